This design comes from an exercise in tuning for small area, a short achievable clock period and few clock cycles per item on the open sky130 flow, not from production work.
Where RTL was checked, it was by simulation tests only, not by an equivalence proof against the original.
Runs are listed by start time; runs that overlapped did not see each other's results, and the first one shown may already differ from the original design.
The series may have gaps, and a smaller design here may also do less where the tests do not look.
Only the layout flow was run in runs 2 to 7, 18, 20 and 26; the RTL was not checked for function there.
No activity file was given, so power comes from the tool's default toggle rates.

==> design/flow/design.v <==
module cptv_encoder (
    input  wire        clk,
    input  wire        rst,           
    input  wire        cmd_valid,
    output wire        cmd_ready,
    input  wire [4:0]  cmd_width,     
    input  wire [15:0] cmd_count,     
    input  wire        cmd_hist,      
    output reg         cmd_err,       
    input  wire        s_valid,
    output wire        s_ready,
    input  wire [15:0] s_data,
    input  wire        h_valid,
    output wire        h_ready,
    input  wire [15:0] h_data,
    output reg         out_valid,
    input  wire        out_ready,
    output reg  [31:0] out_data,
    output reg         out_last,
    output reg         res_valid,
    output reg  [4:0]  res_width
);
    reg        busy;          
    reg        flushing;      
    reg [4:0]  width;         
    reg        hist;
    reg [15:0] samples_left;
    reg [16:0] tprev;         
    reg [4:0]  maxneed;       
    reg [47:0] acc_q;
    reg [5:0]  nbits;
    assign cmd_ready = !busy && !flushing;
    wire cmd_fire = cmd_valid && cmd_ready;
    wire cmd_ok   = (cmd_width <= 5'd16) && (cmd_count != 16'd0);
    wire slot_free = !out_valid || out_ready;
    wire send_full = (nbits >= 6'd32) && slot_free;
    wire send_last = flushing && (nbits != 6'd0) && (nbits < 6'd32) && slot_free;
    wire can_take = busy && (samples_left != 16'd0) && (nbits < 6'd32);
    assign s_ready = can_take && (!hist || h_valid);
    assign h_ready = can_take && hist && s_valid;
    wire take = can_take && s_valid && (!hist || h_valid);
    wire [15:0] base  = hist ? h_data : 16'd0;
    wire [16:0] t     = {1'b0, s_data} - {1'b0, base};
    wire [17:0] r     = {t[16], t} - {tprev[16], tprev};
    wire [17:0] mag   = r[17] ? ~r : r;
    reg  [4:0]  need;
    integer i;
    always @(*) begin
        need = 5'd1;
        for (i = 0; i < 17; i = i + 1)
            if (mag[i]) need = i[4:0] + 5'd2;
    end
    wire [15:0] code_mask = ~(16'hFFFF << width);
    wire [15:0] code      = r[15:0] & code_mask;
    wire [5:0]  put     = (take && width != 5'd0) ? {1'b0, width} : 6'd0;
    wire [47:0] shifted = send_full ? (acc_q << 32) : acc_q;
    wire [5:0]  held    = send_full ? nbits - 6'd32 : nbits;
    wire [47:0] placed  = ({32'd0, code} << (6'd48 - held - put));
    wire [47:0] acc_next = (put != 6'd0) ? (shifted | placed) : shifted;
    wire [5:0]  nbits_next = held + put;
    always @(posedge clk) begin
        if (rst) begin
            busy         <= 1'b0;
            flushing     <= 1'b0;
            width        <= 5'd0;
            hist         <= 1'b0;
            samples_left <= 16'd0;
            tprev        <= 17'd0;
            maxneed      <= 5'd1;
            acc_q        <= 48'd0;
            nbits        <= 6'd0;
            cmd_err      <= 1'b0;
            out_valid    <= 1'b0;
            out_data     <= 32'd0;
            out_last     <= 1'b0;
            res_valid    <= 1'b0;
            res_width    <= 5'd0;
        end else begin
            cmd_err   <= 1'b0;
            res_valid <= 1'b0;
            if (out_valid && out_ready)
                out_valid <= 1'b0;
            if (cmd_fire) begin
                if (cmd_ok) begin
                    busy         <= 1'b1;
                    width        <= cmd_width;
                    hist         <= cmd_hist;
                    samples_left <= cmd_count;
                    tprev        <= 17'd0;
                    maxneed      <= 5'd1;
                    acc_q        <= 48'd0;
                    nbits        <= 6'd0;
                end else begin
                    cmd_err <= 1'b1;
                end
            end
            if (busy) begin
                acc_q <= acc_next;
                nbits <= nbits_next;
                if (send_full) begin
                    out_valid <= 1'b1;
                    out_data  <= acc_q[47:16];
                    out_last  <= 1'b0;    
                end
                if (take) begin
                    tprev        <= t;
                    samples_left <= samples_left - 16'd1;
                    if (need > maxneed)
                        maxneed <= need;
                    if (samples_left == 16'd1) begin
                        busy      <= 1'b0;
                        flushing  <= 1'b1;
                        res_valid <= 1'b1;
                        res_width <= (need > maxneed) ?
                                     ((need > 5'd16) ? 5'd0 : need) :
                                     ((maxneed > 5'd16) ? 5'd0 : maxneed);
                    end
                end
            end else if (flushing) begin
                if (send_full) begin
                    acc_q     <= acc_q << 32;
                    nbits     <= nbits - 6'd32;
                    out_valid <= 1'b1;
                    out_data  <= acc_q[47:16];
                    out_last  <= (nbits == 6'd32);
                    if (nbits == 6'd32)
                        flushing <= 1'b0;
                end else if (send_last) begin
                    acc_q     <= 48'd0;
                    nbits     <= 6'd0;
                    out_valid <= 1'b1;
                    out_data  <= acc_q[47:16];
                    out_last  <= 1'b1;
                    flushing  <= 1'b0;
                end else if (nbits == 6'd0) begin
                    flushing <= 1'b0;
                end
            end
        end
    end
endmodule
==> design/flow/run.sh <==
#!/bin/bash
# synth_recipe.tcl (not shown) runs the flow's synth.tcl, then flattens the netlist and writes it again
# the make line also repeats each setting of config.mk as NAME=value (left out here)
make -C /OpenROAD-flow-scripts/flow DESIGN_CONFIG=/design/flow/config.mk WORK_HOME=/design/flow/orfs CLKGATE_MAP_FILE= SYNTH_SCRIPT=/design/flow/synth_recipe.tcl finish
==> design/flow/config.mk <==
export PLATFORM = sky130hd
export DESIGN_NAME = cptv_encoder
export DESIGN_NICKNAME = cptv_encoder
export VERILOG_FILES = /design/flow/design.v
export SDC_FILE = /design/flow/constraint.sdc
export NUM_CORES = 4
export LEC_CHECK = 0
export CAP_MARGIN = 20
export CORE_MARGIN = 2
export CORE_UTILIZATION = 40
export SLEW_MARGIN = 20
==> design/flow/constraint.sdc <==
create_clock -name core_clock -period 7.5 [get_ports {clk}]
set_input_delay 1.5000 -clock core_clock [delete_from_list [all_inputs] [get_ports {clk}]]
set_output_delay 1.5000 -clock core_clock [all_outputs]
set_load 0.01 [all_outputs]
==> results by group, run 1 <==
Status
  • Outcome: no timing/DRC/antenna violations

Job
  • Number of max-capacitance violations reported: 0

Floorplanning
  • Die Footprint: around 26000 sq um
  • I/O pin count: 104
  • Initial Utilization: roughly two fifths
  • Core ar.: 24300 sq um
  • Rows: 57
  • Die Width: approximately 160 um
  • Chip height: approximately 160 um

Critical path
  • Critical setup path kind: input port to register
  • Worst setup EP type: register
  • Crit path top cell by count: buf_4
  • CP required: between 7000 and 8000 ps
  • Worst Path Max Fanout: 6
  • Worst Setup Start Kind: input port
  • Signal arrival time at the worst endpoint: between 7000 and 8000 ps
  • Critical Path Slowest Stage Cell: clkdlybuf4s50_1
  • Delay contributed by the slowest stage of the critical path: roughly 450 ps
  • R2r setup slk: about 1100 ps

Detailed routing
  • Final WL: between 30000 and 40000 um
  • Via Count: between 10000 and 15000
  • DRC violations left: 0
  • DRT iter0 DRCs: ~650
  • Detailed Routing Iterations Pass 1: 6
  • Remaining antenna violation count after routing: 0
  • Post-DR vias/cell: 5.76
  • Routed length per placed instance: about 17 um

STA
  • Count of final setup violators: 0
  • Final-report hold violation count: 0
  • Final setup TNS: 0 ps
  • Worst-margin pin slew: 949 ps
  • Post-route clock period utilization: ~100%
  • Slew Limit Headroom: a little under two fifths
  • Min cycle time layout: ~7400 ps
  • Final WS setup: 106 ps
  • Post-Route Skew: around 16 ps
  • Final slew viol count: 0
  • Achievable Freq: 135 MHz
  • Unrepaired setup endpoints after global routing: yes

Synthesis
  • Summed instance area of the synthesized netlist: 9890 sq um
  • Number of cells produced by synthesis: about 1300
  • Top-area cell type share of the netlist area: between 20 and 30%
  • Library cell with the largest summed area after synthesis: dfxtp_1
  • Synth warn: 1
  • Net count after synthesis: 1422
  • Primary FF master, synth: dfxtp_1
  • Count of different cell masters after synthesis: 100
  • Number of enable-type register cells in the synthesized netlist: 0
  • Share of the yosys chip area belonging to registers: between 20 and 30%
  • Post-Syn Area per Cell: ~7.6 sq um
  • Flip-flop and latch count after synthesis: about 140
  • Async set or reset register ratio after synthesis: 0%
  • Most area-consuming cells after synthesis: dfxtp_1 29%, nand2_1 7.0%, ha_1 7.0%

Global routing
  • Overflow left after global routing: 0
  • GRT Util Overall: between 20% and 30%
  • Number of global-route vias before repair: just under 10000
  • Maximum number of pins on one net before global-route repair: 86
  • Number of antenna violations at the first check in global routing: 0
  • First-pass GRT wire length: slightly below 50000 um

Final layout
  • Top register by number of flip-flops: acc_q
  • Number of fill cells: 2380
  • Sequential Area: 2820 sq um
  • Nets@finish: between 1500 and 2000
  • Area of the multi-input gates: between 6000 and 7000 sq um
  • N_diodes: 0
  • Largest registers: acc_q x48, out_data x32, tprev x17
  • Commonest cells after routing, fill and taps aside: 179 x nand2_1, 141 x dfxtp_1, 135 x buf_4
  • Area growth, synth to finish: 30.3%
  • Share of post-route cells with drive strength above 1: between 15 and 20%
  • Flip-flop count of the largest register, all copies and words added: 48
  • Most common cell after layout, fill and taps aside: nand2_1
  • Design area: 12900 sq um

Power
  • Leakage power: roughly 4.8 nW
  • Max VDD drop: around 0.15 mV
  • Power consumption: between 2 and 3 mW
  • Power per standard cell area: 213 nW/um^2

CTS
  • Clock root cell: clkbuf_16
  • CTS Sinks: roughly 140
  • Clk slew on worst S/H paths: 60 ps
  • Cts-stage hold buffer count: 0
  • TritonCTS clock tree: built
  • Worst-skew pair later-pin latency: 440 ps
  • CTS H-tree lvls: 4
  • Num CTS Buffers: 17
  • Maximum count of clock buffers along a single path: 2

Worst hold path
  • Type of the most critical hold path: register to register

Placed design
  • Count of input and output buffers: a little over 100
  • Final weighted congestion in routability-driven placement: a little over 0.9
  • Post-placement setup slack: -827 ps
  • Cell area after placement: approximately 12000 sq um
  • DP HPWL: between 20000 and 25000 um
[cell type report]
type / count / share of cell area (%)
Clock inverter: 14 / 1.00
Inverter: 58 / 1.69
Multi-Input combinational cell: 1025 / 52.8
Tap cell: 324 / 3.15
Clock buffer: 18 / 3.33
Sequential cell: 141 / 21.9
Timing Repair Buffer: 241 / 16.1
[path summary, 6_finish.rpt]
kind | startpoint | cells past startpoint | to
hold reg to reg | out_data[16]$_SDFFE_PP0P_ | 2 | out_data[16]$_SDFFE_PP0P_
setup / recovery | h_data[0] | 34 | res_width[4]$_SDFFE_PP0P_
hold / removal | out_data[16]$_SDFFE_PP0P_ | 2 | out_data[16]$_SDFFE_PP0P_
setup reg to reg | hist$_SDFFE_PP0P_ | 29 | res_width[4]$_SDFFE_PP0P_
[per-layer routing]
metal | routed length (um) | track usage (%) | share of wire [%]
met2 | 14700 | 40.4 | 48
met4 | 898 | 8.16 | 2.9
met3 | 1380 | 3.31 | 4.5
met1 | 13600 | 29.4 | 44
met5 | 0 | 0 | 0
[kinds of logic after synthesis]
group / count (synthesis) / synth area share, %
adders and majority gates: 60 / 7.97
buffers and inverters: 136 / 5.33
and+or+nand+nor: 506 / 24.0
AOI/OAI and AO/OA: 403 / 28.7
DFF: 141 / 28.5
muxes: 24 / 2.57
xor gates and xnor gates: 32 / 2.91
[synthesized netlist by cell type (all sizes together) (20+ instances only)]
master / number
a21o: 23
a21oi: 123
a221oi: 20
a22oi: 31
clkbuf: 69
dfxtp: 141
ha: 55
inv: 57
nand2: 185
nand3: 38
nor2: 124
nor3: 41
o21ai: 57
[timing repair]
action                                  in CTS  in global routing
setup buffers                                5                  6
pin swaps                                   13                 12
endpoints found under the setup margin      10                 10
resized for setup                           25                 32
[through the flow]
step / hold slack [ps] / std cells / util (%)
2_1_floorplan: 431 / 1302 / -
3_3_place_gp: 442 / 1778 / 49.3
3_5_place_dp: 444 / 1778 / 49.3
4_1_cts: 455 / 1815 / 52.2
5_1_grt: 470 / 1821 / 53.0
6_report: 451 / 1821 / 53.0
[critical path: cells and delay by family]
family	cells	cell delay, ps
AOI/OAI and AO/OA	14	2420
and+or+nand+nor	8	1230
buffers and inverters	7	1230
adders and majority gates	4	1170
xor gates and xnor gates	1	170
[power by group]
group / internal (mW) / total, mW / switching, mW / leakage [nW]
combinational: 0.545 / 1.15 / 0.603 / 3.36
clock: 0.435 / 0.818 / 0.383 / 0.257
sequential: 0.764 / 0.780 / 0.0163 / 1.14
total: 1.74 / 2.75 / 1.00 / 4.75
Testbench counts, summed over its fixed seeds: cycles 535,063, samples 462,776.
==> run 2, diff against run 1 <==
==> design/flow/design.v (replaced) <==
module cptv_encoder (
    input  wire        clk,
    input  wire        rst,           
    input  wire        cmd_valid,
    output wire        cmd_ready,
    input  wire [4:0]  cmd_width,     
    input  wire [15:0] cmd_count,     
    input  wire        cmd_hist,      
    output reg         cmd_err,       
    input  wire        s_valid,
    output wire        s_ready,
    input  wire [15:0] s_data,
    input  wire        h_valid,
    output wire        h_ready,
    input  wire [15:0] h_data,
    output reg         out_valid,
    input  wire        out_ready,
    output wire [31:0] out_data,
    output reg         out_last,
    output reg         res_valid,
    output reg  [4:0]  res_width
);
    reg        idle;          
    reg        busy;          
    reg        fin;           
    reg [4:0]  width;         
    reg        hist;
    reg [15:0] cnt;           
    reg        ge2;           
    reg        rp;            
    reg        s_full, h_full;
    reg [15:0] s_reg, h_reg;
    reg [16:0] tprev;         
    reg [15:0] mor;           
    reg        c_full, c_last;
    reg [15:0] c_q;           
    reg [62:0] buf_q;
    reg [5:0]  fill;          
    assign cmd_ready = idle;
    assign out_data  = buf_q[62:31];
    wire accept = cmd_valid && idle;
    wire cmd_ok = (cmd_width <= 5'd16) && (cmd_count != 16'd0);
    wire pack   = (width != 5'd0);
    wire room   = !(fill[5] && fill[4]);
    wire pk     = c_full && room;
    wire c_free = !c_full || room;
    wire h_ok   = h_full || !hist;
    wire mv     = s_full && h_ok && c_free;
    wire last   = !ge2;
    assign s_ready = (busy && !s_full) || (s_full && h_ok && c_free && ge2);
    assign h_ready = hist && ((busy && !h_full) || (h_full && s_full && c_free && ge2));
    wire s_take = s_valid && s_ready;
    wire h_take = h_valid && h_ready;
    wire xfer   = out_valid && out_ready;
    wire [15:0] base  = hist ? h_reg : 16'd0;
    wire [16:0] t     = {1'b0, s_reg} - {1'b0, base};
    wire [17:0] r     = {t[16], t} - {tprev[16], tprev};
    wire [17:0] mag   = r[17] ? ~r : r;
    wire [15:0] mfold = {mag[16] | mag[15], mag[14:0]};
    wire [15:0] mask  = ~(16'hFFFF << width);
    wire [5:0]  pw   = fill + {1'b0, width};      
    wire [5:0]  sh   = ~pw;                       
    wire [30:0] fine = {15'd0, c_q} << sh[3:0];
    wire [3:0]  lane = {4{pk}} & (4'b0001 << sh[5:4]);
    wire [62:0] placed;
    genvar j;
    generate
        for (j = 0; j < 63; j = j + 1) begin : g_place
            if (j < 16)
                assign placed[j] = lane[0] & fine[j];
            else if (j % 16 == 15)
                assign placed[j] = lane[j / 16] & fine[15];
            else
                assign placed[j] = (lane[j / 16] & fine[j % 16]) |
                                   (lane[j / 16 - 1] & fine[16 + j % 16]);
        end
    endgenerate
    wire [62:0] orv      = buf_q | placed;
    wire [5:0]  fill_add = pk ? pw : fill;
    wire [62:0] buf_next  = xfer ? {orv[30:0], 32'd0} : orv;
    wire [5:0]  fill_next = xfer ? {1'b0, fill_add[4:0] & {5{fill_add[5]}}} : fill_add;
    wire        fin_next  = (pk && c_last && pack) || (fin && !(xfer && out_last));
    wire        busy_next = (accept && cmd_ok) || (busy && !(mv && last));
    wire        cf_next   = mv || (c_full && !pk);
    reg [4:0] sel;
    integer i;
    always @(*) begin
        sel = 5'd1;
        for (i = 0; i < 15; i = i + 1)
            if (mor[i]) sel = i[4:0] + 5'd2;
        if (mor[15]) sel = 5'd0;
    end
    always @(posedge clk) begin
        if (accept) begin
            width <= cmd_width;
            hist  <= cmd_hist;
            cnt   <= cmd_count;
            ge2   <= (cmd_count[15:1] != 15'd0);
            tprev <= 17'd0;
            mor   <= 16'd0;
        end else if (mv) begin
            cnt   <= cnt - 16'd1;
            ge2   <= (cnt[15:2] != 14'd0) || (cnt[1] && cnt[0]);
            tprev <= t;
            mor   <= mor | mfold;
        end
        if (mv) begin
            c_q    <= r[15:0] & mask;
            c_last <= last;
        end
        if (s_ready) s_reg <= s_data;
        if (h_ready) h_reg <= h_data;
        res_width <= sel;
        if (rst) begin
            idle      <= 1'b1;
            busy      <= 1'b0;
            fin       <= 1'b0;
            rp        <= 1'b0;
            s_full    <= 1'b0;
            h_full    <= 1'b0;
            c_full    <= 1'b0;
            buf_q     <= 63'd0;
            fill      <= 6'd0;
            out_valid <= 1'b0;
            out_last  <= 1'b0;
            res_valid <= 1'b0;
            cmd_err   <= 1'b0;
        end else begin
            cmd_err   <= accept && !cmd_ok;
            rp        <= mv && last;
            res_valid <= rp;
            busy      <= busy_next;
            c_full    <= cf_next;
            idle      <= !busy_next && !cf_next && !fin_next;
            fin       <= fin_next;
            if (s_take) s_full <= 1'b1;
            else if (mv) s_full <= 1'b0;
            if (h_take) h_full <= 1'b1;
            else if (mv) h_full <= 1'b0;
            buf_q     <= buf_next;
            fill      <= fill_next;
            out_valid <= fill_next[5] || (fin_next && (fill_next != 6'd0));
            out_last  <= fin_next && !(fill_next[5] && (fill_next[4:0] != 5'd0));
        end
    end
endmodule
==> results by group, run 2 <==
Synthesis
  • Number of cells produced by synthesis: 1179
  • Most area-consuming cells after synthesis: dfxtp_1 22%, edfxtp_1 20%, ha_1 4.8%
  • Top-area cell type share of the netlist area: 21.9%
  • Synth warn: 1
  • Library cell with the largest summed area after synthesis: dfxtp_1
  • Post-Syn Area per Cell: between 9 and 10 sq um
  • Share of the yosys chip area belonging to registers: around two fifths
  • Net count after synthesis: between 1000 and 1500
  • Summed instance area of the synthesized netlist: 10800 sq um
  • Async set or reset register ratio after synthesis: 0%
  • Post-synth top cells: 132 x nand2_1, 129 x nor2_1, 118 x dfxtp_1
  • Primary FF master, synth: dfxtp_1
  • Cell with the most instances after synthesis: nand2_1
  • Flip-flop and latch count after synthesis: 190
  • Number of enable-type register cells in the synthesized netlist: between 70 and 80
  • Count of different cell masters after synthesis: between 80 and 90

STA
  • Worst-margin pin slew: 1030 ps
  • Count of final setup violators: 0
  • Min cycle time layout: about 4500 ps
  • Post-route clock period utilization: between 60% and 70%
  • Final-report hold violation count: 0
  • Post-Route Skew: roughly 13 ps
  • Final setup TNS: 0 ps
  • Slew Limit Headroom: between 30% and 40%
  • Final-layout worst hold slack: ~450 ps
  • Achievable Freq: ~220 MHz
  • Final slew viol count: 0
  • Unrepaired setup endpoints after global routing: no

Critical path
  • Worst setup EP type: register
  • Length in cells of the worst reg-to-reg path: 18
  • Worst Setup Start Kind: register
  • Worst reg2reg path startpoint: hist$_DFFE_PP_
  • Setup crit start: hist$_DFFE_PP_
  • Cell family with most CP delay: compound AO/OA/AOI/OAI gates
  • Buffers plus inverters on the worst setup path: 1
  • Logic depth of the worst setup path including buffers: 18
  • Signal arrival time at the worst endpoint: ~4800 ps
  • Delay contributed by the slowest stage of the critical path: roughly 700 ps
  • Critical setup path kind: register to register
  • Crit path top cell by count: a21oi_1
  • Critical Path Slowest Stage Cell: edfxtp_1
  • Chain of cells forming the critical path: and2_1 > ha_1 > inv_1 > fa_1 > nand3_1 > a21boi_0 > o21ai_0 > a21oi_1 > o22ai_1 > xnor2_1 > ha_1 > a21o_1 > a21oi_1 > nor3b_1 > a21oi_1 > a31o_2 > xnor2_1 > o22ai_1
  • CP required: 7790 ps
  • Worst Path Max Fanout: 17

Floorplanning
  • Rows: 60
  • I/O pin count: 104
  • Die Footprint: 28300 sq um
  • Core ar.: ~27000 sq um
  • Initial Utilization: about two fifths
  • Chip height: about 170 um
  • Die Width: roughly 170 um

Final layout
  • Most common cell after layout, fill and taps aside: nand2_1
  • N_diodes: 0
  • Flip-flop count of the largest register, all copies and words added: 63
  • Design area: 12400 sq um
  • Share of post-route cells with drive strength above 1: about 7%
  • Area growth, synth to finish: 15.0%
  • Commonest cells after routing, fill and taps aside: 132 x nand2_1, 129 x nor2_1, 118 x dfxtp_1
  • Post-layout instance count excluding filler cells: roughly 1600
  • Nets@finish: between 1000 and 1500
  • Largest registers: buf_q x63, tprev x17
  • Top register by number of flip-flops: buf_q

Detailed routing
  • Routed length per placed instance: between 15 and 20 um
  • Via Count: ~8600
  • Post-DR vias/cell: 5.44
  • Final WL: between 20000 and 30000 um
  • DRC violations left: 0
  • Detailed Routing Iterations Pass 1: 5
  • Remaining antenna violation count after routing: 0
  • DRT iter0 DRCs: 678

Status
  • Outcome: no timing/DRC/antenna violations

Power
  • Power consumption: between 3 and 4 mW
  • Max VDD drop: between 0.1 and 0.15 mV
  • Leakage power: approximately 4.5 nW
  • Power per standard cell area: between 200 and 250 nW/um^2

CTS
  • Clk slew on worst S/H paths: ~70 ps
  • TritonCTS clock tree: built
  • CTS H-tree lvls: 4
  • CTS Sinks: between 150 and 200
  • # resized after CTS: 0
  • Maximum count of clock buffers along a single path: 2
  • Cts-stage hold buffer count: 0
  • Worst-skew pair later-pin latency: 430 ps
  • Num CTS Buffers: 17
  • Clock root cell: clkbuf_16
  • Number of setup buffers added after CTS: 0

Global routing
  • Overflow left after global routing: 0
  • Maximum number of pins on one net before global-route repair: 54
  • Number of global-route vias before repair: a little over 8000
  • GRT Util Overall: 18.3%
  • First-pass GRT wire length: 41700 um
  • Number of antenna violations at the first check in global routing: 0

Placed design
  • Cell area after placement: 11800 sq um
  • Final weighted congestion in routability-driven placement: between 0.8 and 0.9
  • DP HPWL: 18800 um
  • Number of cells in the design after placement: ~1500
  • Count of input and output buffers: approximately 100

Worst hold path
  • Type of the most critical hold path: register to register
  • Cells on Worst Hold Path: 2
  • Start point of the worst hold path: buf_q[2]$_SDFF_PP0_

Job
  • Number of max-capacitance violations reported: 0
-- run 2: changes by cell type after synthesis, moves of 24 or more --
| cell | delta |
|---|---|
| a211oi_1 | +24 |
| a22oi_1 | -28 |
| buf_4 | +36 |
| clkbuf_1 | -26 |
| edfxtp_1 | +72 |
| nand2_1 | -52 |
-- run 2: worst reg2reg max path, stage by stage (launching register included) --
cell and delay (ps):
edfxtp_1 700, and2_1 220, ha_1 170, inv_1 60, fa_1 400, nand3_1 100, a21boi_0 120, o21ai_0 300
a21oi_1 140, o22ai_1 240, xnor2_1 190, ha_1 380, a21o_1 220, a21oi_1 180, nor3b_1 200, a21oi_1 60
a31o_2 390, xnor2_1 240, o22ai_1 90
-- run 2: cell families after synthesis --
group,Yosys count,synth area share [%]
flops,190,42.0
compound gates,322,19.8
simple gates,390,16.6
fa+ha+maj,44,5.32
xor+xnor,59,5.11
mux,44,4.99
buf+inv,130,6.22
-- run 2: path summary, 6_finish.rpt --
check,to,slack [ps]
worst max-delay path,mor[1]$_SDFFE_PP0P_,2970
worst min-delay path,buf_q[2]$_SDFF_PP0_,450
worst max register to register,mor[1]$_SDFFE_PP0P_,2970
worst min register to register,buf_q[2]$_SDFF_PP0_,450
-- run 2: through the flow --
step,worst slack [ps],util [%]
floorplan,3340,-
global placement,3150,44.1
detailed placement,2980,44.1
CTS,2920,46.4
global route,2520,46.4
finish,2970,46.4
-- run 2: metal layers --
layer	GRT usage [%]	wire length (um)	vias up
li1	-	-	4311
met1	24.2	11700	4029
met4	5.47	376	0
met2	30.9	12400	192
met3	2.89	1010	25
met5	0	0	-
-- run 2: layout make-up --
type	instances	area, sq um
Fill cell	2608	14300
Multi-Input combinational cell	859	5590
Sequential cell	190	4520
Timing Repair Buffer	114	1110
Clock buffer	20	478
Tap cell	341	427
Inverter	37	139
Clock inverter	12	115
-- run 2: report_power, final --
part	total, mW	switching [mW]	internal [mW]
clock network	0.915	0.436	0.479
logic	0.888	0.512	0.376
registers	1.20	0.0430	1.15
==> run 3, diff against run 2 <==
--- a/design/flow/config.mk
+++ b/design/flow/config.mk
@@ -7,2 +7,3 @@
 export LEC_CHECK = 0
+export ABC_CLOCK_PERIOD_IN_PS = 2500
 export CAP_MARGIN = 20
@@ -10,2 +11,3 @@
 export CORE_UTILIZATION = 40
+export SETUP_SLACK_MARGIN = 4.8
 export SLEW_MARGIN = 20
==> results by group, run 3 <==
Status
  • Outcome: no timing/DRC/antenna violations

STA
  • Final setup TNS: 0 ps
  • Post-route clock period utilization: about half
  • Slew Limit Headroom: approximately 44%
  • Unrepaired setup endpoints after global routing: yes
  • Achievable Freq: 258 MHz
  • Final-layout worst hold slack: between 400 and 500 ps
  • Post-Route Skew: 14.8 ps
  • Final slew viol count: 0
  • Final-report hold violation count: 0
  • Worst-margin pin slew: just over 800 ps
  • Count of final setup violators: 0
  • Min cycle time layout: 3880 ps

CTS
  • Clk slew on worst S/H paths: about 70 ps
  • CTS Sinks: between 150 and 200
  • TritonCTS clock tree: built
  • Cts-stage hold buffer count: 0
  • Clock root cell: clkbuf_16
  • CTS H-tree lvls: 4
  • Worst-skew pair later-pin latency: about 450 ps
  • Num CTS Buffers: 17
  • Maximum count of clock buffers along a single path: 2

Power
  • Leakage power: around 6.0 nW
  • Power consumption: roughly 3.7 mW
  • Reg power frac: about 33%
  • Clock share of power: between 20% and 30%
  • Max VDD drop: between 0.1 and 0.15 mV
  • Share of total power in combinational logic: approximately two fifths
  • Total net switching power: roughly 1.3 mW
  • Int Pwr: 2.42 mW
  • Sw Share: between 30% and 40%
  • Power per standard cell area: 232 nW/um^2

Synthesis
  • Post-Syn Area per Cell: 9.14 sq um
  • Summed instance area of the synthesized netlist: 10800 sq um
  • Most area-consuming cells after synthesis: dfxtp_1 22%, edfxtp_1 20%, ha_1 4.8%
  • Cell with the most instances after synthesis: nand2_1
  • Share of the yosys chip area belonging to registers: roughly two fifths
  • Count of different cell masters after synthesis: 83
  • Top-area cell type share of the netlist area: about 22%
  • Primary FF master, synth: dfxtp_1
  • Net count after synthesis: ~1300
  • Post-synth top cells: 132 x nand2_1, 129 x nor2_1, 118 x dfxtp_1
  • Async set or reset register ratio after synthesis: 0%
  • Number of cells produced by synthesis: ~1200
  • Number of enable-type register cells in the synthesized netlist: between 70 and 80
  • Flip-flop and latch count after synthesis: 190
  • Synth warn: 1
  • Library cell with the largest summed area after synthesis: dfxtp_1

Floorplanning
  • Rows: 60
  • Die Width: 168 um
  • Die Footprint: 28300 sq um
  • Core ar.: about 27000 sq um
  • Initial Utilization: approximately two fifths
  • I/O pin count: 104
  • Chip height: about 170 um

Final layout
  • Share of post-route cells with drive strength above 1: 36.5%
  • Area growth, synth to finish: 47.3%
  • Number of fill cells: 2151
  • Commonest cells after routing, fill and taps aside: 117 x dfxtp_1, 115 x nand2_1, 113 x buf_4
  • N_diodes: 0
  • Area of the multi-input gates: 7630 sq um
  • Post-layout instance count excluding filler cells: between 1500 and 2000
  • Nets@finish: between 1000 and 1500
  • Top register by number of flip-flops: buf_q
  • Flip-flop count of the largest register, all copies and words added: between 60 and 70
  • Sequential Area: 4530 sq um
  • End-of-flow core utilization: between 50 and 60%
  • Most common cell after layout, fill and taps aside: dfxtp_1
  • Largest registers: buf_q x63, tprev x17

Detailed routing
  • Detailed Routing Iterations Pass 1: 6
  • Post-DR vias/cell: between 5 and 6
  • Via Count: just under 10000
  • Remaining antenna violation count after routing: 0
  • DRC violations left: 0
  • Routed length per placed instance: ~20 um
  • Final WL: approximately 35000 um
  • DRT iter0 DRCs: 886

Worst hold path
  • Type of the most critical hold path: register to register

Global routing
  • First-pass GRT wire length: about 52000 um
  • GRT Util Overall: approximately 23%
  • Overflow left after global routing: 0
  • Number of antenna violations at the first check in global routing: 0
  • Number of global-route vias before repair: just under 10000
  • Maximum number of pins on one net before global-route repair: 53

Critical path
  • Worst Setup Start Kind: register
  • Critical setup path kind: register to register
  • Worst setup EP type: register
  • Signal arrival time at the worst endpoint: about 4200 ps
  • Worst Path Max Fanout: 8
  • CP required: approximately 8000 ps

Placed design
  • Number of cells in the design after placement: between 1500 and 2000
  • Final weighted congestion in routability-driven placement: 0.897
  • Count of input and output buffers: 103
  • DP HPWL: about 20000 um

Job
  • Number of max-capacitance violations reported: 0
## run 3: power by group through the flow
stage | registers, mW | logic, mW | clock network, mW
finish | 1.20 | 1.51 | 0.972
global route | 1.21 | 1.61 | 1.03
CTS | 1.20 | 1.33 | 0.982
detailed placement | 1.22 | 0.938 | 0
global placement | 1.22 | 0.936 | 0
floorplan | 1.21 | 0.727 | 0
## run 3: metal layers
metal  part of all wire [%]  vias up  wire (um)  track usage, %
li1                       -     4656          -               -
met1                     42     4807      14700            29.8
met2                     48      377      16700            38.8
met3                    5.7      100       1980            4.11
met4                    4.0        0       1390            9.41
met5                      0        -          0               0
## run 3: metrics by stage
| stage | cell area [sq um] | setup WS, ps |
|---|---|---|
| after floorplan | 11000 | 3850 |
| after global placement | 12000 | 3170 |
| after detailed placement | 12000 | 3010 |
| after CTS | 14900 | 3620 |
| after global routing | 15900 | 3400 |
| final | 15900 | 3620 |
## run 3: cell type report
cell class	count	area share, %
Timing Repair inverter	1	0.0473
Tap cell	341	2.69
Clock inverter	10	0.749
Timing Repair Buffer	267	15.9
Clock buffer	22	3.13
Inverter	37	0.899
Sequential cell	190	28.5
Multi-Input combinational cell	863	48.1
## run 3: cells by family (layout without fill, tap and decap cells)
family                   after synthesis  after routing  synth area share (%)
XOR/XNOR                              59             61                  5.11
buffers and inverters                130            337                  6.22
adder cells (fa/ha/maj)               44             44                  5.32
AO/OA/AOI/OAI                        322            323                  19.8
multiplexers                          44             44                  4.99
AND/OR/NAND/NOR                      390            391                  16.6
flip-flops                           190            190                  42.0
## run 3: worst paths after layout
check	startpoint	endpoint	slack, ps	depth (start not counted)
worst max register to register	hist$_DFFE_PP_	mor[8]$_SDFFE_PP0P_	3620	17
worst min-delay path	buf_q[19]$_SDFF_PP0_	buf_q[19]$_SDFF_PP0_	450	2
worst max-delay path	hist$_DFFE_PP_	mor[8]$_SDFFE_PP0P_	3620	17
worst min register to register	buf_q[19]$_SDFF_PP0_	buf_q[19]$_SDFF_PP0_	450	2
## run 3: repair_timing
item                                   in CTS  in global routing
gates cloned                                6                  2
endpoints found under the hold margin       0                  0
setup buffers                             116                 37
setup endpoints to repair                 202                109
pin swaps                                 140                 89
gates resized for setup                   348                134
## run 3: worst max-delay path, cell delays in order, from the launching register on
cell and delay, ps:
edfxtp_1 510, buf_6 170, nand2_4 60, ha_1 230, nor2b_1 150, o21a_4 230
o2111ai_4 270, a21oi_4 100, a21o_1 200, a21o_1 190, xor2_2 160, ha_4 310
nand4_1 140, buf_4 180, o21ai_2 260, a31o_4 310, xor2_1 180, o21ai_0 80
==> run 4, diff against run 3 <==
--- a/design/flow/design.v
+++ b/design/flow/design.v
@@ -10,6 +10,6 @@
     input  wire        s_valid,
-    output wire        s_ready,
+    output reg         s_ready,
     input  wire [15:0] s_data,
     input  wire        h_valid,
-    output wire        h_ready,
+    output reg         h_ready,
     input  wire [15:0] h_data,
@@ -32,2 +32,4 @@
     reg [15:0] s_reg, h_reg;
+    reg        t_full, t_last;
+    reg [16:0] t_q;
     reg [16:0] tprev;         
@@ -42,17 +44,15 @@
     wire cmd_ok = (cmd_width <= 5'd16) && (cmd_count != 16'd0);
+    wire start  = accept && cmd_ok;
     wire pack   = (width != 5'd0);
-    wire room   = !(fill[5] && fill[4]);
-    wire pk     = c_full && room;
-    wire c_free = !c_full || room;
+    wire xfer   = out_valid && out_ready;
+    wire go     = !(fill[5] && fill[4]);
     wire h_ok   = h_full || !hist;
-    wire mv     = s_full && h_ok && c_free;
+    wire pk     = c_full && go;
+    wire mv2    = t_full && go;
+    wire mv1    = s_full && h_ok && go;
     wire last   = !ge2;
-    assign s_ready = (busy && !s_full) || (s_full && h_ok && c_free && ge2);
-    assign h_ready = hist && ((busy && !h_full) || (h_full && s_full && c_free && ge2));
     wire s_take = s_valid && s_ready;
     wire h_take = h_valid && h_ready;
-    wire xfer   = out_valid && out_ready;
-    wire [15:0] base  = hist ? h_reg : 16'd0;
-    wire [16:0] t     = {1'b0, s_reg} - {1'b0, base};
-    wire [17:0] r     = {t[16], t} - {tprev[16], tprev};
+    wire [16:0] t     = {1'b0, s_reg} - {1'b0, h_reg};
+    wire [17:0] r     = {t_q[16], t_q} - {tprev[16], tprev};
     wire [17:0] mag   = r[17] ? ~r : r;
@@ -82,4 +82,12 @@
     wire        fin_next  = (pk && c_last && pack) || (fin && !(xfer && out_last));
-    wire        busy_next = (accept && cmd_ok) || (busy && !(mv && last));
-    wire        cf_next   = mv || (c_full && !pk);
+    wire        busy_next = start || (busy && !(mv1 && last));
+    wire        sf_next   = s_take || (s_full && !mv1);
+    wire        hf_next   = h_take || (h_full && !mv1);
+    wire        tf_next   = go ? (s_full && h_ok) : t_full;
+    wire        cf_next   = go ? t_full : c_full;
+    wire        hist_next = accept ? cmd_hist : hist;
+    wire        ge2_next  = accept ? (cmd_count[15:1] != 15'd0) :
+                            mv1 ? ((cnt[15:2] != 14'd0) || (cnt[1] && cnt[0])) : ge2;
+    wire        go_next   = !(fill_next[5] && fill_next[4]);
+    wire        hok_next  = hf_next || !hist_next;
     reg [4:0] sel;
@@ -97,17 +105,21 @@
             cnt   <= cmd_count;
-            ge2   <= (cmd_count[15:1] != 15'd0);
             tprev <= 17'd0;
             mor   <= 16'd0;
-        end else if (mv) begin
-            cnt   <= cnt - 16'd1;
-            ge2   <= (cnt[15:2] != 14'd0) || (cnt[1] && cnt[0]);
-            tprev <= t;
-            mor   <= mor | mfold;
+        end else begin
+            if (mv1) cnt <= cnt - 16'd1;
+            if (mv2) begin
+                tprev <= t_q;
+                mor   <= mor | mfold;
+            end
         end
-        if (mv) begin
-            c_q    <= r[15:0] & mask;
-            c_last <= last;
-        end
+        ge2 <= ge2_next;
         if (s_ready) s_reg <= s_data;
         if (h_ready) h_reg <= h_data;
+        else if (accept) h_reg <= 16'd0;
+        if (go) begin
+            t_q    <= t;
+            t_last <= last;
+            c_q    <= r[15:0] & mask;
+            c_last <= t_last;
+        end
         res_width <= sel;
@@ -120,2 +132,5 @@
             h_full    <= 1'b0;
+            s_ready   <= 1'b0;
+            h_ready   <= 1'b0;
+            t_full    <= 1'b0;
             c_full    <= 1'b0;
@@ -129,12 +144,15 @@
             cmd_err   <= accept && !cmd_ok;
-            rp        <= mv && last;
+            rp        <= mv2 && t_last;
             res_valid <= rp;
             busy      <= busy_next;
+            s_full    <= sf_next;
+            h_full    <= hf_next;
+            t_full    <= tf_next;
             c_full    <= cf_next;
-            idle      <= !busy_next && !cf_next && !fin_next;
             fin       <= fin_next;
-            if (s_take) s_full <= 1'b1;
-            else if (mv) s_full <= 1'b0;
-            if (h_take) h_full <= 1'b1;
-            else if (mv) h_full <= 1'b0;
+            idle      <= !busy_next && !tf_next && !cf_next && !fin_next;
+            s_ready   <= (busy_next && !sf_next) ||
+                         (sf_next && hok_next && go_next && ge2_next);
+            h_ready   <= hist_next && ((busy_next && !hf_next) ||
+                         (hf_next && sf_next && go_next && ge2_next));
             buf_q     <= buf_next;
--- a/design/flow/config.mk
+++ b/design/flow/config.mk
@@ -7,3 +7,3 @@
 export LEC_CHECK = 0
-export ABC_CLOCK_PERIOD_IN_PS = 2500
+export ABC_AREA = 1
 export CAP_MARGIN = 20
@@ -11,3 +11,2 @@
 export CORE_UTILIZATION = 40
-export SETUP_SLACK_MARGIN = 4.8
 export SLEW_MARGIN = 20
==> results by group, run 4 <==
Detailed routing
  • Remaining antenna violation count after routing: 0
  • Detailed Routing Iterations Pass 1: 6
  • DRC violations left: 0
  • DRT iter0 DRCs: roughly 440
  • Via Count: approximately 9500
  • Post-DR vias/cell: around 4.7
  • Final WL: roughly 26000 um
  • Routed length per placed instance: 12.8 um

Final layout
  • Most common cell after layout, fill and taps aside: nand2_1
  • Post-layout instance count excluding filler cells: just over 2000
  • Nets@finish: ~1700
  • Number of fill cells: between 2000 and 3000
  • Design area: approximately 14000 sq um
  • Share of post-route cells with drive strength above 1: 5.23%
  • Top register by number of flip-flops: buf_q
  • Area of the multi-input gates: between 5000 and 6000 sq um
  • Sequential Area: between 5000 and 6000 sq um
  • N_diodes: 0
  • Commonest cells after routing, fill and taps aside: 471 x nand2_1, 211 x inv_1, 125 x a21oi_1
  • Area growth, synth to finish: 16.3%
  • Largest registers: buf_q x63, t_q x17, tprev x17
  • Flip-flop count of the largest register, all copies and words added: 63

Global routing
  • Number of global-route vias before repair: around 9000
  • Number of antenna violations at the first check in global routing: 0
  • Maximum number of pins on one net before global-route repair: 43
  • GRT Util Overall: around 17%
  • First-pass GRT wire length: 44000 um
  • Overflow left after global routing: 0

STA
  • Final setup TNS: 0 ps
  • Count of final setup violators: 0
  • Post-Route Skew: around 8.4 ps
  • Achievable Freq: between 200 and 300 MHz
  • Min cycle time layout: just under 4000 ps
  • Final-report hold violation count: 0
  • Unrepaired setup endpoints after global routing: no
  • Worst-margin pin slew: 875 ps
  • Post-route clock period utilization: between 50% and 60%
  • Final slew viol count: 0
  • Slew Limit Headroom: between 40% and 50%

Critical path
  • Length in cells of the worst reg-to-reg path: 11
  • Worst reg2reg endpoint: buf_q[21]$_SDFF_PP0_
  • Worst Setup Start Kind: input port
  • Worst Path Max Fanout: 31
  • R2r setup slk: approximately 4100 ps
  • CP required: between 7000 and 8000 ps
  • Signal arrival time at the worst endpoint: between 4000 and 5000 ps
  • Critical setup path kind: input port to register
  • Setup crit start: rst
  • Destination of the critical timing path: buf_q[55]$_SDFF_PP0_
  • Worst setup EP type: register
  • Worst reg2reg path startpoint: width[0]$_DFFE_PP_

Synthesis
  • Top-area cell type share of the netlist area: ~23%
  • Cell with the most instances after synthesis: nand2_1
  • Number of enable-type register cells in the synthesized netlist: slightly below 90
  • Library cell with the largest summed area after synthesis: edfxtp_1
  • Count of different cell masters after synthesis: between 50 and 60
  • Post-synth top cells: 471 x nand2_1, 211 x inv_1, 125 x a21oi_1
  • Net count after synthesis: roughly 1700
  • Post-Syn Area per Cell: 7.46 sq um
  • Flip-flop and latch count after synthesis: approximately 210
  • Async set or reset register ratio after synthesis: 0%
  • Number of cells produced by synthesis: between 1500 and 2000
  • Share of the yosys chip area belonging to registers: about 44%
  • Most area-consuming cells after synthesis: edfxtp_1 23%, dfxtp_1 21%, nand2_1 15%
  • Summed instance area of the synthesized netlist: ~12000 sq um
  • Primary FF master, synth: dfxtp_1
  • Synth warn: 1

Placed design
  • Number of cells in the design after placement: between 1500 and 2000
  • Final weighted congestion in routability-driven placement: 0.825
  • Count of input and output buffers: between 100 and 150
  • DP HPWL: slightly below 20000 um
  • Cell area after placement: about 13000 sq um

Job
  • Number of max-capacitance violations reported: 0

CTS
  • Clock root cell: clkbuf_16
  • Cts-stage hold buffer count: 0
  • CTS Sinks: 211
  • # resized after CTS: 0
  • Maximum count of clock buffers along a single path: 3
  • Clk slew on worst S/H paths: ~60 ps
  • TritonCTS clock tree: built
  • Number of setup buffers added after CTS: 0
  • Worst-skew pair later-pin latency: 540 ps
  • CTS H-tree lvls: 1
  • Num CTS Buffers: 25

Worst hold path
  • Type of the most critical hold path: register to register

Floorplanning
  • Die Width: ~170 um
  • Chip height: between 150 and 200 um
  • I/O pin count: 104
  • Initial Utilization: around two fifths
  • Core ar.: between 20000 and 30000 sq um
  • Die Footprint: slightly above 30000 sq um
  • Rows: 62

Power
  • Leakage power: 6.08 nW
  • Power per standard cell area: ~280 nW/um^2
  • Max VDD drop: 0.184 mV

Status
  • Outcome: no timing/DRC/antenna violations
[run 4: through the flow]
step	power [mW]	setup slack [ps]	utilization (%)	hold WS, ps
6_report	3.85	3620	47.4	412
5_1_grt	4.13	3220	47.4	443
3_3_place_gp	2.69	2450	44.5	397
3_5_place_dp	2.70	3070	44.5	408
4_1_cts	3.89	3610	47.4	415
2_1_floorplan	2.38	4840	-	388
[run 4: report_power, final]
group	leakage, nW	switching [mW]	internal, mW
clock	0.395	0.482	0.694
sequential	1.89	0.0788	1.38
combinational	3.79	0.792	0.431
[run 4: worst max-delay path, stage by stage]
cell and delay, ps:
clkdlybuf4s50_1 760, nor2_4 730, clkinv_1 900, a21oi_1 350, a21o_1 100
[run 4: cell families (layout without fill, tap and decap cells)]
kind of cell,count (synthesis),after routing,synth area share [%]
flip-flops,211,211,43.7
buffers and inverters,299,377,11.2
AO/OA/AOI/OAI,282,282,13.1
adder cells (fa/ha/maj),43,43,4.80
AND/OR/NAND/NOR,697,697,24.5
multiplexers,6,6,0.514
XOR/XNOR,28,28,2.16
[run 4: metal layers]
layer / part of all wire, % / track usage [%]
met1: 48 / 23.0
met2: 45 / 29.2
met3: 3.8 / 2.37
met4: 2.7 / 5.07
met5: 0 / 0
[run 4: layout make-up]
class,instances,share of cell area (%)
timing repair buffer,111,8.03
multi-input combinational,1056,38.8
clock inverter,12,0.792
clock buffer,34,5.15
sequential,211,37.6
tap,384,3.53
inverter,220,6.09
[run 4: how the worst min path moves through the flow]
stage	slack, ps	endpoint	from	cells past startpoint
final	410	res_valid$_SDFF_PP0_	rp$_SDFF_PP0_	2
after CTS	410	res_valid$_SDFF_PP0_	rp$_SDFF_PP0_	2
after global placement	400	res_valid$_SDFF_PP0_	rp$_SDFF_PP0_	2
after detailed placement	410	res_valid$_SDFF_PP0_	rp$_SDFF_PP0_	2
after floorplan	390	res_valid$_SDFF_PP0_	rp$_SDFF_PP0_	2
after global routing	440	res_valid$_SDFF_PP0_	rp$_SDFF_PP0_	2
==> run 5, diff against run 4 <==
--- a/design/flow/config.mk
+++ b/design/flow/config.mk
@@ -7,3 +7,2 @@
 export LEC_CHECK = 0
-export ABC_AREA = 1
 export CAP_MARGIN = 20
==> results by group, run 5 <==
Detailed routing
  • Via Count: 8717
  • Final WL: 25800 um
  • Routed length per placed instance: 15.7 um
  • DRC violations left: 0
  • Remaining antenna violation count after routing: 0
  • Detailed Routing Iterations Pass 1: 5
  • Post-DR vias/cell: roughly 5.3
  • DRT iter0 DRCs: ~470

Global routing
  • Number of global-route vias before repair: 8482
  • Overflow left after global routing: 0
  • First-pass GRT wire length: 42500 um
  • Maximum number of pins on one net before global-route repair: 70
  • Number of antenna violations at the first check in global routing: 0
  • GRT Util Overall: 17.8%

Critical path
  • CP required: 7910 ps
  • Signal arrival time at the worst endpoint: 3900 ps
  • Cell family with most CP delay: compound AO/OA/AOI/OAI gates
  • Chain of cells forming the critical path: ha_1 > a211oi_2 > o21bai_1 > a21oi_1 > mux2i_1 > nand2_1 > a2bb2oi_1 > a221oi_1
  • Buffers plus inverters on the worst setup path: 0
  • Worst Path Max Fanout: 11
  • Delay contributed by the slowest stage of the critical path: approximately 930 ps
  • Worst setup EP type: register
  • Worst Setup Start Kind: register
  • Critical setup path kind: register to register
  • Critical Path Slowest Stage Cell: mux2i_1
  • R2r setup slk: around 4000 ps

Floorplanning
  • Chip height: roughly 170 um
  • Core ar.: approximately 28000 sq um
  • Die Footprint: roughly 30000 sq um
  • I/O pin count: approximately 100
  • Rows: 61
  • Initial Utilization: around two fifths
  • Die Width: between 150 and 200 um

Job
  • Number of max-capacitance violations reported: 0

Synthesis
  • Synth warn: 1
  • Post-synth top cells: 129 x nand2_1, 123 x dfxtp_1, 120 x a21oi_1
  • Summed instance area of the synthesized netlist: between 10000 and 15000 sq um
  • Net count after synthesis: 1301
  • Count of different cell masters after synthesis: 80
  • Share of the yosys chip area belonging to registers: between 40% and 50%
  • Library cell with the largest summed area after synthesis: edfxtp_1
  • Most area-consuming cells after synthesis: edfxtp_1 24%, dfxtp_1 22%, a21oi_1 5.3%
  • Cell with the most instances after synthesis: nand2_1
  • Primary FF master, synth: dfxtp_1
  • Number of enable-type register cells in the synthesized netlist: 88
  • Flip-flop and latch count after synthesis: between 200 and 250
  • Async set or reset register ratio after synthesis: 0%
  • Number of cells produced by synthesis: between 1000 and 1500
  • Top-area cell type share of the netlist area: 23.5%
  • Post-Syn Area per Cell: between 9 and 10 sq um

Final layout
  • Post-layout instance count excluding filler cells: ~1600
  • N_diodes: 0
  • Share of post-route cells with drive strength above 1: approximately 7.1%
  • Sequential Area: 5100 sq um
  • Top register by number of flip-flops: buf_q
  • Commonest cells after routing, fill and taps aside: 129 x nand2_1, 123 x dfxtp_1, 120 x a21oi_1
  • Most common cell after layout, fill and taps aside: nand2_1
  • Largest registers: buf_q x63, t_q x17, tprev x17
  • Area of the multi-input gates: between 5000 and 6000 sq um
  • Area growth, synth to finish: 17.0%
  • Flip-flop count of the largest register, all copies and words added: between 60 and 70
  • End-of-flow core utilization: between 40% and 50%
  • Nets@finish: approximately 1400
  • Number of fill cells: about 2600

CTS
  • Clk slew on worst S/H paths: roughly 60 ps
  • Cts-stage hold buffer count: 0
  • # resized after CTS: 0
  • Maximum count of clock buffers along a single path: 3
  • CTS Sinks: between 200 and 250
  • TritonCTS clock tree: built
  • Worst-skew pair later-pin latency: between 500 and 600 ps
  • Num CTS Buffers: 25
  • Number of setup buffers added after CTS: 0
  • Clock root cell: clkbuf_16
  • CTS H-tree lvls: 1

STA
  • Min cycle time layout: around 3500 ps
  • Final slew viol count: 0
  • Unrepaired setup endpoints after global routing: no
  • Post-Route Skew: approximately 9.6 ps
  • Count of final setup violators: 0
  • Post-route clock period utilization: between 40% and 50%
  • Final setup TNS: 0 ps
  • Final-report hold violation count: 0
  • Achievable Freq: roughly 290 MHz
  • Worst-margin pin slew: 1070 ps
  • Slew Limit Headroom: between 20% and 30%

Power
  • Leakage power: between 4 and 5 nW
  • Max VDD drop: 0.162 mV
  • Power per standard cell area: around 290 nW/um^2

Worst hold path
  • Type of the most critical hold path: register to register

Placed design
  • Number of cells in the design after placement: between 1500 and 2000
  • Final weighted congestion in routability-driven placement: 0.858
  • Count of input and output buffers: between 100 and 150
  • DP HPWL: 18600 um

Status
  • Outcome: no timing/DRC/antenna violations
## run 5: cell count changes after synthesis, sizes merged, moves of 18 or more
| cell | previous run | this run |
|---|---|---|
| nand2 | 477 | 130 |
| inv | 218 | 52 |
| o21ai | 115 | 58 |
| nand3 | 63 | 19 |
| a211oi | 3 | 28 |
| and2 | 3 | 25 |
| xnor2 | 7 | 27 |
| mux2i | 6 | 25 |
| nor4 | 5 | 23 |
## run 5: final cells by class
class                           count  area share [%]
Multi-Input combinational cell    848            41.6
Tap cell                          378            3.59
Timing Repair Buffer              116            8.58
Inverter                           52            1.48
Clock buffer                       40            5.88
Clock inverter                      3           0.114
Sequential cell                   211            38.8
## run 5: metrics by stage
step                      hold slack, ps  total power [mW]  cell area (sq um)  setup WS [ps]
after floorplan                      414              2.35              11200           4390
after global placement               418              2.67              12400           3820
after detailed placement             426              2.68              12400           3770
after CTS                            439              3.85              13200           4060
after global routing                 450              4.04              13200           3700
final                                434              3.81              13200           4010
## run 5: final timing paths
kind,from,to,depth (start not counted)
max,width[1]$_DFFE_PP_,buf_q[40]$_SDFF_PP0_,8
max reg2reg,width[1]$_DFFE_PP_,buf_q[40]$_SDFF_PP0_,8
min reg2reg,rp$_SDFF_PP0_,res_valid$_SDFF_PP0_,1
min,rp$_SDFF_PP0_,res_valid$_SDFF_PP0_,1
## run 5: kinds of logic after synthesis
kind of cell | synth area share, %
fa+ha+maj | 4.98
simple gates | 16.3
buf+inv | 6.06
flops | 45.4
compound gates | 17.8
mux | 5.33
xor+xnor | 4.17
## run 5: power by group
group | internal [mW] | switching, mW
Sequential | 1.37 | 0.0970
Clock | 0.699 | 0.461
Combinational | 0.501 | 0.685
## run 5: metal layers
metal	vias up	part of all wire (%)	GRT usage (%)
met2	203	48	31.4
met5	-	0	0
met3	45	4.9	2.67
li1	4398	-	-
met4	0	2.9	5.42
met1	4071	44	22.5
==> run 6, diff against run 5 <==
--- a/design/flow/config.mk
+++ b/design/flow/config.mk
@@ -10,2 +10,3 @@
 export CORE_UTILIZATION = 40
+export SETUP_SLACK_MARGIN = 4.8
 export SLEW_MARGIN = 20
==> results by group, run 6 <==
Critical path
  • Chain of cells forming the critical path: ha_4 > fa_2 > buf_12 > mux4_2 > mux2_4 > mux2_4 > a21o_1 > a211oi_2 > a211oi_1
  • Crit path top cell by count: mux2_4
  • CP required: ~8000 ps
  • Critical Path Slowest Stage Cell: fa_2
  • Worst Setup Start Kind: register
  • Delay contributed by the slowest stage of the critical path: between 500 and 600 ps
  • Worst setup EP type: register
  • Critical setup path kind: register to register
  • Signal arrival time at the worst endpoint: between 3000 and 4000 ps
  • Worst Path Max Fanout: 5

Global routing
  • Number of global-route vias before repair: 8652
  • GRT Util Overall: 18.8%
  • Maximum number of pins on one net before global-route repair: 70
  • Overflow left after global routing: 0
  • Number of antenna violations at the first check in global routing: 0
  • First-pass GRT wire length: about 44000 um

CTS
  • Clock root cell: clkbuf_16
  • Maximum count of clock buffers along a single path: 3
  • TritonCTS clock tree: built
  • Clk slew on worst S/H paths: around 60 ps
  • Num CTS Buffers: 24
  • Worst-skew pair later-pin latency: about 520 ps
  • CTS H-tree lvls: 1
  • CTS Sinks: between 200 and 250

Synthesis
  • Share of the synthesized area in compound gates (AO/OA/AOI/OAI): about 18%
  • Flip-flop and latch count after synthesis: 211
  • Primary FF master, synth: dfxtp_1
  • Largest family of logic cells by synthesized area: compound AO/OA/AOI/OAI gates
  • Most area-consuming cells after synthesis: edfxtp_1 24%, dfxtp_1 22%, a21oi_1 5.3%
  • Synthesized-area fraction occupied by adder cells: 4.98%
  • Async set or reset register ratio after synthesis: 0%
  • Number of cells produced by synthesis: approximately 1200
  • Simple logic cell fraction of the synthesized area: ~16%
  • Synth warn: 1
  • Post-Syn Area per Cell: around 9.4 sq um
  • Library cell with the largest summed area after synthesis: edfxtp_1
  • Share of the yosys chip area belonging to registers: a little under half
  • Count of different cell masters after synthesis: 80
  • Multiplexer share of the synthesized area: 5.33%
  • Summed instance area of the synthesized netlist: around 11000 sq um
  • Number of enable-type register cells in the synthesized netlist: 88
  • Post-synth top cells: 129 x nand2_1, 123 x dfxtp_1, 120 x a21oi_1
  • Top-area cell type share of the netlist area: between 20% and 30%
  • Cell with the most instances after synthesis: nand2_1
  • Net count after synthesis: 1301
  • Xor-xnor portion of the synthesized cell area: under 10%

Final layout
  • End-of-flow core utilization: ~53%
  • Post-layout instance count excluding filler cells: around 1700
  • Commonest cells after routing, fill and taps aside: 118 x nand2_1, 118 x dfxtp_1, 112 x nor2_1
  • Flip-flop count of the largest register, all copies and words added: 63
  • N_diodes: 0
  • Nets@finish: around 1400
  • Largest registers: buf_q x63, t_q x17, tprev x17
  • Top register by number of flip-flops: buf_q
  • Area growth, synth to finish: 30.9%
  • Share of post-route cells with drive strength above 1: between 20% and 30%

Placed design
  • DP HPWL: around 19000 um
  • Count of input and output buffers: between 100 and 150
  • Number of cells in the design after placement: 1601
  • Final weighted congestion in routability-driven placement: about 0.8

Power
  • Reg power frac: around a third
  • Total net switching power: 1.46 mW
  • Max VDD drop: 0.169 mV
  • Sw Share: about a third
  • Int Pwr: 2.78 mW
  • Leakage power: around 5.6 nW
  • Power per standard cell area: 288 nW/um^2
  • Clock share of power: between 20% and 30%
  • Share of total power in combinational logic: 37.9%
  • Power consumption: ~4.2 mW

STA
  • Final setup TNS: 0 ps
  • Min cycle time layout: about 3100 ps
  • Final-report hold violation count: 0
  • Unrepaired setup endpoints after global routing: yes
  • Final slew viol count: 0
  • Count of final setup violators: 0
  • Achievable Freq: 328 MHz
  • Slew Limit Headroom: roughly 44%
  • Worst-margin pin slew: 840 ps
  • Post-route clock period utilization: between 40% and 50%
  • Post-Route Skew: ~12 ps

Floorplanning
  • Die Footprint: around 29000 sq um
  • Core ar.: between 20000 and 30000 sq um
  • Die Width: 172 um
  • I/O pin count: about 100
  • Chip height: about 170 um
  • Rows: a little over 60
  • Initial Utilization: between 40% and 50%

Detailed routing
  • Post-DR vias/cell: approximately 5.4
  • DRT iter0 DRCs: 489
  • Final WL: 29000 um
  • DRC violations left: 0
  • Via Count: between 9000 and 10000
  • Routed length per placed instance: roughly 17 um
  • Detailed Routing Iterations Pass 1: 5
  • Remaining antenna violation count after routing: 0

Worst hold path
  • Type of the most critical hold path: register to register

Status
  • Outcome: no timing/DRC/antenna violations

Job
  • Number of max-capacitance violations reported: 0
## run 6: cell counts after synthesis
No cell type changed its count.
## run 6: through the flow
stage | hold WS (ps) | worst slack [ps] | instance area (sq um)
after CTS | 450 | 4480 | 13900
after floorplan | 414 | 4600 | 11400
after global routing | 455 | 4350 | 14700
after detailed placement | 437 | 3940 | 12400
after global placement | 432 | 3960 | 12400
final | 445 | 4450 | 14700
## run 6: routing by layer
layer  vias up  routed length [um]  track usage (%)
met5         -                   0                0
met4         0                 672             5.16
met3        45                1150             2.28
met2       230               14600             33.8
met1      4361               12600             23.6
li1       4526                   -                -
## run 6: worst paths after layout
| check | startpoint | end | slack, ps | cells past startpoint |
|---|---|---|---|---|
| worst max register to register | width[0]$_DFFE_PP_ | buf_q[61]$_SDFF_PP0_ | 4450 | 9 |
| worst min register to register | t_last$_DFFE_PN_ | c_last$_DFFE_PN_ | 450 | 0 |
| worst min-delay path | t_last$_DFFE_PN_ | c_last$_DFFE_PN_ | 450 | 0 |
| worst max-delay path | width[0]$_DFFE_PP_ | buf_q[61]$_SDFF_PP0_ | 4450 | 9 |
## run 6: power groups by stage
stage | Clock (mW) | Combinational (mW) | Sequential [mW]
floorplan | 0 | 0.908 | 1.47
global placement | 0 | 1.21 | 1.49
detailed placement | 0 | 1.23 | 1.49
CTS | 1.19 | 1.40 | 1.47
global route | 1.23 | 1.73 | 1.49
finish | 1.16 | 1.61 | 1.47
## run 6: cell families (layout without fill, tap and decap cells)
family | after synthesis | count (layout)
buffers and inverters | 139 | 269
AO/OA/AOI/OAI | 315 | 315
multiplexers | 45 | 45
AND/OR/NAND/NOR | 394 | 395
flip-flops | 211 | 211
XOR/XNOR | 51 | 51
adder cells (fa/ha/maj) | 43 | 43
## run 6: worst max-delay path: cells and delay by family (launching register included)
kind | cells | cell delay [ps]
muxes | 3 | 1110
buffers and inverters | 1 | 130
AOI/OAI and AO/OA | 3 | 450
adders and majority gates | 2 | 790
DFF | 1 | 440
## run 6: timing repair
action                     in CTS  in global routing
setup endpoints to repair     171                 99
setup buffers                  31                 26
pin swaps                      43                 37
hold buffers                    0                  0
resized for setup             160                126
cloned                          3                  2
## run 6: layout make-up
type / instances / area (sq um)
Clock inverter: 9 / 95.1
Multi-Input combinational cell: 849 / 6430
Tap cell: 378 / 473
Sequential cell: 211 / 5110
Fill cell: 2450 / 13000
Inverter: 52 / 199
Clock buffer: 35 / 683
Timing Repair Buffer: 173 / 1730
==> run 7, diff against run 6 <==
--- a/design/flow/config.mk
+++ b/design/flow/config.mk
@@ -10,3 +10,3 @@
 export CORE_UTILIZATION = 40
-export SETUP_SLACK_MARGIN = 4.8
+export SETUP_SLACK_MARGIN = 4.2
 export SLEW_MARGIN = 20
==> results by group, run 7 <==
STA
  • Unrepaired setup endpoints after global routing: no
  • Min cycle time layout: 3240 ps
  • Final-layout worst hold slack: about 430 ps
  • Post-Route Skew: 13.6 ps
  • Achievable Freq: 309 MHz
  • Slew Limit Headroom: a little under two fifths
  • Count of final setup violators: 0
  • Final-report hold violation count: 0
  • Final slew viol count: 0
  • Worst-margin pin slew: a little over 900 ps
  • Final setup TNS: 0 ps
  • Post-route clock period utilization: ~43%

CTS
  • Clock root cell: clkbuf_16
  • CTS H-tree lvls: 1
  • Num CTS Buffers: 25
  • Worst-skew pair later-pin latency: 520 ps
  • CTS Sinks: between 200 and 250
  • TritonCTS clock tree: built
  • Clk slew on worst S/H paths: ~70 ps
  • Maximum count of clock buffers along a single path: 3
  • Cts-stage hold buffer count: 0

Detailed routing
  • DRC violations left: 0
  • Post-DR vias/cell: 5.26
  • Routed length per placed instance: 15.7 um
  • Detailed Routing Iterations Pass 1: 5
  • DRT iter0 DRCs: approximately 430
  • Final WL: 26100 um
  • Via Count: 8727
  • Remaining antenna violation count after routing: 0

Final layout
  • Post-layout instance count excluding filler cells: about 1700
  • Top register by number of flip-flops: buf_q
  • Commonest cells after routing, fill and taps aside: 129 x nand2_1, 123 x dfxtp_1, 118 x nor2_1, 118 x a21oi_1, 103 x clkdlybuf4s50_1
  • Share of post-route cells with drive strength above 1: under 10%
  • N_diodes: 0
  • Number of fill cells: about 2600
  • Nets@finish: ~1400
  • Most common cell after layout, fill and taps aside: nand2_1
  • Area growth, synth to finish: 18.8%
  • Largest registers: buf_q x63, t_q x17, tprev x17
  • Flip-flop count of the largest register, all copies and words added: 63

Critical path
  • Worst reg2reg endpoint: buf_q[61]$_SDFF_PP0_
  • Chain of cells forming the critical path: buf_8 > clkdlybuf4s50_1
  • Critical Path Slowest Stage Cell: clkdlybuf4s50_1
  • Worst reg2reg path startpoint: width[0]$_DFFE_PP_
  • Length in cells of the worst reg-to-reg path: 9
  • R2r setup slk: 4310 ps
  • CP required: 6000 ps
  • Critical setup path kind: register to primary output
  • Worst Path Max Fanout: 17
  • Worst Setup Start Kind: register
  • Signal arrival time at the worst endpoint: 1740 ps
  • Setup crit start: s_ready$_SDFF_PP0_
  • Worst setup EP type: primary output
  • Destination of the critical timing path: s_ready
  • Delay contributed by the slowest stage of the critical path: 560 ps

Global routing
  • Number of antenna violations at the first check in global routing: 0
  • Overflow left after global routing: 0
  • GRT Util Overall: ~18%
  • First-pass GRT wire length: 42800 um
  • Maximum number of pins on one net before global-route repair: 70
  • Number of global-route vias before repair: 8530

Floorplanning
  • I/O pin count: between 100 and 150
  • Chip height: around 170 um
  • Die Width: approximately 170 um
  • Core ar.: around 28000 sq um
  • Initial Utilization: between 40 and 50%
  • Rows: 61
  • Die Footprint: 29500 sq um

Power
  • Share of total power in combinational logic: roughly a third
  • Total net switching power: approximately 1.3 mW
  • Max VDD drop: 0.162 mV
  • Power per standard cell area: ~290 nW/um^2
  • Reg power frac: around two fifths
  • Sw Share: between 30% and 40%
  • Int Pwr: 2.59 mW
  • Leakage power: ~4.9 nW
  • Clock share of power: ~30%

Synthesis
  • Async set or reset register ratio after synthesis: 0%
  • Number of enable-type register cells in the synthesized netlist: 88
  • Most area-consuming cells after synthesis: edfxtp_1 24%, dfxtp_1 22%, a21oi_1 5.3%
  • Count of different cell masters after synthesis: 80
  • Top-area cell type share of the netlist area: 23.5%
  • Post-Syn Area per Cell: ~9.4 sq um
  • Synth warn: 1
  • Net count after synthesis: approximately 1300
  • Library cell with the largest summed area after synthesis: edfxtp_1
  • Cell with the most instances after synthesis: nand2_1
  • Share of the yosys chip area belonging to registers: between 40% and 50%
  • Summed instance area of the synthesized netlist: between 10000 and 15000 sq um
  • Post-synth top cells: 129 x nand2_1, 123 x dfxtp_1, 120 x a21oi_1
  • Flip-flop and latch count after synthesis: between 200 and 250
  • Number of cells produced by synthesis: between 1000 and 1500
  • Primary FF master, synth: dfxtp_1

Worst hold path
  • Cells on Worst Hold Path: 1
  • Type of the most critical hold path: register to register

Placed design
  • Count of input and output buffers: a little over 100
  • Number of cells in the design after placement: between 1500 and 2000
  • Final weighted congestion in routability-driven placement: between 0.8 and 0.9
  • DP HPWL: 18600 um

Status
  • Outcome: no timing/DRC/antenna violations

Job
  • Number of max-capacitance violations reported: 0
-- run 7: cell counts after synthesis --
Identical to the previous run, type by type.
-- run 7: repair_timing --
action | in CTS | in global routing
gates resized for setup | 7 | 21
setup endpoints to repair | 21 | 35
pin swaps | 0 | 2
setup buffers | 1 | 10
cloned | 0 | 1
-- run 7: cell families after synthesis --
family,synth area share [%]
AO/OA/AOI/OAI,17.8
XOR/XNOR,4.17
adder cells (fa/ha/maj),4.98
buffers and inverters,6.06
flip-flops,45.4
multiplexers,5.33
AND/OR/NAND/NOR,16.3
-- run 7: per-layer routing --
| metal | part of all wire, % | vias to the layer above | track usage [%] |
|---|---|---|---|
| li1 | - | 4421 | - |
| met1 | 44 | 4086 | 22.8 |
| met2 | 48 | 175 | 31.5 |
| met3 | 4.5 | 45 | 2.67 |
| met4 | 2.8 | 0 | 5.42 |
| met5 | 0 | - | 0 |
-- run 7: cell type report --
type / count / area, sq um / area share (%)
tap: 378 / 473 / 3.54
sequential: 211 / 5100 / 38.2
clock buffer: 40 / 773 / 5.79
inverter: 52 / 199 / 1.49
multi-input combinational: 848 / 5540 / 41.4
clock inverter: 3 / 15.0 / 0.112
timing repair buffer: 128 / 1260 / 9.46
-- run 7: power groups by stage --
stage,logic [mW],clock network (mW),registers (mW)
6_report,1.21,1.16,1.47
5_1_grt,1.35,1.24,1.49
4_1_cts,1.20,1.19,1.47
3_5_place_dp,1.19,0,1.49
3_3_place_gp,1.18,0,1.49
2_1_floorplan,0.885,0,1.47
-- run 7: worst min-delay path by stage --
| stage | to | slack (ps) | from |
|---|---|---|---|
| 2_1_floorplan | res_valid$_SDFF_PP0_ | 410 | rp$_SDFF_PP0_ |
| 3_3_place_gp | res_valid$_SDFF_PP0_ | 420 | rp$_SDFF_PP0_ |
| 3_5_place_dp | res_valid$_SDFF_PP0_ | 430 | rp$_SDFF_PP0_ |
| 4_1_cts | res_valid$_SDFF_PP0_ | 440 | rp$_SDFF_PP0_ |
| 5_1_grt | res_valid$_SDFF_PP0_ | 450 | rp$_SDFF_PP0_ |
| 6_report | res_valid$_SDFF_PP0_ | 430 | rp$_SDFF_PP0_ |
-- run 7: through the flow --
step                setup WS (ps)  total power, mW  instance area [sq um]  utilization (%)
floorplan                    4390             2.35                  11200                -
global placement             3820             2.67                  12400             44.6
detailed placement           3770             2.68                  12400             44.6
CTS                          4210             3.86                  13200             47.6
global route                 4200             4.07                  13400             48.2
finish                       4260             3.84                  13400             48.2
-- run 7: critical path, delay by kind of cell, from the launching register on --
family                 cells  cell delay, ps
flip-flops                 1             420
buffers and inverters      2             780
==> run 8, diff against run 7 <==
--- a/design/flow/design.v
+++ b/design/flow/design.v
@@ -32,3 +32,3 @@
     reg [15:0] s_reg, h_reg;
-    reg        t_full, t_last;
+    reg        t_full;
     reg [16:0] t_q;
@@ -36,3 +36,3 @@
     reg [15:0] mor;           
-    reg        c_full, c_last;
+    reg        c_full;
     reg [15:0] c_q;           
@@ -40,2 +40,3 @@
     reg [5:0]  fill;          
+    reg [5:0]  sh;            
     assign cmd_ready = idle;
@@ -47,3 +48,3 @@
     wire xfer   = out_valid && out_ready;
-    wire go     = !(fill[5] && fill[4]);
+    reg  go;
     wire h_ok   = h_full || !hist;
@@ -53,2 +54,4 @@
     wire last   = !ge2;
+    wire t_last = !busy;
+    wire c_last = !busy && !t_full;
     wire s_take = s_valid && s_ready;
@@ -60,4 +63,3 @@
     wire [15:0] mask  = ~(16'hFFFF << width);
-    wire [5:0]  pw   = fill + {1'b0, width};      
-    wire [5:0]  sh   = ~pw;                       
+    wire [5:0]  pw   = ~sh;                       
     wire [30:0] fine = {15'd0, c_q} << sh[3:0];
@@ -80,3 +82,3 @@
     wire [62:0] buf_next  = xfer ? {orv[30:0], 32'd0} : orv;
-    wire [5:0]  fill_next = xfer ? {1'b0, fill_add[4:0] & {5{fill_add[5]}}} : fill_add;
+    wire [5:0]  fill_next = xfer ? fill_x : fill_add;
     wire        fin_next  = (pk && c_last && pack) || (fin && !(xfer && out_last));
@@ -91,3 +93,6 @@
     wire        go_next   = !(fill_next[5] && fill_next[4]);
+    wire [5:0]  fill_x    = {1'b0, fill_add[4:0] & {5{fill_add[5]}}};
     wire        hok_next  = hf_next || !hist_next;
+    wire [5:0]  sh_add    = pk ? sh - {1'b0, width} : sh;
+    wire [5:0]  sh_next   = accept ? ~{1'b0, cmd_width} : {sh_add[5] ^ xfer, sh_add[4:0]};
     reg [4:0] sel;
@@ -115,10 +120,9 @@
         ge2 <= ge2_next;
-        if (s_ready) s_reg <= s_data;
-        if (h_ready) h_reg <= h_data;
-        else if (accept) h_reg <= 16'd0;
+        if (!s_full || mv1) s_reg <= s_data;
+        if (accept) h_reg <= 16'd0;
+        else if (hist && (!h_full || mv1)) h_reg <= h_data;
+        sh <= sh_next;
         if (go) begin
             t_q    <= t;
-            t_last <= last;
             c_q    <= r[15:0] & mask;
-            c_last <= t_last;
         end
@@ -127,2 +131,3 @@
             idle      <= 1'b1;
+            go        <= 1'b1;
             busy      <= 1'b0;
@@ -159,2 +164,3 @@
             fill      <= fill_next;
+            go        <= go_next;
             out_valid <= fill_next[5] || (fin_next && (fill_next != 6'd0));
--- a/design/flow/config.mk
+++ b/design/flow/config.mk
@@ -10,3 +10,3 @@
 export CORE_UTILIZATION = 40
-export SETUP_SLACK_MARGIN = 4.2
+export SETUP_SLACK_MARGIN = 4.3
 export SLEW_MARGIN = 20
==> results by group, run 8 <==
CTS
  • Clock root cell: clkbuf_16
  • CTS Sinks: about 220
  • Num CTS Buffers: 25
  • CTS H-tree lvls: 1
  • TritonCTS clock tree: built
  • Clk slew on worst S/H paths: 60 ps
  • Worst-skew pair later-pin latency: 530 ps
  • Number of setup buffers added after CTS: 0
  • Maximum count of clock buffers along a single path: 3

Final layout
  • Area growth, synth to finish: 17.5%
  • N_diodes: 0
  • Nets@finish: 1378
  • Most common cell after layout, fill and taps aside: nand2_1
  • Design area: approximately 13000 sq um
  • Flip-flop count of the largest register, all copies and words added: 63
  • Commonest cells after routing, fill and taps aside: 157 x nand2_1, 141 x dfxtp_1, 129 x nor2_1
  • Share of post-route cells with drive strength above 1: 6.35%
  • Top register by number of flip-flops: buf_q
  • Post-layout instance count excluding filler cells: 1670
  • Largest registers: buf_q x63, t_q x17, tprev x17

Synthesis
  • Multiplexer share of the synthesized area: under 10%
  • Count of different cell masters after synthesis: 65
  • Library cell with the largest summed area after synthesis: dfxtp_1
  • Most area-consuming cells after synthesis: dfxtp_1 25%, edfxtp_1 20%, a21oi_1 5.5%
  • Flip-flop and latch count after synthesis: about 220
  • Net count after synthesis: around 1300
  • Synth warn: 1
  • Async set or reset register ratio after synthesis: 0%
  • Largest family of logic cells by synthesized area: compound AO/OA/AOI/OAI gates
  • Share of the synthesized area in compound gates (AO/OA/AOI/OAI): between 10% and 20%
  • Simple logic cell fraction of the synthesized area: 15.9%
  • Share of the yosys chip area belonging to registers: 45.5%
  • Post-Syn Area per Cell: around 9.1 sq um
  • Post-synth top cells: 158 x nand2_1, 141 x dfxtp_1, 129 x nor2_1
  • Synthesized-area fraction occupied by adder cells: 5.03%
  • Number of enable-type register cells in the synthesized netlist: between 70 and 80
  • Top-area cell type share of the netlist area: 25.3%
  • Xor-xnor portion of the synthesized cell area: 4.32%
  • Number of cells produced by synthesis: ~1200
  • Summed instance area of the synthesized netlist: approximately 11000 sq um
  • Cell with the most instances after synthesis: nand2_1
  • Primary FF master, synth: dfxtp_1

Placed design
  • Post-placement setup slack: 3610 ps
  • Count of input and output buffers: between 100 and 150
  • DP HPWL: between 15000 and 20000 um
  • Final weighted congestion in routability-driven placement: around 0.86
  • Number of cells in the design after placement: between 1500 and 2000
  • Cell area after placement: 12200 sq um

Detailed routing
  • Post-DR vias/cell: approximately 5.2
  • Detailed Routing Iterations Pass 1: 5
  • DRT iter0 DRCs: between 600 and 700
  • Remaining antenna violation count after routing: 0
  • Routed length per placed instance: between 15 and 20 um
  • DRC violations left: 0
  • Final WL: 25100 um
  • Via Count: 8758

STA
  • Post-route clock period utilization: between 40% and 50%
  • Min cycle time layout: about 3000 ps
  • Post-Route Skew: 12.8 ps
  • Worst-margin pin slew: between 900 and 1000 ps
  • Final slew viol count: 0
  • Count of final setup violators: 0
  • Achievable Freq: 327 MHz
  • Slew Limit Headroom: around 34%
  • Unrepaired setup endpoints after global routing: no
  • Final WS setup: 4440 ps
  • Final setup TNS: 0 ps
  • Final-report hold violation count: 0

Global routing
  • Number of global-route vias before repair: 8140
  • Number of antenna violations at the first check in global routing: 0
  • GRT Util Overall: roughly 17%
  • Overflow left after global routing: 0
  • First-pass GRT wire length: slightly above 40000 um
  • Maximum number of pins on one net before global-route repair: 72

Floorplanning
  • Chip height: 171 um
  • Initial Utilization: between 40% and 50%
  • Rows: 61
  • Die Width: approximately 170 um
  • Core ar.: between 20000 and 30000 sq um
  • Die Footprint: about 29000 sq um
  • I/O pin count: 104

Critical path
  • R2r setup slk: 4540 ps
  • Length in cells of the worst reg-to-reg path: 9
  • CP required: 7940 ps
  • Worst Path Max Fanout: 4
  • Worst reg2reg path startpoint: t_q[1]$_DFFE_PP_
  • Critical setup path kind: input port to register
  • Worst Setup Start Kind: input port
  • Worst reg2reg endpoint: mor[5]$_SDFFE_PP0P_
  • Worst setup EP type: register
  • Signal arrival time at the worst endpoint: 3500 ps

Power
  • Max VDD drop: 0.216 mV
  • Leakage power: ~4.8 nW
  • Power per standard cell area: about 300 nW/um^2

Worst hold path
  • Cells on Worst Hold Path: 1
  • Type of the most critical hold path: register to register
  • Worst Hold End: res_valid$_SDFF_PP0_
  • Start point of the worst hold path: rp$_SDFF_PP0_

Job
  • Number of max-capacitance violations reported: 0

Status
  • Outcome: no timing/DRC/antenna violations
## run 8: metrics by stage
stage / power, mW / hold WS (ps) / util (%)
2_1_floorplan: 2.35 / 406 / -
3_3_place_gp: 2.65 / 434 / 44.3
3_5_place_dp: 2.66 / 441 / 44.3
4_1_cts: 3.90 / 455 / 47.4
5_1_grt: 4.09 / 469 / 47.4
6_report: 3.87 / 444 / 47.4
## run 8: what timing repair did
action / CTS / global route
pin swaps: 0 / 1
hold buffers: 0 / 0
setup endpoints to repair: 2 / 4
resized for setup: 1 / 4
## run 8: where the power goes
| part | leakage [nW] | internal [mW] | switching [mW] | total [mW] |
|---|---|---|---|---|
| logic | 2.44 | 0.485 | 0.680 | 1.16 |
| registers | 1.92 | 1.38 | 0.105 | 1.49 |
| clock network | 0.420 | 0.741 | 0.477 | 1.22 |
## run 8: worst max path at each step
stage | startpoint | end | slack (ps) | depth (start not counted)
after floorplan | go$_SDFF_PP1_ | s_ready$_SDFF_PP0_ | 4650 | 6
after global placement | cmd_valid | s_ready$_SDFF_PP0_ | 3670 | 8
after detailed placement | cmd_valid | s_ready$_SDFF_PP0_ | 3610 | 8
after CTS | cmd_valid | s_ready$_SDFF_PP0_ | 4380 | 8
after global routing | t_q[8]$_DFFE_PP_ | mor[7]$_SDFFE_PP0P_ | 4300 | 9
final | cmd_width[2] | h_ready$_SDFF_PP0_ | 4440 | 7
## run 8: cells by family after synthesis
logic type	after synthesis
fa+ha+maj	43
mux	32
xor+xnor	55
buf+inv	158
compound gates	323
flops	216
simple gates	402
## run 8: layout make-up
class / count / area (sq um)
Sequential cell: 216 / 5070
Clock buffer: 40 / 815
Timing Repair Buffer: 115 / 1130
Tap cell: 378 / 473
Inverter: 62 / 233
Multi-Input combinational cell: 855 / 5350
Fill cell: 2694 / 14500
Clock inverter: 4 / 27.5
## run 8: critical path, stage by stage
cell,delay (ps)
clkdlybuf4s50_1,510
o41ai_1,660
o21ai_0,230
o21a_1,260
nor2_1,110
a21oi_1,50
nor3_1,180
## run 8: metal layers
metal | wire, um | track usage (%) | vias up
met5 | 0 | 0 | -
met4 | 556 | 5.16 | 0
met3 | 1100 | 2.61 | 36
met2 | 12000 | 29.1 | 186
met1 | 11500 | 22.7 | 4098
li1 | - | - | 4438
Testbench counts for the RTL of run 8, summed over its fixed seeds: cycles 463,669, samples 462,776.
==> run 9, diff against run 8 <==
--- a/design/flow/config.mk
+++ b/design/flow/config.mk
@@ -10,3 +10,3 @@
 export CORE_UTILIZATION = 40
-export SETUP_SLACK_MARGIN = 4.3
+export SETUP_SLACK_MARGIN = 4.7
 export SLEW_MARGIN = 20
==> results by group, run 9 <==
Status
  • Outcome: no timing/DRC/antenna violations

Floorplanning
  • Die Width: between 150 and 200 um
  • Core ar.: 27600 sq um
  • Chip height: 171 um
  • Rows: 61
  • Initial Utilization: around 40%
  • I/O pin count: between 100 and 150
  • Die Footprint: slightly below 30000 sq um

Synthesis
  • Top-area cell type share of the netlist area: around 25%
  • Summed instance area of the synthesized netlist: around 11000 sq um
  • Synth warn: 1
  • Share of the yosys chip area belonging to registers: 45.5%
  • Net count after synthesis: between 1000 and 1500
  • Async set or reset register ratio after synthesis: 0%
  • Cell with the most instances after synthesis: nand2_1
  • Post-Syn Area per Cell: roughly 9 sq um
  • Library cell with the largest summed area after synthesis: dfxtp_1
  • Number of cells produced by synthesis: 1229
  • Most area-consuming cells after synthesis: dfxtp_1 25%, edfxtp_1 20%, a21oi_1 5.5%
  • Flip-flop and latch count after synthesis: roughly 220
  • Post-synth top cells: 158 x nand2_1, 141 x dfxtp_1, 129 x nor2_1
  • Number of enable-type register cells in the synthesized netlist: 75
  • Count of different cell masters after synthesis: 65
  • Primary FF master, synth: dfxtp_1

Detailed routing
  • Routed length per placed instance: around 16 um
  • Remaining antenna violation count after routing: 0
  • Final WL: around 26000 um
  • Via Count: 8741
  • DRC violations left: 0
  • Post-DR vias/cell: roughly 5.2
  • Detailed Routing Iterations Pass 1: 6
  • DRT iter0 DRCs: about 540

Global routing
  • GRT Util Overall: 17.2%
  • Number of global-route vias before repair: around 8000
  • Maximum number of pins on one net before global-route repair: 72
  • First-pass GRT wire length: around 41000 um
  • Overflow left after global routing: 0
  • Number of antenna violations at the first check in global routing: 0

Critical path
  • Setup crit start: out_ready
  • Worst Setup Start Kind: input port
  • Worst reg2reg path startpoint: s_reg[0]$_DFFE_PN_
  • CP required: 7950 ps
  • R2r setup slk: between 4000 and 5000 ps
  • Worst Path Max Fanout: 23
  • Length in cells of the worst reg-to-reg path: 11
  • Worst reg2reg endpoint: t_q[16]$_DFFE_PP_
  • Signal arrival time at the worst endpoint: approximately 3200 ps
  • Critical setup path kind: input port to register
  • Worst setup EP type: register

CTS
  • Clk slew on worst S/H paths: approximately 60 ps
  • TritonCTS clock tree: built
  • CTS Sinks: about 220
  • CTS H-tree lvls: 1
  • Maximum count of clock buffers along a single path: 3
  • Cts-stage hold buffer count: 0
  • Num CTS Buffers: 25
  • Clock root cell: clkbuf_16
  • Worst-skew pair later-pin latency: about 520 ps

Final layout
  • Top register by number of flip-flops: buf_q
  • N_diodes: 0
  • Post-layout instance count excluding filler cells: around 1700
  • Share of post-route cells with drive strength above 1: about 8.4%
  • Flip-flop count of the largest register, all copies and words added: between 60 and 70
  • Most common cell after layout, fill and taps aside: nand2_1
  • Largest registers: buf_q x63, t_q x17, tprev x17
  • End-of-flow core utilization: between 40% and 50%
  • Number of fill cells: 2700
  • Area growth, synth to finish: 19.0%
  • Nets@finish: roughly 1400
  • Commonest cells after routing, fill and taps aside: 154 x nand2_1, 140 x dfxtp_1, 129 x nor2_1

STA
  • Post-route clock period utilization: 37.0%
  • Count of final setup violators: 0
  • Slew Limit Headroom: roughly 44%
  • Final setup TNS: 0 ps
  • Final slew viol count: 0
  • Achievable Freq: ~360 MHz
  • Min cycle time layout: roughly 2800 ps
  • Post-Route Skew: 12.5 ps
  • Worst-margin pin slew: 840 ps
  • Unrepaired setup endpoints after global routing: yes
  • Final-report hold violation count: 0

Placed design
  • DP HPWL: around 18000 um
  • Count of input and output buffers: just over 100
  • Final weighted congestion in routability-driven placement: 0.865
  • Number of cells in the design after placement: around 1600

Job
  • Number of max-capacitance violations reported: 0

Power
  • Power consumption: 3.79 mW
  • Leakage power: between 5 and 6 nW
  • Max VDD drop: 0.174 mV
  • Power per standard cell area: 286 nW/um^2

Worst hold path
  • Type of the most critical hold path: register to register
  • Start point of the worst hold path: rp$_SDFF_PP0_
  • Cells on Worst Hold Path: 1
  • Worst Hold End: res_valid$_SDFF_PP0_
[run 9: cell counts after synthesis]
Identical to the previous run, type by type.
[run 9: what timing repair did]
action / in CTS / in global routing
pin swaps: 3 / 13
gates cloned: 0 / 2
setup buffers: 6 / 6
endpoints found under the setup margin: 137 / 58
gates resized for setup: 60 / 31
[run 9: cells by family after synthesis]
family	after synthesis	synth area share, %
simple gates	402	15.9
mux	32	3.85
compound gates	323	18.8
xor+xnor	55	4.32
fa+ha+maj	43	5.03
buf+inv	158	6.64
flops	216	45.5
[run 9: worst max-delay path by stage]
stage | endpoint | cells past startpoint | slack, ps
after floorplan | h_ready$_SDFF_PP0_ | 7 | 4720
after global placement | s_ready$_SDFF_PP0_ | 8 | 3870
after detailed placement | s_ready$_SDFF_PP0_ | 8 | 3810
after CTS | s_ready$_SDFF_PP0_ | 7 | 4580
after global routing | s_ready$_SDFF_PP0_ | 7 | 4680
final | s_ready$_SDFF_PP0_ | 7 | 4720
[run 9: cell type report]
class	count	area, sq um	area share (%)
Tap cell	378	473	3.57
Sequential cell	216	5080	38.3
Timing Repair Buffer	127	1270	9.57
Clock buffer	35	683	5.15
Clock inverter	9	48.8	0.368
Multi-Input combinational cell	855	5480	41.3
Inverter	62	233	1.75
[run 9: where the power goes]
part | internal [mW] | total (mW) | switching, mW
Clock | 0.633 | 1.10 | 0.471
Combinational | 0.511 | 1.21 | 0.699
Sequential | 1.38 | 1.48 | 0.0981
Total | 2.53 | 3.79 | 1.27
[run 9: through the flow]
| stage | hold WS (ps) | worst slack, ps | instance area, sq um |
|---|---|---|---|
| after detailed placement | 426 | 3810 | 12200 |
| after floorplan | 406 | 4720 | 11200 |
| after global placement | 427 | 3870 | 12200 |
| after CTS | 440 | 4580 | 13000 |
| final | 436 | 4720 | 13300 |
| after global routing | 459 | 4680 | 13300 |
[run 9: critical path: stages]
cell	delay [ps]
clkdlybuf4s50_1	480
and2_2	240
buf_12	200
nor2_1	100
a2111oi_4	400
o21ai_0	140
a21oi_1	150
[run 9: metal layers]
layer / track usage, % / wire length [um] / up-vias
met4: 4.38 / 620 / 0
met1: 22.8 / 12100 / 4065
met2: 29.5 / 12400 / 173
met3: 2.61 / 1080 / 49
met5: 0 / 0 / -
li1: - / - / 4454
==> run 10, diff against run 9 <==
==> design/flow/flow/run.sh (new file) <==
#!/bin/bash
# The standard layout (standard.sh, unchanged synthesis and steps), with the
# port buffers that ORFS inserts made plain buffers instead of delay cells.
set -euo pipefail
export BUFFER_PORTS_ARGS="-buffer_cell sky130_fd_sc_hd__buf_2"
bash standard.sh > standard.log 2>&1
==> design/flow/standard.sh (new file) <==
#!/bin/bash
# synth_recipe.tcl (not shown) runs the flow's synth.tcl, then flattens the netlist and writes it again
# the make line also repeats each setting of config.mk as NAME=value (left out here)
make -C /OpenROAD-flow-scripts/flow DESIGN_CONFIG=/design/flow/config.mk WORK_HOME=/design/flow/orfs CLKGATE_MAP_FILE= SYNTH_SCRIPT=/design/flow/synth_recipe.tcl "${@:-finish}"
--- a/design/flow/config.mk
+++ b/design/flow/config.mk
@@ -10,3 +10,3 @@
 export CORE_UTILIZATION = 40
-export SETUP_SLACK_MARGIN = 4.7
+export SETUP_SLACK_MARGIN = 4.9
 export SLEW_MARGIN = 20
removed: design/flow/run.sh
==> results by group, run 10 <==
Status
  • Outcome: no timing/DRC/antenna violations

CTS
  • Clk slew on worst S/H paths: 60 ps
  • Worst-skew pair later-pin latency: ~530 ps
  • CTS Sinks: roughly 220
  • Cts-stage hold buffer count: 0
  • Clock root cell: clkbuf_16
  • CTS H-tree lvls: 1
  • Num CTS Buffers: 26
  • TritonCTS clock tree: built
  • Maximum count of clock buffers along a single path: 3

Global routing
  • Overflow left after global routing: 0
  • Routing usage on met3: 2.80%
  • GRT Util Overall: between 10% and 20%
  • First-pass GRT wire length: 42600 um
  • Met2 usage in global routing: 30.6%
  • Number of antenna violations at the first check in global routing: 1
  • Maximum number of pins on one net before global-route repair: 47
  • Number of global-route vias before repair: roughly 8300
  • Busiest layer in global routing: met2
  • Met1 track utilization from global routing: about a quarter

Synthesis
  • Cell with the most instances after synthesis: nand2_1
  • Flip-flop and latch count after synthesis: approximately 220
  • Number of cells produced by synthesis: about 1200
  • Async set or reset register ratio after synthesis: 0%
  • Post-Syn Area per Cell: 9.07 sq um
  • Synth warn: 1
  • Share of the yosys chip area belonging to registers: roughly 46%
  • Library cell with the largest summed area after synthesis: dfxtp_1
  • Synthesized-area fraction occupied by adder cells: 5.03%
  • Multiplexer share of the synthesized area: 3.85%
  • Primary FF master, synth: dfxtp_1
  • Number of enable-type register cells in the synthesized netlist: 75
  • Post-synth top cells: 158 x nand2_1, 141 x dfxtp_1, 129 x nor2_1
  • Largest family of logic cells by synthesized area: compound AO/OA/AOI/OAI gates
  • Top-area cell type share of the netlist area: 25.3%
  • Share of the synthesized area in compound gates (AO/OA/AOI/OAI): between 10% and 20%
  • Simple logic cell fraction of the synthesized area: between 10% and 20%
  • Xor-xnor portion of the synthesized cell area: under 10%
  • Net count after synthesis: between 1000 and 1500
  • Most area-consuming cells after synthesis: dfxtp_1 25%, edfxtp_1 20%, a21oi_1 5.5%
  • Summed instance area of the synthesized netlist: about 11000 sq um
  • Count of different cell masters after synthesis: 65

Detailed routing
  • Final WL: between 20000 and 30000 um
  • Remaining antenna violation count after routing: 0
  • Via Count: approximately 9000
  • DRT iter0 DRCs: 547
  • DRC violations left: 0
  • Post-DR vias/cell: between 5 and 6
  • Routed length per placed instance: ~16 um
  • Detailed Routing Iterations Pass 1: 4

STA
  • Count of final setup violators: 0
  • Final-layout worst hold slack: between 400 and 500 ps
  • Unrepaired setup endpoints after global routing: yes
  • Achievable Freq: about 390 MHz
  • Post-route clock period utilization: 34.3%
  • Worst-margin pin slew: about 740 ps
  • Final-report hold violation count: 0
  • Final setup TNS: 0 ps
  • Final slew viol count: 0
  • Min cycle time layout: roughly 2600 ps
  • Post-Route Skew: around 8.0 ps
  • Slew Limit Headroom: 50.2%

Final layout
  • Top register by number of flip-flops: buf_q
  • Flip-flop count of the largest register, all copies and words added: 63
  • Most common cell after layout, fill and taps aside: nand2_1
  • Area growth, synth to finish: 16.9%
  • Nets@finish: roughly 1400
  • Share of post-route cells with drive strength above 1: a little under a fifth
  • Design area: ~13000 sq um
  • Commonest cells after routing, fill and taps aside: 153 x nand2_1, 138 x dfxtp_1, 127 x nor2_1
  • N_diodes: 0
  • Largest registers: buf_q x63, t_q x17, tprev x17

Floorplanning
  • Initial Utilization: between 40 and 50%
  • Chip height: 171 um
  • Die Width: 171 um
  • Die Footprint: between 20000 and 30000 sq um
  • I/O pin count: ~100
  • Rows: a little over 60
  • Core ar.: 27600 sq um

Power
  • Clock share of power: 31.3%
  • Total net switching power: about 1.3 mW
  • Reg power frac: 36.8%
  • Share of total power in combinational logic: between 30% and 40%
  • Sw Share: ~33%
  • Int Pwr: 2.68 mW
  • Power per standard cell area: approximately 300 nW/um^2
  • Max VDD drop: 0.195 mV
  • Power consumption: ~4 mW
  • Leakage power: between 5 and 6 nW

Critical path
  • Critical Path Slowest Stage Cell: o41ai_1
  • Worst Path Max Fanout: 4
  • Signal arrival time at the worst endpoint: between 3000 and 4000 ps
  • CP required: slightly below 8000 ps
  • Critical setup path kind: input port to register
  • Worst setup EP type: register
  • Worst Setup Start Kind: input port
  • Delay contributed by the slowest stage of the critical path: around 590 ps
  • Chain of cells forming the critical path: buf_2 > o41ai_1 > o21ai_0 > o21a_1 > nand2b_1 > a21oi_1

Placed design
  • Count of input and output buffers: 103
  • Cell area after placement: 11700 sq um
  • DP HPWL: 18000 um
  • Final weighted congestion in routability-driven placement: ~0.85

Job
  • Number of max-capacitance violations reported: 0

Worst hold path
  • Type of the most critical hold path: register to register
==> run 10: layer usage <==
metal  vias to the layer above  wire [um]
li1                       4479          -
met1                      4092      12100
met2                       181      12800
met3                        31       1230
met4                         2        480
met5                         -         13
==> run 10: cell families (layout without fill, tap and decap cells) <==
logic type	after synthesis	after routing
simple gates	402	403
compound gates	323	323
flops	216	216
buf+inv	158	244
xor+xnor	55	55
fa+ha+maj	43	43
mux	32	32
==> run 10: worst paths after layout <==
path,depth (start not counted),end,startpoint,slack (ps)
max reg2reg,12,mor[10]$_SDFFE_PP0P_,t_q[0]$_DFFE_PP_,4970
max,6,s_ready$_SDFF_PP0_,cmd_width[3],4930
min,1,res_valid$_SDFF_PP0_,rp$_SDFF_PP0_,450
min reg2reg,1,res_valid$_SDFF_PP0_,rp$_SDFF_PP0_,450
==> run 10: worst max-delay path: cells and delay by family <==
family	cells	cell delay, ps
AO/OA/AOI/OAI	4	1240
buffers and inverters	1	140
AND/OR/NAND/NOR	1	150
==> run 10: area by class of cell <==
| type | count | area (sq um) |
|---|---|---|
| flip-flops and latches | 216 | 5080 |
| inverters | 62 | 249 |
| repair inverters | 1 | 8.76 |
| repair buffers | 133 | 801 |
| multi-input cells | 856 | 5530 |
| clock buffers | 39 | 821 |
| well taps | 378 | 473 |
| clock inverters | 9 | 66.3 |
| fillers | 2712 | 14600 |
==> run 10: power by group through the flow <==
stage	sequential, mW	combinational, mW	clock, mW
after global routing	1.50	1.41	1.33
after floorplan	1.47	0.878	0
after CTS	1.48	1.21	1.29
after global placement	1.51	1.12	0
after detailed placement	1.51	1.13	0
final	1.48	1.28	1.26
==> run 10: through the flow <==
step	utilization [%]	worst slack (ps)	std cells
after floorplan	-	4760	1229
after global placement	42.5	4040	1621
after detailed placement	42.5	4010	1621
after CTS	46.5	4910	1685
after global routing	47.2	4840	1694
final	47.2	4930	1694
==> run 10: what timing repair did <==
action                                  CTS  global route
resized for setup                        25            32
cloned                                    2             2
pin swaps                                14            24
setup buffers                            14             7
endpoints found under the hold margin     0             0
endpoints found under the setup margin   83            66
==> run 11, diff against run 10 <==
--- a/design/flow/config.mk
+++ b/design/flow/config.mk
@@ -10,2 +10,3 @@
 export CORE_UTILIZATION = 40
+export CTS_BUF_LIST = sky130_fd_sc_hd__clkbuf_4 sky130_fd_sc_hd__clkbuf_8
 export SETUP_SLACK_MARGIN = 4.9
==> results by group, run 11 <==
CTS
  • Clk slew on worst S/H paths: approximately 60 ps
  • CTS H-tree lvls: 2
  • Clock root cell: clkbuf_8
  • Cts-stage hold buffer count: 0
  • Maximum count of clock buffers along a single path: 3
  • Worst-skew pair later-pin latency: approximately 540 ps
  • TritonCTS clock tree: built
  • CTS Sinks: ~220
  • Num CTS Buffers: 40

STA
  • Slew Limit Headroom: 48.2%
  • Final slew viol count: 0
  • Final-report hold violation count: 0
  • Post-route clock period utilization: 34.2%
  • Post-Route Skew: between 15 and 20 ps
  • Min cycle time layout: around 2600 ps
  • Final setup TNS: 0 ps
  • Achievable Freq: around 400 MHz
  • Unrepaired setup endpoints after global routing: yes
  • Count of final setup violators: 0
  • Worst-margin pin slew: ~770 ps

Job
  • Number of max-capacitance violations reported: 0

Floorplanning
  • I/O pin count: about 100
  • Initial Utilization: about two fifths
  • Die Width: between 150 and 200 um
  • Chip height: between 150 and 200 um
  • Rows: about 60
  • Die Footprint: 29200 sq um
  • Core ar.: ~28000 sq um

Final layout
  • Top register by number of flip-flops: buf_q
  • N_diodes: 0
  • Most common cell after layout, fill and taps aside: nand2_1
  • Share of post-route cells with drive strength above 1: between 10% and 20%
  • Flip-flop count of the largest register, all copies and words added: 63
  • Post-layout instance count excluding filler cells: 1715
  • Nets@finish: around 1400
  • End-of-flow core utilization: 46.8%
  • Commonest cells after routing, fill and taps aside: 153 x nand2_1, 138 x dfxtp_1, 129 x nor2_1
  • Area growth, synth to finish: 16.1%
  • Largest registers: buf_q x63, t_q x17, tprev x17

Synthesis
  • Count of different cell masters after synthesis: 65
  • Number of cells produced by synthesis: roughly 1200
  • Synth warn: 1
  • Post-synth top cells: 158 x nand2_1, 141 x dfxtp_1, 129 x nor2_1
  • Library cell with the largest summed area after synthesis: dfxtp_1
  • Net count after synthesis: about 1300
  • Async set or reset register ratio after synthesis: 0%
  • Summed instance area of the synthesized netlist: ~11000 sq um
  • Top-area cell type share of the netlist area: 25.3%
  • Number of enable-type register cells in the synthesized netlist: 75
  • Flip-flop and latch count after synthesis: between 200 and 250
  • Cell with the most instances after synthesis: nand2_1
  • Post-Syn Area per Cell: about 9.1 sq um
  • Share of the yosys chip area belonging to registers: 45.5%
  • Most area-consuming cells after synthesis: dfxtp_1 25%, edfxtp_1 20%, a21oi_1 5.5%
  • Primary FF master, synth: dfxtp_1

Power
  • Power consumption: 3.90 mW
  • Max VDD drop: 0.145 mV
  • Power per standard cell area: ~300 nW/um^2
  • Leakage power: 5.04 nW

Global routing
  • Maximum number of pins on one net before global-route repair: 47
  • Overflow left after global routing: 0
  • First-pass GRT wire length: 43000 um
  • GRT Util Overall: 18.3%
  • Number of antenna violations at the first check in global routing: 1
  • Number of global-route vias before repair: 8493

Placed design
  • Final weighted congestion in routability-driven placement: approximately 0.85
  • Number of cells in the design after placement: around 1600
  • DP HPWL: 18000 um
  • Count of input and output buffers: 103

Critical path
  • Cell family with most CP delay: flip-flops
  • Delay contributed by the slowest stage of the critical path: approximately 380 ps
  • Critical Path Slowest Stage Cell: dfxtp_1
  • Signal arrival time at the worst endpoint: 1060 ps
  • Worst setup EP type: primary output
  • Worst Path Max Fanout: 2
  • Chain of cells forming the critical path: buf_2
  • Critical setup path kind: register to primary output
  • CP required: roughly 6000 ps
  • Worst Setup Start Kind: register
  • Buffers plus inverters on the worst setup path: 1

Detailed routing
  • Post-DR vias/cell: 5.18
  • Via Count: approximately 8900
  • Detailed Routing Iterations Pass 1: 5
  • Routed length per placed instance: ~16 um
  • DRT iter0 DRCs: ~590
  • DRC violations left: 0
  • Final WL: 26800 um
  • Remaining antenna violation count after routing: 0

Status
  • Outcome: no timing/DRC/antenna violations

Worst hold path
  • Type of the most critical hold path: register to register
==> run 11: changes by cell type in the layout (fill, tap and decap cells not counted), moves of 3 or more <==
| cell | change |
|---|---|
| a21oi_1 | +3 |
| a21oi_2 | -3 |
| clkbuf_16 | -27 |
| clkbuf_4 | +8 |
| clkbuf_8 | +38 |
| clkinv_1 | +3 |
==> run 11: stage by stage <==
stage | hold slack, ps | setup WS [ps] | cell area (sq um)
floorplan | 406 | 4760 | 11200
global placement | 433 | 4040 | 11700
detailed placement | 437 | 4010 | 11700
CTS | 450 | 4910 | 12800
global route | 475 | 4850 | 12900
finish | 447 | 4940 | 12900
==> run 11: cell families (layout without fill, tap and decap cells) <==
group / count (synthesis) / count (layout) / share of synthesized area [%]
simple gates: 402 / 403 / 15.9
compound gates: 323 / 323 / 18.8
flops: 216 / 216 / 45.5
buf+inv: 158 / 265 / 6.64
xor+xnor: 55 / 55 / 4.32
fa+ha+maj: 43 / 43 / 5.03
mux: 32 / 32 / 3.85
==> run 11: repair_timing <==
action	CTS	global route
endpoints found under the setup margin	85	66
setup buffers	13	8
cloned	2	1
pin swaps	12	17
resized for setup	25	25
==> run 11: path summary, 6_finish.rpt <==
path	slack [ps]	end	start	cells after the start
setup / recovery	4940	out_data[31]	buf_q[62]$_SDFF_PP0_	1
hold / removal	450	res_valid$_SDFF_PP0_	rp$_SDFF_PP0_	1
setup reg to reg	4990	mor[10]$_SDFFE_PP0P_	t_q[0]$_DFFE_PP_	12
hold reg to reg	450	res_valid$_SDFF_PP0_	rp$_SDFF_PP0_	1
==> run 11: cell type report <==
cell class | instances | area, sq um
Timing Repair inverter | 1 | 8.76
Tap cell | 378 | 473
Clock inverter | 14 | 101
Multi-Input combinational cell | 856 | 5500
Clock buffer | 56 | 721
Timing Repair Buffer | 132 | 805
Sequential cell | 216 | 5080
Fill cell | 2717 | 14700
Inverter | 62 | 249
==> run 11: power by group <==
| part | internal [mW] | total [mW] | switching (mW) |
|---|---|---|---|
| logic | 0.534 | 1.27 | 0.733 |
| clock network | 0.657 | 1.15 | 0.494 |
| registers | 1.38 | 1.48 | 0.0964 |
| total | 2.57 | 3.90 | 1.32 |
==> run 11: layer usage <==
metal | vias up | global-route usage [%] | part of all wire (%)
met3 | 46 | 3.35 | 4.5
li1 | 4507 | - | -
met4 | 2 | 5.34 | 2.0
met2 | 190 | 30.7 | 48
met5 | - | 0 | 0.049
met1 | 4133 | 24.1 | 46
==> run 12, diff against run 11 <==
--- a/design/flow/config.mk
+++ b/design/flow/config.mk
@@ -9,3 +9,3 @@
 export CORE_MARGIN = 2
-export CORE_UTILIZATION = 40
+export CORE_UTILIZATION = 60
 export CTS_BUF_LIST = sky130_fd_sc_hd__clkbuf_4 sky130_fd_sc_hd__clkbuf_8
==> results by group, run 12 <==
Global routing
  • Number of antenna violations at the first check in global routing: 0
  • First-pass GRT wire length: 41200 um
  • Number of global-route vias before repair: 8260
  • Maximum number of pins on one net before global-route repair: 73
  • Overflow left after global routing: 0
  • GRT Util Overall: 25.6%

Power
  • Leakage power: approximately 5.0 nW
  • Reg power frac: a little under two fifths
  • Int Pwr: 2.55 mW
  • Max VDD drop: between 0.2 and 0.25 mV
  • Clock share of power: between 20% and 30%
  • Power per standard cell area: approximately 300 nW/um^2
  • Power consumption: between 3 and 4 mW
  • Sw Share: between 30% and 40%
  • Share of total power in combinational logic: about a third
  • Total net switching power: roughly 1.3 mW

Synthesis
  • Simple logic cell fraction of the synthesized area: 15.9%
  • Share of the synthesized area in compound gates (AO/OA/AOI/OAI): 18.8%
  • Xor-xnor portion of the synthesized cell area: 4.32%
  • Primary FF master, synth: dfxtp_1
  • Flip-flop and latch count after synthesis: between 200 and 250
  • Top-area cell type share of the netlist area: 25.3%
  • Multiplexer share of the synthesized area: between 3 and 4%
  • Post-synth top cells: 158 x nand2_1, 141 x dfxtp_1, 129 x nor2_1
  • Cell with the most instances after synthesis: nand2_1
  • Count of different cell masters after synthesis: between 60 and 70
  • Number of cells produced by synthesis: approximately 1200
  • Async set or reset register ratio after synthesis: 0%
  • Largest family of logic cells by synthesized area: compound AO/OA/AOI/OAI gates
  • Net count after synthesis: between 1000 and 1500
  • Post-Syn Area per Cell: 9.07 sq um
  • Number of enable-type register cells in the synthesized netlist: 75
  • Synthesized-area fraction occupied by adder cells: 5.03%
  • Library cell with the largest summed area after synthesis: dfxtp_1
  • Summed instance area of the synthesized netlist: about 11000 sq um
  • Share of the yosys chip area belonging to registers: between 40 and 50%
  • Most area-consuming cells after synthesis: dfxtp_1 25%, edfxtp_1 20%, a21oi_1 5.5%
  • Synth warn: 1

Floorplanning
  • Core ar.: 18100 sq um
  • Die Footprint: ~20000 sq um
  • Die Width: between 100 and 150 um
  • Rows: between 40 and 50
  • Chip height: 140 um
  • Initial Utilization: 61.6%
  • I/O pin count: ~100

CTS
  • CTS H-tree lvls: 2
  • Clk slew on worst S/H paths: around 60 ps
  • Cts-stage hold buffer count: 0
  • Num CTS Buffers: 37
  • CTS Sinks: approximately 220
  • Worst-skew pair later-pin latency: around 520 ps
  • TritonCTS clock tree: built
  • Maximum count of clock buffers along a single path: 3
  • Clock root cell: clkbuf_8

Detailed routing
  • Remaining antenna violation count after routing: 0
  • Via Count: a little over 9000
  • Final WL: ~26000 um
  • DRT iter0 DRCs: 649
  • Post-DR vias/cell: slightly below 6
  • DRC violations left: 0
  • Detailed Routing Iterations Pass 1: 5
  • Routed length per placed instance: 16.9 um

STA
  • Final slew viol count: 0
  • Worst-margin pin slew: ~920 ps
  • Count of final setup violators: 0
  • Post-route clock period utilization: roughly 36%
  • Final setup TNS: 0 ps
  • Achievable Freq: 375 MHz
  • Final-report hold violation count: 0
  • Post-Route Skew: 21.2 ps
  • Min cycle time layout: between 2000 and 3000 ps
  • Unrepaired setup endpoints after global routing: yes
  • Slew Limit Headroom: around two fifths

Final layout
  • Nets@finish: ~1400
  • Flip-flop count of the largest register, all copies and words added: 63
  • Area growth, synth to finish: 14.7%
  • Largest registers: buf_q x63, t_q x17, tprev x17
  • Top register by number of flip-flops: buf_q
  • Design area: about 13000 sq um
  • Most common cell after layout, fill and taps aside: nand2_1
  • Share of post-route cells with drive strength above 1: 20.1%
  • Sequential Area: ~5100 sq um
  • Area of the multi-input gates: between 5000 and 6000 sq um
  • Commonest cells after routing, fill and taps aside: 154 x nand2_1, 139 x dfxtp_1, 128 x nor2_1
  • N_diodes: 0
  • Number of fill cells: 1433

Placed design
  • DP HPWL: roughly 17000 um
  • Final weighted congestion in routability-driven placement: roughly 0.85
  • Count of input and output buffers: 103
  • Cell area after placement: 11500 sq um

Critical path
  • Critical Path Slowest Stage Cell: edfxtp_1
  • Critical setup path kind: register to register
  • Worst Path Max Fanout: 2
  • Delay contributed by the slowest stage of the critical path: 380 ps
  • Signal arrival time at the worst endpoint: 3070 ps
  • Worst setup EP type: register
  • Worst Setup Start Kind: register
  • Chain of cells forming the critical path: inv_1 > ha_2 > inv_2 > fa_2 > a211oi_4 > o21ai_2 > a31oi_1 > o21bai_1 > a21oi_2 > xor2_2 > xor2_1 > o21ai_1
  • CP required: 7910 ps

Worst hold path
  • Type of the most critical hold path: register to register

Status
  • Outcome: no timing/DRC/antenna violations

Job
  • Number of max-capacitance violations reported: 0
[run 12: changes by cell type in the layout (fill, tap and decap cells not counted), moves of 3 or more]
cell      delta
xnor2_1      -3
o21ai_1      -3
clkbuf_4     +6
o21ai_0      +3
clkbuf_8     -3
xnor2_2      +3
[run 12: through the flow]
stage | std cells | hold WS [ps] | setup slack, ps | util (%)
floorplan | 1229 | 406 | 4760 | -
global placement | 1472 | 436 | 4040 | 63.8
detailed placement | 1472 | 437 | 4020 | 63.8
CTS | 1547 | 444 | 4910 | 68.9
global route | 1563 | 462 | 4710 | 70.7
finish | 1563 | 433 | 4840 | 70.7
[run 12: routing by layer]
metal  track usage (%)  share of wire [%]  wire length (um)  vias to the layer above
met5                 0                  0                 0                        -
met4              7.39                2.0               526                        0
met3              3.69                5.5              1450                       53
met2              40.6                 46             12200                      287
met1              36.7                 46             12200                     4229
li1                  -                  -                 -                     4505
[run 12: final cells by class]
type	instances	share of cell area [%]
repair buffers	132	6.28
clock buffers	59	5.67
flip-flops and latches	216	39.8
inverters	62	2.03
well taps	229	2.24
repair inverters	2	0.176
multi-input cells	856	43.6
clock inverters	7	0.284
[run 12: cells by family after synthesis]
family / after synthesis
flops: 216
fa+ha+maj: 43
xor+xnor: 55
compound gates: 323
mux: 32
simple gates: 402
buf+inv: 158
[run 12: timing repair]
item / in CTS / in global routing
cloned: 1 / 3
endpoints found under the hold margin: 0 / 0
pin swaps: 5 / 19
resized for setup: 20 / 40
endpoints found under the setup margin: 78 / 79
setup buffers: 8 / 13
[run 12: final timing paths]
path	cells after the start	slack [ps]	from	end
max	12	4840	t_q[0]$_DFFE_PP_	mor[10]$_SDFFE_PP0P_
min reg2reg	1	430	mor[15]$_SDFFE_PP0P_	res_width[4]$_SDFF_PP0_
max reg2reg	12	4840	t_q[0]$_DFFE_PP_	mor[10]$_SDFFE_PP0P_
min	1	430	mor[15]$_SDFFE_PP0P_	res_width[4]$_SDFF_PP0_
[run 12: power by group through the flow]
stage / registers [mW] / clock network (mW) / logic [mW]
after floorplan: 1.47 / 0 / 0.878
after CTS: 1.48 / 1.10 / 1.17
after detailed placement: 1.51 / 0 / 1.12
after global placement: 1.51 / 0 / 1.11
final: 1.48 / 1.08 / 1.32
after global routing: 1.50 / 1.15 / 1.45
[run 12: critical path: cells and delay by family, from the launching register on]
family	cells	cell delay [ps]
fa+ha+maj	2	560
flops	1	380
xor+xnor	2	450
compound gates	6	1030
buf+inv	2	110
==> run 13, diff against run 12 <==
--- a/design/flow/config.mk
+++ b/design/flow/config.mk
@@ -9,4 +9,6 @@
 export CORE_MARGIN = 2
-export CORE_UTILIZATION = 60
-export CTS_BUF_LIST = sky130_fd_sc_hd__clkbuf_4 sky130_fd_sc_hd__clkbuf_8
+export CORE_UTILIZATION = 40
+export CTS_BUF_LIST = sky130_fd_sc_hd__clkbuf_16
+export CTS_CLUSTER_DIAMETER = 80
+export CTS_CLUSTER_SIZE = 20
 export SETUP_SLACK_MARGIN = 4.9
==> results by group, run 13 <==
Status
  • Outcome: no timing/DRC/antenna violations

Power
  • Power per standard cell area: around 290 nW/um^2
  • Leakage power: about 5 nW
  • Max VDD drop: ~0.17 mV
  • Power consumption: around 3.6 mW

Floorplanning
  • Chip height: around 170 um
  • Die Width: roughly 170 um
  • Rows: between 60 and 70
  • Core ar.: around 28000 sq um
  • Die Footprint: roughly 29000 sq um
  • Initial Utilization: 40.3%
  • I/O pin count: about 100

STA
  • Final setup TNS: 0 ps
  • Final-report hold violation count: 0
  • Final slew viol count: 0
  • Post-route clock period utilization: ~34%
  • Worst-margin pin slew: 757 ps
  • Min cycle time layout: 2540 ps
  • Achievable Freq: 393 MHz
  • Slew Limit Headroom: roughly half
  • Count of final setup violators: 0
  • Post-Route Skew: ~27 ps
  • Unrepaired setup endpoints after global routing: yes

Synthesis
  • Post-Syn Area per Cell: between 9 and 10 sq um
  • Post-synth top cells: 158 x nand2_1, 141 x dfxtp_1, 129 x nor2_1
  • Most area-consuming cells after synthesis: dfxtp_1 25%, edfxtp_1 20%, a21oi_1 5.5%
  • Number of cells produced by synthesis: between 1000 and 1500
  • Library cell with the largest summed area after synthesis: dfxtp_1
  • Number of enable-type register cells in the synthesized netlist: 75
  • Cell with the most instances after synthesis: nand2_1
  • Async set or reset register ratio after synthesis: 0%
  • Synth warn: 1
  • Share of the yosys chip area belonging to registers: a little under half
  • Net count after synthesis: 1332
  • Summed instance area of the synthesized netlist: between 10000 and 15000 sq um
  • Flip-flop and latch count after synthesis: approximately 220
  • Count of different cell masters after synthesis: between 60 and 70
  • Primary FF master, synth: dfxtp_1
  • Top-area cell type share of the netlist area: 25.3%

CTS
  • Num CTS Buffers: 16
  • CTS H-tree lvls: 1
  • CTS Sinks: 216
  • Maximum count of clock buffers along a single path: 3
  • Cts-stage hold buffer count: 0
  • TritonCTS clock tree: built
  • Worst-skew pair later-pin latency: around 500 ps
  • Clock root cell: clkbuf_16
  • Clk slew on worst S/H paths: about 90 ps

Detailed routing
  • Detailed Routing Iterations Pass 1: 7
  • Remaining antenna violation count after routing: 0
  • Final WL: 26300 um
  • DRT iter0 DRCs: 602
  • Post-DR vias/cell: around 5.2
  • DRC violations left: 0
  • Via Count: ~8700
  • Routed length per placed instance: between 15 and 20 um

Global routing
  • GRT Util Overall: approximately 18%
  • Overflow left after global routing: 0
  • Maximum number of pins on one net before global-route repair: 47
  • First-pass GRT wire length: approximately 42000 um
  • Number of global-route vias before repair: roughly 8300
  • Number of antenna violations at the first check in global routing: 1

Placed design
  • Count of input and output buffers: approximately 100
  • Final weighted congestion in routability-driven placement: about 0.85
  • DP HPWL: approximately 18000 um

Final layout
  • Most common cell after layout, fill and taps aside: nand2_1
  • Top register by number of flip-flops: buf_q
  • Area growth, synth to finish: 13.5%
  • Flip-flop count of the largest register, all copies and words added: 63
  • Share of post-route cells with drive strength above 1: approximately 17%
  • Largest registers: buf_q x63, t_q x17, tprev x17
  • Commonest cells after routing, fill and taps aside: 153 x nand2_1, 139 x dfxtp_1, 127 x nor2_1
  • Nets@finish: between 1000 and 1500
  • N_diodes: 0

Critical path
  • Chain of cells forming the critical path: inv_1 > ha_2 > inv_2 > fa_2 > a211oi_4 > o21ai_2 > a31oi_2 > o21bai_1 > a21oi_2 > xor2_2 > nor2_1
  • Signal arrival time at the worst endpoint: approximately 2800 ps
  • Worst setup EP type: register
  • Critical Path Slowest Stage Cell: edfxtp_1
  • Buffers plus inverters on the worst setup path: 2
  • Critical setup path kind: register to register
  • Cell family with most CP delay: compound AO/OA/AOI/OAI gates
  • Worst Setup Start Kind: register
  • Delay contributed by the slowest stage of the critical path: roughly 400 ps
  • Worst Path Max Fanout: 2
  • CP required: around 7700 ps

Worst hold path
  • Type of the most critical hold path: register to register

Job
  • Number of max-capacitance violations reported: 0
## run 13: logic make-up after synthesis
group	after synthesis	synth area share, %
AND/OR/NAND/NOR	402	15.9
AO/OA/AOI/OAI	323	18.8
flip-flops	216	45.5
buffers and inverters	158	6.64
XOR/XNOR	55	4.32
adder cells (fa/ha/maj)	43	5.03
multiplexers	32	3.85
## run 13: metrics by stage
step	area, sq um	hold WS [ps]	setup WS [ps]	util [%]	std cells
after floorplan	11200	406	4760	-	1229
after global placement	11700	433	4040	42.5	1621
after detailed placement	11700	437	4010	42.5	1621
after CTS	12500	454	4900	45.2	1666
after global routing	12700	477	4840	45.8	1675
final	12700	449	4960	45.8	1675
## run 13: area by class of cell
type	instances	area (sq um)
sequential	216	5080
timing repair buffer	135	801
tap	378	473
multi-input combinational	856	5530
inverter	62	249
clock inverter	9	63.8
fill	2744	15000
timing repair inverter	1	8.76
clock buffer	18	450
## run 13: what timing repair did
| action | 4_1_cts | 5_1_grt |
|---|---|---|
| setup buffers | 16 | 8 |
| resized for setup | 27 | 30 |
| pin swaps | 14 | 17 |
| cloned | 2 | 1 |
| setup endpoints to repair | 90 | 49 |
## run 13: worst paths after layout
kind	startpoint	end	slack (ps)	cells past startpoint
max reg2reg	t_q[0]$_DFFE_PP_	c_q[10]$_DFFE_PP_	4960	11
max	t_q[0]$_DFFE_PP_	c_q[10]$_DFFE_PP_	4960	11
min	rp$_SDFF_PP0_	res_valid$_SDFF_PP0_	450	1
min reg2reg	rp$_SDFF_PP0_	res_valid$_SDFF_PP0_	450	1
## run 13: where the power goes
part	leakage (nW)	switching [mW]	total (mW)	internal, mW
Clock	0.270	0.430	0.873	0.442
Sequential	1.92	0.0974	1.48	1.38
Combinational	2.70	0.738	1.27	0.537
## run 13: per-layer routing
layer | wire (um) | part of all wire, % | GRT usage, %
met5 | 13 | 0.049 | 0
met4 | 524 | 2.0 | 4.46
met3 | 1150 | 4.4 | 2.15
met2 | 12700 | 48 | 30.6
met1 | 12000 | 45 | 24.1
==> run 14, diff against run 13 <==
==> design/flow/run.sh (new file) <==
#!/bin/bash
# synth_recipe.tcl (not shown) runs the flow's synth.tcl, then flattens the netlist and writes it again
# the make line also repeats each setting of config.mk as NAME=value (left out here)
make -C /OpenROAD-flow-scripts/flow DESIGN_CONFIG=/design/flow/config.mk WORK_HOME=/design/flow/orfs CLKGATE_MAP_FILE= SYNTH_SCRIPT=/design/flow/synth_recipe.tcl finish
--- a/design/flow/config.mk
+++ b/design/flow/config.mk
@@ -10,6 +10,6 @@
 export CORE_UTILIZATION = 40
-export CTS_BUF_LIST = sky130_fd_sc_hd__clkbuf_16
-export CTS_CLUSTER_DIAMETER = 80
-export CTS_CLUSTER_SIZE = 20
-export SETUP_SLACK_MARGIN = 4.9
+export CTS_BUF_LIST = sky130_fd_sc_hd__clkbuf_4 sky130_fd_sc_hd__clkbuf_8
+export CTS_CLUSTER_DIAMETER = 70
+export CTS_CLUSTER_SIZE = 14
+export SETUP_SLACK_MARGIN = 4.7
 export SLEW_MARGIN = 20
removed: design/flow/flow/run.sh
removed: design/flow/standard.sh
==> results by group, run 14 <==
CTS
  • Num CTS Buffers: 20
  • Maximum count of clock buffers along a single path: 3
  • CTS H-tree lvls: 1
  • Cts-stage hold buffer count: 0
  • Worst-skew pair later-pin latency: ~530 ps
  • TritonCTS clock tree: built
  • Clk slew on worst S/H paths: roughly 100 ps
  • CTS Sinks: approximately 220
  • Clock root cell: clkbuf_8

Global routing
  • First-pass GRT wire length: about 41000 um
  • Number of global-route vias before repair: approximately 8100
  • Overflow left after global routing: 0
  • GRT Util Overall: between 15 and 20%
  • Maximum number of pins on one net before global-route repair: ~70
  • Number of antenna violations at the first check in global routing: 0

STA
  • Slew Limit Headroom: a little over two fifths
  • Min cycle time layout: 2810 ps
  • Post-Route Skew: 19.9 ps
  • Count of final setup violators: 0
  • Final WS setup: 4690 ps
  • Final-layout worst hold slack: 443 ps
  • Final slew viol count: 0
  • Post-route clock period utilization: a little under two fifths
  • Unrepaired setup endpoints after global routing: yes
  • Achievable Freq: 355 MHz
  • Final setup TNS: 0 ps
  • Final-report hold violation count: 0
  • Worst-margin pin slew: approximately 840 ps

Final layout
  • End-of-flow core utilization: between 40 and 50%
  • Nets@finish: 1385
  • Largest registers: buf_q x63, t_q x17, tprev x17
  • Number of fill cells: ~2700
  • Area growth, synth to finish: 15.5%
  • Commonest cells after routing, fill and taps aside: 154 x nand2_1, 138 x dfxtp_1, 129 x nor2_1
  • Share of post-route cells with drive strength above 1: 8.27%
  • Flip-flop count of the largest register, all copies and words added: 63
  • N_diodes: 0
  • Top register by number of flip-flops: buf_q
  • Most common cell after layout, fill and taps aside: nand2_1

Floorplanning
  • Initial Utilization: 40.3%
  • Die Width: 171 um
  • I/O pin count: between 100 and 150
  • Core ar.: between 20000 and 30000 sq um
  • Die Footprint: approximately 29000 sq um
  • Chip height: between 150 and 200 um
  • Rows: between 60 and 70

Synthesis
  • Most area-consuming cells after synthesis: dfxtp_1 25%, edfxtp_1 20%, a21oi_1 5.5%
  • Synth warn: 1
  • Number of cells produced by synthesis: between 1000 and 1500
  • Count of different cell masters after synthesis: between 60 and 70
  • Post-Syn Area per Cell: 9.07 sq um
  • Flip-flop and latch count after synthesis: 216
  • Post-synth top cells: 158 x nand2_1, 141 x dfxtp_1, 129 x nor2_1
  • Top-area cell type share of the netlist area: between 20% and 30%
  • Number of enable-type register cells in the synthesized netlist: 75
  • Library cell with the largest summed area after synthesis: dfxtp_1
  • Share of the yosys chip area belonging to registers: a little under half
  • Primary FF master, synth: dfxtp_1
  • Cell with the most instances after synthesis: nand2_1
  • Summed instance area of the synthesized netlist: between 10000 and 15000 sq um
  • Net count after synthesis: between 1000 and 1500
  • Async set or reset register ratio after synthesis: 0%

Power
  • Power consumption: 3.46 mW
  • Power per standard cell area: between 200 and 300 nW/um^2
  • Leakage power: just under 5 nW
  • Max VDD drop: 0.166 mV

Critical path
  • Critical setup path kind: input port to register
  • Buffers plus inverters on the worst setup path: 3
  • Worst Setup Start Kind: input port
  • Delay contributed by the slowest stage of the critical path: 490 ps
  • Worst Path Max Fanout: 4
  • Worst setup EP type: register
  • Signal arrival time at the worst endpoint: 3220 ps
  • Critical Path Slowest Stage Cell: or4_4
  • Chain of cells forming the critical path: clkdlybuf4s50_1 > nand2_4 > buf_12 > inv_2 > or4_4 > nor4_4 > a2111oi_2 > a21oi_1 > nor3_1
  • Cell family with most CP delay: simple AND/OR/NAND/NOR gates
  • CP required: 7910 ps

Status
  • Outcome: no timing/DRC/antenna violations

Detailed routing
  • DRC violations left: 0
  • WL met2: 12400 um
  • Uppermost routed layer: met4
  • DRT iter0 DRCs: ~630
  • Routed length per placed instance: 15.5 um
  • Detailed Routing Iterations Pass 1: 5
  • Total length of routed met3 wires: 1040 um
  • Final WL: around 26000 um
  • Remaining antenna violation count after routing: 0
  • Post-DR vias/cell: approximately 5.2
  • Routed length on met1: between 10000 and 15000 um
  • Via Count: about 8700

Placed design
  • Count of input and output buffers: slightly above 100
  • Final weighted congestion in routability-driven placement: slightly below 0.9
  • Post-placement setup slack: roughly 3800 ps
  • DP HPWL: ~18000 um

Job
  • Number of max-capacitance violations reported: 0

Worst hold path
  • Type of the most critical hold path: register to register
[run 14: through the flow]
stage / instance area, sq um / instances
floorplan: 11200 / 1229
global placement: 12200 / 1624
detailed placement: 12200 / 1624
CTS: 12800 / 1671
global route: 12900 / 1672
finish: 12900 / 1672
[run 14: final cells by class]
type | instances | area [sq um] | area share (%)
sequential | 216 | 5080 | 39.5
inverter | 62 | 233 | 1.81
clock inverter | 4 | 75.1 | 0.583
clock buffer | 30 | 357 | 2.77
tap | 378 | 473 | 3.67
timing repair buffer | 127 | 1230 | 9.54
multi-input combinational | 855 | 5430 | 42.2
[run 14: where the power goes]
part           internal, mW  switching [mW]  total, mW
sequential             1.38          0.0984       1.48
combinational         0.508           0.698       1.21
clock                 0.377           0.401      0.778
total                  2.26            1.20       3.46
[run 14: logic make-up (layout without fill, tap and decap cells)]
logic type / count (synthesis) / after routing / share of synthesized area, %
AO/OA/AOI/OAI: 323 / 323 / 18.8
XOR/XNOR: 55 / 55 / 4.32
adder cells (fa/ha/maj): 43 / 43 / 5.03
buffers and inverters: 158 / 223 / 6.64
flip-flops: 216 / 216 / 45.5
multiplexers: 32 / 32 / 3.85
AND/OR/NAND/NOR: 402 / 402 / 15.9
[run 14: final timing paths]
check,from,end,slack (ps),cells past startpoint
setup / recovery,cmd_valid,h_ready$_SDFF_PP0_,4690,9
hold / removal,rp$_SDFF_PP0_,res_valid$_SDFF_PP0_,440,1
setup reg to reg,s_reg[0]$_DFFE_PN_,t_q[16]$_DFFE_PP_,4870,11
hold reg to reg,rp$_SDFF_PP0_,res_valid$_SDFF_PP0_,440,1
[run 14: repair_timing]
item                                    4_1_cts  5_1_grt
pin swaps                                     5        5
endpoints found under the setup margin      137       56
resized for setup                            67       12
gates cloned                                  1        0
setup buffers                                12        1
[run 14: per-layer routing]
layer | vias to the layer above | GRT usage (%)
met4 | 0 | 3.98
met5 | - | 0
met2 | 182 | 30.3
met1 | 4035 | 23.2
li1 | 4437 | -
met3 | 26 | 2.34
[run 14: worst register-to-register path: cells and delay by family, from the launching register on]
family / cells / cell delay [ps]
AOI/OAI and AO/OA: 7 / 1270
adders and majority gates: 2 / 620
buffers and inverters: 1 / 40
DFF: 1 / 330
and+or+nand+nor: 1 / 120
==> run 15, diff against run 14 <==
==> design/flow/flow/run.sh (new file) <==
#!/bin/bash
# The standard layout (standard.sh, unchanged synthesis and steps), with the
# port buffers that ORFS inserts made plain buffers instead of delay cells.
set -euo pipefail
export BUFFER_PORTS_ARGS="-buffer_cell sky130_fd_sc_hd__buf_2"
bash standard.sh > standard.log 2>&1
==> design/flow/standard.sh (new file) <==
#!/bin/bash
# synth_recipe.tcl (not shown) runs the flow's synth.tcl, then flattens the netlist and writes it again
# the make line also repeats each setting of config.mk as NAME=value (left out here)
make -C /OpenROAD-flow-scripts/flow DESIGN_CONFIG=/design/flow/config.mk WORK_HOME=/design/flow/orfs CLKGATE_MAP_FILE= SYNTH_SCRIPT=/design/flow/synth_recipe.tcl "${@:-finish}"
--- a/design/flow/config.mk
+++ b/design/flow/config.mk
@@ -13,3 +13,3 @@
 export CTS_CLUSTER_SIZE = 14
-export SETUP_SLACK_MARGIN = 4.7
+export SETUP_SLACK_MARGIN = 4.9
 export SLEW_MARGIN = 20
removed: design/flow/run.sh
==> results by group, run 15 <==
Detailed routing
  • DRC violations left: 0
  • Remaining antenna violation count after routing: 0
  • Post-DR vias/cell: about 5.2
  • Detailed Routing Iterations Pass 1: 5
  • DRT iter0 DRCs: about 480
  • Routed length per placed instance: 15.6 um
  • Via Count: between 8000 and 9000
  • Final WL: 26200 um

Critical path
  • Signal arrival time at the worst endpoint: about 1100 ps
  • Cell family with most CP delay: flip-flops
  • Delay contributed by the slowest stage of the critical path: around 440 ps
  • Critical setup path kind: register to primary output
  • Chain of cells forming the critical path: buf_6
  • Critical Path Slowest Stage Cell: dfxtp_4
  • Worst setup EP type: primary output
  • CP required: around 6000 ps
  • Worst Setup Start Kind: register
  • Buffers plus inverters on the worst setup path: 1
  • Worst Path Max Fanout: 3

Final layout
  • Top register by number of flip-flops: buf_q
  • Area growth, synth to finish: 12.7%
  • Nets@finish: ~1400
  • Number of fill cells: ~2700
  • Area of the multi-input gates: roughly 5500 sq um
  • Commonest cells after routing, fill and taps aside: 154 x nand2_1, 128 x nor2_1, 125 x dfxtp_1
  • Share of post-route cells with drive strength above 1: between 10% and 20%
  • Flip-flop count of the largest register, all copies and words added: 63
  • End-of-flow core utilization: 45.5%
  • N_diodes: 0
  • Sequential Area: 5100 sq um
  • Most common cell after layout, fill and taps aside: nand2_1
  • Largest registers: buf_q x63, t_q x17, tprev x17
  • Post-layout instance count excluding filler cells: ~1700

Synthesis
  • Top-area cell type share of the netlist area: 25.3%
  • Net count after synthesis: 1332
  • Count of different cell masters after synthesis: 65
  • Primary FF master, synth: dfxtp_1
  • Most area-consuming cells after synthesis: dfxtp_1 25%, edfxtp_1 20%, a21oi_1 5.5%
  • Flip-flop and latch count after synthesis: ~220
  • Summed instance area of the synthesized netlist: around 11000 sq um
  • Number of enable-type register cells in the synthesized netlist: 75
  • Library cell with the largest summed area after synthesis: dfxtp_1
  • Cell with the most instances after synthesis: nand2_1
  • Number of cells produced by synthesis: between 1000 and 1500
  • Post-Syn Area per Cell: between 9 and 10 sq um
  • Post-synth top cells: 158 x nand2_1, 141 x dfxtp_1, 129 x nor2_1
  • Synth warn: 1
  • Share of the yosys chip area belonging to registers: 45.5%
  • Async set or reset register ratio after synthesis: 0%

Status
  • Outcome: no timing/DRC/antenna violations

Floorplanning
  • Rows: 61
  • Die Footprint: a little under 30000 sq um
  • Chip height: between 150 and 200 um
  • I/O pin count: around 100
  • Initial Utilization: between 40% and 50%
  • Die Width: around 170 um
  • Core ar.: 27600 sq um

STA
  • Unrepaired setup endpoints after global routing: yes
  • Final setup TNS: 0 ps
  • Count of final setup violators: 0
  • Final slew viol count: 0
  • Post-route clock period utilization: 34.8%
  • Achievable Freq: ~380 MHz
  • Min cycle time layout: approximately 2600 ps
  • Post-Route Skew: about 35 ps
  • Final-layout worst hold slack: 454 ps
  • Final-report hold violation count: 0
  • Worst-margin pin slew: between 700 and 800 ps
  • Slew Limit Headroom: between 40% and 50%

Global routing
  • Number of global-route vias before repair: slightly above 8000
  • Overflow left after global routing: 0
  • GRT Util Overall: between 15 and 20%
  • Number of antenna violations at the first check in global routing: 1
  • Maximum number of pins on one net before global-route repair: 73
  • First-pass GRT wire length: 41700 um

CTS
  • CTS H-tree lvls: 1
  • Clock root cell: clkbuf_8
  • Maximum count of clock buffers along a single path: 3
  • Clk slew on worst S/H paths: approximately 80 ps
  • Cts-stage hold buffer count: 0
  • Num CTS Buffers: 21
  • TritonCTS clock tree: built
  • Worst-skew pair later-pin latency: roughly 560 ps
  • CTS Sinks: approximately 220

Placed design
  • Count of input and output buffers: roughly 100
  • DP HPWL: roughly 18000 um
  • Number of cells in the design after placement: approximately 1600
  • Final weighted congestion in routability-driven placement: roughly 0.85

Job
  • Number of max-capacitance violations reported: 0

Power
  • Leakage power: roughly 4.8 nW
  • Power per standard cell area: 280 nW/um^2
  • Max VDD drop: roughly 0.13 mV
  • Power consumption: around 3.5 mW

Worst hold path
  • Type of the most critical hold path: register to register
-- run 15: cell counts after synthesis --
Identical to the previous run, type by type.
-- run 15: kinds of logic after synthesis --
kind of cell	count (synthesis)	share of synthesized area [%]
AOI/OAI and AO/OA	323	18.8
xor gates and xnor gates	55	4.32
adders and majority gates	43	5.03
buffers and inverters	158	6.64
DFF	216	45.5
muxes	32	3.85
and+or+nand+nor	402	15.9
-- run 15: cell type report --
cell class | count | area share [%]
clock inverters | 8 | 0.608
multi-input cells | 856 | 43.8
inverters | 62 | 1.98
flip-flops and latches | 216 | 40.6
clock buffers | 28 | 2.82
repair buffers | 132 | 6.38
well taps | 378 | 3.77
-- run 15: power breakdown --
group / internal [mW] / switching, mW
Clock: 0.349 / 0.426
Combinational: 0.532 / 0.728
Sequential: 1.38 / 0.0978
Total: 2.26 / 1.25
-- run 15: final timing paths --
path,from,end,slack (ps),cells past startpoint
max,idle$_SDFF_PP1_,cmd_ready,4890,1
min,rp$_SDFF_PP0_,res_valid$_SDFF_PP0_,450,1
max reg2reg,t_q[0]$_DFFE_PP_,mor[10]$_SDFFE_PP0P_,4960,12
min reg2reg,rp$_SDFF_PP0_,res_valid$_SDFF_PP0_,450,1
-- run 15: per-stage QoR --
step,setup WS (ps),area [sq um]
after floorplan,4760,11200
after global placement,4040,11700
after detailed placement,4010,11700
after CTS,4800,12300
after global routing,4840,12600
final,4890,12600
-- run 15: timing repair --
item	4_1_cts	5_1_grt
setup endpoints to repair	88	87
resized for setup	30	38
setup buffers	10	11
pin swaps	14	19
cloned	0	2
endpoints found under the hold margin	0	0
-- run 15: layer usage --
layer  GRT usage (%)  up-vias  share of wire, %
met4            4.31        2               1.7
met3            2.45       35               4.2
met2            29.7      189                48
li1                -     4454                 -
met5               0        -             0.050
met1            23.4     4068                46
==> run 16, diff against run 15 <==
--- a/design/flow/flow/run.sh
+++ b/design/flow/flow/run.sh
@@ -4,3 +4,3 @@
 set -euo pipefail
-export BUFFER_PORTS_ARGS="-buffer_cell sky130_fd_sc_hd__buf_2"
+export BUFFER_PORTS_ARGS="-buffer_cell sky130_fd_sc_hd__buf_1"
 bash standard.sh > standard.log 2>&1
==> results by group, run 16 <==
STA
  • Worst-margin pin slew: about 800 ps
  • Final setup TNS: 0 ps
  • Final-report hold violation count: 0
  • Min cycle time layout: roughly 2600 ps
  • Slew Limit Headroom: a little under half
  • Post-route clock period utilization: between 30% and 40%
  • Post-Route Skew: 43.2 ps
  • Final-layout worst hold slack: between 400 and 500 ps
  • Unrepaired setup endpoints after global routing: yes
  • Achievable Freq: 390 MHz
  • Final slew viol count: 0
  • Count of final setup violators: 0

Power
  • Int Pwr: roughly 2.2 mW
  • Share of total power in combinational logic: a little under two fifths
  • Sw Share: between 30 and 40%
  • Max VDD drop: 0.139 mV
  • Reg power frac: around two fifths
  • Power consumption: 3.52 mW
  • Power per standard cell area: about 280 nW/um^2
  • Clock share of power: a little over a fifth
  • Leakage power: approximately 4.6 nW
  • Total net switching power: around 1.3 mW

Critical path
  • CP required: 7920 ps
  • Critical setup path kind: register to register
  • Destination of the critical timing path: mor[10]$_SDFFE_PP0P_
  • Worst setup EP type: register
  • Worst reg2reg endpoint: mor[10]$_SDFFE_PP0P_
  • Worst reg2reg path startpoint: t_q[0]$_DFFE_PP_
  • R2r setup slk: around 4900 ps
  • Setup crit start: t_q[0]$_DFFE_PP_
  • Length in cells of the worst reg-to-reg path: 12
  • Signal arrival time at the worst endpoint: 2990 ps
  • Worst Path Max Fanout: 3
  • Worst Setup Start Kind: register

Synthesis
  • Number of cells produced by synthesis: between 1000 and 1500
  • Async set or reset register ratio after synthesis: 0%
  • Summed instance area of the synthesized netlist: 11100 sq um
  • Share of the yosys chip area belonging to registers: a little under half
  • Post-Syn Area per Cell: approximately 9.1 sq um
  • Count of different cell masters after synthesis: 65
  • Flip-flop and latch count after synthesis: between 200 and 250
  • Number of enable-type register cells in the synthesized netlist: between 70 and 80
  • Library cell with the largest summed area after synthesis: dfxtp_1
  • Primary FF master, synth: dfxtp_1
  • Cell with the most instances after synthesis: nand2_1
  • Top-area cell type share of the netlist area: 25.3%
  • Synth warn: 1
  • Net count after synthesis: 1332
  • Post-synth top cells: 158 x nand2_1, 141 x dfxtp_1, 129 x nor2_1
  • Most area-consuming cells after synthesis: dfxtp_1 25%, edfxtp_1 20%, a21oi_1 5.5%

Detailed routing
  • Routed length per placed instance: 15.6 um
  • Via Count: about 9000
  • Remaining antenna violation count after routing: 0
  • DRT iter0 DRCs: around 600
  • Detailed Routing Iterations Pass 1: 5
  • DRC violations left: 0
  • Final WL: approximately 26000 um
  • Post-DR vias/cell: about 5.3

Final layout
  • N_diodes: 0
  • Area growth, synth to finish: 12.6%
  • Commonest cells after routing, fill and taps aside: 153 x nand2_1, 126 x nor2_1, 120 x dfxtp_1
  • Flip-flop count of the largest register, all copies and words added: 63
  • Share of post-route cells with drive strength above 1: 15.2%
  • Most common cell after layout, fill and taps aside: nand2_1
  • Nets@finish: ~1400
  • Largest registers: buf_q x63, t_q x17, tprev x17
  • Top register by number of flip-flops: buf_q
  • Number of fill cells: about 2700

Status
  • Outcome: no timing/DRC/antenna violations

CTS
  • Clock root cell: clkbuf_8
  • Num CTS Buffers: 21
  • CTS Sinks: 216
  • Worst-skew pair later-pin latency: ~560 ps
  • Clk slew on worst S/H paths: 90 ps
  • Maximum count of clock buffers along a single path: 3
  • TritonCTS clock tree: built
  • CTS H-tree lvls: 1

Placed design
  • DP HPWL: roughly 18000 um
  • Count of input and output buffers: a little over 100
  • Final weighted congestion in routability-driven placement: 0.840

Floorplanning
  • Rows: between 60 and 70
  • Die Width: roughly 170 um
  • Chip height: approximately 170 um
  • I/O pin count: 104
  • Core ar.: approximately 28000 sq um
  • Initial Utilization: between 40% and 50%
  • Die Footprint: 29200 sq um

Global routing
  • Number of global-route vias before repair: approximately 8400
  • Number of antenna violations at the first check in global routing: 0
  • Maximum number of pins on one net before global-route repair: 73
  • GRT Util Overall: approximately 18%
  • Overflow left after global routing: 0
  • First-pass GRT wire length: around 43000 um

Worst hold path
  • Type of the most critical hold path: register to register

Job
  • Number of max-capacitance violations reported: 0
## run 16: cell type report
type | instances | area (sq um) | share of cell area, %
timing repair buffer | 136 | 761 | 6.06
sequential | 216 | 5110 | 40.7
clock buffer | 28 | 354 | 2.82
clock inverter | 8 | 52.6 | 0.419
tap | 378 | 473 | 3.77
multi-input combinational | 856 | 5560 | 44.3
inverter | 62 | 245 | 1.95
## run 16: power by group through the flow
stage / Sequential (mW) / Combinational, mW / Clock, mW
after floorplan: 1.47 / 0.878 / 0
after global placement: 1.51 / 1.11 / 0
after detailed placement: 1.51 / 1.12 / 0
after CTS: 1.48 / 1.23 / 0.764
after global routing: 1.50 / 1.43 / 0.809
final: 1.48 / 1.30 / 0.742
## run 16: cells by family after synthesis
| group | Yosys count | synth area share, % |
|---|---|---|
| simple gates | 402 | 15.9 |
| compound gates | 323 | 18.8 |
| flops | 216 | 45.5 |
| buf+inv | 158 | 6.64 |
| xor+xnor | 55 | 4.32 |
| fa+ha+maj | 43 | 5.03 |
| mux | 32 | 3.85 |
## run 16: repair_timing
item	4_1_cts	5_1_grt
gates cloned	1	0
gates resized for setup	53	64
setup buffers	22	4
pin swaps	14	21
hold buffers	0	0
endpoints found under the setup margin	105	95
## run 16: worst min-delay path by stage
stage	from	to	slack [ps]	depth (start not counted)
detailed placement	rp$_SDFF_PP0_	res_valid$_SDFF_PP0_	440	1
global route	tprev[4]$_SDFFE_PP0P_	tprev[4]$_SDFFE_PP0P_	470	2
CTS	rp$_SDFF_PP0_	res_valid$_SDFF_PP0_	460	1
floorplan	mor[15]$_SDFFE_PP0P_	res_width[4]$_SDFF_PP0_	410	1
finish	rp$_SDFF_PP0_	res_valid$_SDFF_PP0_	450	1
global placement	buf_q[13]$_SDFF_PP0_	buf_q[13]$_SDFF_PP0_	430	2
## run 16: stage by stage
stage | area (sq um) | utilization (%) | setup slack, ps | instances
global placement | 11600 | 42.0 | 4010 | 1621
detailed placement | 11600 | 42.0 | 4000 | 1621
CTS | 12400 | 44.7 | 4880 | 1680
finish | 12600 | 45.4 | 4940 | 1684
floorplan | 11200 | - | 4760 | 1229
global route | 12600 | 45.4 | 4760 | 1684
## run 16: routing by layer
layer	GRT usage (%)	wire length [um]	up-vias
met5	0	0	-
li1	-	-	4473
met1	24.1	12200	4191
met2	30.3	12400	172
met3	2.29	974	48
met4	5.78	734	0
## run 16: critical path, cell delays in order (launching register included)
cell and delay (ps):
edfxtp_1 390, inv_1 70, ha_2 180, inv_2 40, fa_2 400, a211oi_4 250, o21ai_2 110, a31oi_2 200
o21bai_1 110, a21oi_2 180, xor2_2 260, xor2_1 170, o21ai_1 70
==> run 17, diff against run 16 <==
--- a/design/flow/flow/run.sh
+++ b/design/flow/flow/run.sh
@@ -4,3 +4,3 @@
 set -euo pipefail
-export BUFFER_PORTS_ARGS="-buffer_cell sky130_fd_sc_hd__buf_1"
+export BUFFER_PORTS_ARGS="-buffer_cell sky130_fd_sc_hd__buf_2"
 bash standard.sh > standard.log 2>&1
--- a/design/flow/config.mk
+++ b/design/flow/config.mk
@@ -13,3 +13,3 @@
 export CTS_CLUSTER_SIZE = 14
-export SETUP_SLACK_MARGIN = 4.9
+export SETUP_SLACK_MARGIN = 5.0
 export SLEW_MARGIN = 20
==> results by group, run 17 <==
Detailed routing
  • Routed length per placed instance: between 15 and 20 um
  • DRT iter0 DRCs: between 400 and 500
  • Detailed Routing Iterations Pass 1: 5
  • DRC violations left: 0
  • Final WL: about 27000 um
  • Post-DR vias/cell: approximately 5.2
  • Via Count: ~9000
  • Remaining antenna violation count after routing: 0

Synthesis
  • Number of cells produced by synthesis: roughly 1200
  • Async set or reset register ratio after synthesis: 0%
  • Largest family of logic cells by synthesized area: compound AO/OA/AOI/OAI gates
  • Multiplexer share of the synthesized area: 3.85%
  • Share of the yosys chip area belonging to registers: between 40% and 50%
  • Post-Syn Area per Cell: slightly above 9 sq um
  • Number of enable-type register cells in the synthesized netlist: 75
  • Synth warn: 1
  • Library cell with the largest summed area after synthesis: dfxtp_1
  • Synthesized-area fraction occupied by adder cells: 5.03%
  • Simple logic cell fraction of the synthesized area: around 16%
  • Primary FF master, synth: dfxtp_1
  • Xor-xnor portion of the synthesized cell area: 4.32%
  • Net count after synthesis: roughly 1300
  • Top-area cell type share of the netlist area: approximately 25%
  • Most area-consuming cells after synthesis: dfxtp_1 25%, edfxtp_1 20%, a21oi_1 5.5%
  • Count of different cell masters after synthesis: 65
  • Summed instance area of the synthesized netlist: around 11000 sq um
  • Post-synth top cells: 158 x nand2_1, 141 x dfxtp_1, 129 x nor2_1
  • Share of the synthesized area in compound gates (AO/OA/AOI/OAI): 18.8%
  • Cell with the most instances after synthesis: nand2_1
  • Flip-flop and latch count after synthesis: around 220

Global routing
  • First-pass GRT wire length: ~43000 um
  • Met1 track utilization from global routing: 23.9%
  • Routing usage on met3: under 10%
  • Met2 usage in global routing: a little under a third
  • Number of global-route vias before repair: ~8500
  • Maximum number of pins on one net before global-route repair: between 70 and 80
  • GRT Util Overall: about 18%
  • Busiest layer in global routing: met2
  • Overflow left after global routing: 0
  • Number of antenna violations at the first check in global routing: 0

Floorplanning
  • Rows: 61
  • Initial Utilization: about 40%
  • Core ar.: around 28000 sq um
  • Die Width: ~170 um
  • Chip height: 171 um
  • Die Footprint: 29200 sq um
  • I/O pin count: roughly 100

Critical path
  • Signal arrival time at the worst endpoint: 2850 ps
  • Setup crit start: t_q[0]$_DFFE_PP_
  • Critical setup path kind: register to register
  • Worst setup EP type: register
  • Worst Setup Start Kind: register
  • Worst reg2reg path startpoint: t_q[0]$_DFFE_PP_
  • CP required: between 7000 and 8000 ps
  • Length in cells of the worst reg-to-reg path: 11
  • Worst Path Max Fanout: 2

Final layout
  • Largest registers: buf_q x63, t_q x17, tprev x17
  • Area growth, synth to finish: 18.8%
  • Nets@finish: 1436
  • Share of post-route cells with drive strength above 1: between 20% and 30%
  • Most common cell after layout, fill and taps aside: nand2_1
  • Top register by number of flip-flops: buf_q
  • Flip-flop count of the largest register, all copies and words added: 63
  • Post-layout instance count excluding filler cells: approximately 1700
  • Commonest cells after routing, fill and taps aside: 153 x nand2_1, 127 x nor2_1, 116 x a21oi_1
  • N_diodes: 0

Power
  • Total net switching power: approximately 1.3 mW
  • Share of total power in combinational logic: a little under two fifths
  • Power per standard cell area: approximately 270 nW/um^2
  • Reg power frac: 41.5%
  • Leakage power: about 5 nW
  • Max VDD drop: ~0.16 mV
  • Int Pwr: roughly 2.3 mW
  • Sw Share: a little over a third
  • Clock share of power: between 20% and 30%
  • Power consumption: approximately 3.6 mW

Placed design
  • Number of cells in the design after placement: roughly 1600
  • Final weighted congestion in routability-driven placement: 0.838
  • DP HPWL: ~18000 um
  • Post-placement setup slack: 4030 ps
  • Count of input and output buffers: 103

CTS
  • CTS H-tree lvls: 1
  • Num CTS Buffers: 20
  • Clk slew on worst S/H paths: 90 ps
  • CTS Sinks: 216
  • Worst-skew pair later-pin latency: approximately 540 ps
  • Maximum count of clock buffers along a single path: 3
  • TritonCTS clock tree: built
  • Clock root cell: clkbuf_8

STA
  • Slew Limit Headroom: between 40% and 50%
  • Achievable Freq: 389 MHz
  • Min cycle time layout: 2570 ps
  • Worst-margin pin slew: just under 900 ps
  • Post-route clock period utilization: roughly 34%
  • Count of final setup violators: 0
  • Final WS setup: a little under 5000 ps
  • Final-report hold violation count: 0
  • Final setup TNS: 0 ps
  • Final slew viol count: 0
  • Unrepaired setup endpoints after global routing: yes
  • Post-Route Skew: around 12 ps

Worst hold path
  • Type of the most critical hold path: register to register
  • Start point of the worst hold path: rp$_SDFF_PP0_
  • Cells on Worst Hold Path: 1

Job
  • Number of max-capacitance violations reported: 0

Status
  • Outcome: no timing/DRC/antenna violations
run 17: changes by cell type in the layout (fill, tap and decap cells not counted), moves of 14 or more:
cell	previous run	this run
buf_4	26	62
buf_2	22	62
buf_6	3	45
dfxtp_1	120	101
buf_1	65	0
clkbuf_2	14	0
dfxtp_2	19	38
run 17: final cells by class:
class,instances,area [sq um]
clock buffer,29,368
multi-input combinational,856,5550
clock inverter,4,46.3
tap,378,473
inverter,62,263
fill,2671,14400
sequential,216,5130
timing repair inverter,3,27.5
timing repair buffer,174,1400
run 17: cells by family after synthesis:
kind of cell	Yosys count
AO/OA/AOI/OAI	323
XOR/XNOR	55
adder cells (fa/ha/maj)	43
buffers and inverters	158
flip-flops	216
multiplexers	32
AND/OR/NAND/NOR	402
run 17: layer usage:
metal  up-vias  routed length [um]
li1       4540                   -
met1      4211               12400
met2       214               13300
met3        34                1180
met4         0                 595
met5         -                   0
run 17: repair_timing:
action                     CTS  global route
setup buffers               43            20
hold buffers                 0             0
gates cloned                 1             4
gates resized for setup    114            33
setup endpoints to repair  138            99
pin swaps                   21            23
run 17: worst max-delay path: stages, from the launching register on:
cell and delay, ps:
edfxtp_1 420, inv_1 80, ha_2 190, inv_2 40
fa_2 340, a211oi_2 230, o21ai_1 130, a31oi_1 250
o21bai_1 110, a21oi_2 190, xor2_2 250, nor2_1 100
run 17: path summary, 6_finish.rpt:
kind	slack, ps	endpoint
worst max-delay path	4930	c_q[10]$_DFFE_PP_
worst min-delay path	450	res_valid$_SDFF_PP0_
worst max register to register	4930	c_q[10]$_DFFE_PP_
worst min register to register	450	res_valid$_SDFF_PP0_
run 17: power groups by stage:
stage / clock [mW] / sequential, mW / combinational (mW)
6_report: 0.762 / 1.48 / 1.32
5_1_grt: 0.825 / 1.50 / 1.45
4_1_cts: 0.784 / 1.48 / 1.26
3_5_place_dp: 0 / 1.51 / 1.13
3_3_place_gp: 0 / 1.51 / 1.12
2_1_floorplan: 0 / 1.47 / 0.878
run 17: stage by stage:
step           utilization (%)  hold WS (ps)  cell area [sq um]
2_1_floorplan                -           406              11200
3_3_place_gp              42.5           428              11700
3_5_place_dp              42.5           434              11700
4_1_cts                   46.7           454              12900
5_1_grt                   47.9           475              13200
6_report                  47.9           447              13200
==> run 18, diff against run 17 <==
--- a/design/flow/design.v
+++ b/design/flow/design.v
@@ -64,3 +64,7 @@
     wire [5:0]  pw   = ~sh;                       
-    wire [30:0] fine = {15'd0, c_q} << sh[3:0];
+    wire [15:0] f0 = c_q;
+    wire [16:0] f1 = sh[0] ? {f0, 1'b0} : {1'b0, f0};
+    wire [18:0] f2 = sh[1] ? {f1, 2'b0} : {2'b0, f1};
+    wire [22:0] f3 = sh[2] ? {f2, 4'b0} : {4'b0, f2};
+    wire [30:0] fine = sh[3] ? {f3, 8'b0} : {8'b0, f3};
     wire [3:0]  lane = {4{pk}} & (4'b0001 << sh[5:4]);
--- a/design/flow/flow/run.sh
+++ b/design/flow/flow/run.sh
@@ -4,3 +4,3 @@
 set -euo pipefail
-export BUFFER_PORTS_ARGS="-buffer_cell sky130_fd_sc_hd__buf_2"
+export BUFFER_PORTS_ARGS="-buffer_cell sky130_fd_sc_hd__buf_1"
 bash standard.sh > standard.log 2>&1
--- a/design/flow/config.mk
+++ b/design/flow/config.mk
@@ -13,3 +13,3 @@
 export CTS_CLUSTER_SIZE = 14
-export SETUP_SLACK_MARGIN = 5.0
+export SETUP_SLACK_MARGIN = 4.9
 export SLEW_MARGIN = 20
==> results by group, run 18 <==
Worst hold path
  • Start point of the worst hold path: mor[15]$_SDFFE_PP0P_
  • Worst Hold End: res_width[4]$_SDFF_PP0_
  • Cells on Worst Hold Path: 1
  • Type of the most critical hold path: register to register

STA
  • Worst-margin pin slew: around 870 ps
  • Count of final setup violators: 0
  • Final WS setup: 4640 ps
  • Slew Limit Headroom: 42.1%
  • Final setup TNS: 0 ps
  • Post-route clock period utilization: between 30% and 40%
  • Post-Route Skew: between 30 and 40 ps
  • Achievable Freq: around 350 MHz
  • Unrepaired setup endpoints after global routing: yes
  • Final-report hold violation count: 0
  • Min cycle time layout: approximately 2900 ps
  • Final slew viol count: 0

Global routing
  • First-pass GRT wire length: between 40000 and 50000 um
  • Routing usage on met3: under 10%
  • Overflow left after global routing: 0
  • Number of antenna violations at the first check in global routing: 0
  • Number of global-route vias before repair: between 8000 and 9000
  • GRT Util Overall: around 18%
  • Busiest layer in global routing: met2
  • Maximum number of pins on one net before global-route repair: 70
  • Met1 track utilization from global routing: between 20% and 30%
  • Met2 usage in global routing: a little under a third

Synthesis
  • Library cell with the largest summed area after synthesis: dfxtp_1
  • Post-Syn Area per Cell: about 9.1 sq um
  • Synthesized-area fraction occupied by adder cells: 5.06%
  • Flip-flop and latch count after synthesis: between 200 and 250
  • Share of the synthesized area in compound gates (AO/OA/AOI/OAI): between 20% and 30%
  • Simple logic cell fraction of the synthesized area: between 10% and 20%
  • Largest family of logic cells by synthesized area: compound AO/OA/AOI/OAI gates
  • Number of enable-type register cells in the synthesized netlist: 75
  • Count of different cell masters after synthesis: 65
  • Cell with the most instances after synthesis: nand2_1
  • Share of the yosys chip area belonging to registers: 45.8%
  • Top-area cell type share of the netlist area: around 25%
  • Xor-xnor portion of the synthesized cell area: 4.34%
  • Number of cells produced by synthesis: approximately 1200
  • Primary FF master, synth: dfxtp_1
  • Net count after synthesis: 1319
  • Summed instance area of the synthesized netlist: ~11000 sq um
  • Multiplexer share of the synthesized area: around 2.3%
  • Most area-consuming cells after synthesis: dfxtp_1 25%, edfxtp_1 20%, nand2_1 5.1%
  • Async set or reset register ratio after synthesis: 0%
  • Synth warn: 1
  • Post-synth top cells: 151 x nand2_1, 141 x dfxtp_1, 109 x nor2_1

Status
  • Outcome: no timing/DRC/antenna violations

CTS
  • CTS Sinks: roughly 220
  • CTS H-tree lvls: 1
  • Clk slew on worst S/H paths: approximately 90 ps
  • Clock root cell: clkbuf_8
  • Cts-stage hold buffer count: 0
  • TritonCTS clock tree: built
  • Num CTS Buffers: 20
  • Maximum count of clock buffers along a single path: 3
  • Worst-skew pair later-pin latency: ~550 ps

Critical path
  • Worst Setup Start Kind: register
  • Worst reg2reg path startpoint: t_q[0]$_DFFE_PP_
  • CP required: 7920 ps
  • Worst setup EP type: register
  • Worst reg2reg endpoint: mor[15]$_SDFFE_PP0P_
  • Critical setup path kind: register to register
  • Length in cells of the worst reg-to-reg path: 13
  • Signal arrival time at the worst endpoint: between 3000 and 4000 ps
  • Worst Path Max Fanout: 3
  • R2r setup slk: 4640 ps

Detailed routing
  • DRT iter0 DRCs: between 500 and 600
  • Remaining antenna violation count after routing: 0
  • DRC violations left: 0
  • Post-DR vias/cell: approximately 5.3
  • Final WL: around 26000 um
  • Detailed Routing Iterations Pass 1: 5
  • Routed length per placed instance: 15.7 um
  • Via Count: around 9000

Final layout
  • Area growth, synth to finish: 14.4%
  • Nets@finish: ~1400
  • Most common cell after layout, fill and taps aside: nand2_1
  • End-of-flow core utilization: a little under half
  • Top register by number of flip-flops: buf_q
  • Number of fill cells: between 2000 and 3000
  • Flip-flop count of the largest register, all copies and words added: 63
  • Commonest cells after routing, fill and taps aside: 149 x nand2_1, 135 x dfxtp_1, 106 x nor2_1
  • Share of post-route cells with drive strength above 1: 13.6%
  • Post-layout instance count excluding filler cells: 1669
  • N_diodes: 0
  • Design area: between 10000 and 15000 sq um
  • Largest registers: buf_q x63, t_q x17, tprev x17

Placed design
  • Count of input and output buffers: slightly above 100
  • DP HPWL: 18300 um
  • Number of cells in the design after placement: ~1600
  • Post-placement setup slack: between 4000 and 5000 ps
  • Final weighted congestion in routability-driven placement: ~0.84
  • Cell area after placement: between 10000 and 15000 sq um

Floorplanning
  • Die Width: around 170 um
  • Initial Utilization: ~41%
  • Core ar.: between 20000 and 30000 sq um
  • Chip height: ~170 um
  • Die Footprint: 29100 sq um
  • Rows: 60
  • I/O pin count: between 100 and 150

Power
  • Int Pwr: 2.41 mW
  • Share of total power in combinational logic: about two fifths
  • Leakage power: around 4.8 nW
  • Total net switching power: 1.29 mW
  • Power per standard cell area: roughly 290 nW/um^2
  • Clock share of power: between 20% and 30%
  • Reg power frac: about two fifths
  • Sw Share: between 30% and 40%
  • Max VDD drop: 0.170 mV

Job
  • Number of max-capacitance violations reported: 0
==> run 18: layout make-up <==
cell class	instances	area (sq um)	area share (%)
inverters	72	270	2.13
well taps	372	465	3.67
clock buffers	31	370	2.92
multi-input cells	832	5660	44.6
repair buffers	142	783	6.18
clock inverters	4	47.5	0.375
flip-flops and latches	216	5090	40.1
==> run 18: metal layers <==
layer | share of wire (%) | up-vias
met1 | 46 | 4111
met5 | 0 | -
li1 | - | 4449
met3 | 4.6 | 36
met4 | 2.0 | 0
met2 | 47 | 187
==> run 18: logic make-up (layout without fill, tap and decap cells) <==
family	after synthesis	count (layout)
compound gates	346	346
xor+xnor	54	54
fa+ha+maj	43	43
buf+inv	168	249
flops	216	216
mux	20	20
simple gates	369	369
==> run 18: how the worst max path moves through the flow <==
stage | startpoint | to | slack [ps] | cells past startpoint
after detailed placement | cmd_valid | h_ready$_SDFF_PP0_ | 4150 | 9
after global routing | t_q[0]$_DFFE_PP_ | mor[15]$_SDFFE_PP0P_ | 4530 | 13
after floorplan | t_q[0]$_DFFE_PP_ | mor[15]$_SDFFE_PP0P_ | 4790 | 13
final | t_q[0]$_DFFE_PP_ | mor[15]$_SDFFE_PP0P_ | 4640 | 13
after global placement | cmd_valid | h_ready$_SDFF_PP0_ | 4200 | 9
after CTS | t_q[10]$_DFFE_PP_ | mor[15]$_SDFFE_PP0P_ | 4640 | 10
==> run 18: through the flow <==
step                hold WS [ps]  total power [mW]
detailed placement           434              2.69
global placement             425              2.67
global route                 465              3.92
floorplan                    414              2.40
finish                       431              3.71
CTS                          448              3.62
==> run 18: repair_timing <==
item / in CTS / in global routing
pin swaps: 10 / 10
setup buffers: 16 / 10
endpoints found under the setup margin: 89 / 89
resized for setup: 40 / 60
cloned: 1 / 0
==> run 18: critical path, stage by stage, from the launching register on <==
cell and delay, ps:
edfxtp_1 390, inv_1 80, ha_2 180, inv_2 40, fa_2 340, a211oi_2 210, o21ai_1 120, a21oi_2 180
o21bai_1 110, or4_4 450, a21oi_2 160, nor2b_1 140, a41oi_1 50, a221o_1 300
==> run 18: power groups by stage <==
| stage | clock (mW) | sequential, mW | combinational [mW] |
|---|---|---|---|
| floorplan | 0 | 1.47 | 0.925 |
| global placement | 0 | 1.50 | 1.17 |
| detailed placement | 0 | 1.50 | 1.18 |
| CTS | 0.786 | 1.48 | 1.36 |
| global route | 0.825 | 1.49 | 1.61 |
| finish | 0.758 | 1.47 | 1.47 |
==> run 19, diff against run 18 <==
--- a/design/flow/design.v
+++ b/design/flow/design.v
@@ -64,7 +64,3 @@
     wire [5:0]  pw   = ~sh;                       
-    wire [15:0] f0 = c_q;
-    wire [16:0] f1 = sh[0] ? {f0, 1'b0} : {1'b0, f0};
-    wire [18:0] f2 = sh[1] ? {f1, 2'b0} : {2'b0, f1};
-    wire [22:0] f3 = sh[2] ? {f2, 4'b0} : {4'b0, f2};
-    wire [30:0] fine = sh[3] ? {f3, 8'b0} : {8'b0, f3};
+    wire [30:0] fine = {15'd0, c_q} << sh[3:0];
     wire [3:0]  lane = {4{pk}} & (4'b0001 << sh[5:4]);
--- a/design/flow/config.mk
+++ b/design/flow/config.mk
@@ -9,3 +9,3 @@
 export CORE_MARGIN = 2
-export CORE_UTILIZATION = 40
+export CORE_UTILIZATION = 47
 export CTS_BUF_LIST = sky130_fd_sc_hd__clkbuf_4 sky130_fd_sc_hd__clkbuf_8
==> results by group, run 19 <==
Status
  • Outcome: no timing/DRC/antenna violations

STA
  • Post-route clock period utilization: between 30% and 40%
  • Final-report hold violation count: 0
  • Final slew viol count: 0
  • Post-Route Skew: between 30 and 40 ps
  • Achievable Freq: ~380 MHz
  • Min cycle time layout: roughly 2600 ps
  • Count of final setup violators: 0
  • Final setup TNS: 0 ps
  • Unrepaired setup endpoints after global routing: yes
  • Slew Limit Headroom: ~38%
  • Worst-margin pin slew: around 920 ps

Critical path
  • CP required: 6000 ps
  • Chain of cells forming the critical path: buf_6
  • Worst setup EP type: primary output
  • Delay contributed by the slowest stage of the critical path: roughly 450 ps
  • Critical Path Slowest Stage Cell: dfxtp_4
  • Worst Setup Start Kind: register
  • Cell family with most CP delay: flip-flops
  • R2r setup slk: between 4000 and 5000 ps
  • Buffers plus inverters on the worst setup path: 1
  • Worst Path Max Fanout: 3
  • Signal arrival time at the worst endpoint: 1110 ps
  • Critical setup path kind: register to primary output

Final layout
  • Flip-flop count of the largest register, all copies and words added: 63
  • Share of post-route cells with drive strength above 1: between 10% and 20%
  • N_diodes: 0
  • Area growth, synth to finish: 10.7%
  • Largest registers: buf_q x63, t_q x17, tprev x17
  • Nets@finish: around 1400
  • Top register by number of flip-flops: buf_q
  • Commonest cells after routing, fill and taps aside: 154 x nand2_1, 131 x dfxtp_1, 125 x nor2_1
  • Most common cell after layout, fill and taps aside: nand2_1

Synthesis
  • Most area-consuming cells after synthesis: dfxtp_1 25%, edfxtp_1 20%, a21oi_1 5.5%
  • Summed instance area of the synthesized netlist: around 11000 sq um
  • Number of cells produced by synthesis: approximately 1200
  • Number of enable-type register cells in the synthesized netlist: 75
  • Top-area cell type share of the netlist area: around a quarter
  • Flip-flop and latch count after synthesis: 216
  • Post-synth top cells: 158 x nand2_1, 141 x dfxtp_1, 129 x nor2_1
  • Count of different cell masters after synthesis: between 60 and 70
  • Cell with the most instances after synthesis: nand2_1
  • Net count after synthesis: approximately 1300
  • Async set or reset register ratio after synthesis: 0%
  • Synth warn: 1
  • Library cell with the largest summed area after synthesis: dfxtp_1
  • Share of the yosys chip area belonging to registers: a little under half
  • Post-Syn Area per Cell: between 9 and 10 sq um
  • Primary FF master, synth: dfxtp_1

Placed design
  • Final weighted congestion in routability-driven placement: between 0.8 and 0.9
  • DP HPWL: about 18000 um
  • Count of input and output buffers: 103

CTS
  • Num CTS Buffers: 19
  • Maximum count of clock buffers along a single path: 3
  • Cts-stage hold buffer count: 0
  • CTS Sinks: between 200 and 250
  • Clk slew on worst S/H paths: approximately 100 ps
  • TritonCTS clock tree: built
  • Worst-skew pair later-pin latency: about 540 ps
  • Clock root cell: clkbuf_8
  • CTS H-tree lvls: 1

Floorplanning
  • Die Width: ~160 um
  • Chip height: approximately 160 um
  • Initial Utilization: 47.6%
  • I/O pin count: 104
  • Rows: 56
  • Die Footprint: 25000 sq um
  • Core ar.: around 23000 sq um

Power
  • Leakage power: 4.51 nW
  • Max VDD drop: approximately 0.18 mV
  • Power consumption: between 3 and 4 mW
  • Power per standard cell area: 280 nW/um^2

Detailed routing
  • Remaining antenna violation count after routing: 0
  • Via Count: ~8800
  • DRT iter0 DRCs: approximately 510
  • DRC violations left: 0
  • Post-DR vias/cell: 5.47
  • Detailed Routing Iterations Pass 1: 5
  • Final WL: 26100 um
  • Routed length per placed instance: between 15 and 20 um

Worst hold path
  • Type of the most critical hold path: register to register

Global routing
  • Number of global-route vias before repair: approximately 8100
  • GRT Util Overall: just over 20%
  • First-pass GRT wire length: around 42000 um
  • Overflow left after global routing: 0
  • Maximum number of pins on one net before global-route repair: 73
  • Number of antenna violations at the first check in global routing: 0

Job
  • Number of max-capacitance violations reported: 0
## run 19: changes by cell type after synthesis, sizes merged, moves of 4 or more
| cell | change |
|---|---|
| a21oi | +16 |
| o21bai | -4 |
| a211oi | -8 |
| nor3 | +11 |
| nand3 | +4 |
| a21o | -17 |
| mux4 | +4 |
| o22ai | -4 |
| nor2 | +21 |
| mux2 | +5 |
| nor3b | -4 |
| inv | -10 |
| and2 | -7 |
| nand2 | +8 |
## run 19: power by group
| group | switching, mW | internal, mW | total, mW |
|---|---|---|---|
| registers | 0.100 | 1.38 | 1.48 |
| clock network | 0.397 | 0.288 | 0.685 |
| logic | 0.743 | 0.551 | 1.29 |
## run 19: logic make-up (layout without fill, tap and decap cells)
| logic type | after synthesis | after routing | synth area share (%) |
|---|---|---|---|
| muxes | 32 | 32 | 3.85 |
| buffers and inverters | 158 | 224 | 6.64 |
| AOI/OAI and AO/OA | 323 | 323 | 18.8 |
| DFF | 216 | 216 | 45.5 |
| xor gates and xnor gates | 55 | 55 | 4.32 |
| adders and majority gates | 43 | 43 | 5.03 |
| and+or+nand+nor | 402 | 403 | 15.9 |
## run 19: metrics by stage
| step | hold slack [ps] | utilization, % | instances | setup WS [ps] | cell area [sq um] |
|---|---|---|---|---|---|
| global route | 474 | 52.7 | 1615 | 4820 | 12300 |
| finish | 446 | 52.7 | 1615 | 4890 | 12300 |
| detailed placement | 433 | 49.3 | 1562 | 3990 | 11500 |
| CTS | 448 | 51.6 | 1604 | 4750 | 12100 |
| global placement | 432 | 49.3 | 1562 | 4010 | 11500 |
| floorplan | 406 | - | 1229 | 4760 | 11200 |
## run 19: routing by layer
metal | GRT usage (%) | share of wire (%)
met1 | 30.1 | 49
met2 | 32.3 | 45
met3 | 2.55 | 4.3
met4 | 6.18 | 2.1
met5 | 0 | 0
## run 19: path summary, 6_finish.rpt
kind,startpoint,to,depth (start not counted)
worst min register to register,mor[15]$_SDFFE_PP0P_,res_width[4]$_SDFF_PP0_,1
worst min-delay path,mor[15]$_SDFFE_PP0P_,res_width[4]$_SDFF_PP0_,1
worst max-delay path,idle$_SDFF_PP1_,cmd_ready,1
worst max register to register,t_q[0]$_DFFE_PP_,c_q[10]$_DFFE_PP_,11
## run 19: timing repair
action,CTS,global route
cloned,0,1
gates resized for setup,29,57
pin swaps,13,16
setup buffers,11,10
setup endpoints to repair,93,103
## run 19: layout make-up
cell class              instances  area (sq um)
clock buffers                  29           337
clock inverters                 2          16.3
fillers                      2277         11100
inverters                      62           249
multi-input cells             856          5540
flip-flops and latches        216          5090
well taps                     319           399
repair buffers                131           703
Testbench counts for the RTL of run 19, summed over its fixed seeds: cycles 463,669, samples 462,776.
==> run 20, diff against run 19 <==
--- a/design/flow/design.v
+++ b/design/flow/design.v
@@ -60,4 +60,4 @@
     wire [17:0] r     = {t_q[16], t_q} - {tprev[16], tprev};
-    wire [17:0] mag   = r[17] ? ~r : r;
-    wire [15:0] mfold = {mag[16] | mag[15], mag[14:0]};
+    wire [16:0] dif   = r[16:0] ^ r[17:1];
+    wire [15:0] mfold = {dif[16] | dif[15], dif[14:0]};
     wire [15:0] mask  = ~(16'hFFFF << width);
==> results by group, run 20 <==
STA
  • Count of final setup violators: 0
  • Unrepaired setup endpoints after global routing: yes
  • Final-report hold violation count: 0
  • Worst-margin pin slew: about 770 ps
  • Final setup TNS: 0 ps
  • Slew Limit Headroom: 48.4%
  • Post-Route Skew: approximately 21 ps
  • Achievable Freq: around 380 MHz
  • Min cycle time layout: between 2000 and 3000 ps
  • Post-route clock period utilization: a little over a third
  • Final slew viol count: 0

Final layout
  • Nets@finish: 1399
  • End-of-flow core utilization: 52.0%
  • Largest registers: buf_q x63, t_q x17, tprev x17
  • Most common cell after layout, fill and taps aside: nand2_1
  • Area growth, synth to finish: 9.84%
  • Number of fill cells: about 2400
  • Commonest cells after routing, fill and taps aside: 140 x nand2_1, 133 x dfxtp_1, 124 x nor2_1
  • Flip-flop count of the largest register, all copies and words added: 63
  • Top register by number of flip-flops: buf_q
  • Share of post-route cells with drive strength above 1: approximately 11%
  • N_diodes: 0

Synthesis
  • Synth warn: 1
  • Share of the yosys chip area belonging to registers: 44.5%
  • Post-Syn Area per Cell: a little over 9 sq um
  • Most area-consuming cells after synthesis: dfxtp_1 25%, edfxtp_1 20%, a21oi_1 4.9%
  • Primary FF master, synth: dfxtp_1
  • Top-area cell type share of the netlist area: 24.7%
  • Post-synth top cells: 143 x nand2_1, 141 x dfxtp_1, 124 x nor2_1
  • Flip-flop and latch count after synthesis: 216
  • Library cell with the largest summed area after synthesis: dfxtp_1
  • Summed instance area of the synthesized netlist: 11400 sq um
  • Cell with the most instances after synthesis: nand2_1
  • Number of cells produced by synthesis: approximately 1200
  • Number of enable-type register cells in the synthesized netlist: 75
  • Count of different cell masters after synthesis: between 60 and 70
  • Async set or reset register ratio after synthesis: 0%
  • Net count after synthesis: between 1000 and 1500

CTS
  • CTS H-tree lvls: 1
  • Clk slew on worst S/H paths: about 100 ps
  • CTS Sinks: 216
  • TritonCTS clock tree: built
  • Maximum count of clock buffers along a single path: 3
  • Num CTS Buffers: 20
  • Clock root cell: clkbuf_8
  • Worst-skew pair later-pin latency: between 500 and 600 ps

Critical path
  • Worst Setup Start Kind: register
  • Worst setup EP type: register
  • CP required: ~7900 ps
  • Critical Path Slowest Stage Cell: or4_1
  • Cell family with most CP delay: compound AO/OA/AOI/OAI gates
  • Critical setup path kind: register to register
  • Buffers plus inverters on the worst setup path: 2
  • Signal arrival time at the worst endpoint: about 3000 ps
  • Worst Path Max Fanout: 4
  • Delay contributed by the slowest stage of the critical path: approximately 470 ps
  • Chain of cells forming the critical path: inv_1 > ha_2 > inv_2 > fa_2 > a21o_1 > a221oi_4 > a21bo_2 > a21boi_2 > or4_1 > a31oi_1 > nor2_1

Detailed routing
  • DRC violations left: 0
  • Detailed Routing Iterations Pass 1: 5
  • DRT iter0 DRCs: 608
  • Post-DR vias/cell: 5.51
  • Via Count: between 8000 and 9000
  • Remaining antenna violation count after routing: 0
  • Routed length per placed instance: ~16 um
  • Final WL: 26700 um

Placed design
  • Count of input and output buffers: 103
  • Final weighted congestion in routability-driven placement: between 0.7 and 0.8
  • DP HPWL: 18400 um

Power
  • Reg power frac: around 41%
  • Power per standard cell area: roughly 290 nW/um^2
  • Int Pwr: roughly 2.3 mW
  • Total net switching power: 1.31 mW
  • Clock share of power: between 20% and 30%
  • Max VDD drop: between 0.15 and 0.2 mV
  • Sw Share: 36.0%
  • Leakage power: ~4.7 nW
  • Share of total power in combinational logic: roughly 39%

Global routing
  • First-pass GRT wire length: 43300 um
  • Met1 track utilization from global routing: 30.2%
  • Number of global-route vias before repair: between 8000 and 9000
  • Number of antenna violations at the first check in global routing: 0
  • Maximum number of pins on one net before global-route repair: 48
  • Overflow left after global routing: 0
  • Routing usage on met3: roughly 2.9%
  • Met2 usage in global routing: a little under a third
  • Busiest layer in global routing: met2
  • GRT Util Overall: 20.3%

Floorplanning
  • I/O pin count: 104
  • Rows: 57
  • Die Footprint: around 26000 sq um
  • Core ar.: between 20000 and 25000 sq um
  • Initial Utilization: approximately 47%
  • Die Width: between 150 and 200 um
  • Chip height: between 150 and 200 um

Job
  • Number of max-capacitance violations reported: 0

Worst hold path
  • Type of the most critical hold path: register to register

Status
  • Outcome: no timing/DRC/antenna violations
[run 20: cell count changes after synthesis, sizes merged, moves of 4 or more]
cell    delta
a21boi     +6
a21o      +14
a21oi     -12
mux4       +4
nand2     -16
nor2       -6
nor2b      +4
o211ai     +4
o21ai      -8
o22ai      +5
or3        +5
xor2       -7
[run 20: path summary, 6_finish.rpt]
check                          to  slack [ps]  depth (start not counted)              from
max          mor[10]$_SDFFE_PP0P_        4870                         11  t_q[0]$_DFFE_PP_
min          res_valid$_SDFF_PP0_         440                          1     rp$_SDFF_PP0_
max reg2reg  mor[10]$_SDFFE_PP0P_        4870                         11  t_q[0]$_DFFE_PP_
min reg2reg  res_valid$_SDFF_PP0_         440                          1     rp$_SDFF_PP0_
[run 20: layout make-up]
class                      instances  area, sq um  share of cell area, %
multi-input combinational        867         5750                   45.8
sequential                       216         5090                   40.6
timing repair buffer             129          671                   5.35
tap                              324          405                   3.23
clock buffer                      31          364                   2.90
inverter                          62          235                   1.88
clock inverter                     3         25.0                  0.200
[run 20: metrics by stage]
stage	instances	power [mW]	cell area, sq um	hold WS, ps	setup WS (ps)
3_3_place_gp	1582	2.78	11800	429	4130
4_1_cts	1627	3.61	12400	446	4860
6_report	1632	3.63	12500	436	4870
2_1_floorplan	1241	2.48	11400	406	4920
5_1_grt	1632	3.85	12500	461	4750
3_5_place_dp	1582	2.79	11800	429	4040
[run 20: repair_timing]
action / 4_1_cts / 5_1_grt
endpoints found under the setup margin: 105 / 77
pin swaps: 8 / 13
setup buffers: 11 / 5
hold buffers: 0 / 0
gates resized for setup: 41 / 39
hold endpoints to repair: 0 / 0
[run 20: power by group through the flow]
stage	Clock [mW]	Combinational, mW	Sequential [mW]
after global routing	0.796	1.54	1.51
after CTS	0.756	1.36	1.49
after global placement	0	1.26	1.52
final	0.734	1.40	1.49
after detailed placement	0	1.27	1.52
after floorplan	0	0.997	1.48
[run 20: per-layer routing]
layer  routed length [um]  vias to the layer above
met1                13300                     4206
met5                    0                        -
li1                     -                     4524
met4                  375                        0
met2                11600                      232
met3                 1410                       28
[run 20: logic make-up (layout without fill, tap and decap cells)]
logic type,after synthesis,in the layout,share of synthesized area (%)
flip-flops,216,216,44.5
buffers and inverters,158,225,6.43
AO/OA/AOI/OAI,339,339,19.6
AND/OR/NAND/NOR,401,401,15.9
XOR/XNOR,48,48,3.92
multiplexers,36,36,4.84
adder cells (fa/ha/maj),43,43,4.91
==> run 21, diff against run 20 <==
--- a/design/flow/design.v
+++ b/design/flow/design.v
@@ -60,4 +60,4 @@
     wire [17:0] r     = {t_q[16], t_q} - {tprev[16], tprev};
-    wire [16:0] dif   = r[16:0] ^ r[17:1];
-    wire [15:0] mfold = {dif[16] | dif[15], dif[14:0]};
+    wire [17:0] mag   = r[17] ? ~r : r;
+    wire [15:0] mfold = {mag[16] | mag[15], mag[14:0]};
     wire [15:0] mask  = ~(16'hFFFF << width);
--- a/design/flow/config.mk
+++ b/design/flow/config.mk
@@ -7,3 +7,3 @@
 export LEC_CHECK = 0
-export CAP_MARGIN = 20
+export CAP_MARGIN = 0
 export CORE_MARGIN = 2
@@ -14,2 +14,2 @@
 export SETUP_SLACK_MARGIN = 4.9
-export SLEW_MARGIN = 20
+export SLEW_MARGIN = 0
==> results by group, run 21 <==
Power
  • Clock share of power: between 10% and 20%
  • Reg power frac: 42.7%
  • Sw Share: around 36%
  • Total net switching power: ~1.2 mW
  • Int Pwr: 2.22 mW
  • Max VDD drop: approximately 0.15 mV
  • Share of total power in combinational logic: between 30% and 40%
  • Power per standard cell area: about 280 nW/um^2
  • Leakage power: approximately 4.5 nW

Synthesis
  • Summed instance area of the synthesized netlist: between 10000 and 15000 sq um
  • Net count after synthesis: approximately 1300
  • Count of different cell masters after synthesis: 65
  • Library cell with the largest summed area after synthesis: dfxtp_1
  • Number of cells produced by synthesis: 1229
  • Async set or reset register ratio after synthesis: 0%
  • Post-Syn Area per Cell: 9.07 sq um
  • Primary FF master, synth: dfxtp_1
  • Most area-consuming cells after synthesis: dfxtp_1 25%, edfxtp_1 20%, a21oi_1 5.5%
  • Share of the yosys chip area belonging to registers: between 40% and 50%
  • Cell with the most instances after synthesis: nand2_1
  • Top-area cell type share of the netlist area: 25.3%
  • Synth warn: 1
  • Post-synth top cells: 158 x nand2_1, 141 x dfxtp_1, 129 x nor2_1
  • Flip-flop and latch count after synthesis: 216
  • Number of enable-type register cells in the synthesized netlist: 75

Worst hold path
  • Start point of the worst hold path: mor[15]$_SDFFE_PP0P_
  • Cells on Worst Hold Path: 1
  • Worst Hold End: res_width[4]$_SDFF_PP0_
  • Type of the most critical hold path: register to register

Final layout
  • Post-layout instance count excluding filler cells: roughly 1600
  • Flip-flop count of the largest register, all copies and words added: 63
  • Area growth, synth to finish: 10.8%
  • Top register by number of flip-flops: buf_q
  • Commonest cells after routing, fill and taps aside: 154 x nand2_1, 131 x dfxtp_1, 124 x nor2_1
  • Number of fill cells: 2297
  • N_diodes: 0
  • Sequential Area: 5090 sq um
  • Area of the multi-input gates: approximately 5500 sq um
  • Share of post-route cells with drive strength above 1: 12.2%
  • Nets@finish: approximately 1400
  • Largest registers: buf_q x63, t_q x17, tprev x17
  • Most common cell after layout, fill and taps aside: nand2_1

STA
  • Achievable Freq: just under 400 MHz
  • Unrepaired setup endpoints after global routing: yes
  • Count of final setup violators: 0
  • Post-Route Skew: 29.3 ps
  • Post-route clock period utilization: 34.3%
  • Final slew viol count: 0
  • Final-report hold violation count: 0
  • Worst-margin pin slew: around 880 ps
  • Slew Limit Headroom: 41.0%
  • Final-layout worst hold slack: between 400 and 500 ps
  • Min cycle time layout: about 2600 ps
  • Final setup TNS: 0 ps

Global routing
  • Number of global-route vias before repair: about 8200
  • GRT Util Overall: a little over a fifth
  • Overflow left after global routing: 0
  • Maximum number of pins on one net before global-route repair: between 70 and 80
  • First-pass GRT wire length: 42400 um
  • Number of antenna violations at the first check in global routing: 0

Critical path
  • Worst reg2reg endpoint: mor[10]$_SDFFE_PP0P_
  • Delay contributed by the slowest stage of the critical path: about 380 ps
  • Critical setup path kind: register to primary output
  • Worst reg2reg path startpoint: t_q[0]$_DFFE_PP_
  • Cell family with most CP delay: flip-flops
  • Worst Path Max Fanout: 2
  • Critical Path Slowest Stage Cell: dfxtp_1
  • Worst Setup Start Kind: register
  • Signal arrival time at the worst endpoint: around 1100 ps
  • Setup crit start: buf_q[60]$_SDFF_PP0_
  • R2r setup slk: between 4000 and 5000 ps
  • CP required: roughly 6000 ps
  • Worst setup EP type: primary output
  • Chain of cells forming the critical path: buf_1
  • Buffers plus inverters on the worst setup path: 1
  • Length in cells of the worst reg-to-reg path: 12

CTS
  • TritonCTS clock tree: built
  • Worst-skew pair later-pin latency: ~540 ps
  • Clk slew on worst S/H paths: 100 ps
  • Clock root cell: clkbuf_8
  • Cts-stage hold buffer count: 0
  • Num CTS Buffers: 19
  • CTS Sinks: between 200 and 250
  • Maximum count of clock buffers along a single path: 3
  • CTS H-tree lvls: 1

Detailed routing
  • Remaining antenna violation count after routing: 0
  • Via Count: between 8000 and 9000
  • Detailed Routing Iterations Pass 1: 7
  • Routed length per placed instance: 16.2 um
  • DRT iter0 DRCs: about 600
  • Final WL: about 26000 um
  • Post-DR vias/cell: around 5.5
  • DRC violations left: 0

Floorplanning
  • Core ar.: roughly 23000 sq um
  • Chip height: between 150 and 200 um
  • Die Width: approximately 160 um
  • Die Footprint: ~25000 sq um
  • I/O pin count: approximately 100
  • Initial Utilization: a little under half
  • Rows: 56

Job
  • Number of max-capacitance violations reported: 0

Placed design
  • Number of cells in the design after placement: 1562
  • Count of input and output buffers: ~100
  • Final weighted congestion in routability-driven placement: 0.897
  • DP HPWL: around 18000 um

Status
  • Outcome: no timing/DRC/antenna violations
run 21: per-layer routing:
layer | global-route usage, % | wire (um) | vias to the layer above
met2 | 33.0 | 11700 | 200
met3 | 2.66 | 1240 | 37
met5 | 0 | 0 | -
li1 | - | - | 4457
met4 | 6.01 | 586 | 0
met1 | 30.5 | 12600 | 4149
run 21: worst max-delay path by stage:
stage	end	slack, ps	cells after the start
2_1_floorplan	h_ready$_SDFF_PP0_	4760	7
3_3_place_gp	h_ready$_SDFF_PP0_	4010	8
3_5_place_dp	h_ready$_SDFF_PP0_	4000	8
4_1_cts	h_ready$_SDFF_PP0_	4900	7
5_1_grt	mor[10]$_SDFFE_PP0P_	4840	10
6_report	out_data[29]	4930	1
run 21: power by group through the flow:
stage                     Clock (mW)  Sequential, mW  Combinational, mW
after global placement             0            1.51               1.12
after CTS                      0.708            1.48               1.22
after global routing           0.749            1.50               1.44
after floorplan                    0            1.47              0.878
final                          0.685            1.48               1.30
after detailed placement           0            1.51               1.12
run 21: final cells by class:
class	instances	area share [%]
Tap cell	319	3.23
Clock inverter	2	0.132
Clock buffer	29	2.73
Timing Repair Buffer	133	5.74
Inverter	62	2.02
Sequential cell	216	41.2
Multi-Input combinational cell	856	44.9
run 21: per-stage QoR:
step / setup slack (ps) / util [%] / instance area, sq um / power (mW)
3_5_place_dp: 4000 / 49.3 / 11500 / 2.64
6_report: 4930 / 52.8 / 12300 / 3.46
4_1_cts: 4900 / 51.9 / 12100 / 3.41
2_1_floorplan: 4760 / - / 11200 / 2.35
5_1_grt: 4840 / 52.8 / 12300 / 3.69
3_3_place_gp: 4010 / 49.3 / 11500 / 2.63
run 21: logic make-up after synthesis:
logic type,count (synthesis),synth area share [%]
AOI/OAI and AO/OA,323,18.8
xor gates and xnor gates,55,4.32
adders and majority gates,43,5.03
buffers and inverters,158,6.64
DFF,216,45.5
muxes,32,3.85
and+or+nand+nor,402,15.9
run 21: what timing repair did:
item,in CTS,in global routing
pin swaps,15,16
cloned,1,0
setup buffers,15,8
setup endpoints to repair,93,100
gates resized for setup,33,49
Testbench counts for the RTL of run 21, summed over its fixed seeds: cycles 463,669, samples 462,776.
==> run 22, diff against run 21 <==
==> design/flow/flow/run.sh (replaced) <==
#!/bin/bash
set -euo pipefail
export BUFFER_PORTS_ARGS="-buffer_cell sky130_fd_sc_hd__buf_1"
export RECOVER_POWER=50
bash standard.sh > standard.log 2>&1
==> results by group, run 22 <==
Status
  • Outcome: failed layout checks
  • Layout Check Failures: max-capacitance violations, max-slew violations

Final layout
  • Most common cell after layout, fill and taps aside: nand2_1
  • Flip-flop count of the largest register, all copies and words added: 63
  • Area growth, synth to finish: 10.1%
  • Design area: roughly 12000 sq um
  • Nets@finish: 1391
  • N_diodes: 0
  • Share of post-route cells with drive strength above 1: around 11%
  • Top register by number of flip-flops: buf_q
  • Number of fill cells: ~2300
  • Largest registers: buf_q x63, t_q x17, tprev x17
  • Commonest cells after routing, fill and taps aside: 158 x nand2_1, 132 x dfxtp_1, 124 x nor2_1

CTS
  • Cts-stage hold buffer count: 0
  • TritonCTS clock tree: built
  • Clk slew on worst S/H paths: roughly 100 ps
  • CTS Sinks: 216
  • Clock root cell: clkbuf_8
  • Worst-skew pair later-pin latency: 540 ps
  • CTS H-tree lvls: 1
  • Maximum count of clock buffers along a single path: 3
  • Num CTS Buffers: 19

Critical path
  • Signal arrival time at the worst endpoint: 4130 ps
  • Chain of cells forming the critical path: o211ai_1 > nand2_1 > o22ai_1 > a2111oi_2 > o21ai_0 > a21oi_1
  • Worst setup EP type: register
  • Worst Path Max Fanout: 40
  • Delay contributed by the slowest stage of the critical path: 1390 ps
  • R2r setup slk: ~3800 ps
  • Worst Setup Start Kind: register
  • Critical Path Slowest Stage Cell: dfxtp_1
  • Cell family with most CP delay: compound AO/OA/AOI/OAI gates
  • Buffers plus inverters on the worst setup path: 0
  • CP required: 7940 ps
  • Critical setup path kind: register to register

Power
  • Int Pwr: 2.22 mW
  • Sw Share: a little over a third
  • Leakage power: ~4.5 nW
  • Share of total power in combinational logic: a little under two fifths
  • Power consumption: 3.45 mW
  • Power per standard cell area: between 200 and 300 nW/um^2
  • Clock share of power: around a fifth
  • Reg power frac: between 40% and 50%
  • Total net switching power: about 1.2 mW
  • Max VDD drop: ~0.15 mV

STA
  • Final setup TNS: 0 ps
  • Worst-margin pin slew: 2200 ps
  • Final-report hold violation count: 0
  • Post-Route Skew: 26.8 ps
  • Achievable Freq: approximately 270 MHz
  • Slew Limit Headroom: -46.8%
  • Post-route clock period utilization: between 40% and 50%
  • Count of final setup violators: 0
  • Min cycle time layout: around 3700 ps
  • Final slew viol count: 88
  • Final-layout worst hold slack: 455 ps
  • Unrepaired setup endpoints after global routing: yes

Placed design
  • Cell area after placement: 11500 sq um
  • DP HPWL: roughly 18000 um
  • Final weighted congestion in routability-driven placement: 0.897
  • Count of input and output buffers: between 100 and 150

Synthesis
  • Library cell with the largest summed area after synthesis: dfxtp_1
  • Number of enable-type register cells in the synthesized netlist: 75
  • Post-Syn Area per Cell: 9.07 sq um
  • Primary FF master, synth: dfxtp_1
  • Summed instance area of the synthesized netlist: 11100 sq um
  • Post-synth top cells: 158 x nand2_1, 141 x dfxtp_1, 129 x nor2_1
  • Synth warn: 1
  • Async set or reset register ratio after synthesis: 0%
  • Most area-consuming cells after synthesis: dfxtp_1 25%, edfxtp_1 20%, a21oi_1 5.5%
  • Number of cells produced by synthesis: around 1200
  • Share of the yosys chip area belonging to registers: a little under half
  • Flip-flop and latch count after synthesis: ~220
  • Net count after synthesis: approximately 1300
  • Count of different cell masters after synthesis: 65
  • Top-area cell type share of the netlist area: about a quarter
  • Cell with the most instances after synthesis: nand2_1

Detailed routing
  • DRC violations left: 0
  • DRT iter0 DRCs: 517
  • Post-DR vias/cell: between 5 and 6
  • Detailed Routing Iterations Pass 1: 5
  • Via Count: between 8000 and 9000
  • Final WL: ~26000 um
  • Routed length per placed instance: between 15 and 20 um
  • Remaining antenna violation count after routing: 0

Global routing
  • Number of global-route vias before repair: 8181
  • First-pass GRT wire length: between 40000 and 50000 um
  • Maximum number of pins on one net before global-route repair: between 70 and 80
  • Overflow left after global routing: 0
  • GRT Util Overall: between 20% and 30%
  • Number of antenna violations at the first check in global routing: 0

Floorplanning
  • Rows: 56
  • Core ar.: ~23000 sq um
  • Initial Utilization: a little under half
  • I/O pin count: between 100 and 150
  • Chip height: 158 um
  • Die Width: approximately 160 um
  • Die Footprint: 25000 sq um

Worst hold path
  • Type of the most critical hold path: register to register

Job
  • Number of max-capacitance violations reported: 2
## run 22: cell types whose count changed in the layout (fill, tap and decap cells not counted), sizes merged
cell    previous run  this run
buf              122       116
clkbuf            40        46
## run 22: layout make-up
type | count | area (sq um) | share of cell area (%)
clock buffer | 29 | 337 | 2.74
clock inverter | 2 | 16.3 | 0.132
inverter | 62 | 249 | 2.03
multi-input combinational | 856 | 5490 | 44.7
sequential | 216 | 5090 | 41.4
tap | 319 | 399 | 3.25
timing repair buffer | 133 | 697 | 5.68
## run 22: worst register-to-register path, stage by stage, from the launching register on
cell and delay [ps]:
dfxtp_1 1390, o211ai_1 580, nand2_1 780, o22ai_1 210, a2111oi_2 350, o21ai_0 140
a21oi_1 150
## run 22: kinds of logic (layout without fill, tap and decap cells)
logic type | Yosys count | count (layout) | share of synthesized area (%)
AOI/OAI and AO/OA | 323 | 323 | 18.8
muxes | 32 | 32 | 3.85
and+or+nand+nor | 402 | 403 | 15.9
DFF | 216 | 216 | 45.5
buffers and inverters | 158 | 226 | 6.64
adders and majority gates | 43 | 43 | 5.03
xor gates and xnor gates | 55 | 55 | 4.32
## run 22: timing repair
action,4_1_cts,5_1_grt
setup buffers,15,8
resized for setup,33,49
gates cloned,1,0
pin swaps,15,16
setup endpoints to repair,93,100
## run 22: final timing paths
check                  startpoint  depth (start not counted)                       to
max                 go$_SDFF_PP1_                          6       s_ready$_SDFF_PP0_
min          mor[15]$_SDFFE_PP0P_                          1  res_width[4]$_SDFF_PP0_
min reg2reg  mor[15]$_SDFFE_PP0P_                          1  res_width[4]$_SDFF_PP0_
max reg2reg         go$_SDFF_PP1_                          6       s_ready$_SDFF_PP0_
## run 22: per-stage QoR
step	std cells	setup WS [ps]	util [%]
detailed placement	1562	4000	49.3
floorplan	1229	4760	-
global route	1617	3310	52.5
CTS	1609	4900	51.9
finish	1617	3800	52.5
global placement	1562	4010	49.3
## run 22: layer usage
metal	GRT usage, %	vias up	wire (um)	share of wire, %
li1	-	4449	-	-
met4	6.01	0	539	2.1
met3	2.66	35	1250	4.8
met1	30.5	4178	12600	48
met5	0	-	0	0
met2	33.0	207	11700	45
## run 22: power by group through the flow
stage / registers, mW / logic [mW] / clock network, mW
after detailed placement: 1.51 / 1.12 / 0
after CTS: 1.48 / 1.22 / 0.708
after floorplan: 1.47 / 0.878 / 0
final: 1.48 / 1.29 / 0.686
after global routing: 1.50 / 1.43 / 0.749
after global placement: 1.51 / 1.12 / 0
==> run 23, diff against run 22 <==
==> design/flow/flow/run.sh (replaced) <==
#!/bin/bash
# The standard layout (standard.sh, unchanged synthesis and steps), with the
# port buffers that ORFS inserts made plain buffers instead of delay cells.
set -euo pipefail
export BUFFER_PORTS_ARGS="-buffer_cell sky130_fd_sc_hd__buf_1"
bash standard.sh > standard.log 2>&1
--- a/design/flow/config.mk
+++ b/design/flow/config.mk
@@ -13,2 +13,3 @@
 export CTS_CLUSTER_SIZE = 14
+export PLACE_DENSITY = 0.75
 export SETUP_SLACK_MARGIN = 4.9
==> results by group, run 23 <==
Floorplanning
  • Core ar.: about 23000 sq um
  • Die Width: 158 um
  • Rows: 56
  • I/O pin count: approximately 100
  • Die Footprint: 25000 sq um
  • Initial Utilization: about 48%
  • Chip height: 158 um

Detailed routing
  • DRC violations left: 0
  • Via Count: between 8000 and 9000
  • DRT iter0 DRCs: about 630
  • Post-DR vias/cell: between 5 and 6
  • Routed length per placed instance: between 15 and 20 um
  • Detailed Routing Iterations Pass 1: 5
  • Final WL: approximately 25000 um
  • Remaining antenna violation count after routing: 0

Placed design
  • Final weighted congestion in routability-driven placement: around 0.94
  • Cell area after placement: around 12000 sq um
  • Count of input and output buffers: approximately 100
  • DP HPWL: between 15000 and 20000 um
  • Number of cells in the design after placement: about 1600

Synthesis
  • Summed instance area of the synthesized netlist: 11100 sq um
  • Number of cells produced by synthesis: between 1000 and 1500
  • Count of different cell masters after synthesis: 65
  • Share of the yosys chip area belonging to registers: 45.5%
  • Most area-consuming cells after synthesis: dfxtp_1 25%, edfxtp_1 20%, a21oi_1 5.5%
  • Top-area cell type share of the netlist area: about a quarter
  • Post-Syn Area per Cell: approximately 9.1 sq um
  • Number of enable-type register cells in the synthesized netlist: 75
  • Synth warn: 1
  • Net count after synthesis: 1332
  • Flip-flop and latch count after synthesis: 216
  • Primary FF master, synth: dfxtp_1
  • Cell with the most instances after synthesis: nand2_1
  • Post-synth top cells: 158 x nand2_1, 141 x dfxtp_1, 129 x nor2_1
  • Async set or reset register ratio after synthesis: 0%
  • Library cell with the largest summed area after synthesis: dfxtp_1

STA
  • Post-Route Skew: 23.1 ps
  • Final setup TNS: 0 ps
  • Unrepaired setup endpoints after global routing: yes
  • Final-layout worst hold slack: between 400 and 500 ps
  • Min cycle time layout: between 2000 and 3000 ps
  • Post-route clock period utilization: a little over a third
  • Count of final setup violators: 0
  • Slew Limit Headroom: 41.0%
  • Worst-margin pin slew: roughly 880 ps
  • Final slew viol count: 0
  • Achievable Freq: approximately 380 MHz
  • Final-report hold violation count: 0

CTS
  • TritonCTS clock tree: built
  • Worst-skew pair later-pin latency: 530 ps
  • CTS H-tree lvls: 1
  • Maximum count of clock buffers along a single path: 3
  • Clk slew on worst S/H paths: roughly 90 ps
  • Num CTS Buffers: 19
  • Clock root cell: clkbuf_8
  • CTS Sinks: between 200 and 250

Final layout
  • N_diodes: 0
  • Share of post-route cells with drive strength above 1: slightly above 10%
  • Commonest cells after routing, fill and taps aside: 153 x nand2_1, 138 x dfxtp_1, 128 x nor2_1
  • Area of the multi-input gates: ~5500 sq um
  • Most common cell after layout, fill and taps aside: nand2_1
  • Top register by number of flip-flops: buf_q
  • Post-layout instance count excluding filler cells: around 1600
  • Area growth, synth to finish: 9.41%
  • Design area: about 12000 sq um
  • Number of fill cells: around 2200
  • Nets@finish: ~1400
  • Sequential Area: around 5100 sq um
  • Flip-flop count of the largest register, all copies and words added: between 60 and 70
  • Largest registers: buf_q x63, t_q x17, tprev x17

Worst hold path
  • Type of the most critical hold path: register to register

Global routing
  • Maximum number of pins on one net before global-route repair: 73
  • Number of antenna violations at the first check in global routing: 0
  • GRT Util Overall: 19.6%
  • Number of global-route vias before repair: roughly 8100
  • Overflow left after global routing: 0
  • First-pass GRT wire length: approximately 40000 um

Critical path
  • Worst Path Max Fanout: 3
  • Delay contributed by the slowest stage of the critical path: ~400 ps
  • CP required: ~7800 ps
  • Signal arrival time at the worst endpoint: 2870 ps
  • Buffers plus inverters on the worst setup path: 2
  • Cell family with most CP delay: compound AO/OA/AOI/OAI gates
  • Worst Setup Start Kind: register
  • Worst setup EP type: register
  • Chain of cells forming the critical path: inv_1 > ha_2 > inv_2 > fa_2 > a211oi_2 > o21ai_1 > a31oi_1 > o21bai_1 > a21oi_2 > xor2_2 > nor2_1
  • Critical setup path kind: register to register
  • Critical Path Slowest Stage Cell: edfxtp_1

Power
  • Leakage power: about 4.5 nW
  • Power per standard cell area: roughly 280 nW/um^2
  • Power consumption: 3.39 mW
  • Max VDD drop: 0.165 mV

Job
  • Number of max-capacitance violations reported: 0

Status
  • Outcome: no timing/DRC/antenna violations
[run 23: cell counts after synthesis]
No cell type changed its count.
[run 23: per-layer routing]
metal  routed length [um]  vias to the layer above  part of all wire, %  global-route usage, %
met3                 1380                       56                  5.6                   3.20
met4                  800                        0                  3.2                   6.65
li1                     -                     4450                    -                      -
met5                    0                        -                    0                      0
met1                11200                     4086                   45                   26.6
met2                11400                      248                   46                   31.9
[run 23: where the power goes]
part	total, mW	internal [mW]	switching [mW]
combinational	1.24	0.518	0.721
clock	0.675	0.290	0.385
sequential	1.48	1.38	0.0967
[run 23: timing repair]
item,CTS,global route
gates resized for setup,22,40
hold buffers,0,0
cloned,1,0
setup buffers,11,6
pin swaps,7,8
endpoints found under the setup margin,102,108
[run 23: layout make-up]
type | instances | area share (%)
multi-input combinational | 856 | 45.1
sequential | 216 | 41.7
timing repair buffer | 126 | 5.00
tap | 319 | 3.27
clock buffer | 29 | 2.76
inverter | 62 | 2.04
clock inverter | 3 | 0.164
[run 23: kinds of logic (layout without fill, tap and decap cells)]
logic type / count (synthesis) / in the layout / share of synthesized area, %
compound gates: 323 / 323 / 18.8
xor+xnor: 55 / 55 / 4.32
fa+ha+maj: 43 / 43 / 5.03
buf+inv: 158 / 220 / 6.64
flops: 216 / 216 / 45.5
mux: 32 / 32 / 3.85
simple gates: 402 / 403 / 15.9
[run 23: through the flow]
stage	worst slack, ps	util [%]
after global routing	4760	52.1
after floorplan	4760	-
after detailed placement	4000	49.2
after global placement	4030	49.2
final	4890	52.1
after CTS	4860	51.5
[run 23: worst paths after layout]
kind / from / cells after the start / slack [ps] / to
min: mor[15]$_SDFFE_PP0P_ / 1 / 450 / res_width[4]$_SDFF_PP0_
max: t_q[0]$_DFFE_PP_ / 11 / 4890 / c_q[10]$_DFFE_PP_
max reg2reg: t_q[0]$_DFFE_PP_ / 11 / 4890 / c_q[10]$_DFFE_PP_
min reg2reg: mor[15]$_SDFFE_PP0P_ / 1 / 450 / res_width[4]$_SDFF_PP0_
==> run 24, diff against run 23 <==
--- a/design/flow/config.mk
+++ b/design/flow/config.mk
@@ -9,3 +9,3 @@
 export CORE_MARGIN = 2
-export CORE_UTILIZATION = 47
+export CORE_UTILIZATION = 55
 export CTS_BUF_LIST = sky130_fd_sc_hd__clkbuf_4 sky130_fd_sc_hd__clkbuf_8
@@ -13,3 +13,2 @@
 export CTS_CLUSTER_SIZE = 14
-export PLACE_DENSITY = 0.75
 export SETUP_SLACK_MARGIN = 4.9
==> results by group, run 24 <==
Floorplanning
  • Initial Utilization: ~56%
  • Die Footprint: around 21000 sq um
  • I/O pin count: roughly 100
  • Chip height: approximately 150 um
  • Core ar.: approximately 20000 sq um
  • Rows: 52
  • Die Width: 146 um

Critical path
  • Worst Path Max Fanout: 13
  • Worst Setup Start Kind: input port
  • Worst setup EP type: register
  • Signal arrival time at the worst endpoint: 3010 ps
  • CP required: just under 8000 ps
  • Critical setup path kind: input port to register

Synthesis
  • Number of enable-type register cells in the synthesized netlist: 75
  • Async set or reset register ratio after synthesis: 0%
  • Share of the yosys chip area belonging to registers: between 40% and 50%
  • Cell with the most instances after synthesis: nand2_1
  • Simple logic cell fraction of the synthesized area: between 10% and 20%
  • Post-synth top cells: 158 x nand2_1, 141 x dfxtp_1, 129 x nor2_1
  • Net count after synthesis: around 1300
  • Share of the synthesized area in compound gates (AO/OA/AOI/OAI): 18.8%
  • Post-Syn Area per Cell: roughly 9 sq um
  • Synth warn: 1
  • Number of cells produced by synthesis: between 1000 and 1500
  • Synthesized-area fraction occupied by adder cells: 5.03%
  • Top-area cell type share of the netlist area: about a quarter
  • Primary FF master, synth: dfxtp_1
  • Xor-xnor portion of the synthesized cell area: under 10%
  • Count of different cell masters after synthesis: between 60 and 70
  • Largest family of logic cells by synthesized area: compound AO/OA/AOI/OAI gates
  • Library cell with the largest summed area after synthesis: dfxtp_1
  • Most area-consuming cells after synthesis: dfxtp_1 25%, edfxtp_1 20%, a21oi_1 5.5%
  • Multiplexer share of the synthesized area: under 10%
  • Flip-flop and latch count after synthesis: 216
  • Summed instance area of the synthesized netlist: around 11000 sq um

Final layout
  • Largest registers: buf_q x63, t_q x17, tprev x17
  • Post-layout instance count excluding filler cells: about 1600
  • Top register by number of flip-flops: buf_q
  • Flip-flop count of the largest register, all copies and words added: between 60 and 70
  • Number of fill cells: approximately 1800
  • Most common cell after layout, fill and taps aside: nand2_1
  • Share of post-route cells with drive strength above 1: between 10% and 20%
  • End-of-flow core utilization: between 60% and 70%
  • Nets@finish: about 1400
  • N_diodes: 0
  • Area growth, synth to finish: 9.64%
  • Area of the multi-input gates: roughly 5500 sq um
  • Sequential Area: 5090 sq um
  • Commonest cells after routing, fill and taps aside: 154 x nand2_1, 136 x dfxtp_1, 128 x nor2_1

Placed design
  • DP HPWL: approximately 18000 um
  • Final weighted congestion in routability-driven placement: ~0.85
  • Count of input and output buffers: between 100 and 150
  • Number of cells in the design after placement: around 1500

Global routing
  • Number of global-route vias before repair: approximately 8300
  • Number of antenna violations at the first check in global routing: 0
  • First-pass GRT wire length: 42300 um
  • GRT Util Overall: 24.0%
  • Overflow left after global routing: 0
  • Maximum number of pins on one net before global-route repair: 73

Power
  • Share of total power in combinational logic: around 36%
  • Power per standard cell area: roughly 280 nW/um^2
  • Max VDD drop: 0.150 mV
  • Sw Share: a little over a third
  • Reg power frac: 42.9%
  • Clock share of power: 20.7%
  • Int Pwr: around 2.2 mW
  • Total net switching power: roughly 1.2 mW
  • Leakage power: ~4.5 nW
  • Power consumption: around 3.5 mW

CTS
  • Clock root cell: clkbuf_8
  • CTS Sinks: approximately 220
  • CTS H-tree lvls: 1
  • Worst-skew pair later-pin latency: approximately 540 ps
  • Maximum count of clock buffers along a single path: 3
  • Num CTS Buffers: 19
  • TritonCTS clock tree: built
  • Cts-stage hold buffer count: 0
  • Clk slew on worst S/H paths: about 90 ps

STA
  • Slew Limit Headroom: between 40% and 50%
  • Unrepaired setup endpoints after global routing: yes
  • Final setup TNS: 0 ps
  • Worst-margin pin slew: 854 ps
  • Achievable Freq: around 390 MHz
  • Final slew viol count: 0
  • Final-report hold violation count: 0
  • Final-layout worst hold slack: 447 ps
  • Min cycle time layout: 2580 ps
  • Post-route clock period utilization: roughly a third
  • Post-Route Skew: 30.5 ps
  • Count of final setup violators: 0

Detailed routing
  • Routed length per placed instance: 16.4 um
  • Remaining antenna violation count after routing: 0
  • Via Count: 8788
  • DRC violations left: 0
  • DRT iter0 DRCs: 460
  • Detailed Routing Iterations Pass 1: 6
  • Final WL: roughly 26000 um
  • Post-DR vias/cell: between 5 and 6

Worst hold path
  • Type of the most critical hold path: register to register

Status
  • Outcome: no timing/DRC/antenna violations

Job
  • Number of max-capacitance violations reported: 0
run 24: worst max-delay path, cell delays in order:
cell and delay, ps:
buf_2 180, nand2_8 120, buf_12 110, buf_4 170, nand2_1 270, a221oi_1 300
nand2_1 70, nand4b_1 170, o311ai_0 110
run 24: kinds of logic after synthesis:
family          Yosys count
compound gates          323
xor+xnor                 55
fa+ha+maj                43
buf+inv                 158
flops                   216
mux                      32
simple gates            402
run 24: worst paths after layout:
| check | startpoint | endpoint | slack, ps | depth (start not counted) |
|---|---|---|---|---|
| worst max-delay path | cmd_valid | mor[15]$_SDFFE_PP0P_ | 4920 | 9 |
| worst min-delay path | mor[15]$_SDFFE_PP0P_ | res_width[4]$_SDFF_PP0_ | 450 | 1 |
| worst max register to register | t_q[1]$_DFFE_PP_ | mor[15]$_SDFFE_PP0P_ | 4940 | 9 |
| worst min register to register | mor[15]$_SDFFE_PP0P_ | res_width[4]$_SDFF_PP0_ | 450 | 1 |
run 24: layout make-up:
cell class | instances | share of cell area [%]
Inverter | 62 | 2.04
Tap cell | 270 | 2.76
Clock buffer | 29 | 2.75
Timing Repair Buffer | 131 | 5.31
Sequential cell | 216 | 41.6
Clock inverter | 2 | 0.287
Multi-Input combinational cell | 856 | 45.2
run 24: timing repair:
item                       4_1_cts  5_1_grt
resized for setup               26       32
cloned                           1        0
setup buffers                   14        4
setup endpoints to repair       74       67
pin swaps                       15       16
run 24: power by group through the flow:
stage               registers [mW]  clock network (mW)  logic, mW
floorplan                     1.47                   0      0.878
global placement              1.51                   0       1.11
detailed placement            1.51                   0       1.12
CTS                           1.48               0.734       1.19
global route                  1.50               0.775       1.39
finish                        1.48               0.715       1.26
run 24: metal layers:
layer / global-route usage (%) / wire length (um) / up-vias
li1: - / - / 4442
met1: 34.5 / 12300 / 4122
met2: 39.6 / 11700 / 184
met3: 2.53 / 1060 / 40
met4: 5.00 / 505 / 0
met5: 0 / 0 / -
run 24: metrics by stage:
stage | setup slack (ps) | instance area [sq um]
floorplan | 4760 | 11200
global placement | 4040 | 11500
detailed placement | 3970 | 11500
CTS | 4870 | 12100
global route | 4810 | 12200
finish | 4920 | 12200
==> run 25, diff against run 24 <==
--- a/design/flow/config.mk
+++ b/design/flow/config.mk
@@ -9,3 +9,3 @@
 export CORE_MARGIN = 2
-export CORE_UTILIZATION = 55
+export CORE_UTILIZATION = 47
 export CTS_BUF_LIST = sky130_fd_sc_hd__clkbuf_4 sky130_fd_sc_hd__clkbuf_8
@@ -13,3 +13,3 @@
 export CTS_CLUSTER_SIZE = 14
-export SETUP_SLACK_MARGIN = 4.9
+export SETUP_SLACK_MARGIN = 4.97
 export SLEW_MARGIN = 0
==> results by group, run 25 <==
Critical path
  • Worst Setup Start Kind: register
  • Delay contributed by the slowest stage of the critical path: between 400 and 500 ps
  • Signal arrival time at the worst endpoint: 2980 ps
  • Critical setup path kind: register to register
  • Chain of cells forming the critical path: inv_2 > ha_4 > inv_2 > fa_2 > a211oi_4 > o21ai_2 > a31oi_2 > o21bai_1 > a21oi_2 > xor2_2 > xor2_1 > o21ai_1
  • Worst setup EP type: register
  • Cell family with most CP delay: compound AO/OA/AOI/OAI gates
  • Crit path top cell by count: inv_2
  • Buffers plus inverters on the worst setup path: 2
  • Critical Path Slowest Stage Cell: edfxtp_1
  • CP required: between 7000 and 8000 ps
  • Worst Path Max Fanout: 2

CTS
  • TritonCTS clock tree: built
  • CTS H-tree lvls: 1
  • Clock root cell: clkbuf_8
  • Maximum count of clock buffers along a single path: 3
  • Worst-skew pair later-pin latency: between 500 and 600 ps
  • CTS Sinks: 216
  • Clk slew on worst S/H paths: roughly 100 ps
  • Num CTS Buffers: 19

Synthesis
  • Library cell with the largest summed area after synthesis: dfxtp_1
  • Synth warn: 1
  • Share of the yosys chip area belonging to registers: between 40% and 50%
  • Top-area cell type share of the netlist area: ~25%
  • Net count after synthesis: approximately 1300
  • Cell with the most instances after synthesis: nand2_1
  • Primary FF master, synth: dfxtp_1
  • Async set or reset register ratio after synthesis: 0%
  • Number of enable-type register cells in the synthesized netlist: 75
  • Post-Syn Area per Cell: 9.07 sq um
  • Number of cells produced by synthesis: between 1000 and 1500
  • Most area-consuming cells after synthesis: dfxtp_1 25%, edfxtp_1 20%, a21oi_1 5.5%
  • Count of different cell masters after synthesis: 65
  • Summed instance area of the synthesized netlist: about 11000 sq um
  • Flip-flop and latch count after synthesis: approximately 220
  • Post-synth top cells: 158 x nand2_1, 141 x dfxtp_1, 129 x nor2_1

Detailed routing
  • Final WL: 27000 um
  • Detailed Routing Iterations Pass 1: 5
  • DRC violations left: 0
  • DRT iter0 DRCs: between 500 and 600
  • Post-DR vias/cell: around 5.4
  • Remaining antenna violation count after routing: 0
  • Routed length per placed instance: 16.5 um
  • Via Count: about 9000

Final layout
  • N_diodes: 0
  • Commonest cells after routing, fill and taps aside: 153 x nand2_1, 127 x nor2_1, 114 x a21oi_1
  • Top register by number of flip-flops: buf_q
  • Post-layout instance count excluding filler cells: roughly 1600
  • Most common cell after layout, fill and taps aside: nand2_1
  • Share of post-route cells with drive strength above 1: between 10% and 20%
  • Area growth, synth to finish: 14.2%
  • Nets@finish: 1403
  • Largest registers: buf_q x63, t_q x17, tprev x17
  • Flip-flop count of the largest register, all copies and words added: 63

Placed design
  • Number of cells in the design after placement: ~1600
  • DP HPWL: around 18000 um
  • Final weighted congestion in routability-driven placement: between 0.9 and 1
  • Count of input and output buffers: slightly above 100

STA
  • Final-report hold violation count: 0
  • Post-route clock period utilization: between 30% and 40%
  • Unrepaired setup endpoints after global routing: yes
  • Min cycle time layout: around 2600 ps
  • Slew Limit Headroom: approximately 37%
  • Final setup TNS: 0 ps
  • Final slew viol count: 0
  • Post-Route Skew: approximately 27 ps
  • Achievable Freq: 389 MHz
  • Count of final setup violators: 0
  • Worst-margin pin slew: 933 ps

Floorplanning
  • Die Width: roughly 160 um
  • Rows: between 50 and 60
  • Die Footprint: 25000 sq um
  • I/O pin count: roughly 100
  • Chip height: approximately 160 um
  • Initial Utilization: 47.6%
  • Core ar.: ~23000 sq um

Power
  • Max VDD drop: 0.165 mV
  • Power per standard cell area: 273 nW/um^2
  • Leakage power: around 4.7 nW

Worst hold path
  • Type of the most critical hold path: register to register

Global routing
  • Number of antenna violations at the first check in global routing: 0
  • GRT Util Overall: 20.8%
  • Maximum number of pins on one net before global-route repair: 73
  • Overflow left after global routing: 0
  • Number of global-route vias before repair: 8197
  • First-pass GRT wire length: approximately 42000 um

Status
  • Outcome: no timing/DRC/antenna violations

Job
  • Number of max-capacitance violations reported: 0
[run 25: cell counts after synthesis]
No cell type changed its count.
[run 25: report_power, final]
part	internal, mW	switching, mW	total (mW)
Combinational	0.556	0.767	1.32
Clock	0.288	0.392	0.680
Sequential	1.38	0.0955	1.47
Total	2.22	1.25	3.48
[run 25: final timing paths]
path,startpoint,endpoint,slack [ps],depth (start not counted)
setup reg to reg,t_q[0]$_DFFE_PP_,mor[10]$_SDFFE_PP0P_,4930,12
hold reg to reg,mor[15]$_SDFFE_PP0P_,res_width[4]$_SDFF_PP0_,440,1
setup / recovery,t_q[0]$_DFFE_PP_,mor[10]$_SDFFE_PP0P_,4930,12
hold / removal,mor[15]$_SDFFE_PP0P_,res_width[4]$_SDFF_PP0_,440,1
[run 25: stage by stage]
step / cell area (sq um) / total power [mW] / util, % / setup slack [ps] / hold slack (ps)
3_5_place_dp: 11500 / 2.63 / 49.3 / 3980 / 437
4_1_cts: 12300 / 3.40 / 52.5 / 4910 / 449
3_3_place_gp: 11500 / 2.63 / 49.3 / 4020 / 430
2_1_floorplan: 11200 / 2.35 / - / 4760 / 406
6_report: 12700 / 3.48 / 54.4 / 4930 / 441
5_1_grt: 12700 / 3.69 / 54.4 / 4800 / 475
[run 25: layer usage]
layer  vias to the layer above  track usage [%]  share of wire, %
met4                         0             4.80               1.9
met1                      4126             29.9                48
li1                       4479                -                 -
met2                       201             33.7                46
met3                        36             2.57               3.9
met5                         -                0                 0
[run 25: kinds of logic (layout without fill, tap and decap cells)]
group / Yosys count / count (layout) / synth area share, %
adders and majority gates: 43 / 43 / 5.03
xor gates and xnor gates: 55 / 55 / 4.32
DFF: 216 / 216 / 45.5
muxes: 32 / 32 / 3.85
and+or+nand+nor: 402 / 403 / 15.9
buffers and inverters: 158 / 239 / 6.64
AOI/OAI and AO/OA: 323 / 323 / 18.8
[run 25: area by class of cell]
class	instances	area (sq um)
repair buffers	142	941
multi-input cells	856	5620
flip-flops and latches	216	5130
well taps	319	399
clock buffers	29	337
repair inverters	3	27.5
inverters	62	263
fillers	2185	10700
clock inverters	3	17.5
[run 25: what timing repair did]
item,in CTS,in global routing
hold buffers,0,0
setup buffers,15,16
resized for setup,97,76
cloned,1,4
endpoints found under the hold margin,0,0
endpoints found under the setup margin,121,117
pin swaps,13,25
==> run 26, diff against run 25 <==
--- a/design/flow/design.v
+++ b/design/flow/design.v
@@ -20,3 +20,3 @@
     output reg         res_valid,
-    output reg  [4:0]  res_width
+    output wire [4:0]  res_width
 );
@@ -35,3 +35,3 @@
     reg [16:0] tprev;         
-    reg [15:0] mor;           
+    reg [15:0] mor;
     reg        c_full;
@@ -43,2 +43,3 @@
     assign out_data  = buf_q[62:31];
+    assign res_width = mor[4:0];
     wire accept = cmd_valid && idle;
@@ -118,2 +119,3 @@
             end
+            if (rp) mor[4:0] <= sel;
         end
@@ -128,3 +130,2 @@
         end
-        res_width <= sel;
         if (rst) begin
--- a/design/flow/config.mk
+++ b/design/flow/config.mk
@@ -13,3 +13,3 @@
 export CTS_CLUSTER_SIZE = 14
-export SETUP_SLACK_MARGIN = 4.97
+export SETUP_SLACK_MARGIN = 4.9
 export SLEW_MARGIN = 0
==> results by group, run 26 <==
Global routing
  • Number of antenna violations at the first check in global routing: 2
  • Overflow left after global routing: 0
  • GRT Util Overall: between 20 and 25%
  • Maximum number of pins on one net before global-route repair: 71
  • First-pass GRT wire length: approximately 43000 um
  • Number of global-route vias before repair: 8648

STA
  • Final slew viol count: 0
  • Final setup TNS: 0 ps
  • Achievable Freq: around 380 MHz
  • Final WS setup: 4900 ps
  • Count of final setup violators: 0
  • Final-layout worst hold slack: 458 ps
  • Worst-margin pin slew: roughly 840 ps
  • Post-Route Skew: ~22 ps
  • Slew Limit Headroom: between 40 and 50%
  • Final-report hold violation count: 0
  • Unrepaired setup endpoints after global routing: yes
  • Min cycle time layout: 2600 ps
  • Post-route clock period utilization: 34.7%

Detailed routing
  • DRT iter0 DRCs: about 610
  • DRC violations left: 0
  • Via Count: between 9000 and 10000
  • Detailed Routing Iterations Pass 1: 5
  • Post-DR vias/cell: approximately 5.5
  • Final WL: between 20000 and 30000 um
  • Routed length per placed instance: between 15 and 20 um
  • Remaining antenna violation count after routing: 0

Floorplanning
  • Die Footprint: roughly 26000 sq um
  • Chip height: ~160 um
  • Die Width: about 160 um
  • Initial Utilization: between 40% and 50%
  • Rows: 57
  • Core ar.: 24100 sq um
  • I/O pin count: 104

Synthesis
  • Synth warn: 1
  • Flip-flop and latch count after synthesis: 211
  • Post-Syn Area per Cell: 9.10 sq um
  • Summed instance area of the synthesized netlist: around 11000 sq um
  • Number of enable-type register cells in the synthesized netlist: 75
  • Count of different cell masters after synthesis: between 70 and 80
  • Async set or reset register ratio after synthesis: 0%
  • Top-area cell type share of the netlist area: a little under a quarter
  • Cell with the most instances after synthesis: nand2_1
  • Number of cells produced by synthesis: roughly 1300
  • Net count after synthesis: 1359
  • Library cell with the largest summed area after synthesis: dfxtp_1
  • Primary FF master, synth: dfxtp_1
  • Post-synth top cells: 157 x nand2_1, 136 x dfxtp_1, 116 x nor2_1
  • Most area-consuming cells after synthesis: dfxtp_1 24%, edfxtp_1 20%, nand2_1 5.2%
  • Share of the yosys chip area belonging to registers: between 40% and 50%

Worst hold path
  • Type of the most critical hold path: register to register

Final layout
  • Nets@finish: between 1000 and 1500
  • Flip-flop count of the largest register, all copies and words added: 63
  • Share of post-route cells with drive strength above 1: a little over an eighth
  • Commonest cells after routing, fill and taps aside: 152 x nand2_1, 127 x dfxtp_1, 114 x nor2_1
  • Largest registers: buf_q x63, t_q x17, tprev x17
  • Top register by number of flip-flops: buf_q
  • Number of fill cells: 2318
  • Most common cell after layout, fill and taps aside: nand2_1
  • Post-layout instance count excluding filler cells: 1651
  • Area growth, synth to finish: 11.9%

Critical path
  • CP required: approximately 7900 ps
  • Cell family with most CP delay: compound AO/OA/AOI/OAI gates
  • Worst Setup Start Kind: register
  • Worst Path Max Fanout: 7
  • Buffers plus inverters on the worst setup path: 2
  • Critical Path Slowest Stage Cell: edfxtp_1
  • Critical setup path kind: register to register
  • Signal arrival time at the worst endpoint: 3000 ps
  • Worst setup EP type: register
  • Delay contributed by the slowest stage of the critical path: approximately 480 ps
  • Chain of cells forming the critical path: ha_4 > nand2b_4 > a211oi_4 > o221ai_4 > a2111o_1 > a31oi_4 > buf_12 > buf_16 > xnor2_2 > o21ai_1

CTS
  • Worst-skew pair later-pin latency: about 530 ps
  • CTS Sinks: 211
  • Cts-stage hold buffer count: 0
  • CTS H-tree lvls: 1
  • Num CTS Buffers: 19
  • TritonCTS clock tree: built
  • Maximum count of clock buffers along a single path: 3
  • Clk slew on worst S/H paths: approximately 100 ps
  • Clock root cell: clkbuf_8

Power
  • Power consumption: 3.73 mW
  • Leakage power: roughly 4.7 nW
  • Max VDD drop: roughly 0.19 mV
  • Power per standard cell area: a little under 300 nW/um^2

Status
  • Outcome: no timing/DRC/antenna violations

Placed design
  • Count of input and output buffers: between 100 and 150
  • Post-placement setup slack: roughly 3700 ps
  • DP HPWL: approximately 18000 um
  • Final weighted congestion in routability-driven placement: ~0.84
  • Number of cells in the design after placement: 1596

Job
  • Number of max-capacitance violations reported: 0
==> run 26: changes by cell type in the layout (fill, tap and decap cells not counted), moves of 13 or more <==
cell and delta:
dfxtp_1 +23, buf_6 -13, dfxtp_2 -27, buf_1 +27
nor2_1 -13, a21oi_1 -26
==> run 26: logic make-up after synthesis <==
kind of cell	Yosys count	share of synthesized area [%]
AND/OR/NAND/NOR	415	16.8
AO/OA/AOI/OAI	332	19.2
flip-flops	211	43.5
buffers and inverters	167	7.00
XOR/XNOR	54	4.14
adder cells (fa/ha/maj)	43	4.90
multiplexers	34	4.42
==> run 26: final cells by class <==
cell class	count	area (sq um)	share of cell area [%]
multi-input combinational	878	5990	46.8
tap	324	405	3.17
sequential	211	4990	39.0
timing repair buffer	136	756	5.91
antenna	1	2.50	0.0196
clock inverter	3	46.3	0.362
inverter	69	262	2.04
clock buffer	29	343	2.68
==> run 26: power breakdown <==
group | internal (mW) | switching [mW] | total, mW
Combinational | 0.694 | 0.846 | 1.54
Clock | 0.330 | 0.397 | 0.726
Sequential | 1.35 | 0.106 | 1.46
Total | 2.38 | 1.35 | 3.73
==> run 26: worst paths after layout <==
check,from,depth (start not counted),slack (ps),end
setup / recovery,t_q[1]$_DFFE_PP_,10,4900,mor[10]$_SDFFE_PP0P_
hold / removal,tprev[3]$_SDFFE_PP0P_,2,460,tprev[3]$_SDFFE_PP0P_
setup reg to reg,t_q[1]$_DFFE_PP_,10,4900,mor[10]$_SDFFE_PP0P_
hold reg to reg,tprev[3]$_SDFFE_PP0P_,2,460,tprev[3]$_SDFFE_PP0P_
==> run 26: layer usage <==
metal  track usage (%)  share of wire, %  vias to the layer above
met5                 0                 0                        -
met4              5.20               2.0                        0
met3              2.62               4.0                       37
met2              33.5                46                      182
met1              28.4                48                     4252
li1                  -                 -                     4583
==> run 26: worst register-to-register path, cell delays in order, from the launching register on <==
cell and delay, ps:
edfxtp_1 480, ha_4 320, nand2b_4 60, a211oi_4 290
o221ai_4 150, a2111o_1 460, a31oi_4 240, buf_12 140
buf_16 140, xnor2_2 110, o21ai_1 70
==> run 26: what timing repair did <==
item / CTS / global route
pin swaps: 8 / 18
endpoints found under the setup margin: 110 / 93
resized for setup: 34 / 64
setup buffers: 11 / 10
gates cloned: 1 / 0
==> run 26: metrics by stage <==
stage,instance area [sq um],util [%]
3_5_place_dp,11800,48.9
2_1_floorplan,11500,-
5_1_grt,12800,53.1
4_1_cts,12400,51.6
6_report,12800,53.1
3_3_place_gp,11800,48.9
==> run 27, diff against run 26 <==
--- a/design/flow/design.v
+++ b/design/flow/design.v
@@ -20,3 +20,3 @@
     output reg         res_valid,
-    output wire [4:0]  res_width
+    output reg  [4:0]  res_width
 );
@@ -35,3 +35,3 @@
     reg [16:0] tprev;         
-    reg [15:0] mor;
+    reg [15:0] mor;           
     reg        c_full;
@@ -43,3 +43,2 @@
     assign out_data  = buf_q[62:31];
-    assign res_width = mor[4:0];
     wire accept = cmd_valid && idle;
@@ -119,3 +118,2 @@
             end
-            if (rp) mor[4:0] <= sel;
         end
@@ -130,2 +128,3 @@
         end
+        res_width <= sel;
         if (rst) begin
--- a/design/flow/config.mk
+++ b/design/flow/config.mk
@@ -11,4 +11,4 @@
 export CTS_BUF_LIST = sky130_fd_sc_hd__clkbuf_4 sky130_fd_sc_hd__clkbuf_8
-export CTS_CLUSTER_DIAMETER = 70
-export CTS_CLUSTER_SIZE = 14
+export CTS_CLUSTER_DIAMETER = 60
+export CTS_CLUSTER_SIZE = 12
 export SETUP_SLACK_MARGIN = 4.9
==> results by group, run 27 <==
Status
  • Outcome: no timing/DRC/antenna violations

Detailed routing
  • Post-DR vias/cell: between 5 and 6
  • Final WL: ~27000 um
  • Detailed Routing Iterations Pass 1: 7
  • Routed length per placed instance: around 16 um
  • DRC violations left: 0
  • DRT iter0 DRCs: around 600
  • Via Count: 8937
  • Remaining antenna violation count after routing: 0

Synthesis
  • Post-Syn Area per Cell: 9.07 sq um
  • Top-area cell type share of the netlist area: between 20% and 30%
  • Cell with the most instances after synthesis: nand2_1
  • Post-synth top cells: 158 x nand2_1, 141 x dfxtp_1, 129 x nor2_1
  • Number of cells produced by synthesis: about 1200
  • Most area-consuming cells after synthesis: dfxtp_1 25%, edfxtp_1 20%, a21oi_1 5.5%
  • Async set or reset register ratio after synthesis: 0%
  • Primary FF master, synth: dfxtp_1
  • Share of the yosys chip area belonging to registers: a little under half
  • Count of different cell masters after synthesis: 65
  • Number of enable-type register cells in the synthesized netlist: 75
  • Library cell with the largest summed area after synthesis: dfxtp_1
  • Synth warn: 1
  • Flip-flop and latch count after synthesis: about 220
  • Net count after synthesis: around 1300
  • Summed instance area of the synthesized netlist: around 11000 sq um

STA
  • Post-route clock period utilization: around a third
  • Worst-margin pin slew: 888 ps
  • Slew Limit Headroom: between 40% and 50%
  • Final WS setup: 4900 ps
  • Unrepaired setup endpoints after global routing: yes
  • Min cycle time layout: around 2600 ps
  • Achievable Freq: between 300 and 400 MHz
  • Final setup TNS: 0 ps
  • Final-report hold violation count: 0
  • Final-layout worst hold slack: 450 ps
  • Post-Route Skew: ~19 ps
  • Final slew viol count: 0
  • Count of final setup violators: 0

Power
  • Int Pwr: ~2.3 mW
  • Sw Share: 35.2%
  • Max VDD drop: 0.169 mV
  • Power per standard cell area: around 290 nW/um^2
  • Share of total power in combinational logic: a little under two fifths
  • Leakage power: about 4.7 nW
  • Reg power frac: 41.0%
  • Clock share of power: between 20% and 30%
  • Total net switching power: 1.27 mW

Final layout
  • Nets@finish: 1402
  • Number of fill cells: around 2300
  • End-of-flow core utilization: a little over half
  • N_diodes: 0
  • Flip-flop count of the largest register, all copies and words added: 63
  • Largest registers: buf_q x63, t_q x17, tprev x17
  • Commonest cells after routing, fill and taps aside: 154 x nand2_1, 132 x dfxtp_1, 125 x nor2_1
  • Share of post-route cells with drive strength above 1: between 10% and 20%
  • Most common cell after layout, fill and taps aside: nand2_1
  • Top register by number of flip-flops: buf_q
  • Area growth, synth to finish: 13.0%

Floorplanning
  • Chip height: about 160 um
  • Initial Utilization: 47.6%
  • Die Footprint: approximately 25000 sq um
  • I/O pin count: approximately 100
  • Rows: 56
  • Core ar.: around 23000 sq um
  • Die Width: 158 um

Global routing
  • Number of antenna violations at the first check in global routing: 0
  • GRT Util Overall: between 20% and 30%
  • Overflow left after global routing: 0
  • Number of global-route vias before repair: roughly 8200
  • First-pass GRT wire length: ~42000 um
  • Maximum number of pins on one net before global-route repair: 73

CTS
  • Maximum count of clock buffers along a single path: 3
  • Clk slew on worst S/H paths: about 90 ps
  • Clock root cell: clkbuf_8
  • Num CTS Buffers: 22
  • Cts-stage hold buffer count: 0
  • Worst-skew pair later-pin latency: approximately 540 ps
  • TritonCTS clock tree: built
  • CTS H-tree lvls: 1
  • CTS Sinks: approximately 220

Placed design
  • Count of input and output buffers: ~100
  • Final weighted congestion in routability-driven placement: 0.897
  • DP HPWL: between 15000 and 20000 um
  • Post-placement setup slack: roughly 4000 ps

Job
  • Number of max-capacitance violations reported: 0

Critical path
  • Delay contributed by the slowest stage of the critical path: approximately 420 ps
  • Critical Path Slowest Stage Cell: edfxtp_1
  • Worst Path Max Fanout: 2
  • Critical setup path kind: register to register
  • Chain of cells forming the critical path: inv_1 > ha_2 > inv_2 > fa_2 > a211oi_2 > o21ai_2 > a31oi_2 > o21bai_1 > a21oi_2 > xor2_2 > nor2_1
  • Worst Setup Start Kind: register
  • Signal arrival time at the worst endpoint: between 2000 and 3000 ps
  • Worst setup EP type: register
  • CP required: between 7000 and 8000 ps
  • R2r setup slk: between 4000 and 5000 ps

Worst hold path
  • Type of the most critical hold path: register to register
## run 27: cell count changes after synthesis, sizes merged, moves of 8 or more
cell / change
o21ai: -9
nand2b: -8
a21oi: +28
a21o: -8
and2: -12
nor2: +14
## run 27: critical path: cells and delay by family (launching register included)
kind	cells	cell delay [ps]
buffers and inverters	2	130
adders and majority gates	2	550
xor gates and xnor gates	1	280
AOI/OAI and AO/OA	5	890
and+or+nand+nor	1	90
DFF	1	420
## run 27: metal layers
layer	track usage [%]	wire length, um
met2	33.0	12100
met5	0	0
met3	2.82	1380
met1	30.0	12700
met4	5.19	459
## run 27: power groups by stage
| stage | registers [mW] | clock network, mW | logic (mW) |
|---|---|---|---|
| final | 1.48 | 0.787 | 1.34 |
| after global routing | 1.50 | 0.857 | 1.48 |
| after CTS | 1.48 | 0.809 | 1.21 |
| after detailed placement | 1.51 | 0 | 1.12 |
| after global placement | 1.51 | 0 | 1.12 |
| after floorplan | 1.47 | 0 | 0.878 |
## run 27: cell type report
type                            instances  area [sq um]  share of cell area, %
Clock inverter                          2          35.0                  0.278
Timing Repair Buffer                  139           772                   6.13
Tap cell                              319           399                   3.17
Multi-Input combinational cell        856          5610                   44.5
Timing Repair inverter                  2          22.5                  0.179
Clock buffer                           34           412                   3.27
Inverter                               62           259                   2.06
Sequential cell                       216          5090                   40.4
## run 27: timing repair
| item | in CTS | in global routing |
|---|---|---|
| gates cloned | 0 | 4 |
| resized for setup | 27 | 82 |
| setup endpoints to repair | 93 | 104 |
| setup buffers | 11 | 17 |
| pin swaps | 15 | 21 |
## run 27: cell families after synthesis
logic type,count (synthesis),synth area share (%)
simple gates,402,15.9
compound gates,323,18.8
flops,216,45.5
buf+inv,158,6.64
xor+xnor,55,4.32
fa+ha+maj,43,5.03
mux,32,3.85
## run 27: stage by stage
stage	std cells	instance area [sq um]	power, mW
final	1630	12600	3.61
after global placement	1562	11500	2.63
after floorplan	1229	11200	2.35
after global routing	1630	12600	3.84
after detailed placement	1562	11500	2.64
after CTS	1609	12200	3.50
## run 27: worst paths after layout
check	startpoint	endpoint	cells past startpoint
setup reg to reg	t_q[0]$_DFFE_PP_	c_q[10]$_DFFE_PP_	11
hold reg to reg	rp$_SDFF_PP0_	res_valid$_SDFF_PP0_	1
hold / removal	rp$_SDFF_PP0_	res_valid$_SDFF_PP0_	1
setup / recovery	t_q[0]$_DFFE_PP_	c_q[10]$_DFFE_PP_	11
Testbench counts for the RTL of run 27, summed over its fixed seeds: cycles 463,669, samples 462,776.
==> run 28, diff against run 27 <==
--- a/design/flow/config.mk
+++ b/design/flow/config.mk
@@ -10,5 +10,5 @@
 export CORE_UTILIZATION = 47
-export CTS_BUF_LIST = sky130_fd_sc_hd__clkbuf_4 sky130_fd_sc_hd__clkbuf_8
-export CTS_CLUSTER_DIAMETER = 60
-export CTS_CLUSTER_SIZE = 12
+export CTS_BUF_LIST = sky130_fd_sc_hd__clkbuf_8
+export CTS_CLUSTER_DIAMETER = 70
+export CTS_CLUSTER_SIZE = 18
 export SETUP_SLACK_MARGIN = 4.9
==> results by group, run 28 <==
STA
  • Unrepaired setup endpoints after global routing: yes
  • Count of final setup violators: 0
  • Final-report hold violation count: 0
  • Post-Route Skew: about 11 ps
  • Worst-margin pin slew: roughly 860 ps
  • Slew Limit Headroom: a little over two fifths
  • Final-layout worst hold slack: around 460 ps
  • Final setup TNS: 0 ps
  • Min cycle time layout: around 2600 ps
  • Achievable Freq: slightly below 400 MHz
  • Post-route clock period utilization: between 30% and 40%
  • Final slew viol count: 0

Synthesis
  • Post-Syn Area per Cell: 9.07 sq um
  • Count of different cell masters after synthesis: 65
  • Library cell with the largest summed area after synthesis: dfxtp_1
  • Flip-flop and latch count after synthesis: roughly 220
  • Top-area cell type share of the netlist area: 25.3%
  • Primary FF master, synth: dfxtp_1
  • Number of cells produced by synthesis: approximately 1200
  • Share of the yosys chip area belonging to registers: a little under half
  • Summed instance area of the synthesized netlist: ~11000 sq um
  • Most area-consuming cells after synthesis: dfxtp_1 25%, edfxtp_1 20%, a21oi_1 5.5%
  • Synth warn: 1
  • Post-synth top cells: 158 x nand2_1, 141 x dfxtp_1, 129 x nor2_1
  • Net count after synthesis: roughly 1300
  • Async set or reset register ratio after synthesis: 0%
  • Cell with the most instances after synthesis: nand2_1
  • Number of enable-type register cells in the synthesized netlist: 75

Global routing
  • Number of global-route vias before repair: slightly above 8000
  • Number of antenna violations at the first check in global routing: 0
  • Maximum number of pins on one net before global-route repair: 73
  • Overflow left after global routing: 0
  • First-pass GRT wire length: ~42000 um
  • GRT Util Overall: between 20 and 25%

CTS
  • Maximum count of clock buffers along a single path: 3
  • Clock root cell: clkbuf_8
  • CTS H-tree lvls: 1
  • TritonCTS clock tree: built
  • CTS Sinks: ~220
  • Num CTS Buffers: 16
  • Clk slew on worst S/H paths: between 100 and 150 ps
  • Worst-skew pair later-pin latency: ~520 ps

Final layout
  • Share of post-route cells with drive strength above 1: a little under an eighth
  • Commonest cells after routing, fill and taps aside: 154 x nand2_1, 134 x dfxtp_1, 126 x nor2_1
  • Area growth, synth to finish: 10.9%
  • N_diodes: 0
  • Nets@finish: ~1400
  • Most common cell after layout, fill and taps aside: nand2_1
  • Flip-flop count of the largest register, all copies and words added: between 60 and 70
  • Number of fill cells: approximately 2300
  • Top register by number of flip-flops: buf_q
  • Largest registers: buf_q x63, t_q x17, tprev x17

Detailed routing
  • Remaining antenna violation count after routing: 0
  • Detailed Routing Iterations Pass 1: 5
  • Routed length per placed instance: around 16 um
  • Post-DR vias/cell: ~5.4
  • Final WL: between 20000 and 30000 um
  • DRT iter0 DRCs: 570
  • DRC violations left: 0
  • Via Count: 8782

Power
  • Reg power frac: between 40% and 50%
  • Sw Share: a little over a third
  • Power per standard cell area: roughly 280 nW/um^2
  • Clock share of power: between 20% and 30%
  • Int Pwr: approximately 2.2 mW
  • Max VDD drop: roughly 0.19 mV
  • Share of total power in combinational logic: a little under two fifths
  • Total net switching power: roughly 1.2 mW
  • Leakage power: approximately 4.5 nW

Critical path
  • Worst Path Max Fanout: 3
  • Worst reg2reg path startpoint: t_q[0]$_DFFE_PP_
  • Signal arrival time at the worst endpoint: 2870 ps
  • Worst setup EP type: register
  • Worst reg2reg endpoint: c_q[10]$_DFFE_PP_
  • Length in cells of the worst reg-to-reg path: 11
  • Critical setup path kind: register to register
  • CP required: 7780 ps
  • Worst Setup Start Kind: register
  • R2r setup slk: 4910 ps

Worst hold path
  • Cells on Worst Hold Path: 1
  • Worst Hold End: res_width[4]$_SDFF_PP0_
  • Type of the most critical hold path: register to register
  • Start point of the worst hold path: mor[15]$_SDFFE_PP0P_

Placed design
  • Final weighted congestion in routability-driven placement: approximately 0.90
  • DP HPWL: ~18000 um
  • Count of input and output buffers: 103

Floorplanning
  • I/O pin count: about 100
  • Die Footprint: 25000 sq um
  • Core ar.: between 20000 and 25000 sq um
  • Rows: 56
  • Chip height: 158 um
  • Die Width: between 150 and 200 um
  • Initial Utilization: around 48%

Job
  • Number of max-capacitance violations reported: 0

Status
  • Outcome: no timing/DRC/antenna violations
-- run 28: cells by family after synthesis --
| family | share of synthesized area [%] |
|---|---|
| xor+xnor | 4.32 |
| flops | 45.5 |
| compound gates | 18.8 |
| simple gates | 15.9 |
| mux | 3.85 |
| fa+ha+maj | 5.03 |
| buf+inv | 6.64 |
-- run 28: final cells by class --
cell class                      instances  area (sq um)  share of cell area [%]
Multi-Input combinational cell        856          5560                    45.0
Clock inverter                         11           124                    1.00
Inverter                               62           249                    2.01
Tap cell                              319           399                    3.23
Clock buffer                           17           234                    1.89
Timing Repair Buffer                  131           701                    5.67
Sequential cell                       216          5090                    41.2
-- run 28: what timing repair did --
action / CTS / global route
pin swaps: 5 / 17
hold buffers: 0 / 0
cloned: 0 / 1
setup endpoints to repair: 90 / 99
setup buffers: 8 / 13
resized for setup: 21 / 71
-- run 28: per-stage QoR --
stage               instances  cell area, sq um  util [%]  power, mW  worst slack [ps]
detailed placement       1562             11500      49.3       2.64              4000
CTS                      1598             12000      51.4       3.40              4740
finish                   1612             12400      52.8       3.47              4910
global route             1612             12400      52.8       3.70              4820
floorplan                1229             11200         -       2.35              4760
global placement         1562             11500      49.3       2.63              4010
-- run 28: layer usage --
layer	up-vias	wire [um]	track usage, %
met3	41	1080	2.35
met4	0	561	6.22
met2	205	11700	32.6
met5	-	0	0
li1	4436	-	-
met1	4100	12500	29.8
-- run 28: how the worst max path moves through the flow --
stage	depth (start not counted)	from	end	slack, ps
after detailed placement	8	cmd_valid	h_ready$_SDFF_PP0_	4000
after floorplan	7	cmd_valid	h_ready$_SDFF_PP0_	4760
final	11	t_q[0]$_DFFE_PP_	c_q[10]$_DFFE_PP_	4910
after global placement	8	cmd_valid	h_ready$_SDFF_PP0_	4010
after CTS	8	cmd_valid	h_ready$_SDFF_PP0_	4740
after global routing	12	t_q[0]$_DFFE_PP_	mor[10]$_SDFFE_PP0P_	4820
-- run 28: power by group through the flow --
stage,Combinational (mW),Sequential (mW),Clock (mW)
final,1.29,1.48,0.705
after global routing,1.43,1.50,0.770
after CTS,1.19,1.48,0.728
after detailed placement,1.12,1.51,0
after global placement,1.12,1.51,0
after floorplan,0.878,1.47,0
-- run 28: critical path, cell delays in order, from the launching register on --
cell and delay, ps:
edfxtp_1 430, inv_1 80, ha_2 180, inv_2 40, fa_2 360, a211oi_2 290
o21ai_2 110, a31oi_2 210, o21bai_1 100, a21oi_2 170, xor2_2 270, nor2_1 100

afterwards: timing with drivers on the ports:
In the flow no input, the clock included, has a driving cell. The finished layouts below were timed again as built, in two steps.
Step 1, drivers: a clkbuf_16 drives clk and a buf_2 each remaining input, both assumed.
Step 2 adds t to the input delays and takes it off the output delays; t is the mean of the earliest and latest rising clock arrival at the registers after step 1. Input paths then give back, and output paths get back, about the clock's delay inside the block.
Three values: ideal, step 1, step 2; two values: the first two.
run | t, ns | setup slack, ns | worst setup path after step 2 | clock arrival spread, ns | worst data-port slew with drivers (ns)
run 1 | 0.478 | 0.106 / 0.129 / -0.349 | input to register | 0.016 / 0.016 | 0.04
run 2 | 0.475 | 2.971 / 2.951 / 2.971 | register to register | 0.013 / 0.013 | 0.05
run 3 | 0.490 | 3.624 / 3.624 / 3.624 | register to register | 0.016 / 0.017 | 0.04
run 4 | 0.577 | 3.616 / 3.627 / 3.050 | input to register | 0.012 / 0.012 | 0.04
run 5 | 0.558 | 4.008 / 4.008 / 3.741 | input to register | 0.011 / 0.010 | 0.04
run 6 | 0.563 | 4.449 / 4.448 / 4.294 | input to register | 0.012 / 0.012 | 0.05
run 7 | 0.559 | 4.264 / 4.218 / 3.887 | input to register | 0.014 / 0.014 | 0.04
run 8 | 0.575 | 4.439 / 4.466 / 3.891 | input to register | 0.013 / 0.013 | 0.04
run 9 | 0.566 | 4.724 / 4.710 / 4.186 | input to register | 0.014 / 0.015 | 0.04
run 10 | 0.577 | 4.926 / 4.893 / 4.377 | input to register | 0.011 / 0.012 | 0.05
run 11 | 0.576 | 4.936 / 4.891 / 4.437 | input to register | 0.017 / 0.016 | 0.05
run 12 | 0.549 | 4.836 / 4.836 / 4.391 | input to register | 0.026 / 0.026 | 0.04
run 13 | 0.532 | 4.957 / 4.911 / 4.472 | input to register | 0.033 / 0.033 | 0.05
run 14 | 0.569 | 4.686 / 4.709 / 4.141 | input to register | 0.021 / 0.021 | 0.04
run 15 | 0.585 | 4.892 / 4.845 / 4.385 | input to register | 0.037 / 0.037 | 0.05
run 16 | 0.591 | 4.935 / 4.893 / 4.453 | input to register | 0.046 / 0.045 | 0.04
run 17 | 0.577 | 4.932 / 4.930 / 4.417 | input to register | 0.013 / 0.012 | 0.05
run 18 | 0.572 | 4.642 / 4.642 / 4.489 | input to register | 0.035 / 0.035 | 0.06
run 19 | 0.568 | 4.893 / 4.849 / 4.461 | input to register | 0.033 / 0.034 | 0.03
run 20 | 0.589 | 4.875 / 4.875 / 4.446 | input to register | 0.022 / 0.021 | 0.04
run 21 | 0.569 | 4.929 / 4.884 / 4.457 | input to register | 0.030 / 0.029 | 0.03
run 22 | 0.571 | 3.803 / 3.803 / 3.415 | input to register | 0.027 / 0.027 | 0.03
run 23 | 0.562 | 4.885 / 4.885 / 4.395 | input to register | 0.023 / 0.023 | 0.05
run 24 | 0.561 | 4.921 / 4.907 / 4.382 | input to register | 0.031 / 0.031 | 0.05
run 25 | 0.571 | 4.931 / 4.931 / 4.463 | input to register | 0.028 / 0.028 | 0.04
run 26 | 0.565 | 4.901 / 4.901 / 4.388 | input to register | 0.022 / 0.022 | 0.06
run 27 | 0.570 | 4.898 / 4.892 / 4.420 | input to register | 0.019 / 0.019 | 0.03
run 28 | 0.559 | 4.911 / 4.891 / 4.437 | input to register | 0.011 / 0.012 | 0.03
With both steps, setup timing fails in run 1, where it was met with ideal ports. The setup slack of run 4, which loses most, moves by +0.011 ns with the drivers and by -0.566 ns with both steps.
